This design comes from an exercise in tuning for small area on the open sky130 flow, not from production work.
Only simulation tests tie the RTL to the original design; equivalence was not proved.
Runs are listed by start time; runs that overlapped did not see each other's results, and the first one shown may already differ from the original design.
Not every run is shown, and edits may drop behaviour that the tests do not exercise.
Power is estimated from default activity; no workload was simulated.

[config.mk]
export PLATFORM = sky130hd
export DESIGN_NAME = msf60_core
export DESIGN_NICKNAME = msf60_core
export VERILOG_FILES = /design/flow/design.v
export SDC_FILE = /design/flow/constraint.sdc
export NUM_CORES = 4
export LEC_CHECK = 0
export CAP_MARGIN = 20
export CORE_MARGIN = 2
export CORE_UTILIZATION = 40
export PLACE_DENSITY = 0.6
export SLEW_MARGIN = 20
[constraint.sdc]
create_clock -name core_clock -period 15.0 [get_ports {clk}]
set_input_delay 3.0000 -clock core_clock [delete_from_list [all_inputs] [get_ports {clk}]]
set_output_delay 3.0000 -clock core_clock [all_outputs]
set_load 0.01 [all_outputs]
[design.v]
module msf60_fields (
    input  wire [123:0] buf_a,       
    input  wire [123:0] buf_b,       
    input  wire [7:0]   len,         
    input  wire         eom,         
    output wire [1:0]   p1,
    output wire [1:0]   p2,
    output wire [1:0]   p3,
    output wire [1:0]   p4,
    output wire [8:0]   dut1,        
    output wire [8:0]   year,
    output wire [8:0]   month,
    output wire [8:0]   day,
    output wire [8:0]   weekday,
    output wire [8:0]   hour,
    output wire [8:0]   minute,
    output wire [1:0]   dst_active,  
    output wire [1:0]   dst_ann,     
    output wire         strict_ok
);
    wire [123:0] na = (len == 8'd59) ? (buf_a << 2) :
                      (len == 8'd61) ? (buf_a >> 2) : buf_a;
    wire [123:0] nb = (len == 8'd59) ? (buf_b << 2) :
                      (len == 8'd61) ? (buf_b >> 2) : buf_b;
    function [1:0] parity;
        input [123:0] va;
        input [123:0] vb;
        input integer a;
        input integer b;
        input integer q;
        integer i;
        reg known;
        reg x;
        begin
            known = vb[2*q+1];
            x = vb[2*q];
            for (i = a; i <= b; i = i + 1) begin
                known = known & va[2*i+1];
                x = x ^ va[2*i];
            end
            if (!known)
                parity = 2'b00;
            else if (x)
                parity = 2'b11;   
            else
                parity = 2'b10;   
        end
    endfunction
    assign p1 = parity(na, nb, 17, 24, 54);
    assign p2 = parity(na, nb, 25, 35, 55);
    assign p3 = parity(na, nb, 36, 38, 56);
    assign p4 = parity(na, nb, 39, 51, 57);
    function [8:0] bcd;
        input [123:0] va;
        input integer a;       
        input integer m;       
        input integer ntens;   
        integer i;
        integer wt;
        reg known;
        reg [7:0] tens;
        reg [7:0] units;
        begin
            known = 1'b1;
            tens = 8'd0;
            units = 8'd0;
            for (i = 0; i < m; i = i + 1) begin
                known = known & va[2*(a + i) + 1];
                if (i < ntens) begin
                    wt = 1 << (ntens - 1 - i);
                    if (va[2*(a + i)]) tens = tens + wt[7:0];
                end else begin
                    wt = 1 << (m - 1 - i);
                    if (va[2*(a + i)]) units = units + wt[7:0];
                end
            end
            if (!known || tens > 8'd9 || units > 8'd9)
                bcd = 9'd0;
            else
                bcd = {1'b1, tens * 8'd10 + units};
        end
    endfunction
    assign year    = bcd(na, 17, 8, 4);
    assign month   = bcd(na, 25, 5, 1);
    assign day     = bcd(na, 30, 6, 2);
    assign weekday = bcd(na, 36, 3, 0);
    assign hour    = bcd(na, 39, 6, 2);
    assign minute  = bcd(na, 45, 7, 3);
    function [4:0] unary;   
        input [123:0] vb;
        input integer a;
        input integer m;
        integer i;
        reg ok;
        reg seen_zero;
        reg [3:0] cnt;
        begin
            ok = 1'b1;
            seen_zero = 1'b0;
            cnt = 4'd0;
            for (i = 0; i < m; i = i + 1) begin
                if (!vb[2*(a + i) + 1]) begin
                    ok = 1'b0;
                end else if (vb[2*(a + i)]) begin
                    if (seen_zero) ok = 1'b0;
                    cnt = cnt + 4'd1;
                end else begin
                    seen_zero = 1'b1;
                end
            end
            unary = {ok, cnt};
        end
    endfunction
    wire [4:0] pos_cnt = unary(buf_b, 1, 8);
    wire [4:0] neg_cnt = (len == 8'd59) ? unary(buf_b, 9, 7) : unary(buf_b, 9, 8);
    wire       dut1_k  = pos_cnt[4] && neg_cnt[4] &&
                         !(pos_cnt[3:0] != 4'd0 && neg_cnt[3:0] != 4'd0);
    wire [7:0] dut1_v  = {4'd0, pos_cnt[3:0]} - {4'd0, neg_cnt[3:0]};
    assign dut1 = dut1_k ? {1'b1, dut1_v} : 9'd0;
    assign dst_active = nb[117:116];
    assign dst_ann    = nb[107:106];
    assign strict_ok = (p1 == 2'b11) && (p2 == 2'b11) && (p3 == 2'b11) &&
                       (p4 == 2'b11) && dut1_k && eom;
endmodule
module msf60_core (
    input  wire        clk,
    input  wire        rst,           
    input  wire        cmd_valid,
    output wire        cmd_ready,
    input  wire [63:0] cmd_word,
    output wire        rsp_valid,
    output reg  [31:0] rsp_data,
    output wire        acc_valid,
    input  wire        acc_ready,
    output wire [3:0]  acc_kind,
    output reg  [8:0]  acc_value,
    output reg         acc_is_valid,
    output reg         acc_track,
    input  wire        acc_answer
);
    localparam [31:0] ACTIVE_0_LIMIT     = 32'd150_000;
    localparam [31:0] ACTIVE_A_LIMIT     = 32'd250_000;
    localparam [31:0] ACTIVE_AB_LIMIT    = 32'd350_000;
    localparam [31:0] MINUTE_LIMIT       = 32'd550_000;
    localparam [31:0] PASSIVE_RUNAWAY    = 32'd1_500_000;
    localparam [31:0] PASSIVE_00_MIN     = 32'd450_000;
    localparam [31:0] PASSIVE_10_MIN     = 32'd450_000;
    localparam [31:0] PASSIVE_11_MIN     = 32'd450_000;
    localparam [31:0] PASSIVE_MINUTE_MIN = 32'd650_000;
    localparam [31:0] PASSIVE_NEWSEC_MIN = 32'd450_000;
    localparam [31:0] SPIKE_LIMIT_RESET  = 32'd30_000;
    localparam [7:0] OP_EDGE     = 8'h01;
    localparam [7:0] OP_DECODE   = 8'h02;
    localparam [7:0] OP_ADVANCE  = 8'h03;
    localparam [7:0] OP_SETSPIKE = 8'h04;
    localparam [7:0] OP_QLEN     = 8'h05;
    localparam [7:0] OP_QMARK    = 8'h06;
    localparam [7:0] OP_RDREG    = 8'h07;
    localparam [7:0] OP_RDBUF    = 8'h08;
    localparam [3:0] K_ADD_MINUTE  = 4'd0;
    localparam [3:0] K_CLEAR_JUMPS = 4'd1;
    localparam [3:0] K_SET_YEAR    = 4'd2;
    localparam [3:0] K_SET_MONTH   = 4'd3;
    localparam [3:0] K_SET_DAY     = 4'd4;
    localparam [3:0] K_SET_WEEKDAY = 4'd5;
    localparam [3:0] K_SET_HOUR    = 4'd6;
    localparam [3:0] K_SET_MINUTE  = 4'd7;
    localparam [3:0] K_SET_DST     = 4'd8;
    localparam [3:0] K_BUMP        = 4'd9;
    localparam [3:0] K_IS_VALID    = 4'd10;
    localparam [1:0] T_U = 2'b00;
    localparam [1:0] T_0 = 2'b10;
    localparam [1:0] T_1 = 2'b11;
    localparam [2:0] S_IDLE    = 3'd0;
    localparam [2:0] S_EXEC    = 3'd1;
    localparam [2:0] S_ADDMIN  = 3'd2;
    localparam [2:0] S_CHECK   = 3'd3;
    localparam [2:0] S_CALLS   = 3'd4;
    localparam [2:0] S_ISVALID = 3'd5;
    localparam [2:0] S_RESP    = 3'd6;
    reg [123:0] buf_a;          
    reg [123:0] buf_b;          
    reg [7:0]   second;
    reg [31:0]  t0;
    reg [31:0]  old_delta;
    reg         have_t0;
    reg         new_second;
    reg         new_minute;
    reg         past_new_minute;
    reg         first_minute;
    reg         gate_q;
    reg [31:0]  spike_limit;
    reg [7:0]   parity;         
    reg [8:0]   dut1;           
    reg [2:0]   state;
    reg [63:0]  cmd;
    reg [3:0]   call_kind;
    reg         added;          
    reg         extracted;      
    reg         sok;            
    wire [7:0]  op   = cmd[63:56];
    wire [7:0]  imm8 = cmd[39:32];
    wire [31:0] data = cmd[31:0];
    reg reserved;
    always @* begin
        case (op)
            OP_EDGE:     reserved = cmd[55:33] != 0;
            OP_DECODE:   reserved = cmd[55:33] != 0 || data != 0;
            OP_ADVANCE:  reserved = cmd[55:0]  != 0;
            OP_SETSPIKE: reserved = cmd[55:32] != 0;
            OP_QLEN:     reserved = cmd[55:0]  != 0;
            OP_QMARK:    reserved = cmd[55:33] != 0 || data != 0;
            OP_RDREG:    reserved = cmd[55:40] != 0 || data != 0;
            OP_RDBUF:    reserved = cmd[55:40] != 0 || data != 0;
            default:     reserved = 1'b1;
        endcase
    end
    wire is_edge     = !reserved && op == OP_EDGE;
    wire is_decode   = !reserved && op == OP_DECODE;
    wire is_advance  = !reserved && op == OP_ADVANCE;
    wire is_setspike = !reserved && op == OP_SETSPIKE;
    wire is_qlen     = !reserved && op == OP_QLEN;
    wire is_qmark    = !reserved && op == OP_QMARK;
    wire is_rdreg    = !reserved && op == OP_RDREG;
    wire is_rdbuf    = !reserved && op == OP_RDBUF;
    function marker_at;
        input [123:0] a;
        input [8:0]   e;
        reg   [123:0] sh;
        begin
            if (e < 9'd7 || e > 9'd61) begin
                marker_at = 1'b0;
            end else begin
                sh = a >> (2 * (e - 9'd7));
                marker_at = sh[15:0] == {T_0, T_1, T_1, T_1, T_1, T_1, T_1, T_0};
            end
        end
    endfunction
    wire       mark_prev = marker_at(buf_a, {1'b0, second} - 9'd1);
    wire       mark_60   = marker_at(buf_a, 9'd60);
    reg  [7:0] min_len;
    always @* begin
        if ((second == 8'd59 || second == 8'd60 || second == 8'd61) && mark_prev)
            min_len = second;
        else if (second == 8'd60 && mark_60)
            min_len = 8'd61;
        else
            min_len = 8'd60;
    end
    wire [8:0] sec_inc  = {1'b0, second} + 9'd1;
    wire [7:0] sec_next = (sec_inc > {1'b0, min_len} + 9'd1 || sec_inc >= 9'd62) ?
                          8'd0 : sec_inc[7:0];
    wire [1:0] p1, p2, p3, p4;
    wire [8:0] f_dut1, f_year, f_month, f_day, f_weekday, f_hour, f_minute;
    wire [1:0] f_dst_active, f_dst_ann;
    wire       f_strict_ok;
    msf60_fields u_fields (
        .buf_a      (buf_a),
        .buf_b      (buf_b),
        .len        (min_len),
        .eom        (mark_prev),
        .p1         (p1),
        .p2         (p2),
        .p3         (p3),
        .p4         (p4),
        .dut1       (f_dut1),
        .year       (f_year),
        .month      (f_month),
        .day        (f_day),
        .weekday    (f_weekday),
        .hour       (f_hour),
        .minute     (f_minute),
        .dst_active (f_dst_active),
        .dst_ann    (f_dst_ann),
        .strict_ok  (f_strict_ok)
    );
    wire strict_mode = cmd[32];
    wire ok1 = p1 == 2'b11;
    wire ok2 = p2 == 2'b11;
    wire ok3 = p3 == 2'b11;
    wire ok4 = p4 == 2'b11;
    assign acc_valid = state == S_ADDMIN || state == S_CALLS || state == S_ISVALID;
    assign acc_kind  = state == S_ADDMIN  ? K_ADD_MINUTE :
                       state == S_ISVALID ? K_IS_VALID   : call_kind;
    always @* begin
        acc_value    = 9'd0;
        acc_is_valid = 1'b0;
        acc_track    = 1'b0;
        if (state == S_CALLS) begin
            case (call_kind)
                K_SET_YEAR: begin
                    acc_value    = f_year;
                    acc_is_valid = strict_mode ? f_strict_ok : ok1;
                    acc_track    = added;
                end
                K_SET_MONTH: begin
                    acc_value    = f_month;
                    acc_is_valid = strict_mode ? f_strict_ok : ok2;
                    acc_track    = added;
                end
                K_SET_DAY: begin
                    acc_value    = f_day;
                    acc_is_valid = strict_mode ? f_strict_ok : (ok1 && ok2 && ok3);
                    acc_track    = added;
                end
                K_SET_WEEKDAY: begin
                    acc_value    = f_weekday;
                    acc_is_valid = strict_mode ? f_strict_ok : ok3;
                    acc_track    = added;
                end
                K_SET_HOUR: begin
                    acc_value    = f_hour;
                    acc_is_valid = strict_mode ? f_strict_ok : ok4;
                    acc_track    = added;
                end
                K_SET_MINUTE: begin
                    acc_value    = f_minute;
                    acc_is_valid = strict_mode ? f_strict_ok : ok4;
                    acc_track    = added;
                end
                K_SET_DST: begin
                    acc_value    = {5'd0, f_dst_active, f_dst_ann};
                    acc_track    = added;
                end
                default: ;
            endcase
        end
    end
    wire acc_fire = acc_valid && acc_ready;
    wire [31:0] ts    = data;
    wire        dir_rise = cmd[32];
    wire [31:0] delta = ts - t0;
    reg        e_wr;
    reg [5:0]  e_slot;
    reg [1:0]  e_a, e_b;
    reg        e_ns, e_nm;
    always @* begin
        e_wr   = 1'b0;
        e_slot = second[5:0];
        e_a    = T_U;
        e_b    = T_U;
        e_ns   = 1'b0;
        e_nm   = 1'b0;
        if (!dir_rise) begin
            if (delta < ACTIVE_0_LIMIT) begin
                if (old_delta != 32'd0 && old_delta < ACTIVE_0_LIMIT) begin
                    e_wr = 1'b1; e_a = T_0; e_b = T_1;
                end else if (old_delta > PASSIVE_00_MIN) begin
                    e_wr = 1'b1; e_a = T_0; e_b = T_0;
                end
            end else if (delta < ACTIVE_A_LIMIT && old_delta > PASSIVE_10_MIN) begin
                e_wr = 1'b1; e_a = T_1; e_b = T_0;
            end else if (delta >= ACTIVE_A_LIMIT && delta < ACTIVE_AB_LIMIT &&
                         old_delta > PASSIVE_11_MIN) begin
                e_wr = 1'b1; e_a = T_1; e_b = T_1;
            end else if (delta >= ACTIVE_AB_LIMIT && delta < MINUTE_LIMIT &&
                         old_delta > PASSIVE_MINUTE_MIN) begin
                e_wr = 1'b1; e_slot = 6'd0; e_a = T_1; e_b = T_1;
                e_nm = 1'b1;
            end else begin
                e_wr = 1'b1;   
            end
        end else begin
            if (delta < PASSIVE_RUNAWAY)
                e_ns = delta > PASSIVE_NEWSEC_MIN;
            else
                e_wr = 1'b1;   
        end
    end
    wire [31:0] status = {26'd0, gate_q, have_t0, first_minute,
                          past_new_minute, new_minute, new_second};
    wire       qmark_hit = marker_at(buf_a, {1'b0, second} + {8'd0, cmd[32]});
    wire [1:0] rd_a = buf_a[2*imm8[5:0] +: 2];
    wire [1:0] rd_b = buf_b[2*imm8[5:0] +: 2];
    always @* begin
        rsp_data = 32'd0;
        if (is_edge) begin
            rsp_data = status;
        end else if (is_decode) begin
            rsp_data = {30'd0, sok, extracted};
        end else if (is_qlen) begin
            rsp_data = {24'd0, min_len};
        end else if (is_qmark) begin
            rsp_data = {31'd0, qmark_hit};
        end else if (is_rdreg) begin
            case (imm8)
                8'h00: rsp_data = status;
                8'h01: rsp_data = {24'd0, second};
                8'h02: rsp_data = t0;
                8'h03: rsp_data = old_delta;
                8'h04: rsp_data = spike_limit;
                8'h05: rsp_data = {24'd0, parity};
                8'h06: rsp_data = {23'd0, dut1};
                default: rsp_data = 32'd0;
            endcase
        end else if (is_rdbuf) begin
            if (imm8 <= 8'd61)
                rsp_data = {28'd0, rd_b, rd_a};
        end
    end
    assign cmd_ready = state == S_IDLE;
    assign rsp_valid = state == S_RESP;
    always @(posedge clk) begin
        if (rst) begin
            buf_a           <= {124{1'b0}};
            buf_b           <= {124{1'b0}};
            second          <= 8'd0;
            t0              <= 32'd0;
            old_delta       <= 32'd0;
            have_t0         <= 1'b0;
            new_second      <= 1'b0;
            new_minute      <= 1'b0;
            past_new_minute <= 1'b0;
            first_minute    <= 1'b1;
            gate_q          <= 1'b0;
            spike_limit     <= SPIKE_LIMIT_RESET;
            parity          <= 8'd0;
            dut1            <= 9'd0;
            state           <= S_IDLE;
            cmd             <= 64'd0;
            call_kind       <= 4'd0;
            added           <= 1'b0;
            extracted       <= 1'b0;
            sok             <= 1'b0;
        end else begin
            case (state)
                S_IDLE: begin
                    if (cmd_valid) begin
                        cmd   <= cmd_word;
                        state <= S_EXEC;
                    end
                end
                S_EXEC: begin
                    state <= S_RESP;
                    if (is_edge) begin
                        new_second      <= 1'b0;
                        new_minute      <= 1'b0;
                        past_new_minute <= 1'b0;
                        if (!have_t0) begin
                            t0      <= ts;
                            have_t0 <= 1'b1;
                        end else if (delta < spike_limit) begin
                            t0 <= ts;
                        end else begin
                            t0        <= ts;
                            old_delta <= delta;
                            new_second <= e_ns;
                            new_minute <= e_nm;
                            if (e_wr) begin
                                buf_a[2*e_slot +: 2] <= e_a;
                                buf_b[2*e_slot +: 2] <= e_b;
                            end
                        end
                    end else if (is_setspike) begin
                        if (data < ACTIVE_0_LIMIT)
                            spike_limit <= data;
                    end else if (is_decode) begin
                        added     <= 1'b0;
                        extracted <= 1'b0;
                        sok       <= 1'b0;
                        state     <= first_minute ? S_CHECK : S_ADDMIN;
                    end else if (is_advance) begin
                        if (new_minute || past_new_minute) begin
                            if (first_minute && gate_q) begin
                                state <= S_ISVALID;
                            end else begin
                                gate_q <= 1'b0;
                                second <= 8'd0;
                            end
                        end else begin
                            second <= sec_next;
                        end
                    end
                end
                S_ADDMIN: begin
                    if (acc_ready) begin
                        added <= acc_answer;
                        state <= S_CHECK;
                    end
                end
                S_CHECK: begin
                    if (second != min_len) begin
                        gate_q <= 1'b0;
                        state  <= S_RESP;
                    end else begin
                        call_kind <= K_CLEAR_JUMPS;
                        state     <= S_CALLS;
                    end
                end
                S_CALLS: begin
                    if (acc_fire) begin
                        if (call_kind == K_BUMP) begin
                            parity    <= {p4, p3, p2, p1};
                            dut1      <= f_dut1;
                            gate_q    <= strict_mode ? f_strict_ok : f_dut1[8];
                            extracted <= 1'b1;
                            sok       <= f_strict_ok;
                            state     <= S_RESP;
                        end else begin
                            call_kind <= call_kind + 4'd1;
                        end
                    end
                end
                S_ISVALID: begin
                    if (acc_ready) begin
                        if (acc_answer)
                            first_minute <= 1'b0;
                        gate_q <= 1'b0;
                        second <= 8'd0;
                        state  <= S_RESP;
                    end
                end
                S_RESP: begin
                    state <= S_IDLE;
                end
                default: state <= S_IDLE;
            endcase
        end
    end
endmodule
[run.sh]
#!/bin/bash
# synth_recipe.tcl (not shown) runs the flow's synth.tcl, then flattens the netlist and writes it again
# the make line also repeats each setting of config.mk as NAME=value (left out here)
make -C /OpenROAD-flow-scripts/flow DESIGN_CONFIG=/design/flow/config.mk WORK_HOME=/design/flow/orfs CLKGATE_MAP_FILE= SYNTH_SCRIPT=/design/flow/synth_recipe.tcl finish
==> summary.md, run 1 <==
| Metric | Value |
|---|---|
| Final period util | `95.7%` |
| CORE AREA | `99900 um^2` |
| PD cells | `96.4 nW/um^2` |
| Number of CTS-inserted buffers | `52` |
| Setup TNS | `0 ps` |
| Crit path to | `acc_is_valid` |
| Dominant synthesized flop cell | `dfxtp_1` |
| Die area | `103000 um^2` |
| Number of synthesized flops with an enable pin | `0` |
| Routed Antenna Nets | `0` |
| Proportion of layout cells with a drive suffix above 1 | `10.9%` |
| Gp weighted congestion | `1.05` |
| Tmin final | `14350 ps` |
| Via density | `6.51` |
| CTS Sinks | `445` |
| Cell mode on critical path | `buf_4` |
| CP endpoint kind | `output port` |
| GRT Overall Usage | `30.4%` |
| WP data required | `12000 ps` |
| Post-Syn Area | `40200 um^2` |
| Wire per inst | `26.2 um` |
| CP max stage delay | `850 ps` |
| Path depth of the worst reg2reg path | `30` |
| Mean Syn Cell Area | `7.93 um^2` |
| Max-Cap Viols | `0` |
| Initial Utilization | `40.2%` |
| Internal power | `2.56 mW` |
| Startpoint Class | `register` |
| WP buf/inv | `6` |
| Crit Path Max Fanout | `75` |
| Number of detailed-route iterations in the first pass | `9` |
| Most frequent cells after synthesis | `nand2_1 (820), dfxtp_1 (445), mux2i_1 (407)` |
| Chip width | `321 um` |
| Root buf cell | `clkbuf_16` |
| Delay-heaviest family, CP | `compound AO/OA/AOI/OAI gates` |
| Register share of total power | `30.8%` |
| Hold Path Class | `register to register` |
| Max frequency | `0.0697 GHz` |
| Max Buffers Root-to-Sink | `3` |
| ANT cells | `0` |
| Most frequent cell after synthesis | `nand2_1` |
| Switching Power | `1.65 mW` |
| CP max stage cell | `dfxtp_1` |
| Post-cts repair resize count | `0` |
| Rel. slew slack | `18.4%` |
| Reg-to-reg critical path startpoint | `second[1]` |
| Setup CP Type | `register to output port` |
| I/O Buffers | `118` |
| Worst skew pair latency | `650 ps` |
| Final Net Count | `5046` |
| Ys Warns | `2` |
| Flops & latches, synth | `445` |
| Worst-Margin Slew | `1210 ps` |
| TritonCTS clock tree | `built` |
| Number of global-route vias before repair | `36700` |
| WP depth | `31` |
| Initial antenna violation count | `5` |
| CP Launch Point | `second[1]` |
| 1st-iter DRT viols | `5265` |
| Hold_buf cts | `0` |
| Post-CTS setup buffer count | `0` |
| # H-tree levels | `2` |
| Clock skew | `55.1 ps` |
| Status | `no timing/DRC/antenna violations` |
| First-pass GRT wire length | `241000 um` |
| Max rail drop VDD | `102 uV` |
| R2R setup slack | `4590 ps` |
| Largest net degree at the start of global routing | `166` |
| Row count | `116` |
| IO Pins | `119` |
| Yosys top cell by area | `dfxtp_1` |
| Combinational power share | `38.0%` |
| Leak | `16.0 nW` |
| Sw Ratio | `39.2%` |
| Async set-reset flop share out of synthesis | `0%` |
| Sequential-to-total area share from yosys stat | `22.2%` |
| Synth Instances | `5063` |
| Via count | `40200` |
| Largest cells by area after synthesis | `dfxtp_1 (22%), mux4_2 (12%), mux2i_1 (10%)` |
| Post-route DRC | `0` |
| Final setup violating endpoints | `0` |
| Arr. time, crit path | `11350 ps` |
| Final core occ | `43.8%` |
| RSZ-0062 raised after global routing | `false` |
| Total congestion overflow | `0` |
| # fillers | `9999` |
| Max-slew violation count | `0` |
| Die height | `321 um` |
| Final HPWL DP | `120000 um` |
| Worst r2r dst | `gate_q` |
| Final Hold Viols | `0` |
| Hold depth | `2` |
| Synth top area share | `22.2%` |
| Yosys cell types | `109` |
| Reg clk slew, reported paths | `70 ps` |
| Clk pwr share | `31.2%` |
| Routed WL | `162000 um` |
| P&R area growth vs syn | `8.83%` |
[cell usage in the layout (no fill, tap or decap), types with 53 or more instances in the layout]
| cell | n |
|---|---|
| nand3_1 | 175 |
| nor4_1 | 60 |
| mux4_2 | 211 |
| a31oi_1 | 61 |
| o211ai_1 | 65 |
| nand2_1 | 819 |
| a21oi_1 | 339 |
| nor3_1 | 94 |
| clkbuf_16 | 53 |
| ha_1 | 125 |
| mux2i_1 | 407 |
| nor2_1 | 362 |
| inv_1 | 147 |
| buf_4 | 99 |
| o21ai_0 | 202 |
| nand2b_1 | 56 |
| dfxtp_1 | 440 |
| nand4_1 | 54 |
| xnor2_1 | 70 |
| clkdlybuf4s50_1 | 117 |
[logic make-up after synthesis]
| logic type | after synthesis | synth area share [%] |
|---|---|---|
| flops | 445 | 22.2 |
| xor+xnor | 131 | 3.03 |
| simple gates | 1900 | 22.0 |
| compound gates | 1139 | 18.7 |
| mux | 666 | 23.4 |
| buf+inv | 646 | 6.41 |
| fa+ha+maj | 135 | 4.34 |
| other cells | 1 | 0.00934 |
[through the flow]
stage	hold WS, ps	area (um^2)	cells	setup slack, ps	power, mW
floorplan	431	40200	5064	1710	2.43
global placement	438	41900	6086	1650	2.87
detailed placement	444	41900	6086	1480	2.88
CTS	452	43700	6183	731	4.19
global route	467	43700	6183	159	4.43
finish	449	43700	6183	648	4.21
[worst min path at each step]
stage / from / end / slack (ps)
2_1_floorplan: cmd[62] / cmd[62] / 430
3_3_place_gp: cmd[61] / cmd[61] / 440
3_5_place_dp: cmd[61] / cmd[61] / 440
4_1_cts: cmd[61] / cmd[61] / 450
5_1_grt: buf_b[102] / buf_b[102] / 470
6_report: cmd[38] / cmd[38] / 450
[layer usage]
layer | track usage, % | wire length [um] | share of wire (%)
met4 | 15.8 | 9370 | 5.8
met3 | 5.50 | 16200 | 10
met2 | 43.7 | 67200 | 41
met5 | 0 | 29 | 0.018
met1 | 43.3 | 69300 | 43
[flip-flops by register name, summed over array words and instances, names as in the netlist]
name and flops:
new_second 1, buf_b 124, call_kind 4, first_minute 1, t0 32, added 1, second 8, state 3
parity 8, dut1 6, old_delta 32, gate_q 1, have_t0 1, sok 1, extracted 1, buf_a 124
cmd 64, spike_limit 32, new_minute 1
[area by class of cell]
type	count	area (um^2)	share of cell area, %
clock buffers	71	1460	3.35
inverters	151	574	1.31
multi-input cells	3973	28900	66.1
repair buffers	219	1970	4.50
flip-flops and latches	445	8920	20.4
well taps	1298	1620	3.72
clock inverters	26	283	0.647
[power groups by stage]
stage               clock, mW  combinational, mW  sequential, mW
detailed placement          0               1.56            1.32
CTS                      1.33               1.57            1.30
global route             1.37               1.76            1.30
floorplan                   0               1.16            1.27
global placement            0               1.55            1.32
finish                   1.32               1.60            1.30
[tightest hold or removal path, stage by stage (launching register included)]
cell	delay [ps]
dfxtp_1	300
nand2_1	50
a21oi_1	50
==> run 2: changes to the inputs <==
==> design.v (replaced) <==
module msf60_fields (
    input  wire [3:0] ck,
    input  wire [7:0] v,
    input  wire       known,
    output wire [8:0] value
);
    reg [3:0] tmask;
    always @* begin
        case (ck)
            4'd2:    tmask = 4'b1111;
            4'd3:    tmask = 4'b0001;
            4'd4:    tmask = 4'b0011;
            4'd5:    tmask = 4'b0000;
            4'd6:    tmask = 4'b0011;
            default: tmask = 4'b0111;
        endcase
    end
    wire [3:0] tens  = v[7:4] & tmask;
    wire [3:0] units = v[3:0] & {ck != 4'd5, 3'b111};
    wire       ok    = known && tens <= 4'd9 && units <= 4'd9;
    wire [7:0] bin   = {tens, 3'b000} + {3'b000, tens, 1'b0} + {4'b0000, units};
    assign value = ok ? {1'b1, bin} : 9'd0;
endmodule
module msf60_core (
    input  wire        clk,
    input  wire        rst,           
    input  wire        cmd_valid,
    output wire        cmd_ready,
    input  wire [63:0] cmd_word,
    output wire        rsp_valid,
    output wire [31:0] rsp_data,
    output wire        acc_valid,
    input  wire        acc_ready,
    output wire [3:0]  acc_kind,
    output wire [8:0]  acc_value,
    output wire        acc_is_valid,
    output wire        acc_track,
    input  wire        acc_answer
);
    localparam [31:0] K_A0     = 32'd150_000;
    localparam [31:0] K_AA     = 32'd250_000;
    localparam [31:0] K_AB     = 32'd350_000;
    localparam [31:0] K_MIN    = 32'd550_000;
    localparam [31:0] K_RUN    = 32'd1_500_000;
    localparam [31:0] K_P450   = 32'd450_000;
    localparam [31:0] K_PMIN   = 32'd650_000;
    localparam [31:0] K_SPIKE0 = 32'd30_000;
    localparam [4:0] S_CLR  = 5'd0;    
    localparam [4:0] S_IDLE = 5'd1;
    localparam [4:0] S_EA   = 5'd2;    
    localparam [4:0] S_EB   = 5'd3;    
    localparam [4:0] S_EW   = 5'd4;    
    localparam [4:0] S_SA   = 5'd5;    
    localparam [4:0] S_SB   = 5'd6;    
    localparam [4:0] S_M1   = 5'd7;    
    localparam [4:0] S_M2   = 5'd8;    
    localparam [4:0] S_P    = 5'd9;    
    localparam [4:0] S_CALL = 5'd10;   
    localparam [4:0] S_FW   = 5'd11;   
    localparam [4:0] S_FC   = 5'd12;   
    localparam [4:0] S_PRE  = 5'd13;   
    localparam [4:0] S_RSP  = 5'd14;   
    localparam [4:0] S_RV   = 5'd15;   
    localparam [4:0] S_RB   = 5'd16;   
    localparam [3:0] T_ZERO = 4'd0;
    localparam [3:0] T_EDGE = 4'd1;
    localparam [3:0] T_DEC  = 4'd2;
    localparam [3:0] T_ADV  = 4'd3;
    localparam [3:0] T_SPK  = 4'd4;
    localparam [3:0] T_QLEN = 4'd5;
    localparam [3:0] T_QMRK = 4'd6;
    localparam [3:0] T_RBUF = 4'd7;
    localparam [3:0] T_RD0  = 4'd8;    
    reg [5:0]  c;
    reg [4:0]  st;
    reg [3:0]  typ;
    reg [5:0]  arg;             
    reg [3:0]  ck;              
    reg [63:0] sk, sa, sb;      
    reg [31:0] t0r, odr, spr;   
    reg [31:0] X;
    reg [5:0]  second;
    reg        have_t0, new_second, new_minute, first_minute, gate_q;
    reg [3:0]  pk, px;          
    reg        dk, ds;          
    reg [3:0]  dc;              
    reg        added;
    reg        mp, m60;         
    reg        md1, md2;
    reg [7:0]  V;               
    reg        K;               
    reg        bw;              
    reg        lt_sp, c150, c250, c350, c550, c1500, le450;
    reg        o150, onz, ole450, ole650;
    wire [4:0] ph   = c[4:0];
    wire       ph0  = ph == 5'd0;
    wire       ph31 = ph == 5'd31;
    wire       c63  = c == 6'd63;
    wire       flag = arg[0];
    wire s59 = second == 6'd59;
    wire s60 = second == 6'd60;
    wire s61 = second == 6'd61;
    wire k_o  = s59 ? sk[63] : s61 ? sk[1] : sk[0];
    wire a_o  = s59 ? sa[63] : s61 ? sa[1] : sa[0];
    wire b_o  = s59 ? sb[63] : s61 ? sb[1] : sb[0];
    wire b_om = s59 ? sb[62] : s61 ? sb[0] : sb[63];    
    wire [7:0] wk = {sk[1], sk[0], sk[63:58]};
    wire [7:0] wa = {sa[1], sa[0], sa[63:58]};
    wire m_now = (&wk) && (wa == 8'b0_111111_0);    
    wire ext = mp ? (s59 | s60 | s61) : (s60 & ~m60);
    wire [5:0] ml = (mp & s59) ? 6'd59 :
                    ((mp & s61) | (s60 & ~mp & m60)) ? 6'd61 : 6'd60;
    wire [3:0] pok = pk & px;
    wire sok = (&pok) & dk & mp;
    wire accept = cmd_valid && cmd_ready;
    wire [7:0] op = cmd_word[63:56];
    wire z_hi = cmd_word[55:40] == 16'd0;
    wire z_im = cmd_word[39:33] == 7'd0;
    wire z_32 = ~cmd_word[32];
    wire z_d  = cmd_word[31:0] == 32'd0;
    reg [3:0] ntyp;
    always @* begin
        ntyp = T_ZERO;
        case (op)
            8'h01: if (z_hi & z_im)               ntyp = T_EDGE;
            8'h02: if (z_hi & z_im & z_d)         ntyp = T_DEC;
            8'h03: if (z_hi & z_im & z_32 & z_d)  ntyp = T_ADV;
            8'h04: if (z_hi & z_im & z_32)        ntyp = T_SPK;
            8'h05: if (z_hi & z_im & z_32 & z_d)  ntyp = T_QLEN;
            8'h06: if (z_hi & z_im & z_d)         ntyp = T_QMRK;
            8'h07: if (z_hi & z_d && cmd_word[39:32] < 8'd7)
                                                  ntyp = T_RD0 + {1'b0, cmd_word[34:32]};
            8'h08: if (z_hi & z_d && cmd_word[39:38] == 2'd0)
                                                  ntyp = T_RBUF;
            default: ;
        endcase
    end
    wire xa = X[0];
    wire d_bit = xa ^ t0r[0] ^ (bw & ~ph0);
    wire bw_n  = ph0 ? (~xa & t0r[0]) : ((~xa & t0r[0]) | (~(xa ^ t0r[0]) & bw));
    function lts;                     
        input prev, a, b;
        lts = (a ^ b) ? b : prev;
    endfunction
    wire commit = have_t0 & ~lt_sp;
    wire gt450  = ~ole450;
    reg       e_wr, e_min, e_ns;
    reg [2:0] e_val;
    always @* begin
        e_wr = 1'b0; e_min = 1'b0; e_ns = 1'b0; e_val = 3'b000;
        if (flag) begin
            if (c1500) e_ns = ~le450;
            else       e_wr = 1'b1;
        end else if (c150) begin
            if (onz & o150)  begin e_wr = 1'b1; e_val = 3'b101; end
            else if (gt450)  begin e_wr = 1'b1; e_val = 3'b100; end
        end else if (c250 & gt450) begin
            e_wr = 1'b1; e_val = 3'b110;
        end else if (c350 & gt450) begin
            e_wr = 1'b1; e_val = 3'b111;
        end else if (c550 & ~ole650) begin
            e_wr = 1'b1; e_val = 3'b111; e_min = 1'b1;
        end else begin
            e_wr = 1'b1;
        end
    end
    wire [5:0] e_slot = e_min ? 6'd0 : second;
    wire ew_now = (st == S_EW) && (~commit || ~e_wr || c == e_slot);
    reg [5:0] f_s, f_e;
    always @* begin
        case (ck)
            4'd2:    begin f_s = 6'd17; f_e = 6'd24; end
            4'd3:    begin f_s = 6'd25; f_e = 6'd29; end
            4'd4:    begin f_s = 6'd30; f_e = 6'd35; end
            4'd5:    begin f_s = 6'd36; f_e = 6'd38; end
            4'd6:    begin f_s = 6'd39; f_e = 6'd44; end
            4'd7:    begin f_s = 6'd45; f_e = 6'd51; end
            default: begin f_s = 6'd53; f_e = 6'd59; end
        endcase
    end
    wire is_dst = ck == 4'd8;
    wire fc_shift = ~is_dst | (c == 6'd54) | (c == 6'd58) | (c == 6'd59);
    wire f_in = is_dst ? ((c == 6'd53 || c == 6'd58) ? k_o : b_om) : a_o;
    wire [8:0] f_val;
    msf60_fields u_fields (.ck(ck), .v(V), .known(K), .value(f_val));
    reg f_valid;
    always @* begin
        case (ck)
            4'd2:    f_valid = pok[0];
            4'd3:    f_valid = pok[1];
            4'd4:    f_valid = &pok[2:0];
            4'd5:    f_valid = pok[2];
            default: f_valid = pok[3];
        endcase
        if (flag) f_valid = sok;
    end
    assign acc_valid    = st == S_CALL;
    assign acc_kind     = ck;
    assign acc_value    = is_dst ? {5'd0, V[1], V[0], V[3], V[2]} : f_val;
    assign acc_is_valid = f_valid;
    assign acc_track    = added;
    wire   fire         = acc_valid && acc_ready;
    wire in_g1 = c >= 6'd17 && c <= 6'd24;
    wire in_g2 = c >= 6'd25 && c <= 6'd35;
    wire in_g3 = c >= 6'd36 && c <= 6'd38;
    wire in_g4 = c >= 6'd39 && c <= 6'd51;
    wire [3:0] in_a = {in_g4, in_g3, in_g2, in_g1};
    wire [3:0] in_b = {c == 6'd57, c == 6'd56, c == 6'd55, c == 6'd54};
    wire in_pos = c >= 6'd1 && c <= 6'd8;
    wire in_neg = c >= 6'd9 && (s59 ? c <= 6'd15 : c <= 6'd16);
    wire run_first = c == 6'd1 || c == 6'd9;
    wire one_r   = sk[0] & sb[0];
    wire zero_pr = sk[63] & ~sb[63];
    wire [5:0] status = {gate_q, have_t0, first_minute, 1'b0, new_minute, new_second};
    wire [4:0] d5 = ds ? (5'd0 - {1'b0, dc}) : {1'b0, dc};
    wire [8:0] dut1_r = {dk, {3{d5[4]}}, d5} & {9{dk}};
    wire [7:0] par_r = {pk[3], pok[3], pk[2], pok[2], pk[1], pok[1], pk[0], pok[0]};
    reg src;
    always @* begin
        src = 1'b0;
        case (typ)
            T_EDGE, T_RD0: src = ph < 5'd6 && status[ph[2:0]];
            T_DEC:  src = (ph == 5'd0 && ext) || (ph == 5'd1 && ext && sok);
            T_QLEN: src = ph < 5'd6 && ml[ph[2:0]];
            T_QMRK: src = ph == 5'd0 && mp;
            T_RBUF: src = ph < 5'd4 && (ph[1] ? (ph[0] ? arg[2] : arg[0]) : (ph[0] ? arg[2] : arg[1]));
            4'd9:   src = ph < 5'd6 && second[ph[2:0]];
            4'd10:  src = t0r[0];
            4'd11:  src = odr[0];
            4'd12:  src = spr[0];
            4'd13:  src = ph < 5'd8 && par_r[ph[2:0]];
            4'd14:  src = ph < 5'd9 && dut1_r[ph[3:0]];
            default: src = 1'b0;
        endcase
    end
    reg xin;
    always @* begin
        case (st)
            S_EA:              xin = d_bit;
            S_EB, S_SA, S_SB:  xin = xa;
            default:           xin = src;
        endcase
    end
    assign cmd_ready = (st == S_IDLE) && ph31;
    assign rsp_valid = st == S_RV;
    assign rsp_data  = X;
    wire clr = st == S_CLR;
    wire s_wr = ew_now && commit && e_wr;
    wire [2:0] s_in = clr ? 3'b000 : s_wr ? e_val : {sk[0], sa[0], sb[0]};
    wire t0_in = clr ? 1'b0 : (st == S_EA) ? xa : t0r[0];
    wire od_in = clr ? 1'b0 : (st == S_EB && commit) ? xa : odr[0];
    wire sp_in = clr ? K_SPIKE0[ph] : (st == S_SB && c150) ? xa : spr[0];
    always @(posedge clk) begin
        sk  <= {s_in[2], sk[63:1]};
        sa  <= {s_in[1], sa[63:1]};
        sb  <= {s_in[0], sb[63:1]};
        t0r <= {t0_in, t0r[31:1]};
        odr <= {od_in, odr[31:1]};
        spr <= {sp_in, spr[31:1]};
        X   <= accept ? cmd_word[31:0] : {xin, X[31:1]};
        bw  <= bw_n;
        md1 <= m_now;
        md2 <= md1;
        if (c == second)
            mp <= (typ == T_QMRK) ? (flag ? m_now : md1) : md2;
        if (c == 6'd59)
            m60 <= m_now;
    end
    always @(posedge clk) begin
        if (st == S_EA)
            lt_sp <= lts(ph0 ? 1'b0 : lt_sp, d_bit, spr[0]);
        if (st == S_EB || st == S_SA)
            c150  <= lts(ph0 ? 1'b0 : c150,  xa, K_A0[ph]);
        if (st == S_EB) begin
            c250   <= lts(ph0 ? 1'b0 : c250,   xa, K_AA[ph]);
            c350   <= lts(ph0 ? 1'b0 : c350,   xa, K_AB[ph]);
            c550   <= lts(ph0 ? 1'b0 : c550,   xa, K_MIN[ph]);
            c1500  <= lts(ph0 ? 1'b0 : c1500,  xa, K_RUN[ph]);
            le450  <= lts(ph0 ? 1'b1 : le450,  xa, K_P450[ph]);
            o150   <= lts(ph0 ? 1'b0 : o150,   odr[0], K_A0[ph]);
            ole450 <= lts(ph0 ? 1'b1 : ole450, odr[0], K_P450[ph]);
            ole650 <= lts(ph0 ? 1'b1 : ole650, odr[0], K_PMIN[ph]);
            onz    <= (ph0 ? 1'b0 : onz) | odr[0];
        end
    end
    always @(posedge clk) begin
        if (rst) begin
            c            <= 6'd0;
            st           <= S_CLR;
            second       <= 6'd0;
            have_t0      <= 1'b0;
            new_second   <= 1'b0;
            new_minute   <= 1'b0;
            first_minute <= 1'b1;
            gate_q       <= 1'b0;
            pk           <= 4'd0;
            dk           <= 1'b0;
        end else begin
            c <= c + 6'd1;
            case (st)
                S_CLR: if (c63) st <= S_IDLE;
                S_IDLE: if (accept) begin
                    typ <= ntyp;
                    arg <= cmd_word[37:32];
                    case (ntyp)
                        T_EDGE: st <= S_EA;
                        T_SPK:  st <= S_SA;
                        T_DEC: begin
                            added <= 1'b0;
                            if (first_minute) st <= S_M1;
                            else begin ck <= 4'd0; st <= S_CALL; end
                        end
                        T_QLEN, T_QMRK: st <= S_M1;
                        T_RBUF: st <= S_RB;
                        T_ADV: begin
                            if (new_minute) begin
                                if (first_minute & gate_q) begin
                                    ck <= 4'd10; st <= S_CALL;
                                end else begin
                                    gate_q <= 1'b0; second <= 6'd0; st <= S_PRE;
                                end
                            end else begin
                                second <= (second >= 6'd61) ? 6'd0 : second + 6'd1;
                                st <= S_PRE;
                            end
                        end
                        default: st <= S_PRE;
                    endcase
                end
                S_EA: if (ph31) st <= S_EB;
                S_EB: if (ph31) st <= S_EW;
                S_EW: if (ew_now) begin
                    have_t0    <= 1'b1;
                    new_second <= commit & e_ns;
                    new_minute <= commit & e_min;
                    st <= S_PRE;
                end
                S_SA: if (ph31) st <= S_SB;
                S_SB: if (ph31) st <= S_RSP;
                S_RB: if (c == arg) begin
                    arg[2:0] <= {sk[0], sa[0], sb[0]};
                    st <= S_PRE;
                end
                S_M1: if (c63) st <= S_M2;
                S_M2: if (c63) begin
                    if (typ == T_DEC) begin
                        if (ext) st <= S_P;
                        else begin gate_q <= 1'b0; st <= S_RSP; end
                    end else st <= S_RSP;
                end
                S_P: begin
                    if (c == 6'd0) begin
                        pk <= 4'b1111; px <= 4'b0000;
                        dk <= 1'b1; ds <= 1'b0; dc <= 4'd0;
                    end else begin
                        if (|(in_a | in_b)) begin
                            pk <= pk & ~((in_a | in_b) & {4{~k_o}});
                            px <= px ^ ((in_a & {4{a_o}}) | (in_b & {4{b_o}}));
                        end
                        if (in_pos | in_neg) begin
                            if (~sk[0] || (one_r && zero_pr && ~run_first) ||
                                (c == 6'd9 && one_r && dc != 4'd0))
                                dk <= 1'b0;
                            if (one_r) dc <= dc + 4'd1;
                            if (c == 6'd9 && one_r) ds <= 1'b1;
                        end
                    end
                    if (c63) begin ck <= 4'd1; st <= S_CALL; end
                end
                S_CALL: if (fire) begin
                    case (ck)
                        4'd0: begin added <= acc_answer; st <= S_M1; end
                        4'd8: ck <= 4'd9;
                        4'd9: begin gate_q <= flag ? sok : dk; st <= S_PRE; end
                        4'd10: begin
                            if (acc_answer) first_minute <= 1'b0;
                            gate_q <= 1'b0;
                            second <= 6'd0;
                            st <= S_PRE;
                        end
                        default: begin ck <= ck + 4'd1; st <= S_FW; end
                    endcase
                end
                S_FW: if (c == f_s) begin
                    V  <= {V[6:0], f_in};
                    K  <= k_o;
                    st <= S_FC;
                end
                S_FC: begin
                    if (fc_shift) V <= {V[6:0], f_in};
                    K <= K & k_o;
                    if (c == f_e) st <= S_CALL;
                end
                S_PRE: if (ph31) st <= S_RSP;
                S_RSP: if (ph31) st <= S_RV;
                S_RV:  st <= S_IDLE;
                default: st <= S_IDLE;
            endcase
        end
    end
endmodule
==> summary.md, run 2 <==
| Metric | Value |
|---|---|
| Synth top area share | `50.2%` |
| Via count | `9885` |
| Number of detailed-route iterations in the first pass | `5` |
| WP data required | `12000 ps` |
| Chip width | `191 um` |
| Die height | `191 um` |
| Initial Utilization | `40.5%` |
| Leak | `6.33 nW` |
| Post-route DRC | `0` |
| Top flop regs | `sa (64), sb (64), sk (64)` |
| Die area | `36400 um^2` |
| Final core occ | `48.9%` |
| Initial antenna violation count | `0` |
| Root buf cell | `clkbuf_16` |
| # fillers | `3130` |
| Layout Cells excl Fill | `1919` |
| Sequential-to-total area share from yosys stat | `60.1%` |
| DP Area | `15500 um^2` |
| CP endpoint kind | `output port` |
| Max Buffers Root-to-Sink | `3` |
| Via density | `5.15` |
| Setup CP Type | `register to output port` |
| Post-cts repair resize count | `0` |
| Status | `no timing/DRC/antenna violations` |
| I/O Buffers | `118` |
| Final HPWL DP | `22700 um` |
| Largest cells by area after synthesis | `dfxtp_1 (50%), edfxtp_1 (9.9%), nand2_1 (4.6%)` |
| Hold Path Class | `register to register` |
| Arr. time, crit path | `4620 ps` |
| Proportion of layout cells with a drive suffix above 1 | `8.54%` |
| Routed WL | `32900 um` |
| Clock skew | `20.8 ps` |
| Crit Path Max Fanout | `18` |
| Max-Cap Viols | `0` |
| Final setup violating endpoints | `0` |
| Commonest non-fill, non-tap cell in the layout | `dfxtp_1` |
| Wire per inst | `17.1 um` |
| TritonCTS clock tree | `built` |
| Most frequent cells after synthesis | `dfxtp_1 (350), nand2_1 (170), nor2_1 (98)` |
| Dominant synthesized flop cell | `dfxtp_1` |
| P&R area growth vs syn | `20.6%` |
| Row count | `68` |
| Gp weighted congestion | `0.944` |
| Worst skew pair latency | `530 ps` |
| Final instance area | `16800 um^2` |
| Async set-reset flop share out of synthesis | `0%` |
| Total congestion overflow | `0` |
| CORE AREA | `34500 um^2` |
| Reg clk slew, reported paths | `60 ps` |
| RSZ-0062 raised after global routing | `false` |
| Hold Worst Slack | `317 ps` |
| Yosys top cell by area | `dfxtp_1` |
| ANT cells | `0` |
| Setup WS post-layout | `7380 ps` |
| Worst-Margin Slew | `1000 ps` |
| Mean Syn Cell Area | `10.6 um^2` |
| PD cells | `132 nW/um^2` |
| Max frequency | `0.131 GHz` |
| Setup TNS | `0 ps` |
| Hold_buf cts | `0` |
| IO Pins | `119` |
| Post-Syn Area | `14000 um^2` |
| 1st-iter DRT viols | `765` |
| Post-CTS setup buffer count | `0` |
| Max-slew violation count | `0` |
| Final Total Pwr | `2.22 mW` |
| Placed cell count | `1846` |
| First-pass GRT wire length | `52500 um` |
| Number of CTS-inserted buffers | `40` |
| Number of synthesized flops with an enable pin | `46` |
| Largest net degree at the start of global routing | `34` |
| Rel. slew slack | `32.6%` |
| Max rail drop VDD | `83.5 uV` |
| Most frequent cells in the layout | `dfxtp_1 (350), nand2_1 (170), clkdlybuf4s50_1 (118), nor2_1 (97), a21oi_1 (78)` |
| Flops & latches, synth | `396` |
| # H-tree levels | `2` |
| Worst slack, placed | `7970 ps` |
| Tmin final | `7620 ps` |
| Final period util | `50.8%` |
| Most frequent cell after synthesis | `dfxtp_1` |
| Ys Warns | `2` |
| GRT Overall Usage | `18.1%` |
| Synth Instances | `1321` |
| CTS Sinks | `396` |
| Final Net Count | `1530` |
| Register area | `8390 um^2` |
| Number of global-route vias before repair | `9562` |
| Routed Antenna Nets | `0` |
| Area of the multi-input gates | `5060 um^2` |
| Yosys cell types | `93` |
| Startpoint Class | `register` |
| Final Hold Viols | `0` |
run 2: changes by cell type in the layout (fill, tap and decap cells not counted), moves of 145 or more:
cell	change
mux4_2	-211
mux2i_1	-390
nand2_1	-649
nand3_1	-145
a21oi_1	-261
o21ai_0	-145
nor2_1	-265
run 2: power breakdown:
group	switching, mW	total, mW	leakage (nW)	internal [mW]
Combinational	0.0657	0.112	2.39	0.0465
Clock	0.415	1.02	0.687	0.603
Sequential	0.0105	1.09	3.25	1.08
run 2: routing by layer:
layer	wire length (um)	GRT usage (%)	share of wire (%)	up-vias
li1	-	-	-	4841
met1	15600	25.9	47	4627
met2	13800	26.5	42	339
met3	2500	4.47	7.6	78
met4	977	6.26	3.0	0
met5	0	0	0	-
run 2: cells by family after synthesis:
family	count (synthesis)	synth area share, %
flip-flops	396	60.1
multiplexers	18	1.30
buffers and inverters	102	3.63
AND/OR/NAND/NOR	473	17.6
adder cells (fa/ha/maj)	28	2.62
AO/OA/AOI/OAI	263	12.2
XOR/XNOR	41	2.57
run 2: final cells by class:
class / count / area share, %
inverter: 42 / 0.937
clock inverter: 21 / 1.39
multi-input combinational: 823 / 30.1
tap: 455 / 3.38
clock buffer: 52 / 6.82
sequential: 396 / 49.8
timing repair buffer: 130 / 7.55
run 2: critical path, cell delays in order (launching register included):
cell and delay, ps:
edfxtp_1 460, inv_1 130, ha_1 580, clkinv_1 300, or3_1 370, a21boi_1 300
fa_1 470, ha_1 310, a21o_1 160, a21oi_1 200, nor2b_1 90, nor3_1 160
clkdlybuf4s50_1 560
run 2: worst paths after layout:
check	slack [ps]	endpoint	startpoint	cells after the start
setup / recovery	7380	acc_value[5]	ck[0]	12
hold / removal	320	odr[22]	odr[23]	0
setup reg to reg	11360	px[1]	c[1]	8
hold reg to reg	320	odr[22]	odr[23]	0
==> run 3: changes to the inputs <==
--- a/config.mk
+++ b/config.mk
@@ -5,6 +5,7 @@
 export SDC_FILE = /design/flow/constraint.sdc
 export NUM_CORES = 4
 export LEC_CHECK = 0
+export ABC_AREA = 1
 export CAP_MARGIN = 20
 export CORE_MARGIN = 2
 export CORE_UTILIZATION = 40
==> summary.md, run 3 <==
| Metric | Value |
|---|---|
| Most frequent cells in the layout | `dfxtp_1 (350), nand2_1 (296), nor2_1 (168), inv_1 (152), clkdlybuf4s50_1 (118)` |
| CP endpoint kind | `output port` |
| Hold_buf cts | `0` |
| Tmin final | `7120 ps` |
| Via density | `4.84` |
| Commonest non-fill, non-tap cell in the layout | `dfxtp_1` |
| Die height | `188 um` |
| Yosys cell types | `53` |
| Sequential-to-total area share from yosys stat | `61.6%` |
| IO Pins | `119` |
| Setup WS post-layout | `7880 ps` |
| CORE AREA | `33500 um^2` |
| Dominant synthesized flop cell | `dfxtp_1` |
| Final Hold Viols | `0` |
| Largest net degree at the start of global routing | `44` |
| Most frequent cell after synthesis | `dfxtp_1` |
| Chip width | `188 um` |
| Crit Path Max Fanout | `8` |
| Worst r2r dst | `ck[2]` |
| Via count | `10100` |
| Clock skew | `18.8 ps` |
| ANT cells | `0` |
| WP data required | `12000 ps` |
| Final period util | `47.4%` |
| Worst skew pair latency | `530 ps` |
| R2R setup slack | `10790 ps` |
| Most frequent cells after synthesis | `dfxtp_1 (350), nand2_1 (296), nor2_1 (168)` |
| Routed WL | `30900 um` |
| Hold depth | `0` |
| Hold Path Class | `register to register` |
| Critical Path, Cell by Cell | `inv_1, ha_1, o21ai_2, inv_1, nor2_1, nand2_1, nand2_1, nand2_1, inv_2, fa_1, inv_1, fa_1, o21a_1, xor2_1, nor2_1, clkdlybuf4s50_1` |
| Mean Syn Cell Area | `9.22 um^2` |
| Rel. slew slack | `24.8%` |
| Max-slew violation count | `0` |
| Number of detailed-route iterations in the first pass | `5` |
| CTS Sinks | `396` |
| TritonCTS clock tree | `built` |
| Setup CP Type | `register to output port` |
| Post-cts repair resize count | `0` |
| Post-route DRC | `0` |
| GRT Overall Usage | `17.5%` |
| Max frequency | `0.141 GHz` |
| Worst-Margin Slew | `1120 ps` |
| Ys Warns | `2` |
| Flops & latches, synth | `396` |
| First-pass GRT wire length | `50400 um` |
| Setup TNS | `0 ps` |
| Reg-to-reg critical path startpoint | `c[3]` |
| Routed Antenna Nets | `0` |
| Synth top area share | `51.5%` |
| Number of global-route vias before repair | `9806` |
| CP Launch Point | `ck[0]` |
| 1st-iter DRT viols | `738` |
| Final Net Count | `1712` |
| # H-tree levels | `2` |
| Post-Syn Area | `13600 um^2` |
| Crit path to | `acc_value[6]` |
| Number of CTS-inserted buffers | `40` |
| Number of synthesized flops with an enable pin | `46` |
| P&R area growth vs syn | `22.0%` |
| Arr. time, crit path | `4120 ps` |
| PD cells | `147 nW/um^2` |
| Final instance area | `16600 um^2` |
| Status | `no timing/DRC/antenna violations` |
| Gp weighted congestion | `0.967` |
| Synth Instances | `1477` |
| Startpoint Class | `register` |
| Largest cells by area after synthesis | `dfxtp_1 (51%), edfxtp_1 (10%), nand2_1 (8.2%)` |
| Max Buffers Root-to-Sink | `3` |
| Die area | `35500 um^2` |
| Wire per inst | `14.8 um` |
| CP max stage cell | `fa_1` |
| Max rail drop VDD | `92.6 uV` |
| Initial Utilization | `40.6%` |
| Worst slack, placed | `8450 ps` |
| Leak | `6.93 nW` |
| Max-Cap Viols | `0` |
| Path depth of the worst reg2reg path | `9` |
| Async set-reset flop share out of synthesis | `0%` |
| Top flop regs | `sa (64), sb (64), sk (64)` |
| CP max stage delay | `570 ps` |
| Yosys top cell by area | `dfxtp_1` |
| DP Area | `15300 um^2` |
| Root buf cell | `clkbuf_16` |
| Initial antenna violation count | `0` |
| Reg clk slew, reported paths | `60 ps` |
| Post-CTS setup buffer count | `0` |
| Hold Worst Slack | `315 ps` |
| Final setup violating endpoints | `0` |
| Final HPWL DP | `22100 um` |
| I/O Buffers | `118` |
| Total congestion overflow | `0` |
| Proportion of layout cells with a drive suffix above 1 | `7.54%` |
| RSZ-0062 raised after global routing | `false` |
| Row count | `67` |
| # fillers | `3148` |
run 3: changes by cell type after synthesis, moves of 9 or more:
cell / change
nor2_1: +70
nand2b_1: -19
inv_2: +21
nor2b_1: -17
nand3_1: +29
clkbuf_1: -23
inv_1: +115
nor2_2: +9
mux2i_1: -17
and3_1: -10
or3_1: -12
a21oi_1: -24
nand2_1: +126
xnor2_1: -22
run 3: logic make-up after synthesis:
kind of cell	count (synthesis)	share of synthesized area, %
XOR/XNOR	21	1.35
buffers and inverters	202	5.68
flip-flops	396	61.6
adder cells (fa/ha/maj)	28	2.68
AO/OA/AOI/OAI	199	8.56
AND/OR/NAND/NOR	631	20.1
run 3: worst max-delay path: cells and delay by family (launching register included):
kind	cells	cell delay [ps]
flops	1	450
simple gates	5	350
fa+ha+maj	3	1370
compound gates	2	360
xor+xnor	1	140
buf+inv	5	910
run 3: area by class of cell:
type	instances	area (um^2)	area share, %
multi-input cells	879	4460	26.8
flip-flops and latches	396	8390	50.5
repair buffers	122	1210	7.29
well taps	448	561	3.37
clock buffers	60	1200	7.22
clock inverters	11	131	0.791
inverters	176	661	3.98
run 3: how the worst min path moves through the flow:
stage               slack (ps)  endpoint    start
floorplan                  310    odr[0]   odr[1]
CTS                        310   spr[29]  spr[30]
finish                     310   t0r[18]  t0r[19]
detailed placement         310    sb[43]   sb[44]
global placement           310    sk[49]   sk[50]
global route               310   spr[29]  spr[30]
run 3: where the power goes:
group | total, mW | internal (mW) | leakage (nW) | switching (mW)
clock | 0.977 | 0.576 | 0.648 | 0.401
combinational | 0.209 | 0.0770 | 3.02 | 0.132
sequential | 1.26 | 1.21 | 3.26 | 0.0448
total | 2.44 | 1.87 | 6.93 | 0.579
run 3: metal layers:
layer	track usage, %	routed length, um	vias up
li1	-	-	5088
met1	24.0	14600	4671
met2	27.6	13600	292
met5	0	0	-
met4	5.98	905	0
met3	3.26	1840	71
run 3: through the flow:
step	util (%)	instances	power [mW]
final	49.5	2092	2.44
after global routing	49.5	2092	2.56
after CTS	49.5	2092	2.47
after detailed placement	45.6	2021	1.49
after global placement	45.6	2021	1.48
after floorplan	-	1477	1.40
==> run 4: changes to the inputs <==
--- a/config.mk
+++ b/config.mk
@@ -9,5 +9,7 @@
 export CAP_MARGIN = 20
 export CORE_MARGIN = 2
 export CORE_UTILIZATION = 40
+export CTS_BUF_LIST = sky130_fd_sc_hd__clkbuf_4
+export CTS_CLUSTER_SIZE = 30
 export PLACE_DENSITY = 0.6
 export SLEW_MARGIN = 20
==> summary.md, run 4 <==
| Metric | Value |
|---|---|
| 1st-iter DRT viols | `698` |
| Rel. slew slack | `22.9%` |
| Tmin final | `7360 ps` |
| Wire per inst | `14.4 um` |
| Hold Path End | `sk[3]` |
| Worst skew pair latency | `760 ps` |
| Setup CP Type | `register to output port` |
| Reg-to-reg critical path startpoint | `c[3]` |
| Max-Cap Viols | `0` |
| Met2 WL post-DR | `14000 um` |
| Root buf cell | `clkbuf_4` |
| Post-Syn Area | `13600 um^2` |
| Synth Instances | `1477` |
| TritonCTS clock tree | `built` |
| P&R area growth vs syn | `21.3%` |
| Met1 wire length | `14600 um` |
| Routed Antenna Nets | `0` |
| Async set-reset flop share out of synthesis | `0%` |
| Most frequent cell after synthesis | `dfxtp_1` |
| Crit Path Max Fanout | `8` |
| CORE AREA | `33500 um^2` |
| Layout Cells excl Fill | `2190` |
| Max-slew violation count | `0` |
| WP data required | `12000 ps` |
| CP endpoint kind | `output port` |
| Worst-Margin Slew | `1150 ps` |
| # H-tree levels | `3` |
| First-pass GRT wire length | `51400 um` |
| CP max stage cell | `fa_1` |
| Leak | `7.01 nW` |
| Number of global-route vias before repair | `10200` |
| WP buf/inv | `5` |
| Final Hold Viols | `0` |
| Hold depth | `0` |
| Initial antenna violation count | `2` |
| Yosys cell types | `53` |
| Proportion of layout cells with a drive suffix above 1 | `12.4%` |
| Mean Syn Cell Area | `9.22 um^2` |
| Clock skew | `69.7 ps` |
| Min-Delay Startpoint | `sk[4]` |
| Gp weighted congestion | `0.967` |
| Total congestion overflow | `0` |
| Critical Path, Cell by Cell | `inv_1, ha_1, o21ai_2, inv_1, nor2_1, nand2_1, nand2_1, nand2_1, inv_2, fa_1, inv_1, fa_1, o21a_1, xor2_1, nor2_1, clkdlybuf4s50_1` |
| PD cells | `141 nW/um^2` |
| Most frequent cells after synthesis | `dfxtp_1 (350), nand2_1 (296), nor2_1 (168)` |
| Hold_buf cts | `0` |
| Via count | `10500` |
| RSZ-0062 raised after global routing | `false` |
| Top Layer Used | `met5` |
| Row count | `67` |
| Placed cell count | `2021` |
| Reg clk slew, reported paths | `70 ps` |
| Max rail drop VDD | `74.6 uV` |
| Top flop regs | `sa (64), sb (64), sk (64)` |
| Largest net degree at the start of global routing | `44` |
| Die height | `188 um` |
| Sequential-to-total area share from yosys stat | `61.6%` |
| Status | `no timing/DRC/antenna violations` |
| Ys Warns | `2` |
| Number of detailed-route iterations in the first pass | `5` |
| Die area | `35500 um^2` |
| Commonest non-fill, non-tap cell in the layout | `dfxtp_1` |
| Routed WL | `31500 um` |
| Dominant synthesized flop cell | `dfxtp_1` |
| Max frequency | `0.136 GHz` |
| Delay-heaviest family, CP | `adder cells` |
| GRT Overall Usage | `18.0%` |
| Worst r2r dst | `ck[3]` |
| Yosys top cell by area | `dfxtp_1` |
| Initial Utilization | `40.6%` |
| I/O Buffers | `118` |
| Post-cts repair resize count | `0` |
| CTS Sinks | `396` |
| Post-CTS setup buffer count | `0` |
| Synth top area share | `51.5%` |
| Max Buffers Root-to-Sink | `3` |
| Setup WS post-layout | `7640 ps` |
| Final Net Count | `1767` |
| Path depth of the worst reg2reg path | `9` |
| CP max stage delay | `570 ps` |
| Final period util | `49.0%` |
| Hold Path Class | `register to register` |
| Worst slack, placed | `8450 ps` |
| Setup TNS | `0 ps` |
| Chip width | `188 um` |
| Number of synthesized flops with an enable pin | `46` |
| Arr. time, crit path | `4360 ps` |
| Post-route DRC | `0` |
| R2R setup slack | `10830 ps` |
| Final HPWL DP | `22100 um` |
| Flops & latches, synth | `396` |
| Most frequent cells in the layout | `dfxtp_1 (350), nand2_1 (296), nor2_1 (168), inv_1 (152), clkbuf_4 (142)` |
| Startpoint Class | `register` |
| IO Pins | `119` |
| Routed wl met3 | `1990 um` |
| Largest cells by area after synthesis | `dfxtp_1 (51%), edfxtp_1 (10%), nand2_1 (8.2%)` |
| Via density | `4.78` |
| Number of CTS-inserted buffers | `95` |
| Final setup violating endpoints | `0` |
## run 4: cell families after synthesis
| kind of cell | share of synthesized area, % |
|---|---|
| AO/OA/AOI/OAI | 8.56 |
| XOR/XNOR | 1.35 |
| adder cells (fa/ha/maj) | 2.68 |
| flip-flops | 61.6 |
| AND/OR/NAND/NOR | 20.1 |
| buffers and inverters | 5.68 |
## run 4: worst max path at each step
stage	start	end	slack [ps]	cells past startpoint
3_3_place_gp	ck[0]	acc_value[6]	8560	16
3_5_place_dp	ck[0]	acc_value[6]	8450	16
5_1_grt	ck[0]	acc_value[7]	7330	18
4_1_cts	ck[0]	acc_value[6]	7580	16
6_report	ck[0]	acc_value[6]	7640	16
2_1_floorplan	ck[0]	acc_value[6]	8990	16
## run 4: final cells by class
type	instances	area, um^2
multi-input cells	879	4460
diodes	3	7.51
fillers	3201	17000
inverters	176	661
repair buffers	122	1210
flip-flops and latches	396	8390
well taps	448	561
clock inverters	24	161
clock buffers	142	1070
## run 4: where the power goes
part / switching [mW] / internal (mW)
clock network: 0.402 / 0.468
registers: 0.0451 / 1.21
logic: 0.133 / 0.0771
## run 4: stage by stage
stage	power (mW)	hold WS (ps)	area (um^2)	utilization, %
floorplan	1.40	310	13600	-
global placement	1.48	311	15300	45.6
detailed placement	1.49	312	15300	45.6
CTS	2.37	298	16500	49.2
global route	2.47	299	16500	49.2
finish	2.34	292	16500	49.3
## run 4: routing by layer
layer	track usage, %	up-vias
met3	4.95	70
met4	7.72	2
met2	28.1	288
li1	-	5255
met1	23.5	4857
met5	0	-
==> run 5: changes to the inputs <==
==> flow/run.sh (new file) <==
#!/bin/bash
# Standard layout, with the port buffers that buffer_ports inserts made the
# smallest buffer of the library instead of clkdlybuf4s50_1.
set -euo pipefail
export BUFFER_PORTS_ARGS="-buffer_cell sky130_fd_sc_hd__buf_1"
bash standard.sh > standard.log 2>&1
==> standard.sh (new file) <==
#!/bin/bash
# synth_recipe.tcl (not shown) runs the flow's synth.tcl, then flattens the netlist and writes it again
# the make line also repeats each setting of config.mk as NAME=value (left out here)
make -C /OpenROAD-flow-scripts/flow DESIGN_CONFIG=/design/flow/config.mk WORK_HOME=/design/flow/orfs CLKGATE_MAP_FILE= SYNTH_SCRIPT=/design/flow/synth_recipe.tcl "${@:-finish}"
--- a/config.mk
+++ b/config.mk
@@ -9,7 +9,5 @@
 export CAP_MARGIN = 20
 export CORE_MARGIN = 2
 export CORE_UTILIZATION = 40
-export CTS_BUF_LIST = sky130_fd_sc_hd__clkbuf_4
-export CTS_CLUSTER_SIZE = 30
 export PLACE_DENSITY = 0.6
 export SLEW_MARGIN = 20
removed: run.sh
==> summary.md, run 5 <==
| Metric | Value |
|---|---|
| Most frequent cell after synthesis | `dfxtp_1` |
| Flops & latches, synth | `396` |
| Min-Delay Startpoint | `sa[23]` |
| Via density | `4.87` |
| Die area | `35500 um^2` |
| Largest net degree at the start of global routing | `44` |
| Post-synthesis simple-gate area fraction | `20.1%` |
| Compound-cell area share of the yosys netlist | `8.56%` |
| # fillers | `3250` |
| Proportion of layout cells with a drive suffix above 1 | `7.77%` |
| First-pass GRT wire length | `50800 um` |
| Most frequent cells in the layout | `dfxtp_1 (350), nand2_1 (296), nor2_1 (168), inv_1 (152), buf_1 (118)` |
| Worst r2r dst | `ck[2]` |
| Commonest non-fill, non-tap cell in the layout | `dfxtp_1` |
| Hold Worst Slack | `323 ps` |
| Hold Path End | `sa[22]` |
| Yosys top cell by area | `dfxtp_1` |
| Number of synthesized flops with an enable pin | `46` |
| CTS Sinks | `396` |
| Hold Path Class | `register to register` |
| DP Area | `14600 um^2` |
| Internal power | `1.85 mW` |
| Mux share of post-synthesis cell area | `0%` |
| Reg-to-reg critical path startpoint | `c[3]` |
| Top Layer Used | `met4` |
| IO Pins | `119` |
| Row count | `67` |
| Adder-cell share of the synthesized area | `2.68%` |
| Max-slew violation count | `0` |
| R2R setup slack | `11220 ps` |
| Register share of total power | `51.4%` |
| Number of CTS-inserted buffers | `40` |
| Tmin final | `6700 ps` |
| Status | `no timing/DRC/antenna violations` |
| WP data required | `12000 ps` |
| Setup TNS | `0 ps` |
| Startpoint Class | `register` |
| CORE AREA | `33500 um^2` |
| Dominant synthesized flop cell | `dfxtp_1` |
| Via count | `10200` |
| Max-Cap Viols | `0` |
| Sw Ratio | `24.4%` |
| Hold_buf cts | `0` |
| ANT cells | `0` |
| Synth top area share | `51.5%` |
| Largest family of logic cells by synthesized area | `simple AND/OR/NAND/NOR gates` |
| GRT Overall Usage | `17.7%` |
| Final Total Pwr | `2.45 mW` |
| Leak | `6.64 nW` |
| Max rail drop VDD | `74.6 uV` |
| Gp weighted congestion | `0.932` |
| PD cells | `154 nW/um^2` |
| Top flop regs | `sa (64), sb (64), sk (64)` |
| Total congestion overflow | `0` |
| Worst skew pair latency | `540 ps` |
| Worst-Margin Slew | `1060 ps` |
| Post-Syn Area | `13600 um^2` |
| Final period util | `44.7%` |
| Sequential-to-total area share from yosys stat | `61.6%` |
| Final Hold Viols | `0` |
| Combinational power share | `8.0%` |
| Yosys cell types | `53` |
| TritonCTS clock tree | `built` |
| Final setup violating endpoints | `0` |
| Die height | `188 um` |
| Hold depth | `0` |
| Max frequency | `0.149 GHz` |
| Post-cts repair resize count | `0` |
| Register area | `8390 um^2` |
| Synth Instances | `1477` |
| Initial Utilization | `40.6%` |
| Final instance area | `15900 um^2` |
| Area of the multi-input gates | `4460 um^2` |
| Arr. time, crit path | `3700 ps` |
| Mean Syn Cell Area | `9.22 um^2` |
| Path depth of the worst reg2reg path | `9` |
| Reg clk slew, reported paths | `60 ps` |
| Ys Warns | `2` |
| # H-tree levels | `2` |
| Setup CP Type | `register to output port` |
| Most frequent cells after synthesis | `dfxtp_1 (350), nand2_1 (296), nor2_1 (168)` |
| Rel. slew slack | `28.7%` |
| RSZ-0062 raised after global routing | `false` |
| CP endpoint kind | `output port` |
| P&R area growth vs syn | `16.9%` |
| Chip width | `188 um` |
| Met2 WL post-DR | `13600 um` |
| XOR/XNOR Fraction of Synth Area | `1.35%` |
| Clk pwr share | `40.6%` |
| Final Net Count | `1714` |
| Routed WL | `31300 um` |
| Number of detailed-route iterations in the first pass | `5` |
| Crit Path Max Fanout | `8` |
| Wire per inst | `14.9 um` |
| Root buf cell | `clkbuf_16` |
| Largest cells by area after synthesis | `dfxtp_1 (51%), edfxtp_1 (10%), nand2_1 (8.2%)` |
| Post-route DRC | `0` |
| Max Buffers Root-to-Sink | `3` |
| Routed wl met3 | `2120 um` |
| Number of global-route vias before repair | `9945` |
| Routed Antenna Nets | `0` |
| Met1 wire length | `14700 um` |
| Async set-reset flop share out of synthesis | `0%` |
| Post-CTS setup buffer count | `0` |
| Final HPWL DP | `22300 um` |
| Initial antenna violation count | `0` |
| Switching Power | `598 uW` |
| Clock skew | `16.3 ps` |
| 1st-iter DRT viols | `558` |
| I/O Buffers | `118` |
==> run 5: area by class of cell <==
| type | count | share of cell area, % |
|---|---|---|
| Sequential cell | 396 | 52.7 |
| Clock inverter | 15 | 1.11 |
| Timing Repair Buffer | 124 | 3.07 |
| Multi-Input combinational cell | 879 | 28.0 |
| Tap cell | 448 | 3.52 |
| Clock buffer | 58 | 7.43 |
| Inverter | 176 | 4.15 |
==> run 5: critical path: stages, from the launching register on <==
cell and delay (ps):
edfxtp_1 460, inv_1 150, ha_1 340, o21ai_2 150, inv_1 90, nor2_1 50, nand2_1 50, nand2_1 60
nand2_1 70, inv_2 50, fa_1 570, inv_1 70, fa_1 450, o21a_1 210, xor2_1 130, nor2_1 110
buf_1 150
==> run 5: power groups by stage <==
stage	combinational [mW]	clock, mW	sequential, mW
finish	0.196	0.993	1.26
global route	0.220	1.06	1.27
CTS	0.193	1.02	1.26
detailed placement	0.192	0	1.28
global placement	0.190	0	1.28
floorplan	0.136	0	1.26
==> run 5: cells by family after synthesis <==
logic type,after synthesis
compound gates,199
flops,396
fa+ha+maj,28
simple gates,631
xor+xnor,21
buf+inv,202
==> run 5: worst max-delay path by stage <==
stage	startpoint	end	slack [ps]	cells past startpoint
6_report	ck[0]	acc_value[6]	8300	16
5_1_grt	ck[0]	acc_value[6]	8030	16
4_1_cts	ck[0]	acc_value[6]	8280	16
3_5_place_dp	ck[0]	acc_value[6]	8870	16
3_3_place_gp	ck[0]	acc_value[6]	8930	16
2_1_floorplan	ck[0]	acc_value[6]	8990	16
==> run 5: metrics by stage <==
stage | util [%] | setup WS (ps) | std cells
floorplan | - | 8990 | 1477
global placement | 43.4 | 8930 | 2023
detailed placement | 43.4 | 8870 | 2023
CTS | 47.4 | 8280 | 2096
global route | 47.5 | 8030 | 2096
finish | 47.5 | 8300 | 2096
==> run 5: metal layers <==
layer / vias to the layer above / track usage [%]
met1: 4691 / 24.4
met4: 0 / 6.34
met2: 349 / 27.7
met5: - / 0
li1: 5091 / -
met3: 69 / 3.37
==> run 6: changes to the inputs <==
==> run.sh (new file) <==
#!/bin/bash
# synth_recipe.tcl (not shown) runs the flow's synth.tcl, then flattens the netlist and writes it again
# the make line also repeats each setting of config.mk as NAME=value (left out here)
make -C /OpenROAD-flow-scripts/flow DESIGN_CONFIG=/design/flow/config.mk WORK_HOME=/design/flow/orfs CLKGATE_MAP_FILE= SYNTH_SCRIPT=/design/flow/synth_recipe.tcl finish
--- a/config.mk
+++ b/config.mk
@@ -9,5 +9,8 @@
 export CAP_MARGIN = 20
 export CORE_MARGIN = 2
 export CORE_UTILIZATION = 40
+export CTS_BUF_LIST = sky130_fd_sc_hd__clkbuf_8
+export CTS_CLUSTER_DIAMETER = 100
+export CTS_CLUSTER_SIZE = 16
 export PLACE_DENSITY = 0.6
 export SLEW_MARGIN = 20
removed: flow/run.sh
removed: standard.sh
==> summary.md, run 6 <==
| Metric | Value |
|---|---|
| Chip width | `188 um` |
| WP buf/inv | `5` |
| Tmin final | `7200 ps` |
| Max Buffers Root-to-Sink | `3` |
| GRT Overall Usage | `17.1%` |
| Ys Warns | `2` |
| Final period util | `48.0%` |
| Combinational power share | `10.7%` |
| CORE AREA | `33500 um^2` |
| Switching Power | `488 uW` |
| Max rail drop VDD | `58.7 uV` |
| Sequential-to-total area share from yosys stat | `61.6%` |
| Die height | `188 um` |
| Via count | `10000` |
| Max frequency | `0.139 GHz` |
| RSZ-0062 raised after global routing | `false` |
| I/O Buffers | `118` |
| Via density | `4.87` |
| Number of global-route vias before repair | `9595` |
| Gp weighted congestion | `0.967` |
| TritonCTS clock tree | `built` |
| Most frequent cells in the layout | `dfxtp_1 (350), nand2_1 (296), nor2_1 (168), inv_1 (160), clkdlybuf4s50_1 (118)` |
| First-pass GRT wire length | `49600 um` |
| CP max stage delay | `570 ps` |
| Clock skew | `29.4 ps` |
| Register share of total power | `64.4%` |
| Area of the multi-input gates | `4460 um^2` |
| Leak | `6.53 nW` |
| Register area | `8390 um^2` |
| Largest cells by area after synthesis | `dfxtp_1 (51%), edfxtp_1 (10%), nand2_1 (8.2%)` |
| Flops & latches, synth | `396` |
| Number of detailed-route iterations in the first pass | `5` |
| Dominant synthesized flop cell | `dfxtp_1` |
| Arr. time, crit path | `4200 ps` |
| Final HPWL DP | `22100 um` |
| Initial Utilization | `40.6%` |
| P&R area growth vs syn | `15.4%` |
| Top flop regs | `sa (64), sb (64), sk (64)` |
| PD cells | `124 nW/um^2` |
| IO Pins | `119` |
| # fillers | `3238` |
| Initial antenna violation count | `0` |
| ANT cells | `0` |
| Worst skew pair latency | `610 ps` |
| WP data required | `12000 ps` |
| Status | `no timing/DRC/antenna violations` |
| Final setup violating endpoints | `0` |
| Most frequent cells after synthesis | `dfxtp_1 (350), nand2_1 (296), nor2_1 (168)` |
| Post-route DRC | `0` |
| 1st-iter DRT viols | `696` |
| Root buf cell | `clkbuf_8` |
| Wire per inst | `14.8 um` |
| Final Hold Viols | `0` |
| Rel. slew slack | `22.4%` |
| Max-Cap Viols | `0` |
| Routed Antenna Nets | `0` |
| Synth Instances | `1477` |
| Total congestion overflow | `0` |
| DP Area | `15300 um^2` |
| CTS Sinks | `396` |
| Synth top area share | `51.5%` |
| Sw Ratio | `25.1%` |
| Largest net degree at the start of global routing | `44` |
| CP max stage cell | `fa_1` |
| # H-tree levels | `1` |
| Routed WL | `30400 um` |
| Max-slew violation count | `0` |
| Delay-heaviest family, CP | `adder cells` |
| Post-CTS setup buffer count | `0` |
| Number of synthesized flops with an enable pin | `46` |
| Final instance area | `15700 um^2` |
| Worst-Margin Slew | `1150 ps` |
| Critical Path, Cell by Cell | `inv_1, ha_1, o21ai_2, inv_1, nor2_1, nand2_1, nand2_1, nand2_1, inv_2, fa_1, inv_1, fa_1, o21a_1, xor2_1, nor2_1, clkdlybuf4s50_1` |
| Yosys top cell by area | `dfxtp_1` |
| Clk pwr share | `24.8%` |
| Most frequent cell after synthesis | `dfxtp_1` |
| Die area | `35500 um^2` |
| Setup CP Type | `register to output port` |
| Row count | `67` |
| Setup TNS | `0 ps` |
| Hold Path Class | `register to register` |
| Reg clk slew, reported paths | `120 ps` |
| Crit Path Max Fanout | `8` |
| Post-cts repair resize count | `0` |
| Startpoint Class | `register` |
| Internal power | `1.46 mW` |
| Proportion of layout cells with a drive suffix above 1 | `5.77%` |
| Final Net Count | `1700` |
| Hold_buf cts | `0` |
| Commonest non-fill, non-tap cell in the layout | `dfxtp_1` |
| Number of CTS-inserted buffers | `28` |
| Post-Syn Area | `13600 um^2` |
| Yosys cell types | `53` |
| Async set-reset flop share out of synthesis | `0%` |
| Mean Syn Cell Area | `9.22 um^2` |
| CP endpoint kind | `output port` |
==> run 6: cell counts after synthesis <==
Identical to the previous run, type by type.
==> run 6: stage by stage <==
step / cells / worst slack, ps / power, mW / util (%) / hold slack, ps
after CTS: 2059 / 7780 / 1.97 / 46.9 / 317
final: 2059 / 7800 / 1.95 / 46.9 / 310
after detailed placement: 2021 / 8450 / 1.49 / 45.6 / 312
after global routing: 2059 / 7520 / 2.05 / 46.9 / 316
after global placement: 2021 / 8560 / 1.48 / 45.6 / 311
after floorplan: 1477 / 8990 / 1.40 / - / 310
==> run 6: final timing paths <==
kind,start,end,slack [ps],cells past startpoint
setup / recovery,ck[0],acc_value[6],7800,16
hold / removal,sk[2],sk[1],310,0
setup reg to reg,c[3],ck[0],10790,9
hold reg to reg,sk[2],sk[1],310,0
==> run 6: worst reg2reg max path, stage by stage, from the launching register on <==
cell and delay [ps]:
dfxtp_1 730, nand2_1 320, nor2_1 220, ha_1 330, nand3_2 700, nand2_1 320
inv_2 90, nor2_1 90, inv_1 70, nor4_1 970
==> run 6: final cells by class <==
type | count | share of cell area, %
Inverter | 176 | 4.20
Clock buffer | 28 | 2.45
Sequential cell | 396 | 53.4
Clock inverter | 10 | 0.326
Multi-Input combinational cell | 879 | 28.4
Tap cell | 448 | 3.57
Timing Repair Buffer | 122 | 7.71
==> run 6: routing by layer <==
metal	up-vias	part of all wire [%]	track usage (%)
met4	0	2.6	5.08
met3	60	6.5	2.74
met2	289	44	27.5
li1	5037	-	-
met1	4638	47	23.9
met5	-	0	0
==> run 6: cell families (layout without fill, tap and decap cells) <==
group	count (synthesis)	after routing	share of synthesized area (%)
adders and majority gates	28	28	2.68
buffers and inverters	202	336	5.68
DFF	396	396	61.6
and+or+nand+nor	631	631	20.1
AOI/OAI and AO/OA	199	199	8.56
xor gates and xnor gates	21	21	1.35
==> run 6: power groups by stage <==
stage | Combinational (mW) | Clock [mW] | Sequential, mW
5_1_grt | 0.235 | 0.547 | 1.27
3_5_place_dp | 0.207 | 0 | 1.28
6_report | 0.209 | 0.484 | 1.26
3_3_place_gp | 0.205 | 0 | 1.28
4_1_cts | 0.208 | 0.507 | 1.26
2_1_floorplan | 0.136 | 0 | 1.26
==> run 7: changes to the inputs <==
==> flow/run.sh (new file) <==
#!/bin/bash
# Standard layout, with the port buffers that buffer_ports inserts made the
# smallest buffer of the library instead of clkdlybuf4s50_1.
set -euo pipefail
export BUFFER_PORTS_ARGS="-buffer_cell sky130_fd_sc_hd__buf_1"
bash standard.sh > standard.log 2>&1
==> standard.sh (new file) <==
#!/bin/bash
# synth_recipe.tcl (not shown) runs the flow's synth.tcl, then flattens the netlist and writes it again
# the make line also repeats each setting of config.mk as NAME=value (left out here)
make -C /OpenROAD-flow-scripts/flow DESIGN_CONFIG=/design/flow/config.mk WORK_HOME=/design/flow/orfs CLKGATE_MAP_FILE= SYNTH_SCRIPT=/design/flow/synth_recipe.tcl "${@:-finish}"
--- a/config.mk
+++ b/config.mk
@@ -11,6 +11,6 @@
 export CORE_UTILIZATION = 40
 export CTS_BUF_LIST = sky130_fd_sc_hd__clkbuf_8
 export CTS_CLUSTER_DIAMETER = 100
-export CTS_CLUSTER_SIZE = 16
+export CTS_CLUSTER_SIZE = 12
 export PLACE_DENSITY = 0.6
 export SLEW_MARGIN = 20
removed: run.sh
==> summary.md, run 7 <==
| Metric | Value |
|---|---|
| Status | `no timing/DRC/antenna violations` |
| Rel. slew slack | `44.9%` |
| Yosys top cell by area | `dfxtp_1` |
| Min-Delay Startpoint | `sk[53]` |
| Wire per inst | `15.0 um` |
| Routed WL | `31100 um` |
| Hold depth | `0` |
| Via density | `4.83` |
| Synth Instances | `1477` |
| Sequential-to-total area share from yosys stat | `61.6%` |
| Commonest non-fill, non-tap cell in the layout | `dfxtp_1` |
| Combinational power share | `9.7%` |
| Setup CP Type | `register to output port` |
| # H-tree levels | `2` |
| Clock skew | `47.4 ps` |
| Post-route DRC | `0` |
| Yosys cell types | `53` |
| Post-CTS setup buffer count | `0` |
| Worst-Margin Slew | `825 ps` |
| Final period util | `44.9%` |
| Switching Power | `511 uW` |
| PD cells | `133 nW/um^2` |
| Chip width | `188 um` |
| Initial Utilization | `40.6%` |
| Worst skew pair latency | `570 ps` |
| Max Buffers Root-to-Sink | `3` |
| Die height | `188 um` |
| Final core occ | `45.2%` |
| R2R setup slack | `11180 ps` |
| 1st-iter DRT viols | `544` |
| CP endpoint kind | `output port` |
| Hold Path End | `sk[52]` |
| Max frequency | `0.148 GHz` |
| Largest cells by area after synthesis | `dfxtp_1 (51%), edfxtp_1 (10%), nand2_1 (8.2%)` |
| Startpoint Class | `register` |
| Max-slew violation count | `0` |
| Number of synthesized flops with an enable pin | `46` |
| Number of CTS-inserted buffers | `38` |
| Number of detailed-route iterations in the first pass | `5` |
| Async set-reset flop share out of synthesis | `0%` |
| Most frequent cell after synthesis | `dfxtp_1` |
| First-pass GRT wire length | `50500 um` |
| Reg-to-reg critical path startpoint | `c[3]` |
| Hold_buf cts | `0` |
| Initial antenna violation count | `0` |
| Leak | `6.33 nW` |
| P&R area growth vs syn | `11.3%` |
| Hold Path Class | `register to register` |
| Final HPWL DP | `22300 um` |
| Arr. time, crit path | `3740 ps` |
| Crit Path Max Fanout | `8` |
| Path depth of the worst reg2reg path | `9` |
| TritonCTS clock tree | `built` |
| IO Pins | `119` |
| ANT cells | `0` |
| CTS Sinks | `396` |
| Setup TNS | `0 ps` |
| Tmin final | `6740 ps` |
| Dominant synthesized flop cell | `dfxtp_1` |
| Clk pwr share | `28.1%` |
| Die area | `35500 um^2` |
| Number of global-route vias before repair | `9887` |
| Flops & latches, synth | `396` |
| Final setup violating endpoints | `0` |
| Proportion of layout cells with a drive suffix above 1 | `6.58%` |
| Row count | `67` |
| GRT Overall Usage | `17.6%` |
| Root buf cell | `clkbuf_8` |
| Ys Warns | `2` |
| Final Net Count | `1713` |
| I/O Buffers | `118` |
| Mean Syn Cell Area | `9.22 um^2` |
| WP data required | `12000 ps` |
| Gp weighted congestion | `0.932` |
| Max-Cap Viols | `0` |
| Most frequent cells after synthesis | `dfxtp_1 (350), nand2_1 (296), nor2_1 (168)` |
| Reg clk slew, reported paths | `90 ps` |
| Final Hold Viols | `0` |
| RSZ-0062 raised after global routing | `false` |
| Largest net degree at the start of global routing | `44` |
| Register share of total power | `62.2%` |
| Post-cts repair resize count | `0` |
| Worst r2r dst | `ck[0]` |
| Sw Ratio | `25.3%` |
| Via count | `10000` |
| Synth top area share | `51.5%` |
| Routed Antenna Nets | `0` |
| Most frequent cells in the layout | `dfxtp_1 (350), nand2_1 (296), nor2_1 (168), inv_1 (162), buf_1 (118)` |
| Max rail drop VDD | `69.1 uV` |
| Top flop regs | `sa (64), sb (64), sk (64)` |
| Total congestion overflow | `0` |
| CORE AREA | `33500 um^2` |
| Internal power | `1.51 mW` |
| Post-Syn Area | `13600 um^2` |
run 7: worst max-delay path, stage by stage, from the launching register on:
cell and delay (ps):
edfxtp_1 460, inv_1 150, ha_1 330, o21ai_2 150, inv_1 90, nor2_1 50, nand2_1 50, nand2_1 60
nand2_1 70, inv_2 50, fa_1 570, inv_1 70, fa_1 450, o21a_1 210, xor2_1 130, nor2_1 110
buf_1 150
run 7: worst max path at each step:
stage	from	to	slack, ps	depth (start not counted)
2_1_floorplan	ck[0]	acc_value[6]	8990	16
4_1_cts	ck[0]	acc_value[6]	8210	16
6_report	ck[0]	acc_value[6]	8260	16
3_5_place_dp	ck[0]	acc_value[6]	8870	16
5_1_grt	ck[0]	acc_value[6]	7970	16
3_3_place_gp	ck[0]	acc_value[6]	8930	16
run 7: area by class of cell:
type | instances | area, um^2
inverters | 176 | 661
clock inverters | 12 | 56.3
clock buffers | 39 | 537
repair buffers | 125 | 493
well taps | 448 | 561
fillers | 3317 | 18400
flip-flops and latches | 396 | 8390
multi-input cells | 879 | 4460
run 7: layer usage:
metal | track usage [%] | share of wire (%)
met5 | 0 | 0
met4 | 6.79 | 3.2
met3 | 3.56 | 5.7
met2 | 27.5 | 43
met1 | 24.1 | 48
run 7: metrics by stage:
stage / worst slack (ps) / hold slack [ps] / instances / instance area, um^2 / power, mW
CTS: 8210 / 307 / 2074 / 15100 / 2.05
global route: 7970 / 315 / 2075 / 15200 / 2.13
finish: 8260 / 294 / 2075 / 15200 / 2.02
floorplan: 8990 / 310 / 1477 / 13600 / 1.40
global placement: 8930 / 311 / 2023 / 14600 / 1.47
detailed placement: 8870 / 312 / 2023 / 14600 / 1.47
run 7: kinds of logic (layout without fill, tap and decap cells):
logic type      after synthesis  in the layout  synth area share (%)
fa+ha+maj                    28             28                  2.68
xor+xnor                     21             21                  1.35
buf+inv                     202            352                  5.68
compound gates              199            199                  8.56
flops                       396            396                  61.6
simple gates                631            631                  20.1
run 7: power groups by stage:
| stage | clock network (mW) | registers [mW] | logic (mW) |
|---|---|---|---|
| CTS | 0.598 | 1.26 | 0.193 |
| global route | 0.635 | 1.27 | 0.220 |
| detailed placement | 0 | 1.28 | 0.192 |
| finish | 0.569 | 1.26 | 0.197 |
| global placement | 0 | 1.28 | 0.190 |
| floorplan | 0 | 1.26 | 0.136 |
==> run 8: changes to the inputs <==
--- a/config.mk
+++ b/config.mk
@@ -8,9 +8,9 @@
 export ABC_AREA = 1
 export CAP_MARGIN = 20
 export CORE_MARGIN = 2
-export CORE_UTILIZATION = 40
+export CORE_UTILIZATION = 60
 export CTS_BUF_LIST = sky130_fd_sc_hd__clkbuf_8
-export CTS_CLUSTER_DIAMETER = 100
-export CTS_CLUSTER_SIZE = 12
-export PLACE_DENSITY = 0.6
+export CTS_CLUSTER_DIAMETER = 80
+export CTS_CLUSTER_SIZE = 16
+export PLACE_DENSITY = 0.75
 export SLEW_MARGIN = 20
==> summary.md, run 8 <==
| Metric | Value |
|---|---|
| Synth top area share | `51.5%` |
| Ys Warns | `2` |
| Grt met1 use | `34.9%` |
| Post-cts repair resize count | `0` |
| 1st-iter DRT viols | `728` |
| Root buf cell | `clkbuf_8` |
| Chip width | `155 um` |
| Final period util | `45.5%` |
| Hold Path Class | `register to register` |
| Register area | `8390 um^2` |
| Met3 usage | `4.57%` |
| Number of synthesized flops with an enable pin | `46` |
| Hold_buf cts | `0` |
| TritonCTS clock tree | `built` |
| ANT cells | `0` |
| IO Pins | `119` |
| PD cells | `132 nW/um^2` |
| Number of CTS-inserted buffers | `28` |
| CP endpoint kind | `output port` |
| Flops & latches, synth | `396` |
| Worst-Margin Slew | `1070 ps` |
| P&R area growth vs syn | `8.67%` |
| CP max stage cell | `fa_1` |
| Routed WL | `29500 um` |
| # fillers | `1836` |
| Most frequent cell after synthesis | `dfxtp_1` |
| Via density | `5.39` |
| CORE AREA | `22400 um^2` |
| Delay-heaviest family, CP | `adder cells` |
| Commonest non-fill, non-tap cell in the layout | `dfxtp_1` |
| WP buf/inv | `5` |
| Final Net Count | `1701` |
| Row count | `55` |
| Rel. slew slack | `27.9%` |
| Final Total Pwr | `1.95 mW` |
| Gp weighted congestion | `1.01` |
| Via count | `10200` |
| First-pass GRT wire length | `48400 um` |
| Yosys top cell by area | `dfxtp_1` |
| Leak | `6.24 nW` |
| Clock skew | `52.8 ps` |
| Die area | `23900 um^2` |
| Most frequent cells in the layout | `dfxtp_1 (350), nand2_1 (296), nor2_1 (168), inv_1 (159), buf_1 (118)` |
| Top flop regs | `sa (64), sb (64), sk (64)` |
| Final HPWL DP | `21300 um` |
| Worst skew pair latency | `620 ps` |
| Arr. time, crit path | `3820 ps` |
| Max rail drop VDD | `113 uV` |
| Largest cells by area after synthesis | `dfxtp_1 (51%), edfxtp_1 (10%), nand2_1 (8.2%)` |
| Initial Utilization | `60.7%` |
| R2R setup slack | `10820 ps` |
| Status | `no timing/DRC/antenna violations` |
| Max-slew violation count | `0` |
| Setup TNS | `0 ps` |
| # H-tree levels | `1` |
| Tmin final | `6820 ps` |
| Total congestion overflow | `0` |
| GR Util met2 | `39.5%` |
| Mean Syn Cell Area | `9.22 um^2` |
| Critical Path, Cell by Cell | `inv_1, ha_1, o21ai_2, inv_1, nor2_1, nand2_1, nand2_1, nand2_1, inv_2, fa_1, inv_1, fa_1, o21a_1, xor2_1, nor2_1, buf_1` |
| Dominant synthesized flop cell | `dfxtp_1` |
| Crit Path Max Fanout | `8` |
| Largest net degree at the start of global routing | `44` |
| Async set-reset flop share out of synthesis | `0%` |
| CP max stage delay | `570 ps` |
| Final Hold Viols | `0` |
| I/O Buffers | `118` |
| DP Area | `14300 um^2` |
| Post-route DRC | `0` |
| RSZ-0062 raised after global routing | `false` |
| Startpoint Class | `register` |
| Synth Instances | `1477` |
| Initial antenna violation count | `0` |
| Reg clk slew, reported paths | `120 ps` |
| WP data required | `12000 ps` |
| Area of the multi-input gates | `4450 um^2` |
| Number of global-route vias before repair | `9690` |
| GRT Overall Usage | `25.0%` |
| Max Buffers Root-to-Sink | `3` |
| Final instance area | `14800 um^2` |
| Max frequency | `0.147 GHz` |
| Die height | `155 um` |
| CTS Sinks | `396` |
| Post-Syn Area | `13600 um^2` |
| Setup CP Type | `register to output port` |
| Number of detailed-route iterations in the first pass | `5` |
| Wire per inst | `15.5 um` |
| Routed Antenna Nets | `0` |
| Yosys cell types | `53` |
| Proportion of layout cells with a drive suffix above 1 | `5.77%` |
| Most frequent cells after synthesis | `dfxtp_1 (350), nand2_1 (296), nor2_1 (168)` |
| Sequential-to-total area share from yosys stat | `61.6%` |
| Busiest grt layer | `met2` |
| Post-CTS setup buffer count | `0` |
| Final setup violating endpoints | `0` |
| Max-Cap Viols | `0` |
## run 8: cell counts after synthesis
Identical to the previous run, type by type.
## run 8: cell type report
| class | instances | share of cell area (%) |
|---|---|---|
| well taps | 285 | 2.41 |
| inverters | 176 | 4.47 |
| repair buffers | 123 | 3.23 |
| flip-flops and latches | 396 | 56.7 |
| multi-input cells | 879 | 30.1 |
| clock inverters | 9 | 0.490 |
| clock buffers | 28 | 2.60 |
## run 8: path summary, 6_finish.rpt
kind | from | to | cells after the start
worst max-delay path | ck[0] | acc_value[6] | 16
worst min-delay path | t0r[19] | t0r[18] | 0
worst max register to register | c[2] | ck[3] | 9
worst min register to register | t0r[19] | t0r[18] | 0
## run 8: stage by stage
step	hold WS (ps)	util, %	std cells	setup slack, ps
floorplan	310	-	1477	8990
global placement	310	63.9	1858	8960
detailed placement	312	63.9	1859	8840
CTS	307	66.0	1896	8140
global route	321	66.0	1896	7930
finish	299	66.0	1896	8180
## run 8: routing by layer
layer | vias up | share of wire [%]
met5 | - | 0
met4 | 0 | 2.9
met3 | 75 | 7.4
met2 | 410 | 44
met1 | 4679 | 46
li1 | 5049 | -
## run 8: cell families after synthesis
logic type	Yosys count	synth area share (%)
and+or+nand+nor	631	20.1
DFF	396	61.6
buffers and inverters	202	5.68
AOI/OAI and AO/OA	199	8.56
adders and majority gates	28	2.68
xor gates and xnor gates	21	1.35
## run 8: power by group
| group | switching [mW] | internal, mW | leakage [nW] |
|---|---|---|---|
| Clock | 0.307 | 0.189 | 0.260 |
| Combinational | 0.132 | 0.0605 | 2.73 |
| Sequential | 0.0485 | 1.21 | 3.26 |
| Total | 0.487 | 1.46 | 6.24 |
==> run 9: changes to the inputs <==
--- a/design.v
+++ b/design.v
@@ -70,11 +70,16 @@
     localparam [3:0] T_QLEN = 4'd5;
     localparam [3:0] T_QMRK = 4'd6;
     localparam [3:0] T_RBUF = 4'd7;
-    localparam [3:0] T_RD0  = 4'd8;    
+    localparam [3:0] T_RDRG = 4'd8;
+    localparam [3:0] C_STAT = 4'd0;
+    localparam [3:0] C_DEC  = 4'd9;
+    localparam [3:0] C_ZERO = 4'd10;
+    localparam [3:0] C_QLEN = 4'd11;
+    localparam [3:0] C_QMRK = 4'd12;
+    localparam [3:0] C_RBUF = 4'd13;
     reg [5:0]  c;
     reg [4:0]  st;
-    reg [3:0]  typ;
-    reg [5:0]  arg;             
+    reg        flag;            
     reg [3:0]  ck;              
     reg [63:0] sk, sa, sb;      
     reg [31:0] t0r, odr, spr;   
@@ -96,7 +101,6 @@
     wire       ph0  = ph == 5'd0;
     wire       ph31 = ph == 5'd31;
     wire       c63  = c == 6'd63;
-    wire       flag = arg[0];
     wire s59 = second == 6'd59;
     wire s60 = second == 6'd60;
     wire s61 = second == 6'd61;
@@ -128,9 +132,8 @@
             8'h04: if (z_hi & z_im & z_32)        ntyp = T_SPK;
             8'h05: if (z_hi & z_im & z_32 & z_d)  ntyp = T_QLEN;
             8'h06: if (z_hi & z_im & z_d)         ntyp = T_QMRK;
-            8'h07: if (z_hi & z_d && cmd_word[39:32] < 8'd7)
-                                                  ntyp = T_RD0 + {1'b0, cmd_word[34:32]};
-            8'h08: if (z_hi & z_d && cmd_word[39:38] == 2'd0)
+            8'h07: if (z_hi & z_d)                ntyp = T_RDRG;
+            8'h08: if (z_hi & z_d)
                                                   ntyp = T_RBUF;
             default: ;
         endcase
@@ -218,18 +221,18 @@
     reg src;
     always @* begin
         src = 1'b0;
-        case (typ)
-            T_EDGE, T_RD0: src = ph < 5'd6 && status[ph[2:0]];
-            T_DEC:  src = (ph == 5'd0 && ext) || (ph == 5'd1 && ext && sok);
-            T_QLEN: src = ph < 5'd6 && ml[ph[2:0]];
-            T_QMRK: src = ph == 5'd0 && mp;
-            T_RBUF: src = ph < 5'd4 && (ph[1] ? (ph[0] ? arg[2] : arg[0]) : (ph[0] ? arg[2] : arg[1]));
-            4'd9:   src = ph < 5'd6 && second[ph[2:0]];
-            4'd10:  src = t0r[0];
-            4'd11:  src = odr[0];
-            4'd12:  src = spr[0];
-            4'd13:  src = ph < 5'd8 && par_r[ph[2:0]];
-            4'd14:  src = ph < 5'd9 && dut1_r[ph[3:0]];
+        case (ck)
+            C_STAT: src = ph < 5'd6 && status[ph[2:0]];
+            C_DEC:  src = (ph == 5'd0 && ext) || (ph == 5'd1 && ext && sok);
+            C_QLEN: src = ph < 5'd6 && ml[ph[2:0]];
+            C_QMRK: src = ph == 5'd0 && mp;
+            C_RBUF: src = ph < 5'd4 && (ph[1] ? (ph[0] ? V[2] : V[0]) : (ph[0] ? V[2] : V[1]));
+            4'd1:   src = ph < 5'd6 && second[ph[2:0]];
+            4'd2:   src = t0r[0];
+            4'd3:   src = odr[0];
+            4'd4:   src = spr[0];
+            4'd5:   src = ph < 5'd8 && par_r[ph[2:0]];
+            4'd6:   src = ph < 5'd9 && dut1_r[ph[3:0]];
             default: src = 1'b0;
         endcase
     end
@@ -262,7 +265,7 @@
         md1 <= m_now;
         md2 <= md1;
         if (c == second)
-            mp <= (typ == T_QMRK) ? (flag ? m_now : md1) : md2;
+            mp <= (ck == C_QMRK) ? (flag ? m_now : md1) : md2;
         if (c == 6'd59)
             m60 <= m_now;
     end
@@ -300,18 +303,26 @@
             case (st)
                 S_CLR: if (c63) st <= S_IDLE;
                 S_IDLE: if (accept) begin
-                    typ <= ntyp;
-                    arg <= cmd_word[37:32];
+                    flag <= cmd_word[32];
+                    V    <= cmd_word[39:32];
+                    ck   <= C_ZERO;
                     case (ntyp)
-                        T_EDGE: st <= S_EA;
+                        T_EDGE: begin ck <= C_STAT; st <= S_EA; end
                         T_SPK:  st <= S_SA;
                         T_DEC: begin
                             added <= 1'b0;
-                            if (first_minute) st <= S_M1;
+                            if (first_minute) begin ck <= C_DEC; st <= S_M1; end
                             else begin ck <= 4'd0; st <= S_CALL; end
                         end
-                        T_QLEN, T_QMRK: st <= S_M1;
-                        T_RBUF: st <= S_RB;
+                        T_QLEN: begin ck <= C_QLEN; st <= S_M1; end
+                        T_QMRK: begin ck <= C_QMRK; st <= S_M1; end
+                        T_RBUF: if (cmd_word[39:38] == 2'd0) begin
+                            ck <= C_RBUF; st <= S_RB;
+                        end else st <= S_PRE;
+                        T_RDRG: begin
+                            if (cmd_word[39:32] < 8'd7) ck <= cmd_word[35:32];
+                            st <= S_PRE;
+                        end
                         T_ADV: begin
                             if (new_minute) begin
                                 if (first_minute & gate_q) begin
@@ -337,13 +348,13 @@
                 end
                 S_SA: if (ph31) st <= S_SB;
                 S_SB: if (ph31) st <= S_RSP;
-                S_RB: if (c == arg) begin
-                    arg[2:0] <= {sk[0], sa[0], sb[0]};
+                S_RB: if (c == V[5:0]) begin
+                    V[2:0] <= {sk[0], sa[0], sb[0]};
                     st <= S_PRE;
                 end
                 S_M1: if (c63) st <= S_M2;
                 S_M2: if (c63) begin
-                    if (typ == T_DEC) begin
+                    if (ck == C_DEC) begin
                         if (ext) st <= S_P;
                         else begin gate_q <= 1'b0; st <= S_RSP; end
                     end else st <= S_RSP;
@@ -369,7 +380,7 @@
                 end
                 S_CALL: if (fire) begin
                     case (ck)
-                        4'd0: begin added <= acc_answer; st <= S_M1; end
+                        4'd0: begin added <= acc_answer; ck <= C_DEC; st <= S_M1; end
                         4'd8: ck <= 4'd9;
                         4'd9: begin gate_q <= flag ? sok : dk; st <= S_PRE; end
                         4'd10: begin
==> summary.md, run 9 <==
| Metric | Value |
|---|---|
| RSZ-0062 raised after global routing | `false` |
| CORE AREA | `21900 um^2` |
| Most frequent cell after synthesis | `dfxtp_1` |
| Largest net degree at the start of global routing | `47` |
| Initial antenna violation count | `0` |
| Number of CTS-inserted buffers | `28` |
| Final Net Count | `1729` |
| Clock skew | `30.2 ps` |
| Startpoint Class | `register` |
| Routed WL | `31300 um` |
| GRT Overall Usage | `26.4%` |
| I/O Buffers | `118` |
| Max frequency | `0.148 GHz` |
| Gp weighted congestion | `0.976` |
| TritonCTS clock tree | `built` |
| Rel. slew slack | `31.0%` |
| Via count | `10400` |
| Mean Syn Cell Area | `8.94 um^2` |
| Commonest non-fill, non-tap cell in the layout | `dfxtp_1` |
| PD cells | `137 nW/um^2` |
| Top flop regs | `sa (64), sb (64), sk (64)` |
| Crit path to | `acc_value[5]` |
| IO Pins | `119` |
| Final setup violating endpoints | `0` |
| Setup CP Type | `register to output port` |
| First-pass GRT wire length | `50400 um` |
| Chip width | `154 um` |
| R2R setup slack | `11670 ps` |
| Root buf cell | `clkbuf_8` |
| Final Hold Viols | `0` |
| Number of detailed-route iterations in the first pass | `8` |
| Total congestion overflow | `0` |
| CP Launch Point | `ck[1]` |
| Die area | `23600 um^2` |
| Routed Antenna Nets | `0` |
| Placed cell count | `1882` |
| Leak | `6.30 nW` |
| Sequential-to-total area share from yosys stat | `60.4%` |
| Reg-to-reg critical path startpoint | `c[0]` |
| Number of synthesized flops with an enable pin | `37` |
| Final period util | `45.0%` |
| Path depth of the worst reg2reg path | `12` |
| Via density | `5.41` |
| # H-tree levels | `1` |
| Max-slew violation count | `0` |
| Hold Path Class | `register to register` |
| Synth Instances | `1503` |
| Yosys cell types | `50` |
| Max-Cap Viols | `0` |
| Wire per inst | `16.3 um` |
| 1st-iter DRT viols | `1104` |
| Flops & latches, synth | `387` |
| Reg clk slew, reported paths | `120 ps` |
| ANT cells | `0` |
| WP data required | `12000 ps` |
| Row count | `54` |
| Max Buffers Root-to-Sink | `3` |
| Register area | `8120 um^2` |
| Dominant synthesized flop cell | `dfxtp_1` |
| CP endpoint kind | `output port` |
| Post-CTS setup buffer count | `0` |
| Number of global-route vias before repair | `9791` |
| Area of the multi-input gates | `4530 um^2` |
| Crit Path Max Fanout | `5` |
| Initial Utilization | `61.4%` |
| P&R area growth vs syn | `8.86%` |
| Setup TNS | `0 ps` |
| Most frequent cells in the layout | `dfxtp_1 (350), nand2_1 (312), inv_1 (172), nor2_1 (171), buf_1 (118)` |
| Most frequent cells after synthesis | `dfxtp_1 (350), nand2_1 (312), nor2_1 (171)` |
| Synth top area share | `52.1%` |
| Worst skew pair latency | `610 ps` |
| Yosys top cell by area | `dfxtp_1` |
| Die height | `154 um` |
| Async set-reset flop share out of synthesis | `0%` |
| Proportion of layout cells with a drive suffix above 1 | `5.06%` |
| Worst-Margin Slew | `1030 ps` |
| Status | `no timing/DRC/antenna violations` |
| Layout Cells excl Fill | `1921` |
| Post-Syn Area | `13400 um^2` |
| Ys Warns | `2` |
| Hold_buf cts | `0` |
| Worst r2r dst | `lt_sp` |
| Post-cts repair resize count | `0` |
| Arr. time, crit path | `3760 ps` |
| Max rail drop VDD | `117 uV` |
| Final HPWL DP | `23100 um` |
| Tmin final | `6760 ps` |
| # fillers | `1798` |
| Post-route DRC | `0` |
| CTS Sinks | `387` |
| Largest cells by area after synthesis | `dfxtp_1 (52%), nand2_1 (8.7%), edfxtp_1 (8.3%)` |
[run 9: cell count changes in the layout (fill, tap and decap cells not counted), sizes merged, moves of 4 or more]
cell    previous run  this run
xor2              20        11
a21oi             54        60
nand3             62        84
nand2            305       321
a31oi             12         6
nand4             16        20
inv              181       186
edfxtp            46        37
nor3              41        33
[run 9: layout make-up]
cell class,count,area share (%)
sequential,387,55.5
multi-input combinational,910,31.0
inverter,180,4.62
timing repair buffer,125,3.39
clock buffer,29,2.73
tap,280,2.40
clock inverter,10,0.385
[run 9: kinds of logic (layout without fill, tap and decap cells)]
logic type / count (synthesis) / in the layout / synth area share, %
buffers and inverters: 206 / 344 / 5.86
DFF: 387 / 387 / 60.4
AOI/OAI and AO/OA: 210 / 210 / 9.18
adders and majority gates: 28 / 28 / 2.72
and+or+nand+nor: 660 / 660 / 21.0
xor gates and xnor gates: 12 / 12 / 0.782
[run 9: where the power goes]
group          switching, mW  internal (mW)
clock network          0.306          0.179
registers             0.0643           1.23
logic                  0.151         0.0719
[run 9: stage by stage]
step	worst slack [ps]	hold slack (ps)	total power [mW]	util, %	area (um^2)
after floorplan	9240	310	1.44	-	13400
after global routing	8010	336	2.10	66.8	14600
after CTS	8250	329	2.01	66.8	14600
after global placement	9020	310	1.53	64.7	14200
after detailed placement	8930	312	1.54	64.7	14200
final	8240	312	2.00	66.8	14600
[run 9: worst max-delay path: stages (launching register included)]
cell and delay, ps:
edfxtp_1 480, inv_1 140, ha_1 190, inv_1 90, nor2_1 290, nor2_1 160
a21oi_1 290, ha_1 290, ha_1 360, a21oi_1 160, inv_1 50, a31oi_1 200
or2_2 160, nand2_1 40, nor2_1 90, buf_1 160
[run 9: how the worst min path moves through the flow]
stage               startpoint  slack (ps)  cells past startpoint      to
floorplan               odr[1]         310                      0  odr[0]
global placement        spr[1]         310                      0  spr[0]
detailed placement      sa[54]         310                      0  sa[53]
CTS                     odr[2]         330                      0  odr[1]
global route            t0r[8]         340                      0  t0r[7]
finish                  odr[2]         310                      0  odr[1]
[run 9: per-layer routing]
layer | up-vias | routed length (um) | track usage [%]
met5 | - | 0 | 0
met4 | 0 | 1090 | 9.09
met3 | 83 | 2690 | 4.79
met2 | 447 | 13400 | 40.2
met1 | 4719 | 14200 | 38.2
li1 | 5150 | - | -
==> run 10: changes to the inputs <==
--- a/config.mk
+++ b/config.mk
@@ -8,9 +8,9 @@
 export ABC_AREA = 1
 export CAP_MARGIN = 20
 export CORE_MARGIN = 2
-export CORE_UTILIZATION = 60
+export CORE_UTILIZATION = 70
 export CTS_BUF_LIST = sky130_fd_sc_hd__clkbuf_8
-export CTS_CLUSTER_DIAMETER = 80
-export CTS_CLUSTER_SIZE = 16
-export PLACE_DENSITY = 0.75
+export CTS_CLUSTER_DIAMETER = 60
+export CTS_CLUSTER_SIZE = 14
+export PLACE_DENSITY = 0.8
 export SLEW_MARGIN = 20
==> summary.md, run 10 <==
| Metric | Value |
|---|---|
| Met2 WL post-DR | `16900 um` |
| Largest family of logic cells by synthesized area | `simple AND/OR/NAND/NOR gates` |
| Internal power | `1.56 mW` |
| Synth Instances | `1503` |
| Setup TNS | `0 ps` |
| # fillers | `1201` |
| Worst skew pair latency | `580 ps` |
| Setup CP Type | `register to output port` |
| Switching Power | `584 uW` |
| Max rail drop VDD | `165 uV` |
| Dominant synthesized flop cell | `dfxtp_1` |
| Startpoint Class | `register` |
| CP endpoint kind | `output port` |
| Final Net Count | `1736` |
| Met1 wire length | `13900 um` |
| Sw Ratio | `27.2%` |
| Hold Path Class | `register to register` |
| Number of CTS-inserted buffers | `35` |
| Final core occ | `78.6%` |
| Worst-Margin Slew | `851 ps` |
| Max-Cap Viols | `0` |
| Top flop regs | `sa (64), sb (64), sk (64)` |
| P&R area growth vs syn | `9.72%` |
| Hold_buf cts | `0` |
| Final instance area | `14700 um^2` |
| Post-synthesis simple-gate area fraction | `21.0%` |
| WP data required | `12000 ps` |
| Rel. slew slack | `43.0%` |
| Post-route DRC | `0` |
| IO Pins | `119` |
| Most frequent cells after synthesis | `dfxtp_1 (350), nand2_1 (312), nor2_1 (171)` |
| Number of detailed-route iterations in the first pass | `8` |
| Placed cell count | `1836` |
| Top Layer Used | `met4` |
| DP Area | `14100 um^2` |
| Async set-reset flop share out of synthesis | `0%` |
| 1st-iter DRT viols | `1442` |
| Status | `no timing/DRC/antenna violations` |
| Crit Path Max Fanout | `5` |
| Wire per inst | `19.6 um` |
| CTS Sinks | `387` |
| GRT Overall Usage | `36.8%` |
| Adder-cell share of the synthesized area | `2.72%` |
| Via count | `11200` |
| Largest cells by area after synthesis | `dfxtp_1 (52%), nand2_1 (8.7%), edfxtp_1 (8.3%)` |
| First-pass GRT wire length | `57200 um` |
| PD cells | `146 nW/um^2` |
| ANT cells | `0` |
| Number of synthesized flops with an enable pin | `37` |
| Most frequent cell after synthesis | `dfxtp_1` |
| Worst slack, placed | `8930 ps` |
| XOR/XNOR Fraction of Synth Area | `0.782%` |
| Chip width | `143 um` |
| Final HPWL DP | `27000 um` |
| TritonCTS clock tree | `built` |
| Sequential-to-total area share from yosys stat | `60.4%` |
| Post-CTS setup buffer count | `0` |
| Gp weighted congestion | `1.02` |
| Final period util | `44.7%` |
| Compound-cell area share of the yosys netlist | `9.18%` |
| RSZ-0062 raised after global routing | `false` |
| CORE AREA | `18800 um^2` |
| Setup WS post-layout | `8290 ps` |
| Initial Utilization | `71.6%` |
| # H-tree levels | `2` |
| Final Hold Viols | `0` |
| Flops & latches, synth | `387` |
| Yosys cell types | `50` |
| Mux share of post-synthesis cell area | `0%` |
| Max frequency | `0.149 GHz` |
| Post-Syn Area | `13400 um^2` |
| Root buf cell | `clkbuf_8` |
| Proportion of layout cells with a drive suffix above 1 | `5.69%` |
| Register share of total power | `61.4%` |
| Post-cts repair resize count | `0` |
| Clock skew | `49.5 ps` |
| Routed Antenna Nets | `0` |
| Tmin final | `6710 ps` |
| Routed wl met3 | `4040 um` |
| Yosys top cell by area | `dfxtp_1` |
| Final setup violating endpoints | `0` |
| Row count | `50` |
| Commonest non-fill, non-tap cell in the layout | `dfxtp_1` |
| Synth top area share | `52.1%` |
| I/O Buffers | `118` |
| Clk pwr share | `27.7%` |
| Total congestion overflow | `0` |
| Mean Syn Cell Area | `8.94 um^2` |
| Max Buffers Root-to-Sink | `3` |
| Die area | `20300 um^2` |
| Arr. time, crit path | `3710 ps` |
| Number of global-route vias before repair | `10900` |
| Routed WL | `37000 um` |
| Largest net degree at the start of global routing | `47` |
| Layout Cells excl Fill | `1886` |
| Ys Warns | `2` |
| Most frequent cells in the layout | `dfxtp_1 (350), nand2_1 (312), inv_1 (172), nor2_1 (171), buf_1 (118)` |
| Max-slew violation count | `0` |
| Combinational power share | `10.9%` |
| Die height | `143 um` |
| Initial antenna violation count | `0` |
| Reg clk slew, reported paths | `100 ps` |
| Via density | `5.92` |
| Leak | `6.38 nW` |
==> run 10: cell types whose count changed in the layout (fill, tap and decap cells not counted), sizes merged <==
cell	delta
bufinv	+2
clkbuf	+6
inv	+3
clkinv	-1
clkinvlp	+1
==> run 10: path summary, 6_finish.rpt <==
check / start / endpoint / slack [ps] / cells after the start
max: ck[1] / acc_value[6] / 8290 / 13
min: t0r[6] / t0r[5] / 290 / 0
max reg2reg: c[0] / lt_sp / 11340 / 11
min reg2reg: t0r[6] / t0r[5] / 290 / 0
==> run 10: logic make-up (layout without fill, tap and decap cells) <==
group           count (synthesis)  in the layout
simple gates                  660            660
flops                         387            387
compound gates                210            210
xor+xnor                       12             12
fa+ha+maj                      28             28
buf+inv                       206            355
==> run 10: critical path, cell delays in order (launching register included) <==
cell and delay, ps:
edfxtp_1 450, inv_1 110, ha_1 220, inv_1 120
nor2_1 110, nor2_1 270, a21oi_1 170, fa_1 560
inv_1 70, fa_1 460, o21a_1 210, xor2_1 140
nor2_1 110, buf_1 160
==> run 10: power by group through the flow <==
| stage | Combinational [mW] | Clock (mW) | Sequential [mW] |
|---|---|---|---|
| finish | 0.234 | 0.595 | 1.32 |
| global route | 0.256 | 0.634 | 1.33 |
| floorplan | 0.147 | 0 | 1.30 |
| detailed placement | 0.223 | 0 | 1.34 |
| global placement | 0.214 | 0 | 1.32 |
| CTS | 0.226 | 0.599 | 1.32 |
==> run 10: routing by layer <==
| layer | vias up | GRT usage (%) |
|---|---|---|
| met5 | - | 0 |
| met4 | 0 | 18.9 |
| met3 | 177 | 9.15 |
| met2 | 767 | 60.6 |
| met1 | 5068 | 45.1 |
| li1 | 5149 | - |
==> run 10: cell type report <==
class	count	area, um^2	share of cell area (%)
Sequential cell	387	8120	55.1
Tap cell	234	293	1.99
Multi-Input combinational cell	910	4530	30.7
Clock inverter	15	148	1.00
Inverter	180	676	4.58
Timing Repair Buffer	125	495	3.36
Clock buffer	35	482	3.27
==> run 10: metrics by stage <==
step	power [mW]	hold WS (ps)
after CTS	2.14	310
after floorplan	1.44	310
after global placement	1.53	311
after global routing	2.22	312
after detailed placement	1.56	312
final	2.15	289
==> run 11: changes to the inputs <==
==> flow/run.sh (replaced) <==
#!/bin/bash
# The standard layout (standard.sh), with two changes:
# - synthesis maps with an area-only ABC script and leaves adders to ABC
#   (flow/synth_wrap.tcl, which sources synth_recipe.tcl unchanged otherwise);
# - the port buffers that buffer_ports inserts are the library's smallest
#   buffer, sky130_fd_sc_hd__buf_1.
# Make's output goes to standard.log; ORFS keeps each step's log under orfs/logs.
set -euo pipefail
here=$(cd "$(dirname "${BASH_SOURCE[0]}")" && pwd)
export FLOW_SYNTH_TCL="$PWD/synth_recipe.tcl"
export BUFFER_PORTS_ARGS="-buffer_cell sky130_fd_sc_hd__buf_1"
bash standard.sh SYNTH_SCRIPT="$here/synth_wrap.tcl" finish > standard.log 2>&1
==> flow/abc_min_area.script (new file) <==
strash
&get -n
&st
&dch
&nf -a -R 1000
&put
mfs2
strash
&get -n
&st
&dch
&nf -a -R 1000
&put
mfs2
strash
&get -n
&st
&dch
&nf -a -R 1000
&put
mfs2
strash
&get -n
&st
&dch
&nf -a -R 1000
&put
mfs2
strash
&get -n
&st
&dch
&nf -a -R 1000
&put
topo
==> flow/synth_wrap.tcl (new file) <==
# Runs the standard flow's synthesis script (synth_recipe.tcl) unchanged, except that the
# technology mapping call of ORFS's synth.tcl uses an area-only ABC script.
set ::flow_abc_script [file normalize [file join [file dirname [info script]] abc_min_area.script]]

proc abc {args} {
  set i [lsearch -exact $args -script]
  if { $i >= 0 && [regexp {abc_(area|speed)\.script$} [lindex $args [expr {$i + 1}]]] } {
    lset args [expr {$i + 1}] $::flow_abc_script
    puts "flow: mapping with $::flow_abc_script"
  }
  yosys abc {*}$args
}
# Leave adders to ABC rather than mapping them to the fa/ha cells first.
set ::env(ADDER_MAP_FILE) ""
source $::env(FLOW_SYNTH_TCL)
--- a/config.mk
+++ b/config.mk
@@ -8,9 +8,9 @@
 export ABC_AREA = 1
 export CAP_MARGIN = 20
 export CORE_MARGIN = 2
-export CORE_UTILIZATION = 70
+export CORE_UTILIZATION = 60
 export CTS_BUF_LIST = sky130_fd_sc_hd__clkbuf_8
-export CTS_CLUSTER_DIAMETER = 60
-export CTS_CLUSTER_SIZE = 14
-export PLACE_DENSITY = 0.8
+export CTS_CLUSTER_DIAMETER = 80
+export CTS_CLUSTER_SIZE = 16
+export PLACE_DENSITY = 0.75
 export SLEW_MARGIN = 20
==> summary.md, run 11 <==
| Metric | Value |
|---|---|
| Status | `no timing/DRC/antenna violations` |
| Register share of total power | `60.5%` |
| Final HPWL DP | `18300 um` |
| Max rail drop VDD | `142 uV` |
| Max Buffers Root-to-Sink | `3` |
| Final Hold Viols | `0` |
| Row count | `51` |
| Via count | `8486` |
| Grt met1 use | `34.6%` |
| CP max stage delay | `540 ps` |
| Hold_buf cts | `0` |
| Die height | `146 um` |
| Tmin final | `6380 ps` |
| Arr. time, crit path | `3380 ps` |
| Setup CP Type | `register to output port` |
| Final instance area | `13300 um^2` |
| Max-Cap Viols | `0` |
| Top flop regs | `sa (64), sb (64), sk (64)` |
| Number of CTS-inserted buffers | `28` |
| Post-CTS setup buffer count | `0` |
| GRT Overall Usage | `23.8%` |
| Wire per inst | `17.3 um` |
| Leak | `4.90 nW` |
| Largest net degree at the start of global routing | `36` |
| Hold Worst Slack | `314 ps` |
| Sequential-to-total area share from yosys stat | `67.5%` |
| Total congestion overflow | `0` |
| Clk pwr share | `23.8%` |
| Final Total Pwr | `1.98 mW` |
| Routed Antenna Nets | `0` |
| Via density | `5.70` |
| Hold Path Class | `register to register` |
| Gp weighted congestion | `0.977` |
| Mean Syn Cell Area | `11.3 um^2` |
| PD cells | `149 nW/um^2` |
| Commonest non-fill, non-tap cell in the layout | `dfxtp_1` |
| I/O Buffers | `117` |
| Flops & latches, synth | `387` |
| Yosys top cell by area | `dfxtp_1` |
| Internal power | `1.43 mW` |
| GR Util met2 | `36.2%` |
| P&R area growth vs syn | `10.3%` |
| Initial Utilization | `61.4%` |
| Initial antenna violation count | `0` |
| Proportion of layout cells with a drive suffix above 1 | `3.03%` |
| Async set-reset flop share out of synthesis | `0%` |
| Startpoint Class | `register` |
| Placed cell count | `1450` |
| Root buf cell | `clkbuf_8` |
| Post-Syn Area | `12000 um^2` |
| RSZ-0062 raised after global routing | `false` |
| Number of global-route vias before repair | `7853` |
| Rel. slew slack | `28.6%` |
| Most frequent cell after synthesis | `dfxtp_1` |
| Sw Ratio | `28.0%` |
| Critical Path, Cell by Cell | `nand2b_1, nor2_1, nand2_1, o21ai_0, a21oi_1, xnor2_1, nand2_1, xor2_1, nor2_1, o21ai_0, a21oi_1, buf_1` |
| Final Net Count | `1284` |
| # H-tree levels | `1` |
| Ys Warns | `2` |
| Die area | `21200 um^2` |
| First-pass GRT wire length | `41000 um` |
| ANT cells | `0` |
| Final setup violating endpoints | `0` |
| CORE AREA | `19600 um^2` |
| CP endpoint kind | `output port` |
| 1st-iter DRT viols | `861` |
| Number of synthesized flops with an enable pin | `37` |
| Max frequency | `0.157 GHz` |
| WP data required | `12000 ps` |
| Final period util | `42.5%` |
| Crit Path Max Fanout | `8` |
| CP max stage cell | `edfxtp_1` |
| Max-slew violation count | `0` |
| Routed WL | `25700 um` |
| R2R setup slack | `10720 ps` |
| Post-route DRC | `0` |
| Chip width | `146 um` |
| Worst skew pair latency | `600 ps` |
| Layout Cells excl Fill | `1488` |
| Dominant synthesized flop cell | `dfxtp_1` |
| Reg clk slew, reported paths | `110 ps` |
| Synth Instances | `1064` |
| Most frequent cells after synthesis | `dfxtp_1 (350), nor2_1 (107), nand2_1 (94)` |
| Clock skew | `30.4 ps` |
| Combinational power share | `15.7%` |
| Met3 usage | `3.98%` |
| TritonCTS clock tree | `built` |
| DP Area | `12800 um^2` |
| Busiest grt layer | `met2` |
| Setup TNS | `0 ps` |
| Largest cells by area after synthesis | `dfxtp_1 (58%), edfxtp_1 (9.2%), mux2_1 (3.4%)` |
| Synth top area share | `58.2%` |
| Yosys cell types | `54` |
| IO Pins | `119` |
| Most frequent cells in the layout | `dfxtp_1 (350), buf_1 (117), nor2_1 (107), nand2_1 (94), o21ai_0 (61)` |
| CTS Sinks | `387` |
| Post-cts repair resize count | `0` |
| Worst-Margin Slew | `1070 ps` |
| Switching Power | `555 uW` |
| Number of detailed-route iterations in the first pass | `5` |
-- run 11: final timing paths --
path | start | to | cells after the start
setup / recovery | ck[3] | acc_value[5] | 12
hold / removal | spr[22] | spr[21] | 0
setup reg to reg | c[4] | st[3] | 10
hold reg to reg | spr[22] | spr[21] | 0
-- run 11: stage by stage --
stage	util [%]	setup slack, ps
floorplan	-	9580
global placement	65.5	9220
detailed placement	65.5	9090
CTS	67.8	8640
global route	67.8	8310
finish	67.8	8620
-- run 11: cell families after synthesis --
logic type	synth area share (%)
flops	67.5
simple gates	14.3
compound gates	10.7
mux	3.87
xor+xnor	2.98
buf+inv	0.717
other cells	0.0312
-- run 11: critical path, delay by kind of cell (launching register included) --
kind	cells	cell delay, ps
xor gates and xnor gates	2	370
DFF	1	540
buffers and inverters	1	160
AOI/OAI and AO/OA	4	530
and+or+nand+nor	5	1180
-- run 11: layout make-up --
cell class	instances	area, um^2
Timing Repair Buffer	123	484
Clock buffer	28	385
Clock inverter	10	58.8
Tap cell	265	332
Inverter	19	71.3
Fill cell	1534	6310
Sequential cell	387	8120
Multi-Input combinational cell	656	3830
-- run 11: per-layer routing --
layer	wire length (um)	part of all wire (%)	up-vias
met2	11300	44	398
met4	883	3.4	0
met1	11500	45	3933
met3	2060	8.0	69
li1	-	-	4086
met5	0	0	-
-- run 11: power by group through the flow --
stage / Clock [mW] / Combinational (mW) / Sequential (mW)
floorplan: 0 / 0.192 / 1.22
detailed placement: 0 / 0.304 / 1.22
global placement: 0 / 0.301 / 1.22
finish: 0.472 / 0.310 / 1.20
CTS: 0.490 / 0.306 / 1.20
global route: 0.527 / 0.340 / 1.21
==> run 12: changes to the inputs <==
--- a/design.v
+++ b/design.v
@@ -42,13 +42,13 @@
     localparam [31:0] K_AB     = 32'd350_000;
     localparam [31:0] K_MIN    = 32'd550_000;
     localparam [31:0] K_RUN    = 32'd1_500_000;
-    localparam [31:0] K_P450   = 32'd450_000;
-    localparam [31:0] K_PMIN   = 32'd650_000;
+    localparam [31:0] K_P450   = 32'd450_001;    
+    localparam [31:0] K_PMIN   = 32'd650_001;    
     localparam [31:0] K_SPIKE0 = 32'd30_000;
     localparam [4:0] S_CLR  = 5'd0;    
     localparam [4:0] S_IDLE = 5'd1;
     localparam [4:0] S_EA   = 5'd2;    
-    localparam [4:0] S_EB   = 5'd3;    
+    localparam [4:0] S_ET   = 5'd3;    
     localparam [4:0] S_EW   = 5'd4;    
     localparam [4:0] S_SA   = 5'd5;    
     localparam [4:0] S_SB   = 5'd6;    
@@ -77,30 +77,47 @@
     localparam [3:0] C_QLEN = 4'd11;
     localparam [3:0] C_QMRK = 4'd12;
     localparam [3:0] C_RBUF = 4'd13;
+    localparam [3:0] O_NONE = 4'd0;
+    localparam [3:0] O_UU   = 4'd1;
+    localparam [3:0] O_01   = 4'd2;
+    localparam [3:0] O_00   = 4'd3;
+    localparam [3:0] O_10   = 4'd4;
+    localparam [3:0] O_11   = 4'd5;
+    localparam [3:0] O_MIN  = 4'd6;
+    localparam [3:0] X_O150 = 4'd7;     
+    localparam [3:0] X_O450 = 4'd8;     
+    localparam [3:0] X_O650 = 4'd9;     
+    localparam [3:0] X_D150 = 4'd10;    
+    localparam [3:0] X_D250 = 4'd11;
+    localparam [3:0] X_D350 = 4'd12;
+    localparam [3:0] X_D550 = 4'd13;
+    localparam [3:0] X_DRUN = 4'd14;    
+    localparam [3:0] X_D450 = 4'd15;    
     reg [5:0]  c;
     reg [4:0]  st;
     reg        flag;            
     reg [3:0]  ck;              
     reg [63:0] sk, sa, sb;      
-    reg [31:0] t0r, odr, spr;   
+    reg [31:0] t0r, odr;        
+    reg [17:0] spr;             
     reg [31:0] X;
     reg [5:0]  second;
     reg        have_t0, new_second, new_minute, first_minute, gate_q;
     reg [3:0]  pk, px;          
-    reg        dk, ds;          
-    reg [3:0]  dc;              
+    reg        dk;              
+    reg [4:0]  dv;              
     reg        added;
     reg        mp, m60;         
     reg        md1, md2;
     reg [7:0]  V;               
     reg        K;               
     reg        bw;              
-    reg        lt_sp, c150, c250, c350, c550, c1500, le450;
-    reg        o150, onz, ole450, ole650;
+    reg        lt, onz;         
     wire [4:0] ph   = c[4:0];
     wire       ph0  = ph == 5'd0;
     wire       ph31 = ph == 5'd31;
     wire       c63  = c == 6'd63;
+    wire       sp_bit = spr[0] & (ph < 5'd18);    
     wire s59 = second == 6'd59;
     wire s60 = second == 6'd60;
     wire s61 = second == 6'd61;
@@ -145,30 +162,51 @@
         input prev, a, b;
         lts = (a ^ b) ? b : prev;
     endfunction
-    wire commit = have_t0 & ~lt_sp;
-    wire gt450  = ~ole450;
-    reg       e_wr, e_min, e_ns;
+    wire is_od = ck == X_O150 || ck == X_O450 || ck == X_O650;
+    reg  kb;
+    always @* begin
+        case (ck)
+            X_O150, X_D150: kb = K_A0[ph];
+            X_O450, X_D450: kb = K_P450[ph];
+            X_O650:         kb = K_PMIN[ph];
+            X_D250:         kb = K_AA[ph];
+            X_D350:         kb = K_AB[ph];
+            X_D550:         kb = K_MIN[ph];
+            default:        kb = K_RUN[ph];
+        endcase
+        if (st == S_EA) kb = sp_bit;
+    end
+    wire ca   = (st == S_EA) ? d_bit : is_od ? odr[0] : xa;
+    wire lt_n = lts(ph0 ? 1'b0 : lt, ca, kb);
+    wire onz_n = (ph0 ? 1'b0 : onz) | odr[0];
+    wire od01 = V[2], ole450 = V[1], ole650 = V[0];
+    reg [3:0] e_next;
+    always @* begin
+        case (ck)
+            X_O150:  e_next = X_O450;
+            X_O450:  e_next = X_O650;
+            X_O650:  e_next = X_D150;
+            X_D150:  e_next = ~lt_n ? X_D250 : od01 ? O_01 : ~ole450 ? O_00 : O_NONE;
+            X_D250:  e_next = ~lt_n ? X_D350 : ~ole450 ? O_10 : O_UU;
+            X_D350:  e_next = ~lt_n ? X_D550 : ~ole450 ? O_11 : O_UU;
+            X_D550:  e_next = (lt_n & ~ole650) ? O_MIN : O_UU;
+            X_DRUN:  e_next = lt_n ? X_D450 : O_UU;
+            default: e_next = O_NONE;       
+        endcase
+    end
     reg [2:0] e_val;
     always @* begin
-        e_wr = 1'b0; e_min = 1'b0; e_ns = 1'b0; e_val = 3'b000;
-        if (flag) begin
-            if (c1500) e_ns = ~le450;
-            else       e_wr = 1'b1;
-        end else if (c150) begin
-            if (onz & o150)  begin e_wr = 1'b1; e_val = 3'b101; end
-            else if (gt450)  begin e_wr = 1'b1; e_val = 3'b100; end
-        end else if (c250 & gt450) begin
-            e_wr = 1'b1; e_val = 3'b110;
-        end else if (c350 & gt450) begin
-            e_wr = 1'b1; e_val = 3'b111;
-        end else if (c550 & ~ole650) begin
-            e_wr = 1'b1; e_val = 3'b111; e_min = 1'b1;
-        end else begin
-            e_wr = 1'b1;
-        end
+        case (ck)
+            O_01:    e_val = 3'b101;
+            O_00:    e_val = 3'b100;
+            O_10:    e_val = 3'b110;
+            O_11:    e_val = 3'b111;
+            O_MIN:   e_val = 3'b111;
+            default: e_val = 3'b000;
+        endcase
     end
-    wire [5:0] e_slot = e_min ? 6'd0 : second;
-    wire ew_now = (st == S_EW) && (~commit || ~e_wr || c == e_slot);
+    wire e_wr = ck != O_NONE;
+    wire ew_now = (st == S_EW) && (~e_wr || eqc);
     reg [5:0] f_s, f_e;
     always @* begin
         case (ck)
@@ -182,6 +220,11 @@
         endcase
     end
     wire is_dst = ck == 4'd8;
+    wire [5:0] ctgt = (st == S_RB) ? V[5:0] :
+                      (st == S_FW) ? f_s :
+                      (st == S_FC) ? f_e :
+                      (st == S_EW && new_minute) ? 6'd0 : second;
+    wire eqc = c == ctgt;
     wire fc_shift = ~is_dst | (c == 6'd54) | (c == 6'd58) | (c == 6'd59);
     wire f_in = is_dst ? ((c == 6'd53 || c == 6'd58) ? k_o : b_om) : a_o;
     wire [8:0] f_val;
@@ -215,8 +258,7 @@
     wire one_r   = sk[0] & sb[0];
     wire zero_pr = sk[63] & ~sb[63];
     wire [5:0] status = {gate_q, have_t0, first_minute, 1'b0, new_minute, new_second};
-    wire [4:0] d5 = ds ? (5'd0 - {1'b0, dc}) : {1'b0, dc};
-    wire [8:0] dut1_r = {dk, {3{d5[4]}}, d5} & {9{dk}};
+    wire [8:0] dut1_r = {dk, {3{dv[4]}}, dv} & {9{dk}};
     wire [7:0] par_r = {pk[3], pok[3], pk[2], pok[2], pk[1], pok[1], pk[0], pok[0]};
     reg src;
     always @* begin
@@ -230,7 +272,7 @@
             4'd1:   src = ph < 5'd6 && second[ph[2:0]];
             4'd2:   src = t0r[0];
             4'd3:   src = odr[0];
-            4'd4:   src = spr[0];
+            4'd4:   src = sp_bit;
             4'd5:   src = ph < 5'd8 && par_r[ph[2:0]];
             4'd6:   src = ph < 5'd9 && dut1_r[ph[3:0]];
             default: src = 1'b0;
@@ -240,7 +282,7 @@
     always @* begin
         case (st)
             S_EA:              xin = d_bit;
-            S_EB, S_SA, S_SB:  xin = xa;
+            S_ET, S_SA, S_SB:  xin = xa;
             default:           xin = src;
         endcase
     end
@@ -248,43 +290,33 @@
     assign rsp_valid = st == S_RV;
     assign rsp_data  = X;
     wire clr = st == S_CLR;
-    wire s_wr = ew_now && commit && e_wr;
+    wire s_wr = ew_now && e_wr;
     wire [2:0] s_in = clr ? 3'b000 : s_wr ? e_val : {sk[0], sa[0], sb[0]};
     wire t0_in = clr ? 1'b0 : (st == S_EA) ? xa : t0r[0];
-    wire od_in = clr ? 1'b0 : (st == S_EB && commit) ? xa : odr[0];
-    wire sp_in = clr ? K_SPIKE0[ph] : (st == S_SB && c150) ? xa : spr[0];
+    wire od_in = clr ? 1'b0 : (st == S_ET && (ck == X_D150 || ck == X_DRUN)) ? xa : odr[0];
+    wire sp_in = clr ? K_SPIKE0[ph] : (st == S_SB && lt) ? xa : spr[0];
+    wire sp_run = ph < 5'd18;
     always @(posedge clk) begin
         sk  <= {s_in[2], sk[63:1]};
         sa  <= {s_in[1], sa[63:1]};
         sb  <= {s_in[0], sb[63:1]};
         t0r <= {t0_in, t0r[31:1]};
         odr <= {od_in, odr[31:1]};
-        spr <= {sp_in, spr[31:1]};
+        if (sp_run) spr <= {sp_in, spr[17:1]};
         X   <= accept ? cmd_word[31:0] : {xin, X[31:1]};
         bw  <= bw_n;
         md1 <= m_now;
         md2 <= md1;
-        if (c == second)
+        if (st == S_M2 && eqc)
             mp <= (ck == C_QMRK) ? (flag ? m_now : md1) : md2;
         if (c == 6'd59)
             m60 <= m_now;
     end
     always @(posedge clk) begin
-        if (st == S_EA)
-            lt_sp <= lts(ph0 ? 1'b0 : lt_sp, d_bit, spr[0]);
-        if (st == S_EB || st == S_SA)
-            c150  <= lts(ph0 ? 1'b0 : c150,  xa, K_A0[ph]);
-        if (st == S_EB) begin
-            c250   <= lts(ph0 ? 1'b0 : c250,   xa, K_AA[ph]);
-            c350   <= lts(ph0 ? 1'b0 : c350,   xa, K_AB[ph]);
-            c550   <= lts(ph0 ? 1'b0 : c550,   xa, K_MIN[ph]);
-            c1500  <= lts(ph0 ? 1'b0 : c1500,  xa, K_RUN[ph]);
-            le450  <= lts(ph0 ? 1'b1 : le450,  xa, K_P450[ph]);
-            o150   <= lts(ph0 ? 1'b0 : o150,   odr[0], K_A0[ph]);
-            ole450 <= lts(ph0 ? 1'b1 : ole450, odr[0], K_P450[ph]);
-            ole650 <= lts(ph0 ? 1'b1 : ole650, odr[0], K_PMIN[ph]);
-            onz    <= (ph0 ? 1'b0 : onz) | odr[0];
-        end
+        if (st == S_EA || st == S_ET || st == S_SA)
+            lt <= lt_n;
+        if (st == S_ET)
+            onz <= onz_n;
     end
     always @(posedge clk) begin
         if (rst) begin
@@ -307,7 +339,11 @@
                     V    <= cmd_word[39:32];
                     ck   <= C_ZERO;
                     case (ntyp)
-                        T_EDGE: begin ck <= C_STAT; st <= S_EA; end
+                        T_EDGE: begin
+                            new_second <= 1'b0;
+                            new_minute <= 1'b0;
+                            st <= S_EA;
+                        end
                         T_SPK:  st <= S_SA;
                         T_DEC: begin
                             added <= 1'b0;
@@ -338,17 +374,33 @@
                         default: st <= S_PRE;
                     endcase
                 end
-                S_EA: if (ph31) st <= S_EB;
-                S_EB: if (ph31) st <= S_EW;
+                S_EA: if (ph31) begin
+                    have_t0 <= 1'b1;
+                    if (have_t0 & ~lt_n) begin
+                        ck <= flag ? X_DRUN : X_O150;
+                        st <= S_ET;
+                    end else begin
+                        ck <= O_NONE;
+                        st <= S_EW;
+                    end
+                end
+                S_ET: if (ph31) begin
+                    if (ck == X_O150 || ck == X_O450 || ck == X_O650)
+                        V <= {V[6:0], (ck == X_O150) ? (lt_n & onz_n) : lt_n};
+                    if (ck == X_D550 && lt_n && ~ole650)
+                        new_minute <= 1'b1;
+                    if (ck == X_D450)
+                        new_second <= ~lt_n;
+                    ck <= e_next;
+                    if (e_next < 4'd7) st <= S_EW;
+                end
                 S_EW: if (ew_now) begin
-                    have_t0    <= 1'b1;
-                    new_second <= commit & e_ns;
-                    new_minute <= commit & e_min;
+                    ck <= C_STAT;
                     st <= S_PRE;
                 end
                 S_SA: if (ph31) st <= S_SB;
                 S_SB: if (ph31) st <= S_RSP;
-                S_RB: if (c == V[5:0]) begin
+                S_RB: if (eqc) begin
                     V[2:0] <= {sk[0], sa[0], sb[0]};
                     st <= S_PRE;
                 end
@@ -362,7 +414,7 @@
                 S_P: begin
                     if (c == 6'd0) begin
                         pk <= 4'b1111; px <= 4'b0000;
-                        dk <= 1'b1; ds <= 1'b0; dc <= 4'd0;
+                        dk <= 1'b1; dv <= 5'd0;
                     end else begin
                         if (|(in_a | in_b)) begin
                             pk <= pk & ~((in_a | in_b) & {4{~k_o}});
@@ -370,10 +422,9 @@
                         end
                         if (in_pos | in_neg) begin
                             if (~sk[0] || (one_r && zero_pr && ~run_first) ||
-                                (c == 6'd9 && one_r && dc != 4'd0))
+                                (c == 6'd9 && one_r && dv != 5'd0))
                                 dk <= 1'b0;
-                            if (one_r) dc <= dc + 4'd1;
-                            if (c == 6'd9 && one_r) ds <= 1'b1;
+                            if (one_r) dv <= in_pos ? dv + 5'd1 : dv - 5'd1;
                         end
                     end
                     if (c63) begin ck <= 4'd1; st <= S_CALL; end
@@ -392,7 +443,7 @@
                         default: begin ck <= ck + 4'd1; st <= S_FW; end
                     endcase
                 end
-                S_FW: if (c == f_s) begin
+                S_FW: if (eqc) begin
                     V  <= {V[6:0], f_in};
                     K  <= k_o;
                     st <= S_FC;
@@ -400,7 +451,7 @@
                 S_FC: begin
                     if (fc_shift) V <= {V[6:0], f_in};
                     K <= K & k_o;
-                    if (c == f_e) st <= S_CALL;
+                    if (eqc) st <= S_CALL;
                 end
                 S_PRE: if (ph31) st <= S_RSP;
                 S_RSP: if (ph31) st <= S_RV;
==> summary.md, run 12 <==
| Metric | Value |
|---|---|
| Register area | `7750 um^2` |
| Final Hold Viols | `0` |
| CP max stage cell | `edfxtp_1` |
| Startpoint Class | `register` |
| Internal power | `1.43 mW` |
| Row count | `51` |
| TritonCTS clock tree | `built` |
| Proportion of layout cells with a drive suffix above 1 | `2.90%` |
| Post-cts repair resize count | `0` |
| Synth top area share | `54.3%` |
| Cell mode on critical path | `nor2_1` |
| Hold_buf cts | `0` |
| # H-tree levels | `1` |
| PD cells | `158 nW/um^2` |
| Yosys cell types | `54` |
| Total congestion overflow | `0` |
| Final setup violating endpoints | `0` |
| Post-Syn Area | `11700 um^2` |
| Max-slew violation count | `0` |
| Largest net degree at the start of global routing | `35` |
| Dominant synthesized flop cell | `dfxtp_1` |
| Layout Cells excl Fill | `1544` |
| Final instance area | `13000 um^2` |
| CTS Sinks | `364` |
| Die height | `144 um` |
| Reg clk slew, reported paths | `120 ps` |
| Ys Warns | `2` |
| Yosys top cell by area | `dfxtp_1` |
| Routed Antenna Nets | `0` |
| Chip width | `144 um` |
| Worst skew pair latency | `570 ps` |
| Final HPWL DP | `22700 um` |
| Most frequent cells after synthesis | `dfxtp_1 (318), nand2_1 (185), nor2_1 (111)` |
| RSZ-0062 raised after global routing | `false` |
| Status | `no timing/DRC/antenna violations` |
| Setup CP Type | `register to output port` |
| Max frequency | `0.143 GHz` |
| Commonest non-fill, non-tap cell in the layout | `dfxtp_1` |
| Routed WL | `31400 um` |
| Clock skew | `26.8 ps` |
| Flops & latches, synth | `364` |
| Initial antenna violation count | `1` |
| # fillers | `1503` |
| Rel. slew slack | `25.0%` |
| Number of detailed-route iterations in the first pass | `8` |
| Combinational power share | `18.7%` |
| Most frequent cell after synthesis | `dfxtp_1` |
| I/O Buffers | `117` |
| DP Area | `12500 um^2` |
| First-pass GRT wire length | `47100 um` |
| CP endpoint kind | `output port` |
| Via density | `5.91` |
| CORE AREA | `19300 um^2` |
| Switching Power | `629 uW` |
| Die area | `20700 um^2` |
| Clk pwr share | `22.1%` |
| IO Pins | `119` |
| Critical Path, Cell by Cell | `nand2b_1, nor2_1, nor2_1, nor2_1, o21ai_0, xor2_1, xnor2_1, xnor2_1, and2_0, o21ai_0, a21oi_1, buf_1` |
| Number of CTS-inserted buffers | `26` |
| Via count | `9129` |
| Setup TNS | `0 ps` |
| Max Buffers Root-to-Sink | `3` |
| P&R area growth vs syn | `10.7%` |
| Number of synthesized flops with an enable pin | `46` |
| Worst-Margin Slew | `1120 ps` |
| Synth Instances | `1114` |
| Arr. time, crit path | `4010 ps` |
| Root buf cell | `clkbuf_8` |
| Initial Utilization | `60.6%` |
| Sw Ratio | `30.6%` |
| Placed cell count | `1502` |
| Sequential-to-total area share from yosys stat | `66.1%` |
| Max-Cap Viols | `0` |
| Hold Worst Slack | `311 ps` |
| Crit Path Max Fanout | `19` |
| Final Net Count | `1334` |
| Max rail drop VDD | `137 uV` |
| Final Total Pwr | `2.06 mW` |
| Most frequent cells in the layout | `dfxtp_1 (318), nand2_1 (185), buf_1 (117), nor2_1 (111), o21ai_0 (62)` |
| Mean Syn Cell Area | `10.5 um^2` |
| WP buf/inv | `1` |
| WP data required | `12000 ps` |
| Tmin final | `7010 ps` |
| 1st-iter DRT viols | `938` |
| Wire per inst | `20.3 um` |
| Post-route DRC | `0` |
| Hold Path Class | `register to register` |
| Area of the multi-input gates | `3910 um^2` |
| Delay-heaviest family, CP | `simple AND/OR/NAND/NOR gates` |
| Final period util | `46.8%` |
| Async set-reset flop share out of synthesis | `0%` |
| Post-CTS setup buffer count | `0` |
| Top flop regs | `sa (64), sb (64), sk (64)` |
| Leak | `4.91 nW` |
| Gp weighted congestion | `1.05` |
| GRT Overall Usage | `29.6%` |
| Number of global-route vias before repair | `8439` |
| Register share of total power | `59.2%` |
| Largest cells by area after synthesis | `dfxtp_1 (54%), edfxtp_1 (12%), nand2_1 (5.9%)` |
| CP max stage delay | `750 ps` |
[run 12: changes by cell type after synthesis, moves of 9 or more]
cell      delta
nand2_1     +91
dfxtp_1     -32
mux2_1      -31
a21oi_1      -9
edfxtp_1     +9
nor3_1       +9
[run 12: stage by stage]
step / setup slack (ps) / utilization [%]
floorplan: 9230 / -
finish: 7990 / 67.2
detailed placement: 8630 / 64.9
global placement: 8740 / 64.9
global route: 7640 / 67.1
CTS: 8020 / 67.1
[run 12: path summary, 6_finish.rpt]
kind | to | slack (ps) | depth (start not counted) | start
worst max-delay path | acc_value[5] | 7990 | 12 | ck[3]
worst min-delay path | t0r[26] | 310 | 0 | t0r[27]
worst max register to register | st[1] | 9030 | 18 | ck[1]
worst min register to register | t0r[26] | 310 | 0 | t0r[27]
[run 12: routing by layer]
layer	up-vias	track usage (%)	share of wire, %
li1	4268	-	-
met1	4336	41.5	43
met2	449	46.1	46
met3	76	5.70	8.0
met4	0	10.9	3.3
met5	-	0	0
[run 12: power by group through the flow]
stage,clock network [mW],logic (mW),registers [mW]
after floorplan,0,0.226,1.22
after global placement,0,0.371,1.23
after detailed placement,0,0.372,1.24
after CTS,0.462,0.375,1.22
after global routing,0.497,0.418,1.23
final,0.455,0.384,1.22
[run 12: cells by family after synthesis]
group / after synthesis / share of synthesized area (%)
DFF: 364 / 66.1
muxes: 13 / 1.16
and+or+nand+nor: 482 / 18.9
buffers and inverters: 17 / 0.608
adders and majority gates: 1 / 0.0854
other: 1 / 0.0320
xor gates and xnor gates: 27 / 2.02
AOI/OAI and AO/OA: 209 / 11.1
[run 12: cell type report]
class	count	area share, %
Sequential cell	364	59.7
Multi-Input combinational cell	733	30.1
Timing Repair Buffer	125	3.84
Clock buffer	27	2.86
Tap cell	265	2.55
Inverter	15	0.434
Antenna cell	1	0.0193
Clock inverter	14	0.501
==> run 13: changes to the inputs <==
--- a/flow/abc_min_area.script
+++ b/flow/abc_min_area.script
@@ -1,3 +1,115 @@
+strash
+&get -n
+&st
+&dch
+&nf -a -R 1000
+&put
+mfs2
+strash
+&get -n
+&st
+&dch
+&nf -a -R 1000
+&put
+mfs2
+strash
+&get -n
+&st
+&dch
+&nf -a -R 1000
+&put
+mfs2
+strash
+&get -n
+&st
+&dch
+&nf -a -R 1000
+&put
+mfs2
+strash
+&get -n
+&st
+&dch
+&nf -a -R 1000
+&put
+mfs2
+strash
+&get -n
+&st
+&dch
+&nf -a -R 1000
+&put
+mfs2
+strash
+&get -n
+&st
+&dch
+&nf -a -R 1000
+&put
+mfs2
+strash
+&get -n
+&st
+&dch
+&nf -a -R 1000
+&put
+mfs2
+strash
+&get -n
+&st
+&dch
+&nf -a -R 1000
+&put
+mfs2
+strash
+&get -n
+&st
+&dch
+&nf -a -R 1000
+&put
+mfs2
+strash
+&get -n
+&st
+&dch
+&nf -a -R 1000
+&put
+mfs2
+strash
+&get -n
+&st
+&dch
+&nf -a -R 1000
+&put
+mfs2
+strash
+&get -n
+&st
+&dch
+&nf -a -R 1000
+&put
+mfs2
+strash
+&get -n
+&st
+&dch
+&nf -a -R 1000
+&put
+mfs2
+strash
+&get -n
+&st
+&dch
+&nf -a -R 1000
+&put
+mfs2
+strash
+&get -n
+&st
+&dch
+&nf -a -R 1000
+&put
+mfs2
 strash
 &get -n
 &st
==> summary.md, run 13 <==
| Metric | Value |
|---|---|
| Total congestion overflow | `0` |
| Commonest non-fill, non-tap cell in the layout | `dfxtp_1` |
| Setup TNS | `0 ps` |
| Flops & latches, synth | `364` |
| Status | `no timing/DRC/antenna violations` |
| Sequential-to-total area share from yosys stat | `66.8%` |
| Most frequent cells after synthesis | `dfxtp_1 (318), nand2_1 (105), nor2_1 (99)` |
| Final HPWL DP | `21400 um` |
| DP Area | `12400 um^2` |
| CORE AREA | `18800 um^2` |
| I/O Buffers | `117` |
| IO Pins | `119` |
| Worst-Margin Slew | `1100 ps` |
| Final Net Count | `1267` |
| Yosys cell types | `54` |
| Top flop regs | `sa (64), sb (64), sk (64)` |
| ANT cells | `0` |
| Final setup violating endpoints | `0` |
| GRT Overall Usage | `29.9%` |
| CP Launch Point | `ck[2]` |
| Leak | `4.68 nW` |
| Chip width | `143 um` |
| CTS Sinks | `364` |
| TritonCTS clock tree | `built` |
| Most frequent cell after synthesis | `dfxtp_1` |
| Max Buffers Root-to-Sink | `3` |
| Via count | `8954` |
| Final Total Pwr | `1.98 mW` |
| Largest net degree at the start of global routing | `34` |
| Worst skew pair latency | `580 ps` |
| PD cells | `154 nW/um^2` |
| Crit Path Max Fanout | `12` |
| Initial Utilization | `61.6%` |
| Tmin final | `7000 ps` |
| Gp weighted congestion | `0.981` |
| Final instance area | `12900 um^2` |
| First-pass GRT wire length | `47300 um` |
| P&R area growth vs syn | `11.0%` |
| Number of CTS-inserted buffers | `26` |
| Root buf cell | `clkbuf_8` |
| Post-Syn Area | `11600 um^2` |
| Synth top area share | `54.9%` |
| Wire per inst | `20.8 um` |
| Synth Instances | `1043` |
| Startpoint Class | `register` |
| Clock skew | `27.5 ps` |
| Post-cts repair resize count | `0` |
| Post-CTS setup buffer count | `0` |
| WP data required | `12000 ps` |
| Routed Antenna Nets | `0` |
| Path depth of the worst reg2reg path | `22` |
| Number of global-route vias before repair | `8578` |
| Max frequency | `0.143 GHz` |
| Row count | `50` |
| Rel. slew slack | `25.0%` |
| Die height | `143 um` |
| Mean Syn Cell Area | `11.1 um^2` |
| Number of synthesized flops with an enable pin | `46` |
| RSZ-0062 raised after global routing | `false` |
| Async set-reset flop share out of synthesis | `0%` |
| CP endpoint kind | `output port` |
| Max rail drop VDD | `124 uV` |
| R2R setup slack | `9820 ps` |
| Dominant synthesized flop cell | `dfxtp_1` |
| Initial antenna violation count | `1` |
| Largest cells by area after synthesis | `dfxtp_1 (55%), edfxtp_1 (12%), nand2_1 (3.4%)` |
| Via density | `6.10` |
| Proportion of layout cells with a drive suffix above 1 | `3.48%` |
| Hold_buf cts | `0` |
| Die area | `20400 um^2` |
| Routed WL | `30500 um` |
| Setup CP Type | `register to output port` |
| Post-route DRC | `0` |
| # H-tree levels | `1` |
| Reg clk slew, reported paths | `110 ps` |
| Hold Path Class | `register to register` |
| Arr. time, crit path | `4000 ps` |
| 1st-iter DRT viols | `912` |
| Final period util | `46.7%` |
| Yosys top cell by area | `dfxtp_1` |
| Max-Cap Viols | `0` |
| Max-slew violation count | `0` |
| Final Hold Viols | `0` |
| Number of detailed-route iterations in the first pass | `7` |
| Most frequent cells in the layout | `dfxtp_1 (318), buf_1 (117), nand2_1 (105), nor2_1 (98), o21ai_0 (60)` |
| Reg-to-reg critical path startpoint | `ck[0]` |
| Crit path to | `acc_value[5]` |
| Worst r2r dst | `st[1]` |
| Ys Warns | `2` |
[run 13: changes by cell type in the layout (fill, tap and decap cells not counted), sizes merged, moves of 6 or more]
cell / previous run / this run
a211oi: 13 / 7
a21oi: 48 / 54
a22o: 1 / 32
nand2: 185 / 105
nor2: 111 / 99
nor3: 43 / 37
o22ai: 12 / 18
[run 13: report_power, final]
| part | total [mW] | internal (mW) | switching (mW) |
|---|---|---|---|
| Sequential | 1.16 | 1.09 | 0.0680 |
| Combinational | 0.363 | 0.130 | 0.233 |
| Clock | 0.461 | 0.178 | 0.284 |
| Total | 1.98 | 1.40 | 0.585 |
[run 13: cell type report]
type | count | area [um^2]
fillers | 1443 | 5960
flip-flops and latches | 364 | 7750
well taps | 260 | 325
repair buffers | 129 | 529
inverters | 14 | 52.6
multi-input cells | 663 | 3780
clock buffers | 26 | 358
clock inverters | 11 | 72.6
[run 13: kinds of logic after synthesis]
group                    after synthesis  share of synthesized area, %
AND/OR/NAND/NOR                      374                          15.3
flip-flops                           364                          66.8
other                                  1                        0.0323
multiplexers                          15                          1.36
buffers and inverters                 16                         0.583
AO/OA/AOI/OAI                        249                          14.1
adder cells (fa/ha/maj)                1                        0.0863
XOR/XNOR                              23                          1.74
[run 13: layer usage]
layer  wire, um  global-route usage, %  up-vias  part of all wire, %
met5          0                      0        -                    0
met4       1100                   11.7        0                  3.6
met3       2850                   5.43       90                  9.4
met2      13500                   46.0      516                   44
met1      13000                   42.2     4247                   43
li1           -                      -     4101                    -
[run 13: per-stage QoR]
stage,util (%),std cells,hold slack (ps),worst slack (ps)
floorplan,-,1043,310,8720
global placement,66.0,1430,311,8250
detailed placement,66.0,1430,312,8110
CTS,68.3,1467,323,8050
global route,68.3,1467,323,7710
finish,68.3,1467,319,8000
[run 13: worst min path at each step]
stage | start | endpoint | slack (ps) | depth (start not counted)
global route | odr[29] | odr[28] | 320 | 0
global placement | sa[25] | sa[24] | 310 | 0
finish | odr[29] | odr[28] | 320 | 0
CTS | sa[6] | sa[5] | 320 | 0
floorplan | odr[1] | odr[0] | 310 | 0
detailed placement | sk[2] | sk[1] | 310 | 0
[run 13: worst max-delay path: stages, from the launching register on]
cell	delay (ps)
edfxtp_1	650
nor2b_1	750
nand2_1	400
and3_1	340
xnor2_1	150
o21ai_0	200
nand2_1	120
xnor2_1	200
and2_0	200
o21ai_0	100
a21oi_1	130
buf_1	180
==> run 14: changes to the inputs <==
--- a/config.mk
+++ b/config.mk
@@ -11,6 +11,6 @@
 export CORE_UTILIZATION = 60
 export CTS_BUF_LIST = sky130_fd_sc_hd__clkbuf_8
 export CTS_CLUSTER_DIAMETER = 80
-export CTS_CLUSTER_SIZE = 16
+export CTS_CLUSTER_SIZE = 14
 export PLACE_DENSITY = 0.75
 export SLEW_MARGIN = 20
==> summary.md, run 14 <==
| Metric | Value |
|---|---|
| I/O Buffers | `117` |
| Rel. slew slack | `24.2%` |
| Number of synthesized flops with an enable pin | `46` |
| Tmin final | `7030 ps` |
| Proportion of layout cells with a drive suffix above 1 | `3.63%` |
| Max rail drop VDD | `130 uV` |
| Yosys cell types | `54` |
| Critical Path, Cell by Cell | `nor2b_1, nand2_1, and3_1, xnor2_1, o21ai_0, nand2_1, xnor2_1, and2_0, o21ai_0, a21oi_1, buf_1` |
| IO Pins | `119` |
| 1st-iter DRT viols | `829` |
| Commonest non-fill, non-tap cell in the layout | `dfxtp_1` |
| Final Hold Viols | `0` |
| Worst skew pair latency | `600 ps` |
| Final core occ | `68.4%` |
| Most frequent cells after synthesis | `dfxtp_1 (318), nand2_1 (105), nor2_1 (99)` |
| Final setup violating endpoints | `0` |
| Gp weighted congestion | `0.981` |
| Clock skew | `51.1 ps` |
| Met3 usage | `5.37%` |
| # fillers | `1449` |
| Reg clk slew, reported paths | `110 ps` |
| Initial antenna violation count | `1` |
| Post-Syn Area | `11600 um^2` |
| Setup TNS | `0 ps` |
| Worst-Margin Slew | `1110 ps` |
| Arr. time, crit path | `4030 ps` |
| Total congestion overflow | `0` |
| Dominant synthesized flop cell | `dfxtp_1` |
| Root buf cell | `clkbuf_8` |
| Max frequency | `0.142 GHz` |
| GRT Overall Usage | `30.0%` |
| Most frequent cells in the layout | `dfxtp_1 (318), buf_1 (117), nand2_1 (105), nor2_1 (98), o21ai_0 (60)` |
| Most frequent cell after synthesis | `dfxtp_1` |
| Flops & latches, synth | `364` |
| Hold Path Class | `register to register` |
| P&R area growth vs syn | `11.2%` |
| # H-tree levels | `1` |
| CORE AREA | `18800 um^2` |
| Post-cts repair resize count | `0` |
| ANT cells | `0` |
| Ys Warns | `2` |
| Die height | `143 um` |
| Post-CTS setup buffer count | `0` |
| Top flop regs | `sa (64), sb (64), sk (64)` |
| Routed WL | `30400 um` |
| Hold_buf cts | `0` |
| Number of global-route vias before repair | `8560` |
| GR Util met2 | `46.2%` |
| Via density | `6.04` |
| Final Net Count | `1270` |
| Worst slack, placed | `8110 ps` |
| Crit Path Max Fanout | `14` |
| Synth Instances | `1043` |
| Busiest grt layer | `met2` |
| Largest cells by area after synthesis | `dfxtp_1 (55%), edfxtp_1 (12%), nand2_1 (3.4%)` |
| Yosys top cell by area | `dfxtp_1` |
| Grt met1 use | `42.3%` |
| Setup WS post-layout | `7970 ps` |
| Final HPWL DP | `21400 um` |
| Die area | `20400 um^2` |
| CTS Sinks | `364` |
| Max Buffers Root-to-Sink | `3` |
| TritonCTS clock tree | `built` |
| Number of CTS-inserted buffers | `29` |
| Status | `no timing/DRC/antenna violations` |
| First-pass GRT wire length | `47300 um` |
| Number of detailed-route iterations in the first pass | `5` |
| CP max stage delay | `760 ps` |
| Largest net degree at the start of global routing | `34` |
| Max-Cap Viols | `0` |
| Via count | `8890` |
| Setup CP Type | `register to output port` |
| Sequential-to-total area share from yosys stat | `66.8%` |
| Synth top area share | `54.9%` |
| Row count | `50` |
| WP data required | `12000 ps` |
| Hold Worst Slack | `304 ps` |
| CP max stage cell | `nor2b_1` |
| Wire per inst | `20.7 um` |
| Leak | `4.70 nW` |
| RSZ-0062 raised after global routing | `false` |
| Final period util | `46.8%` |
| Async set-reset flop share out of synthesis | `0%` |
| Routed Antenna Nets | `0` |
| CP endpoint kind | `output port` |
| Startpoint Class | `register` |
| Post-route DRC | `0` |
| Initial Utilization | `61.6%` |
| Mean Syn Cell Area | `11.1 um^2` |
| Chip width | `143 um` |
| PD cells | `154 nW/um^2` |
| Max-slew violation count | `0` |
-- run 14: cell types whose count changed in the layout (fill, tap and decap cells not counted) --
| cell | before | now |
|---|---|---|
| inv_1 | 9 | 11 |
| bufinv_16 | 1 | 0 |
| clkinvlp_4 | 0 | 1 |
| inv_6 | 1 | 0 |
| clkbuf_8 | 26 | 29 |
-- run 14: area by class of cell --
cell class,count,area [um^2],area share [%]
clock buffers,29,399,3.10
clock inverters,12,48.8,0.379
inverters,14,52.6,0.408
multi-input cells,663,3780,29.4
flip-flops and latches,364,7750,60.1
well taps,260,325,2.52
repair buffers,129,529,4.11
-- run 14: path summary, 6_finish.rpt --
path	depth (start not counted)	startpoint	to	slack, ps
worst max-delay path	11	ck[3]	acc_value[5]	7970
worst min-delay path	0	odr[7]	odr[6]	300
worst max register to register	17	st[0]	st[1]	9820
worst min register to register	0	odr[7]	odr[6]	300
-- run 14: worst max-delay path: cells and delay by family, from the launching register on --
family / cells / cell delay [ps]
buffers and inverters: 1 / 180
AND/OR/NAND/NOR: 5 / 1840
flip-flops: 1 / 620
XOR/XNOR: 2 / 350
AO/OA/AOI/OAI: 3 / 430
-- run 14: cells by family after synthesis --
group	count (synthesis)	synth area share, %
adder cells (fa/ha/maj)	1	0.0863
other	1	0.0323
multiplexers	15	1.36
XOR/XNOR	23	1.74
AO/OA/AOI/OAI	249	14.1
flip-flops	364	66.8
buffers and inverters	16	0.583
AND/OR/NAND/NOR	374	15.3
-- run 14: metrics by stage --
step	instance area [um^2]	std cells	power, mW
global route	12900	1471	2.07
floorplan	11600	1043	1.38
finish	12900	1471	1.99
global placement	12400	1430	1.52
CTS	12900	1471	1.99
detailed placement	12400	1430	1.52
-- run 14: layer usage --
metal,wire length (um),part of all wire (%),vias to the layer above
met2,13500,44,507
met4,1110,3.7,0
met3,2820,9.3,73
met5,0,0,-
li1,-,-,4119
met1,13000,43,4191
-- run 14: where the power goes --
group | internal, mW | switching, mW | leakage (nW)
logic | 0.130 | 0.234 | 1.39
clock network | 0.177 | 0.290 | 0.267
registers | 1.09 | 0.0683 | 3.04
==> run 15: changes to the inputs <==
--- a/config.mk
+++ b/config.mk
@@ -12,5 +12,5 @@
 export CTS_BUF_LIST = sky130_fd_sc_hd__clkbuf_8
 export CTS_CLUSTER_DIAMETER = 80
 export CTS_CLUSTER_SIZE = 14
-export PLACE_DENSITY = 0.75
+export PLACE_DENSITY = 0.9
 export SLEW_MARGIN = 20
==> summary.md, run 15 <==
| Metric | Value |
|---|---|
| Status | `no timing/DRC/antenna violations` |
| XOR/XNOR Fraction of Synth Area | `1.74%` |
| Max-slew violation count | `0` |
| CTS Sinks | `364` |
| Hold_buf cts | `0` |
| Largest cells by area after synthesis | `dfxtp_1 (55%), edfxtp_1 (12%), nand2_1 (3.4%)` |
| Cell mode on critical path | `nand2_1` |
| P&R area growth vs syn | `11.3%` |
| Arr. time, crit path | `4110 ps` |
| Mean Syn Cell Area | `11.1 um^2` |
| Final Net Count | `1268` |
| Gp weighted congestion | `1.09` |
| Top flop regs | `sa (64), sb (64), sk (64)` |
| Setup CP Type | `register to output port` |
| Rel. slew slack | `18.9%` |
| Max-Cap Viols | `0` |
| Routed Antenna Nets | `0` |
| Min-Delay Startpoint | `odr[18]` |
| Flops & latches, synth | `364` |
| Ys Warns | `2` |
| Row count | `50` |
| Delay-heaviest family, CP | `simple AND/OR/NAND/NOR gates` |
| Final period util | `47.4%` |
| Number of synthesized flops with an enable pin | `46` |
| Hold Path Class | `register to register` |
| Wire per inst | `21.1 um` |
| Yosys cell types | `54` |
| Total congestion overflow | `0` |
| Hold Worst Slack | `326 ps` |
| Via density | `6.23` |
| Reg-to-reg critical path startpoint | `ck[0]` |
| Proportion of layout cells with a drive suffix above 1 | `3.72%` |
| Met1 wire length | `11900 um` |
| Largest net degree at the start of global routing | `34` |
| Final setup violating endpoints | `0` |
| CP max stage cell | `nor2b_1` |
| Layout Cells excl Fill | `1471` |
| Worst r2r dst | `ck[0]` |
| Final instance area | `12900 um^2` |
| Path depth of the worst reg2reg path | `18` |
| Chip width | `143 um` |
| DP Area | `12400 um^2` |
| Startpoint Class | `register` |
| PD cells | `156 nW/um^2` |
| I/O Buffers | `117` |
| Placed cell count | `1427` |
| Most frequent cells in the layout | `dfxtp_1 (318), buf_1 (116), nand2_1 (105), nor2_1 (98), o21ai_0 (60)` |
| Async set-reset flop share out of synthesis | `0%` |
| CORE AREA | `18800 um^2` |
| First-pass GRT wire length | `48200 um` |
| Leak | `4.70 nW` |
| IO Pins | `119` |
| Post-Syn Area | `11600 um^2` |
| Final Hold Viols | `0` |
| Yosys top cell by area | `dfxtp_1` |
| 1st-iter DRT viols | `1131` |
| GRT Overall Usage | `30.7%` |
| # H-tree levels | `1` |
| Most frequent cell after synthesis | `dfxtp_1` |
| Synth Instances | `1043` |
| Clock skew | `33.8 ps` |
| Adder-cell share of the synthesized area | `0.0863%` |
| Top Layer Used | `met4` |
| Final HPWL DP | `21900 um` |
| Max frequency | `0.141 GHz` |
| WP buf/inv | `1` |
| Die area | `20400 um^2` |
| Worst skew pair latency | `600 ps` |
| TritonCTS clock tree | `built` |
| Critical Path, Cell by Cell | `nor2b_1, nand2_1, and3_1, xnor2_1, o21ai_0, nand2_1, xnor2_1, and2_0, nand2_1, a21oi_1, buf_1` |
| Number of detailed-route iterations in the first pass | `6` |
| Met2 WL post-DR | `13500 um` |
| Die height | `143 um` |
| Hold depth | `0` |
| CP max stage delay | `810 ps` |
| Routed wl met3 | `3850 um` |
| Reg clk slew, reported paths | `90 ps` |
| Mux share of post-synthesis cell area | `1.36%` |
| CP Launch Point | `ck[3]` |
| Initial Utilization | `61.6%` |
| RSZ-0062 raised after global routing | `false` |
| Setup TNS | `0 ps` |
| Most frequent cells after synthesis | `dfxtp_1 (318), nand2_1 (105), nor2_1 (99)` |
| Crit Path Max Fanout | `14` |
| Dominant synthesized flop cell | `dfxtp_1` |
| Post-synthesis simple-gate area fraction | `15.3%` |
| Final core occ | `68.5%` |
| Number of global-route vias before repair | `8957` |
| Via count | `9167` |
| Worst-Margin Slew | `1200 ps` |
| Post-CTS setup buffer count | `0` |
| CP endpoint kind | `output port` |
| Synth top area share | `54.9%` |
| Number of CTS-inserted buffers | `30` |
| WP data required | `12000 ps` |
| Post-cts repair resize count | `0` |
| Initial antenna violation count | `1` |
| Compound-cell area share of the yosys netlist | `14.1%` |
| Commonest non-fill, non-tap cell in the layout | `dfxtp_1` |
| Hold Path End | `odr[17]` |
| Max rail drop VDD | `109 uV` |
| Root buf cell | `clkbuf_8` |
| Tmin final | `7110 ps` |
| R2R setup slack | `9590 ps` |
| Largest family of logic cells by synthesized area | `simple AND/OR/NAND/NOR gates` |
| Routed WL | `31100 um` |
| Post-route DRC | `0` |
| Sequential-to-total area share from yosys stat | `66.8%` |
| Max Buffers Root-to-Sink | `3` |
run 15: worst register-to-register path, cell delays in order, from the launching register on:
cell	delay, ps
edfxtp_1	780
nor2_1	400
nand2_1	380
nand2_1	140
nor3_1	390
o21ai_0	130
o31ai_1	220
nand2_1	100
xor2_1	150
a32oi_1	160
o21a_1	150
a21oi_1	110
a211oi_1	270
a221o_1	160
o21ai_0	90
buf_4	190
nor4b_1	980
a221oi_1	280
nand2_1	180
run 15: per-layer routing:
layer  track usage, %  up-vias
li1                 -     4116
met5                0        -
met3             7.11      152
met2             47.4      703
met1             40.4     4196
met4             16.1        0
run 15: worst max-delay path by stage:
stage / slack [ps] / end / cells after the start
after floorplan: 8720 / second[4] / 14
after detailed placement: 8220 / second[4] / 16
after global placement: 8340 / second[4] / 16
final: 7890 / acc_value[6] / 11
after global routing: 7680 / acc_value[5] / 11
after CTS: 7990 / acc_value[5] / 11
run 15: cell families (layout without fill, tap and decap cells):
group | count (synthesis) | in the layout
AND/OR/NAND/NOR | 374 | 374
flip-flops | 364 | 364
AO/OA/AOI/OAI | 249 | 249
XOR/XNOR | 23 | 23
buffers and inverters | 16 | 183
multiplexers | 15 | 15
adder cells (fa/ha/maj) | 1 | 1
other | 1 | 2
run 15: area by class of cell:
| class | instances | area [um^2] |
|---|---|---|
| Antenna cell | 1 | 2.50 |
| Clock buffer | 31 | 427 |
| Clock inverter | 12 | 53.8 |
| Fill cell | 1338 | 5930 |
| Inverter | 14 | 52.6 |
| Multi-Input combinational cell | 663 | 3790 |
| Sequential cell | 364 | 7750 |
| Tap cell | 260 | 325 |
| Timing Repair Buffer | 126 | 508 |
run 15: power breakdown:
part | leakage [nW] | internal [mW] | switching (mW) | total, mW
logic | 1.38 | 0.129 | 0.240 | 0.369
clock network | 0.286 | 0.190 | 0.294 | 0.484
registers | 3.04 | 1.09 | 0.0745 | 1.16
run 15: through the flow:
| step | total power, mW | setup slack (ps) |
|---|---|---|
| finish | 2.01 | 7890 |
| global route | 2.09 | 7680 |
| global placement | 1.52 | 8340 |
| floorplan | 1.38 | 8720 |
| CTS | 2.00 | 7990 |
| detailed placement | 1.53 | 8220 |
==> run 16: changes to the inputs <==
--- a/design.v
+++ b/design.v
@@ -62,6 +62,7 @@
     localparam [4:0] S_RSP  = 5'd14;   
     localparam [4:0] S_RV   = 5'd15;   
     localparam [4:0] S_RB   = 5'd16;   
+    localparam [4:0] S_P2   = 5'd17;   
     localparam [3:0] T_ZERO = 4'd0;
     localparam [3:0] T_EDGE = 4'd1;
     localparam [3:0] T_DEC  = 4'd2;
@@ -93,11 +94,11 @@
     localparam [3:0] X_D550 = 4'd13;
     localparam [3:0] X_DRUN = 4'd14;    
     localparam [3:0] X_D450 = 4'd15;    
-    reg [5:0]  c;
+    reg [4:0]  ph;
     reg [4:0]  st;
     reg        flag;            
     reg [3:0]  ck;              
-    reg [63:0] sk, sa, sb;      
+    reg [31:0] g4, g3, g2, g1, g0;    
     reg [31:0] t0r, odr;        
     reg [17:0] spr;             
     reg [31:0] X;
@@ -108,26 +109,56 @@
     reg [4:0]  dv;              
     reg        added;
     reg        mp, m60;         
-    reg        md1, md2;
     reg [7:0]  V;               
     reg        K;               
     reg        bw;              
     reg        lt, onz;         
-    wire [4:0] ph   = c[4:0];
     wire       ph0  = ph == 5'd0;
     wire       ph31 = ph == 5'd31;
-    wire       c63  = c == 6'd63;
     wire       sp_bit = spr[0] & (ph < 5'd18);    
+    function [5:0] gdec;        
+        input [4:0] g;
+        reg k0, k1;
+        begin
+            k0 = g[4] | g[3];
+            k1 = g[4] | g[2];
+            gdec = {k0, g[4] ? g[3] : (g[3] & g[1]), g[4] ? g[2] : (g[3] & g[0]),
+                    k1, k1 & g[1], k1 & g[0]};
+        end
+    endfunction
+    function [4:0] genc;
+        input [5:0] h;          
+        reg both;
+        begin
+            both = h[5] & h[2];
+            genc = both ? {1'b1, h[4], h[3], h[1], h[0]}
+                        : {1'b0, h[5], h[2], h[4] | h[1], h[3] | h[0]};
+        end
+    endfunction
+    wire [4:0] G0  = {g4[0],  g3[0],  g2[0],  g1[0],  g0[0]};
+    wire [4:0] G1  = {g4[1],  g3[1],  g2[1],  g1[1],  g0[1]};
+    wire [4:0] G28 = {g4[28], g3[28], g2[28], g1[28], g0[28]};
+    wire [4:0] G29 = {g4[29], g3[29], g2[29], g1[29], g0[29]};
+    wire [4:0] G30 = {g4[30], g3[30], g2[30], g1[30], g0[30]};
+    wire [4:0] G31 = {g4[31], g3[31], g2[31], g1[31], g0[31]};
+    wire [5:0] d0  = gdec(G0);     
+    wire [5:0] d1  = gdec(G1);     
+    wire [5:0] d28 = gdec(G28);
+    wire [5:0] d29 = gdec(G29);
+    wire [5:0] d30 = gdec(G30);
+    wire [5:0] d31 = gdec(G31);    
     wire s59 = second == 6'd59;
     wire s60 = second == 6'd60;
     wire s61 = second == 6'd61;
-    wire k_o  = s59 ? sk[63] : s61 ? sk[1] : sk[0];
-    wire a_o  = s59 ? sa[63] : s61 ? sa[1] : sa[0];
-    wire b_o  = s59 ? sb[63] : s61 ? sb[1] : sb[0];
-    wire b_om = s59 ? sb[62] : s61 ? sb[0] : sb[63];    
-    wire [7:0] wk = {sk[1], sk[0], sk[63:58]};
-    wire [7:0] wa = {sa[1], sa[0], sa[63:58]};
-    wire m_now = (&wk) && (wa == 8'b0_111111_0);    
+    wire [2:0] sx = s59 ? d31[2:0] : s61 ? d0[2:0] : d0[5:3];
+    wire [2:0] sy = s59 ? d0[5:3]  : s61 ? d1[5:3] : d0[2:0];
+    wire kx = sx[2], ax = sx[1], bx = sx[0];
+    wire ky = sy[2], ay = sy[1], by = sy[0];
+    function zt; input [2:0] t; zt = t[2] & ~t[1]; endfunction
+    function ot; input [2:0] t; ot = t[2] &  t[1]; endfunction
+    wire mk_mid = ot(d29[2:0]) & ot(d30[5:3]) & ot(d30[2:0]) & ot(d31[5:3]) & ot(d31[2:0]);
+    wire mk0 = zt(d28[2:0]) & ot(d29[5:3]) & mk_mid & zt(d0[5:3]);
+    wire mk1 = zt(d29[5:3]) & mk_mid & ot(d0[5:3]) & zt(d0[2:0]);
     wire ext = mp ? (s59 | s60 | s61) : (s60 & ~m60);
     wire [5:0] ml = (mp & s59) ? 6'd59 :
                     ((mp & s61) | (s60 & ~mp & m60)) ? 6'd61 : 6'd60;
@@ -207,26 +238,33 @@
     end
     wire e_wr = ck != O_NONE;
     wire ew_now = (st == S_EW) && (~e_wr || eqc);
-    reg [5:0] f_s, f_e;
+    wire [5:0] e_slot = new_minute ? 6'd0 : second;
+    reg [4:0] fs, fe;
+    reg       xs, ye;
     always @* begin
         case (ck)
-            4'd2:    begin f_s = 6'd17; f_e = 6'd24; end
-            4'd3:    begin f_s = 6'd25; f_e = 6'd29; end
-            4'd4:    begin f_s = 6'd30; f_e = 6'd35; end
-            4'd5:    begin f_s = 6'd36; f_e = 6'd38; end
-            4'd6:    begin f_s = 6'd39; f_e = 6'd44; end
-            4'd7:    begin f_s = 6'd45; f_e = 6'd51; end
-            default: begin f_s = 6'd53; f_e = 6'd59; end
+            4'd2:    begin fs = 5'd8;  fe = 5'd12; xs = 1'b0; ye = 1'b0; end   
+            4'd3:    begin fs = 5'd12; fe = 5'd14; xs = 1'b0; ye = 1'b1; end   
+            4'd4:    begin fs = 5'd15; fe = 5'd17; xs = 1'b1; ye = 1'b1; end   
+            4'd5:    begin fs = 5'd18; fe = 5'd19; xs = 1'b1; ye = 1'b0; end   
+            4'd6:    begin fs = 5'd19; fe = 5'd22; xs = 1'b0; ye = 1'b0; end   
+            4'd7:    begin fs = 5'd22; fe = 5'd25; xs = 1'b0; ye = 1'b1; end   
+            default: begin fs = 5'd26; fe = 5'd29; xs = 1'b0; ye = 1'b1; end   
         endcase
     end
     wire is_dst = ck == 4'd8;
-    wire [5:0] ctgt = (st == S_RB) ? V[5:0] :
-                      (st == S_FW) ? f_s :
-                      (st == S_FC) ? f_e :
-                      (st == S_EW && new_minute) ? 6'd0 : second;
-    wire eqc = c == ctgt;
-    wire fc_shift = ~is_dst | (c == 6'd54) | (c == 6'd58) | (c == 6'd59);
-    wire f_in = is_dst ? ((c == 6'd53 || c == 6'd58) ? k_o : b_om) : a_o;
+    wire [5:0] m_tgt = second + ((ck == C_QMRK) ? {5'd0, flag} : 6'h3f);
+    wire [4:0] ctgt = (st == S_RB) ? V[5:1] :
+                      (st == S_FW) ? fs :
+                      (st == S_FC) ? fe :
+                      (st == S_EW) ? e_slot[5:1] : m_tgt[5:1];
+    wire eqc = ph == ctgt;
+    wire fw    = st == S_FW;
+    wire f_two = is_dst ? (fw | eqc) : (fw ? xs : (~eqc | ye));
+    wire f_one = ~is_dst & ~f_two;
+    wire [1:0] f_2 = is_dst ? (fw ? {ky, by} : {kx, bx}) : {ax, ay};
+    wire f_1 = fw ? ay : ax;
+    wire f_k = fw ? ((xs ? kx : 1'b1) & ky) : (K & kx & ((~eqc | ye) ? ky : 1'b1));
     wire [8:0] f_val;
     msf60_fields u_fields (.ck(ck), .v(V), .known(K), .value(f_val));
     reg f_valid;
@@ -246,17 +284,29 @@
     assign acc_is_valid = f_valid;
     assign acc_track    = added;
     wire   fire         = acc_valid && acc_ready;
-    wire in_g1 = c >= 6'd17 && c <= 6'd24;
-    wire in_g2 = c >= 6'd25 && c <= 6'd35;
-    wire in_g3 = c >= 6'd36 && c <= 6'd38;
-    wire in_g4 = c >= 6'd39 && c <= 6'd51;
-    wire [3:0] in_a = {in_g4, in_g3, in_g2, in_g1};
-    wire [3:0] in_b = {c == 6'd57, c == 6'd56, c == 6'd55, c == 6'd54};
-    wire in_pos = c >= 6'd1 && c <= 6'd8;
-    wire in_neg = c >= 6'd9 && (s59 ? c <= 6'd15 : c <= 6'd16);
-    wire run_first = c == 6'd1 || c == 6'd9;
-    wire one_r   = sk[0] & sb[0];
-    wire zero_pr = sk[63] & ~sb[63];
+    wire       hp = st == S_P2;
+    wire [5:0] pn = {ph, hp};
+    wire [2:0] ps = hp ? sy : sx;              
+    wire [3:0] in_a = {pn >= 6'd39 && pn <= 6'd51, pn >= 6'd36 && pn <= 6'd38,
+                       pn >= 6'd25 && pn <= 6'd35, pn >= 6'd17 && pn <= 6'd24};
+    wire [3:0] in_b = {pn == 6'd57, pn == 6'd56, pn == 6'd55, pn == 6'd54};
+    wire first = ph0 & ~hp;
+    wire [3:0] pk_n = (first ? 4'b1111 : pk) & ~((in_a | in_b) & {4{~ps[2]}});
+    wire [3:0] px_n = (first ? 4'b0000 : px) ^ ((in_a & {4{ps[1]}}) | (in_b & {4{ps[0]}}));
+    wire [2:0] rs = hp ? d0[2:0] : d0[5:3];
+    wire [2:0] rp = hp ? d0[5:3] : d31[2:0];
+    wire r_one  = rs[2] & rs[0];
+    wire rp_zero = rp[2] & ~rp[0];
+    wire d_pos = pn >= 6'd1 && pn <= 6'd8;
+    wire d_neg = pn >= 6'd9 && pn <= (s59 ? 6'd15 : 6'd16);
+    wire d_first = pn == 6'd1 || pn == 6'd9;
+    wire b1_one = d28[2] & d28[0];
+    wire d_bad = (d_pos | d_neg) & (~rs[2] | (r_one & rp_zero & ~d_first)) |
+                 (pn == 6'd9 && r_one && b1_one);
+    wire dk_n = (first | dk) & ~d_bad;
+    wire [4:0] dv_b = first ? 5'd0 : dv;
+    wire [4:0] dv_n = (r_one & d_pos) ? dv_b + 5'd1 :
+                      (r_one & d_neg) ? dv_b - 5'd1 : dv_b;
     wire [5:0] status = {gate_q, have_t0, first_minute, 1'b0, new_minute, new_second};
     wire [8:0] dut1_r = {dk, {3{dv[4]}}, dv} & {9{dk}};
     wire [7:0] par_r = {pk[3], pok[3], pk[2], pok[2], pk[1], pok[1], pk[0], pok[0]};
@@ -291,26 +341,28 @@
     assign rsp_data  = X;
     wire clr = st == S_CLR;
     wire s_wr = ew_now && e_wr;
-    wire [2:0] s_in = clr ? 3'b000 : s_wr ? e_val : {sk[0], sa[0], sb[0]};
+    wire [4:0] g_in = clr ? 5'd0 :
+                      ~s_wr ? G0 :
+                      e_slot[0] ? genc({d0[5:3], e_val}) : genc({e_val, d0[2:0]});
     wire t0_in = clr ? 1'b0 : (st == S_EA) ? xa : t0r[0];
     wire od_in = clr ? 1'b0 : (st == S_ET && (ck == X_D150 || ck == X_DRUN)) ? xa : odr[0];
     wire sp_in = clr ? K_SPIKE0[ph] : (st == S_SB && lt) ? xa : spr[0];
     wire sp_run = ph < 5'd18;
     always @(posedge clk) begin
-        sk  <= {s_in[2], sk[63:1]};
-        sa  <= {s_in[1], sa[63:1]};
-        sb  <= {s_in[0], sb[63:1]};
+        g4  <= {g_in[4], g4[31:1]};
+        g3  <= {g_in[3], g3[31:1]};
+        g2  <= {g_in[2], g2[31:1]};
+        g1  <= {g_in[1], g1[31:1]};
+        g0  <= {g_in[0], g0[31:1]};
         t0r <= {t0_in, t0r[31:1]};
         odr <= {od_in, odr[31:1]};
         if (sp_run) spr <= {sp_in, spr[17:1]};
         X   <= accept ? cmd_word[31:0] : {xin, X[31:1]};
         bw  <= bw_n;
-        md1 <= m_now;
-        md2 <= md1;
         if (st == S_M2 && eqc)
-            mp <= (ck == C_QMRK) ? (flag ? m_now : md1) : md2;
-        if (c == 6'd59)
-            m60 <= m_now;
+            mp <= m_tgt[0] ? mk1 : mk0;
+        if (ph == 5'd30)
+            m60 <= mk0;
     end
     always @(posedge clk) begin
         if (st == S_EA || st == S_ET || st == S_SA)
@@ -320,7 +372,7 @@
     end
     always @(posedge clk) begin
         if (rst) begin
-            c            <= 6'd0;
+            ph           <= 5'd0;
             st           <= S_CLR;
             second       <= 6'd0;
             have_t0      <= 1'b0;
@@ -331,9 +383,9 @@
             pk           <= 4'd0;
             dk           <= 1'b0;
         end else begin
-            c <= c + 6'd1;
+            ph <= ph + 5'd1;
             case (st)
-                S_CLR: if (c63) st <= S_IDLE;
+                S_CLR: if (ph31) st <= S_IDLE;
                 S_IDLE: if (accept) begin
                     flag <= cmd_word[32];
                     V    <= cmd_word[39:32];
@@ -401,33 +453,29 @@
                 S_SA: if (ph31) st <= S_SB;
                 S_SB: if (ph31) st <= S_RSP;
                 S_RB: if (eqc) begin
-                    V[2:0] <= {sk[0], sa[0], sb[0]};
+                    V[2:0] <= V[0] ? d0[2:0] : d0[5:3];
                     st <= S_PRE;
                 end
-                S_M1: if (c63) st <= S_M2;
-                S_M2: if (c63) begin
+                S_M1: if (ph31) st <= S_M2;
+                S_M2: if (ph31) begin
                     if (ck == C_DEC) begin
                         if (ext) st <= S_P;
                         else begin gate_q <= 1'b0; st <= S_RSP; end
                     end else st <= S_RSP;
                 end
                 S_P: begin
-                    if (c == 6'd0) begin
-                        pk <= 4'b1111; px <= 4'b0000;
-                        dk <= 1'b1; dv <= 5'd0;
-                    end else begin
-                        if (|(in_a | in_b)) begin
-                            pk <= pk & ~((in_a | in_b) & {4{~k_o}});
-                            px <= px ^ ((in_a & {4{a_o}}) | (in_b & {4{b_o}}));
-                        end
-                        if (in_pos | in_neg) begin
-                            if (~sk[0] || (one_r && zero_pr && ~run_first) ||
-                                (c == 6'd9 && one_r && dv != 5'd0))
-                                dk <= 1'b0;
-                            if (one_r) dv <= in_pos ? dv + 5'd1 : dv - 5'd1;
-                        end
-                    end
-                    if (c63) begin ck <= 4'd1; st <= S_CALL; end
+                    pk <= pk_n;
+                    px <= px_n;
+                    dk <= dk_n;
+                    dv <= dv_n;
+                    if (ph31) st <= S_P2;
+                end
+                S_P2: begin
+                    pk <= pk_n;
+                    px <= px_n;
+                    dk <= dk_n;
+                    dv <= dv_n;
+                    if (ph31) begin ck <= 4'd1; st <= S_CALL; end
                 end
                 S_CALL: if (fire) begin
                     case (ck)
@@ -444,13 +492,17 @@
                     endcase
                 end
                 S_FW: if (eqc) begin
-                    V  <= {V[6:0], f_in};
-                    K  <= k_o;
+                    if (f_two) V <= {V[5:0], f_2};
+                    else if (f_one) V <= {V[6:0], f_1};
+                    K  <= f_k;
                     st <= S_FC;
                 end
                 S_FC: begin
-                    if (fc_shift) V <= {V[6:0], f_in};
-                    K <= K & k_o;
+                    if (~is_dst | eqc) begin
+                        if (f_two) V <= {V[5:0], f_2};
+                        else if (f_one) V <= {V[6:0], f_1};
+                    end
+                    K <= f_k;
                     if (eqc) st <= S_CALL;
                 end
                 S_PRE: if (ph31) st <= S_RSP;
--- a/config.mk
+++ b/config.mk
@@ -12,5 +12,5 @@
 export CTS_BUF_LIST = sky130_fd_sc_hd__clkbuf_8
 export CTS_CLUSTER_DIAMETER = 80
 export CTS_CLUSTER_SIZE = 14
-export PLACE_DENSITY = 0.9
+export PLACE_DENSITY = 0.75
 export SLEW_MARGIN = 20
==> summary.md, run 16 <==
| Metric | Value |
|---|---|
| Max-slew violation count | `0` |
| Largest cells by area after synthesis | `dfxtp_1 (49%), edfxtp_1 (12%), nor2_1 (6.6%)` |
| Largest net degree at the start of global routing | `35` |
| CTS Sinks | `329` |
| Worst skew pair latency | `600 ps` |
| Startpoint Class | `register` |
| Max Buffers Root-to-Sink | `3` |
| Proportion of layout cells with a drive suffix above 1 | `3.24%` |
| Critical Path, Cell by Cell | `nand2b_1, nor2_1, nand2_1, nand3b_1, xnor2_1, nor2_1, o21ai_0, nor2b_1, or2_0, o21ai_0, a21oi_1, buf_1` |
| Post-CTS setup buffer count | `0` |
| # H-tree levels | `1` |
| Sw Ratio | `32.5%` |
| Yosys top cell by area | `dfxtp_1` |
| Final HPWL DP | `22500 um` |
| Final setup violating endpoints | `0` |
| Most frequent cells after synthesis | `dfxtp_1 (283), nor2_1 (203), nand2_1 (117)` |
| Total congestion overflow | `0` |
| Status | `no timing/DRC/antenna violations` |
| Initial Utilization | `61.5%` |
| Post-cts repair resize count | `0` |
| Routed Antenna Nets | `0` |
| Max rail drop VDD | `110 uV` |
| Arr. time, crit path | `3940 ps` |
| CP max stage cell | `edfxtp_1` |
| Number of CTS-inserted buffers | `27` |
| 1st-iter DRT viols | `1340` |
| Setup CP Type | `register to output port` |
| ANT cells | `0` |
| Setup TNS | `0 ps` |
| I/O Buffers | `117` |
| First-pass GRT wire length | `47700 um` |
| PD cells | `148 nW/um^2` |
| TritonCTS clock tree | `built` |
| Gp weighted congestion | `1.02` |
| Flops & latches, synth | `329` |
| Worst-Margin Slew | `913 ps` |
| Ys Warns | `2` |
| Max-Cap Viols | `0` |
| Hold_buf cts | `0` |
| Mean Syn Cell Area | `9.70 um^2` |
| Final Total Pwr | `1.90 mW` |
| Dominant synthesized flop cell | `dfxtp_1` |
| WP data required | `12000 ps` |
| Chip width | `143 um` |
| Clk pwr share | `23.1%` |
| Switching Power | `617 uW` |
| Wire per inst | `19.5 um` |
| Yosys cell types | `53` |
| Number of detailed-route iterations in the first pass | `7` |
| CP max stage delay | `790 ps` |
| Commonest non-fill, non-tap cell in the layout | `dfxtp_1` |
| Post-Syn Area | `11500 um^2` |
| Most frequent cell after synthesis | `dfxtp_1` |
| Setup WS post-layout | `8060 ps` |
| Root buf cell | `clkbuf_8` |
| Row count | `50` |
| Hold Path Class | `register to register` |
| Final core occ | `68.2%` |
| Combinational power share | `22.4%` |
| IO Pins | `119` |
| Number of global-route vias before repair | `8839` |
| P&R area growth vs syn | `10.9%` |
| CP endpoint kind | `output port` |
| Async set-reset flop share out of synthesis | `0%` |
| Sequential-to-total area share from yosys stat | `61.1%` |
| Worst slack, placed | `8130 ps` |
| Via density | `6.13` |
| Final period util | `46.3%` |
| Tmin final | `6940 ps` |
| CORE AREA | `18800 um^2` |
| Initial antenna violation count | `1` |
| Register share of total power | `54.5%` |
| Die area | `20400 um^2` |
| GRT Overall Usage | `30.0%` |
| Number of synthesized flops with an enable pin | `46` |
| Synth top area share | `49.1%` |
| Rel. slew slack | `38.5%` |
| Leak | `4.68 nW` |
| Final Net Count | `1415` |
| Synth Instances | `1189` |
| RSZ-0062 raised after global routing | `false` |
| Final Hold Viols | `0` |
| # fillers | `1511` |
| Via count | `9762` |
| Internal power | `1.28 mW` |
| Max frequency | `0.144 GHz` |
| Die height | `143 um` |
| Reg clk slew, reported paths | `110 ps` |
| Clock skew | `55.1 ps` |
| Crit Path Max Fanout | `19` |
| Post-route DRC | `0` |
| Most frequent cells in the layout | `dfxtp_1 (283), nor2_1 (203), buf_1 (117), nand2_1 (116), o21ai_0 (86)` |
| Routed WL | `31100 um` |
==> run 16: changes by cell type in the layout (fill, tap and decap cells not counted), sizes merged, moves of 6 or more <==
cell    before  now
a21oi       54   75
a22o        32    3
mux2         6    0
nand2      105  117
nor2        99  203
o21ai       61   86
nor3        37   47
dfxtp      318  283
nand3       26   45
o211ai       3   13
a221o        2    8
==> run 16: per-stage QoR <==
stage | std cells | cell area [um^2] | hold slack, ps
floorplan | 1189 | 11500 | 310
global placement | 1551 | 12400 | 310
detailed placement | 1551 | 12400 | 312
CTS | 1593 | 12800 | 287
global route | 1593 | 12800 | 302
finish | 1593 | 12800 | 290
==> run 16: worst paths after layout <==
path / startpoint / to / slack, ps / depth (start not counted)
max reg2reg: ck[3] / V[3] / 9710 / 24
max: ck[3] / acc_value[5] / 8060 / 12
min reg2reg: g3[5] / g3[4] / 290 / 0
min: g3[5] / g3[4] / 290 / 0
==> run 16: logic make-up (layout without fill, tap and decap cells) <==
family | Yosys count | in the layout | synth area share, %
buffers and inverters | 21 | 191 | 0.748
other | 1 | 1 | 0.0325
AND/OR/NAND/NOR | 528 | 528 | 20.9
XOR/XNOR | 26 | 26 | 1.97
multiplexers | 4 | 4 | 0.347
flip-flops | 329 | 329 | 61.1
AO/OA/AOI/OAI | 280 | 280 | 14.9
==> run 16: power groups by stage <==
stage / clock, mW / combinational [mW] / sequential (mW)
2_1_floorplan: 0 / 0.259 / 1.05
3_3_place_gp: 0 / 0.409 / 1.05
3_5_place_dp: 0 / 0.411 / 1.05
4_1_cts: 0.448 / 0.413 / 1.03
5_1_grt: 0.481 / 0.462 / 1.04
6_report: 0.438 / 0.425 / 1.03
==> run 16: per-layer routing <==
layer  track usage [%]  vias to the layer above  share of wire, %
met5                 0                        -             0.045
met4              10.3                        2               3.2
met3              5.77                       86                10
met2              45.7                      554                44
met1              43.2                     4516                42
li1                  -                     4604                 -
==> run 16: cell type report <==
type	count	area, um^2	share of cell area [%]
Clock buffer	27	372	2.90
Sequential cell	329	7050	55.1
Tap cell	234	293	2.29
Multi-Input combinational cell	839	4410	34.5
Timing Repair Buffer	130	537	4.20
Clock inverter	15	65.1	0.509
Inverter	19	71.3	0.557
==> run 16: critical path: cells and delay by family (launching register included) <==
kind            cells  cell delay (ps)
compound gates      3              450
xor+xnor            1              300
buf+inv             1              160
flops               1              790
simple gates        7             1640
==> run 17: changes to the inputs <==
==> flow/abc_min_area.script (replaced) <==
strash
&get -n
&st
&dch
&nf -a -R 1000 -p -C 32 -F 6 -A 4
&put
mfs2
strash
&get -n
&st
&dch
&nf -a -R 1000 -p -C 32 -F 6 -A 4
&put
mfs2
strash
&get -n
&st
&dch
&nf -a -R 1000 -p -C 32 -F 6 -A 4
&put
mfs2
strash
&get -n
&st
&dch
&nf -a -R 1000 -p -C 32 -F 6 -A 4
&put
mfs2
strash
&get -n
&st
&dch
&nf -a -R 1000 -p -C 32 -F 6 -A 4
&put
mfs2
strash
&get -n
&st
&dch
&nf -a -R 1000 -p -C 32 -F 6 -A 4
&put
mfs2
strash
&get -n
&st
&dch
&nf -a -R 1000 -p -C 32 -F 6 -A 4
&put
mfs2
strash
&get -n
&st
&dch
&nf -a -R 1000 -p -C 32 -F 6 -A 4
&put
mfs2
strash
&get -n
&st
&dch
&nf -a -R 1000 -p -C 32 -F 6 -A 4
&put
mfs2
strash
&get -n
&st
&dch
&nf -a -R 1000 -p -C 32 -F 6 -A 4
&put
mfs2
strash
&get -n
&st
&dch
&nf -a -R 1000 -p -C 32 -F 6 -A 4
&put
mfs2
strash
&get -n
&st
&dch
&nf -a -R 1000 -p -C 32 -F 6 -A 4
&put
mfs2
strash
&get -n
&st
&dch
&nf -a -R 1000 -p -C 32 -F 6 -A 4
&put
mfs2
strash
&get -n
&st
&dch
&nf -a -R 1000 -p -C 32 -F 6 -A 4
&put
mfs2
strash
&get -n
&st
&dch
&nf -a -R 1000 -p -C 32 -F 6 -A 4
&put
mfs2
strash
&get -n
&st
&dch
&nf -a -R 1000 -p -C 32 -F 6 -A 4
&put
mfs2
strash
&get -n
&st
&dch
&nf -a -R 1000 -p -C 32 -F 6 -A 4
&put
mfs2
strash
&get -n
&st
&dch
&nf -a -R 1000 -p -C 32 -F 6 -A 4
&put
mfs2
strash
&get -n
&st
&dch
&nf -a -R 1000 -p -C 32 -F 6 -A 4
&put
mfs2
strash
&get -n
&st
&dch
&nf -a -R 1000 -p -C 32 -F 6 -A 4
&put
mfs2
strash
&get -n
&st
&dch
&nf -a -R 1000 -p -C 32 -F 6 -A 4
&put
mfs2
strash
&get -n
&st
&dch
&nf -a -R 1000 -p -C 32 -F 6 -A 4
&put
mfs2
strash
&get -n
&st
&dch
&nf -a -R 1000 -p -C 32 -F 6 -A 4
&put
mfs2
strash
&get -n
&st
&dch
&nf -a -R 1000 -p -C 32 -F 6 -A 4
&put
mfs2
strash
&get -n
&st
&dch
&nf -a -R 1000 -p -C 32 -F 6 -A 4
&put
mfs2
strash
&get -n
&st
&dch
&nf -a -R 1000 -p -C 32 -F 6 -A 4
&put
mfs2
strash
&get -n
&st
&dch
&nf -a -R 1000 -p -C 32 -F 6 -A 4
&put
mfs2
strash
&get -n
&st
&dch
&nf -a -R 1000 -p -C 32 -F 6 -A 4
&put
mfs2
strash
&get -n
&st
&dch
&nf -a -R 1000 -p -C 32 -F 6 -A 4
&put
mfs2
strash
&get -n
&st
&dch
&nf -a -R 1000 -p -C 32 -F 6 -A 4
&put
mfs2
strash
&get -n
&st
&dch
&nf -a -R 1000 -p -C 32 -F 6 -A 4
&put
topo
==> summary.md, run 17 <==
| Metric | Value |
|---|---|
| Status | `no timing/DRC/antenna violations` |
| Post-CTS setup buffer count | `0` |
| Most frequent cells in the layout | `dfxtp_1 (283), buf_1 (117), nor2_1 (111), nand2_1 (110), o21ai_0 (73)` |
| Rel. slew slack | `29.6%` |
| TritonCTS clock tree | `built` |
| Max frequency | `0.142 GHz` |
| CORE AREA | `18600 um^2` |
| Worst r2r dst | `st[0]` |
| Sequential-to-total area share from yosys stat | `61.9%` |
| Routed WL | `29400 um` |
| P&R area growth vs syn | `10.9%` |
| Max Buffers Root-to-Sink | `3` |
| Crit Path Max Fanout | `16` |
| Largest cells by area after synthesis | `dfxtp_1 (50%), edfxtp_1 (12%), nor2_1 (3.7%)` |
| Final period util | `47.1%` |
| Post-cts repair resize count | `0` |
| Yosys top cell by area | `dfxtp_1` |
| Ys Warns | `2` |
| Async set-reset flop share out of synthesis | `0%` |
| CP max stage delay | `700 ps` |
| Leak | `4.68 nW` |
| Initial antenna violation count | `0` |
| R2R setup slack | `8680 ps` |
| Post-route DRC | `0` |
| Post-Syn Area | `11400 um^2` |
| RSZ-0062 raised after global routing | `false` |
| 1st-iter DRT viols | `1171` |
| Total congestion overflow | `0` |
| Synth Instances | `1081` |
| Die height | `142 um` |
| Hold Path End | `g4[10]` |
| Hold_buf cts | `0` |
| GRT Overall Usage | `29.0%` |
| Area of the multi-input gates | `4280 um^2` |
| CP max stage cell | `edfxtp_1` |
| ANT cells | `0` |
| Chip width | `142 um` |
| Synth top area share | `49.8%` |
| Row count | `50` |
| Routed Antenna Nets | `0` |
| Placed cell count | `1435` |
| Hold Path Class | `register to register` |
| Worst-Margin Slew | `1050 ps` |
| CP endpoint kind | `output port` |
| # H-tree levels | `1` |
| Number of global-route vias before repair | `8517` |
| Via count | `9135` |
| Max rail drop VDD | `109 uV` |
| Root buf cell | `clkbuf_8` |
| CTS Sinks | `329` |
| Largest net degree at the start of global routing | `35` |
| Worst skew pair latency | `590 ps` |
| Max-Cap Viols | `0` |
| Yosys cell types | `54` |
| Path depth of the worst reg2reg path | `21` |
| Max-slew violation count | `0` |
| Mean Syn Cell Area | `10.5 um^2` |
| Wire per inst | `19.9 um` |
| Register area | `7050 um^2` |
| Reg-to-reg critical path startpoint | `ck[1]` |
| Final HPWL DP | `21100 um` |
| Flops & latches, synth | `329` |
| Most frequent cells after synthesis | `dfxtp_1 (283), nor2_1 (111), nand2_1 (110)` |
| Critical Path, Cell by Cell | `and2_0, nand2_1, nand3_1, xnor2_1, xnor2_1, nor2_1, o21ai_0, and2_0, nor2_1, or3_1, a21oi_1, buf_1` |
| Number of detailed-route iterations in the first pass | `8` |
| PD cells | `150 nW/um^2` |
| # fillers | `1453` |
| Initial Utilization | `61.0%` |
| IO Pins | `119` |
| Gp weighted congestion | `1.05` |
| Startpoint Class | `register` |
| Via density | `6.18` |
| Setup TNS | `0 ps` |
| Most frequent cell after synthesis | `dfxtp_1` |
| WP data required | `12000 ps` |
| Final Hold Viols | `0` |
| Arr. time, crit path | `4060 ps` |
| Tmin final | `7060 ps` |
| Hold depth | `0` |
| Clock skew | `31.5 ps` |
| Dominant synthesized flop cell | `dfxtp_1` |
| First-pass GRT wire length | `46200 um` |
| Die area | `20100 um^2` |
| Number of synthesized flops with an enable pin | `46` |
| I/O Buffers | `117` |
| Setup CP Type | `register to output port` |
| Number of CTS-inserted buffers | `27` |
| Layout Cells excl Fill | `1477` |
| Min-Delay Startpoint | `g4[11]` |
| Commonest non-fill, non-tap cell in the layout | `dfxtp_1` |
| Final setup violating endpoints | `0` |
| Proportion of layout cells with a drive suffix above 1 | `2.98%` |
| Reg clk slew, reported paths | `90 ps` |
| Final Net Count | `1299` |
[run 17: kinds of logic (layout without fill, tap and decap cells)]
| group | after synthesis | count (layout) | share of synthesized area (%) |
|---|---|---|---|
| adders and majority gates | 1 | 1 | 0.0880 |
| DFF | 329 | 329 | 61.9 |
| and+or+nand+nor | 403 | 403 | 16.8 |
| other | 1 | 1 | 0.0330 |
| buffers and inverters | 15 | 177 | 0.561 |
| xor gates and xnor gates | 29 | 29 | 2.23 |
| AOI/OAI and AO/OA | 260 | 260 | 14.3 |
| muxes | 43 | 43 | 4.12 |
[run 17: worst max path at each step]
stage            startpoint           end  slack [ps]  cells after the start
2_1_floorplan  cmd_word[48]     second[5]        9140                     12
4_1_cts               ck[1]  acc_value[6]        8090                     12
5_1_grt               ck[2]  acc_value[6]        7720                     12
3_3_place_gp   cmd_word[39]     second[5]        8720                     14
6_report              ck[1]  acc_value[6]        7940                     12
3_5_place_dp   cmd_word[39]     second[5]        8500                     14
[run 17: area by class of cell]
type | count | share of cell area [%]
Clock buffer | 28 | 3.05
Clock inverter | 14 | 0.684
Inverter | 13 | 0.387
Multi-Input combinational cell | 737 | 33.9
Sequential cell | 329 | 55.9
Tap cell | 234 | 2.32
Timing Repair Buffer | 122 | 3.78
[run 17: layer usage]
| metal | part of all wire (%) | vias up | global-route usage [%] | routed length, um |
|---|---|---|---|---|
| li1 | - | 4271 | - | - |
| met1 | 43 | 4227 | 41.9 | 12700 |
| met2 | 43 | 546 | 43.9 | 12600 |
| met3 | 10 | 91 | 6.21 | 3070 |
| met4 | 3.6 | 0 | 9.37 | 1060 |
| met5 | 0 | - | 0 | 0 |
[run 17: power breakdown]
| part | leakage, nW | switching (mW) | internal [mW] |
|---|---|---|---|
| Sequential | 2.75 | 0.0682 | 0.999 |
| Combinational | 1.65 | 0.239 | 0.126 |
| Clock | 0.285 | 0.265 | 0.190 |
| Total | 4.68 | 0.573 | 1.31 |
[run 17: per-stage QoR]
stage          power (mW)  cell area (um^2)  utilization (%)  hold slack, ps  worst slack (ps)
6_report             1.89             12600             67.7             320              7940
5_1_grt              1.97             12600             67.7             328              7720
4_1_cts              1.89             12600             67.7             327              8090
3_5_place_dp         1.44             12100             65.1             312              8500
3_3_place_gp         1.43             12100             65.1             311              8720
2_1_floorplan        1.30             11400                -             310              9140
[run 17: worst max-delay path: cells and delay by family (launching register included)]
| kind | cells | cell delay [ps] |
|---|---|---|
| flops | 1 | 700 |
| compound gates | 2 | 410 |
| xor+xnor | 2 | 350 |
| buf+inv | 1 | 170 |
| simple gates | 7 | 1830 |
==> run 18: changes to the inputs <==
--- a/config.mk
+++ b/config.mk
@@ -12,5 +12,6 @@
 export CTS_BUF_LIST = sky130_fd_sc_hd__clkbuf_8
 export CTS_CLUSTER_DIAMETER = 80
 export CTS_CLUSTER_SIZE = 14
+export GPL_TIMING_DRIVEN = 0
 export PLACE_DENSITY = 0.75
 export SLEW_MARGIN = 20
==> summary.md, run 18 <==
| Metric | Value |
|---|---|
| I/O Buffers | `117` |
| Yosys cell types | `54` |
| Max-slew violation count | `0` |
| Post-route DRC | `0` |
| Final Hold Viols | `0` |
| Worst-Margin Slew | `1140 ps` |
| Mean Syn Cell Area | `10.5 um^2` |
| GRT Overall Usage | `29.6%` |
| CP endpoint kind | `output port` |
| Routed WL | `29800 um` |
| Post-Syn Area | `11400 um^2` |
| Hold_buf cts | `0` |
| Via density | `6.21` |
| Leak | `4.65 nW` |
| Internal power | `1.30 mW` |
| Hold Path Class | `register to register` |
| Sequential-to-total area share from yosys stat | `61.9%` |
| CORE AREA | `18600 um^2` |
| Max frequency | `0.142 GHz` |
| Initial Utilization | `61.0%` |
| Placed cell count | `1434` |
| TritonCTS clock tree | `built` |
| Synth top area share | `49.8%` |
| Final setup violating endpoints | `0` |
| Post-CTS setup buffer count | `0` |
| PD cells | `149 nW/um^2` |
| Dominant synthesized flop cell | `dfxtp_1` |
| IO Pins | `119` |
| Post-cts repair resize count | `0` |
| First-pass GRT wire length | `46500 um` |
| Max-Cap Viols | `0` |
| Switching Power | `576 uW` |
| Final period util | `47.0%` |
| Most frequent cells after synthesis | `dfxtp_1 (283), nor2_1 (111), nand2_1 (110)` |
| Clk pwr share | `23.2%` |
| Register share of total power | `57.0%` |
| Die height | `142 um` |
| Worst skew pair latency | `580 ps` |
| Chip width | `142 um` |
| Number of detailed-route iterations in the first pass | `6` |
| Ys Warns | `2` |
| Layout Cells excl Fill | `1472` |
| Number of synthesized flops with an enable pin | `46` |
| Rel. slew slack | `24.1%` |
| Final Net Count | `1298` |
| WP data required | `12000 ps` |
| Die area | `20100 um^2` |
| Clock skew | `33.7 ps` |
| Number of CTS-inserted buffers | `27` |
| RSZ-0062 raised after global routing | `false` |
| Gp weighted congestion | `1.00` |
| Sw Ratio | `30.8%` |
| Root buf cell | `clkbuf_8` |
| Most frequent cell after synthesis | `dfxtp_1` |
| Row count | `50` |
| Most frequent cells in the layout | `dfxtp_1 (283), buf_1 (116), nor2_1 (111), nand2_1 (109), o21ai_0 (72)` |
| Commonest non-fill, non-tap cell in the layout | `dfxtp_1` |
| P&R area growth vs syn | `10.7%` |
| Max Buffers Root-to-Sink | `3` |
| Final core occ | `67.6%` |
| # H-tree levels | `1` |
| Arr. time, crit path | `4050 ps` |
| Hold Worst Slack | `324 ps` |
| Number of global-route vias before repair | `8559` |
| Largest net degree at the start of global routing | `28` |
| Largest cells by area after synthesis | `dfxtp_1 (50%), edfxtp_1 (12%), nor2_1 (3.7%)` |
| Flops & latches, synth | `329` |
| Routed Antenna Nets | `0` |
| Setup CP Type | `register to output port` |
| Proportion of layout cells with a drive suffix above 1 | `3.07%` |
| Total congestion overflow | `0` |
| ANT cells | `0` |
| Max rail drop VDD | `136 uV` |
| Crit Path Max Fanout | `16` |
| CTS Sinks | `329` |
| Yosys top cell by area | `dfxtp_1` |
| Combinational power share | `19.7%` |
| Startpoint Class | `register` |
| Reg clk slew, reported paths | `100 ps` |
| Setup TNS | `0 ps` |
| Initial antenna violation count | `0` |
| Synth Instances | `1081` |
| # fillers | `1458` |
| Async set-reset flop share out of synthesis | `0%` |
| Status | `no timing/DRC/antenna violations` |
| Tmin final | `7050 ps` |
| Final HPWL DP | `21500 um` |
| Via count | `9134` |
| 1st-iter DRT viols | `1130` |
| Wire per inst | `20.3 um` |
[run 18: cell counts after synthesis]
Identical to the previous run, type by type.
[run 18: power by group through the flow]
stage	registers, mW	logic, mW	clock network, mW
3_5_place_dp	1.08	0.357	0
6_report	1.07	0.369	0.435
5_1_grt	1.08	0.402	0.478
3_3_place_gp	1.08	0.354	0
4_1_cts	1.07	0.360	0.446
2_1_floorplan	1.08	0.224	0
[run 18: cells by family (layout without fill, tap and decap cells)]
| family | Yosys count | in the layout | share of synthesized area (%) |
|---|---|---|---|
| DFF | 329 | 329 | 61.9 |
| buffers and inverters | 15 | 172 | 0.561 |
| and+or+nand+nor | 403 | 403 | 16.8 |
| adders and majority gates | 1 | 1 | 0.0880 |
| xor gates and xnor gates | 29 | 29 | 2.23 |
| other | 1 | 1 | 0.0330 |
| muxes | 43 | 43 | 4.12 |
| AOI/OAI and AO/OA | 260 | 260 | 14.3 |
[run 18: final timing paths]
path | start | end | slack [ps] | depth (start not counted)
setup / recovery | ck[1] | acc_value[6] | 7950 | 12
hold / removal | g4[14] | g4[13] | 320 | 0
setup reg to reg | ck[1] | st[0] | 8460 | 21
hold reg to reg | g4[14] | g4[13] | 320 | 0
[run 18: critical path, cell delays in order (launching register included)]
cell	delay, ps
edfxtp_1	740
and2_0	600
nand2_1	290
nand3_1	250
xnor2_1	100
xnor2_1	250
nor2_1	60
o21ai_0	200
and2_0	200
nor2_1	80
or3_1	360
a21oi_1	160
buf_1	170
[run 18: layer usage]
metal / vias up / GRT usage (%) / share of wire [%]
met1: 4238 / 42.1 / 43
met2: 525 / 44.7 / 43
met4: 0 / 10.3 / 3.5
li1: 4273 / - / -
met3: 98 / 7.12 / 10
met5: - / 0 / 0
[run 18: metrics by stage]
stage          total power, mW  instance area, um^2  setup slack, ps
2_1_floorplan             1.30                11400             9140
3_3_place_gp              1.43                12100             8310
3_5_place_dp              1.44                12200             8320
4_1_cts                   1.87                12600             8020
5_1_grt                   1.96                12600             7640
6_report                  1.87                12600             7950
[run 18: final cells by class]
| class | instances | area [um^2] | share of cell area (%) |
|---|---|---|---|
| well taps | 234 | 293 | 2.32 |
| plain buffers | 2 | 15.0 | 0.119 |
| multi-input cells | 737 | 4290 | 34.1 |
| clock inverters | 10 | 46.3 | 0.368 |
| clock buffers | 28 | 385 | 3.06 |
| flip-flops and latches | 329 | 7050 | 55.9 |
| repair buffers | 119 | 472 | 3.74 |
| inverters | 13 | 48.8 | 0.387 |

## re-timing with driven ports
No port has a modelled driver above. Below, the same layouts with a new extraction and two added sets of constraints.
Step 1, drivers: a clkbuf_16 drives clk and a buf_2 each remaining input, both assumed.
Step 2 moves the port delays by t, midway between the first and last clock arrival at a register: inputs arrive t later, outputs are due t later. That takes back most of the time a late clock gives input paths.
Slacks: ideal / step 1 / step 2; pairs: ideal / step 1.
run	shift t [ns]	slack for setup (ns)	slew at the worst register clock pin (ns)
run 1	0.692	0.648 / 0.577 / 1.269	0.07 / 0.07
run 2	0.566	7.384 / 7.335 / 7.901	0.07 / 0.07
run 3	0.570	7.883 / 7.835 / 8.405	0.06 / 0.06
run 4	0.772	7.645 / 7.601 / 8.372	0.07 / 0.07
run 5	0.582	8.300 / 8.250 / 8.832	0.07 / 0.07
run 6	0.639	7.799 / 7.755 / 8.393	0.12 / 0.12
run 7	0.596	8.263 / 8.217 / 8.813	0.11 / 0.11
run 8	0.631	8.181 / 8.141 / 8.771	0.12 / 0.12
run 9	0.635	8.243 / 8.200 / 8.835	0.12 / 0.12
run 10	0.594	8.291 / 8.250 / 8.844	0.11 / 0.11
run 11	0.619	8.625 / 8.587 / 9.068	0.11 / 0.11
run 12	0.603	7.985 / 7.944 / 8.516	0.12 / 0.12
run 13	0.607	8.001 / 7.960 / 8.082	0.12 / 0.12
run 14	0.619	7.973 / 7.930 / 8.067	0.11 / 0.11
run 15	0.621	7.892 / 7.849 / 8.181	0.11 / 0.11
run 16	0.616	8.059 / 8.014 / 8.112	0.11 / 0.11
run 17	0.605	7.936 / 7.901 / 8.360	0.10 / 0.10
run 18	0.601	7.951 / 7.912 / 8.090	0.11 / 0.11
After both steps setup and hold are still met in every run listed.
